Context: an optimization exercise on an open-source flow, tuned for small area, a short achievable clock period and few clock cycles. The choices shown serve that exercise and are no tape-out recipe. At most, simulation tests tie the RTL to the original design; equivalence was not proved. Runs are listed by start time; runs that overlapped did not see each other's results, and the first one shown may already differ from the original design. Not every run is shown, and edits may drop behaviour that the tests do not exercise. No functional check of the RTL was part of runs 3 to 6, 15 and 17. Power and IR drop assume default switching activity.

==> flow/design.v <==
module apx_readout (
    input  wire        clk,
    input  wire        rst,             
    input  wire        cfg_has_start,
    input  wire [7:0]  cfg_start,
    input  wire        cfg_has_end,
    input  wire [7:0]  cfg_end,
    input  wire [3:0]  cfg_payload_len,  
    input  wire        cfg_lsb,          
    input  wire [5:0]  cfg_col_off,
    input  wire [5:0]  cfg_col_w,
    input  wire [5:0]  cfg_row_off,
    input  wire [5:0]  cfg_row_w,
    input  wire [5:0]  cfg_toa_off,
    input  wire [5:0]  cfg_toa_w,
    input  wire [5:0]  cfg_tot_off,
    input  wire [5:0]  cfg_tot_w,
    input  wire        in_valid,
    input  wire [7:0]  in_data,
    output wire        in_ready,
    output wire        hit_valid,
    input  wire        hit_ready,
    output wire [5:0]  hit_col,
    output wire [5:0]  hit_row,
    output wire [31:0] hit_toa,
    output wire [31:0] hit_tot,
    output reg  [15:0] sync_loss_count,
    output reg  [15:0] err_count,
    output reg  [2:0]  last_cause
);
    localparam N_COL    = 35;
    localparam N_ROW    = 35;
    localparam HITQ_CAP = 4;
    function [31:0] extract;
        input [63:0] bits;    
        input [5:0]  off;
        input [5:0]  w;
        input        lsb;
        reg   [6:0]  sh;
        reg   [63:0] shifted;
        reg   [31:0] mask;
        reg   [31:0] msb_val;
        reg   [31:0] rev;
        integer      i;
        begin
            sh      = 7'd64 - {1'b0, off} - {1'b0, w};
            shifted = bits >> sh;
            mask    = (w >= 6'd32) ? 32'hFFFF_FFFF : ((32'd1 << w) - 32'd1);
            msb_val = shifted[31:0] & mask;
            for (i = 0; i < 32; i = i + 1)
                rev[i] = msb_val[31 - i];
            if (lsb)
                extract = (w == 6'd0) ? 32'd0 : (rev >> (6'd32 - w));
            else
                extract = msb_val;
        end
    endfunction
    reg        reading;         
    reg        skipping;        
    reg [3:0]  cnt;             
    reg [7:0]  fbuf [0:7];      
    wire       accept   = in_valid && in_ready;
    wire [3:0] body_len = cfg_payload_len + {3'd0, cfg_has_end};
    wire       take     = reading || !cfg_has_start;
    wire       is_start = (in_data == cfg_start);
    wire       last     = take && (cnt + 4'd1 == body_len);
    reg [63:0] payload;
    integer k;
    always @(*) begin
        for (k = 0; k < 8; k = k + 1) begin
            if (take && cnt == k[3:0])
                payload[63 - 8*k -: 8] = in_data;
            else
                payload[63 - 8*k -: 8] = fbuf[k];
        end
    end
    wire [31:0] f_col = extract(payload, cfg_col_off, cfg_col_w, cfg_lsb);
    wire [31:0] f_row = extract(payload, cfg_row_off, cfg_row_w, cfg_lsb);
    wire [31:0] f_toa = extract(payload, cfg_toa_off, cfg_toa_w, cfg_lsb);
    wire [31:0] f_tot = extract(payload, cfg_tot_off, cfg_tot_w, cfg_lsb);
    reg [2:0] cause;
    always @(*) begin
        if (cfg_has_end && in_data != cfg_end)
            cause = 3'd1;
        else if (f_col >= N_COL)
            cause = 3'd3;
        else if (f_row >= N_ROW)
            cause = 3'd4;
        else
            cause = 3'd0;
    end
    wire emit      = accept && last;
    wire push      = emit && (cause == 3'd0);
    wire dec_error = emit && (cause != 3'd0);
    wire sync_loss = accept && !take && !is_start && !skipping;
    always @(posedge clk) begin
        if (rst) begin
            reading         <= 1'b0;
            skipping        <= 1'b0;
            cnt             <= 4'd0;
            sync_loss_count <= 16'd0;
            err_count       <= 16'd0;
            last_cause      <= 3'd0;
        end else if (accept) begin
            if (take) begin
                if (cnt < cfg_payload_len)
                    fbuf[cnt[2:0]] <= in_data;
                if (last) begin
                    reading  <= 1'b0;
                    skipping <= 1'b0;
                    cnt      <= 4'd0;
                end else begin
                    reading  <= 1'b1;
                    cnt      <= cnt + 4'd1;
                end
            end else if (is_start) begin
                skipping <= 1'b0;
                reading  <= 1'b1;
                cnt      <= 4'd0;
            end else begin
                skipping <= 1'b1;
            end
            if (sync_loss && sync_loss_count != 16'hFFFF)
                sync_loss_count <= sync_loss_count + 16'd1;
            if (dec_error) begin
                last_cause <= cause;
                if (err_count != 16'hFFFF)
                    err_count <= err_count + 16'd1;
            end
        end
    end
    reg [75:0] q_mem [0:HITQ_CAP-1];
    reg [1:0]  q_wr;
    reg [1:0]  q_rd;
    reg [2:0]  q_count;
    wire pop = hit_valid && hit_ready;
    always @(posedge clk) begin
        if (rst) begin
            q_wr    <= 2'd0;
            q_rd    <= 2'd0;
            q_count <= 3'd0;
        end else begin
            if (push) begin
                q_mem[q_wr] <= {f_col[5:0], f_row[5:0], f_toa, f_tot};
                q_wr        <= q_wr + 2'd1;
            end
            if (pop)
                q_rd <= q_rd + 2'd1;
            case ({push, pop})
                2'b10:   q_count <= q_count + 3'd1;
                2'b01:   q_count <= q_count - 3'd1;
                default: q_count <= q_count;
            endcase
        end
    end
    assign in_ready  = (q_count != HITQ_CAP);
    assign hit_valid = (q_count != 3'd0);
    assign {hit_col, hit_row, hit_toa, hit_tot} = q_mem[q_rd];
endmodule
==> flow/run.sh <==
#!/bin/bash
# synth_recipe.tcl (not shown) runs the flow's synth.tcl, then flattens the netlist and writes it again
# the make line also repeats each setting of config.mk as NAME=value (left out here)
make -C /OpenROAD-flow-scripts/flow DESIGN_CONFIG=/design/flow/config.mk WORK_HOME=/design/flow/orfs CLKGATE_MAP_FILE= SYNTH_SCRIPT=/design/flow/synth_recipe.tcl finish
==> flow/config.mk <==
export PLATFORM = sky130hd
export DESIGN_NAME = apx_readout
export DESIGN_NICKNAME = apx_readout
export VERILOG_FILES = /design/flow/design.v
export SDC_FILE = /design/flow/constraint.sdc
export NUM_CORES = 4
export LEC_CHECK = 0
export CAP_MARGIN = 20
export CORE_MARGIN = 2
export CORE_UTILIZATION = 30
export SLEW_MARGIN = 20
==> flow/constraint.sdc <==
create_clock -name core_clock -period 10.0 [get_ports {clk}]
set_input_delay 2.0000 -clock core_clock [delete_from_list [all_inputs] [get_ports {clk}]]
set_output_delay 2.0000 -clock core_clock [all_outputs]
set_load 0.01 [all_outputs]
==> results of run 1 <==
## final cells by class
class / instances / share of cell area
inverter: 144 / 0.00884
sequential: 418 / 0.196
tap: 2340 / 0.0475
antenna: 12 / 0.000488
multi-input combinational: 5081 / 0.630
timing repair buffer: 665 / 0.0934
clock buffer: 50 / 0.0186
clock inverter: 28 / 0.00549
## through the flow
stage               cell area, um^2  power [W]   util  setup WS, ns  instances
floorplan                     53300    0.00549      -        0.0177       6183
global placement              60000    0.00769  0.341         0.175       8647
finish                        61600    0.00958  0.350         0.720       8738
CTS                           61500    0.00938  0.349         0.972       8725
global route                  61600    0.00992  0.350         0.442       8730
detailed placement            60000    0.00767  0.341         0.330       8647
## report_power, final
group	internal (W)	total (W)	leakage, nW	switching [W]
combinational	0.00202	0.00592	17.2	0.00389
clock	0.000965	0.00169	0.716	0.000725
sequential	0.00196	0.00197	3.73	0.0000127
total	0.00495	0.00958	21.6	0.00463
## kinds of logic after synthesis
| logic type | Yosys count | share of synthesized area |
|---|---|---|
| compound gates | 1870 | 0.254 |
| xor+xnor | 128 | 0.0211 |
| fa+ha+maj | 93 | 0.0226 |
| buf+inv | 684 | 0.0542 |
| flops | 418 | 0.227 |
| mux | 773 | 0.216 |
| simple gates | 2217 | 0.206 |
## synthesized netlist by cell type, types with 82 or more instances
master and instances:
nor3_1 204, nor2_1 485, mux2i_1 389, a31oi_1 82, o22ai_1 87, nand3_1 186, edfxtp_1 368, a21oi_1 280
o21ai_0 314, mux2_2 90, nand2_1 626, nor4_1 96, ha_1 88, mux4_2 288, inv_1 126, a211oi_1 103
nand2b_1 122, nand4_1 108, clkbuf_1 325, buf_2 116
## state kept, by name (all words and copies together) (netlist names), 2 cells and up, named ones only
signal and flops:
cnt 4, err_count 16, fbuf 64, last_cause 3, q_count 3, q_mem 304
q_rd 2, q_wr 2, sync_loss_count 16
## worst paths after layout
| path | cells after the start | to | slack [ns] |
|---|---|---|---|
| worst min-delay path | 2 | skipping | 0.46 |
| worst max-delay path | 28 | q_count[2] | 0.72 |
| worst max register to register | 24 | q_mem[1][70] | 1.58 |
| worst min register to register | 2 | skipping | 0.46 |
## routing by layer
metal / vias to the layer above / routed length [um] / track usage / share of wire
met1: 28878 / 113000 / 0.396 / 0.41
met3: 796 / 29000 / 0.0700 / 0.11
met2: 3972 / 118000 / 0.436 / 0.43
met5: - / 135 / 0 / 0.00049
met4: 16 / 13900 / 0.116 / 0.051
li1: 24974 / - / - / -
## worst max-delay path: stages
cell	delay, ns
clkdlybuf4s50_1	0.50
clkinv_2	0.14
ha_4	0.19
ha_4	0.50
buf_12	0.28
nor2_1	0.10
and4_1	0.23
o41ai_1	0.54
o221ai_1	0.22
nor3_1	0.62
o221ai_1	0.47
nor4b_1	0.74
a211oi_1	0.18
a2111o_1	0.42
o2111ai_1	0.16
o22ai_1	0.13
a311oi_1	0.31
a2111o_1	0.19
buf_12	0.16
nor4_4	0.06
nand2b_1	0.14
buf_4	0.21
ha_1	0.19
inv_1	0.07
fa_1	0.38
xor2_1	0.16
or3_1	0.30
a21oi_1	0.16
## cells in the final DEF, fill, tap and decap left out, drive strengths merged, types with 96 or more instances in the layout
cell and count:
nor2 487, mux2 96, o21ai 324, nor4 102
nand2b 122, mux4 288, edfxtp 368, mux2i 389
a21oi 280, buf 479, nor3 212, clkdlybuf4s50 186
nand2 626, nand3 188, a211oi 106, inv 139
nand4 108
==> impl_metrics.tcl, run 1 <==
set metrics [dict create \
    p_per_area_nw_per_um2 156 \
    ys_seq_area_frac 0.227 \
    cp.required_ns 10.54 \
    drive_gt1_frac 0.176 \
    ys.flop_type "edfxtp_1" \
    critPathKind "in -> reg" \
    setup_viol 0 \
    avgViaCountPerCell 6.71 \
    grt_setup_unrepaired "false" \
    period_needed_ns 9.28 \
    design.core.area_um2 176000 \
    drc 0 \
    cts_hold_buf 0 \
    hpwl_mm 208 \
    slew_headroom 0.176 \
    post_cts_buffers 0 \
    grt_pass1_wl_mm 394 \
    avgSynthCellArea_um2 8.61 \
    r2r_start "cnt[2]" \
    hold_start "skipping" \
    ys_types 114 \
    num_io_pins 196 \
    grt_pass1_vias 54848 \
    grt-ovfl-total 0 \
    report.final.slew_viol_count 0 \
    dieWidth_um 425 \
    drt_iter0_drc 9138 \
    die_area_um2 181000 \
    cp-startpoint "cfg_col_w[0]" \
    die_h_um 425 \
    syn_nets 6359 \
    maxCapViolations 0 \
    cts.path.max_buffers 3 \
    io_buffer_count 195 \
    fin_worst_skew_ns 0.0346 \
    finalWirelength_mm 274 \
    critPathLaunchType "primary input" \
    vias 58636 \
    start_util 0.302 \
    cts_made_buffers 45 \
    fin_nets 6531 \
    yosysTopAreaCell "edfxtp_1" \
    max_freq_mhz 108 \
    grt_antenna_before_repair 18 \
    tns_ns 0 \
    cp_max_fo 36 \
    grt_max_degree 68 \
    hold_violations 0 \
    endpoint_kind "register" \
    synthCells 6183 \
    yosysWarnings 1 \
    worst_slew_pin_slew_ns 1.20 \
    ctsHtreeMaxLevel 2 \
    ys_ff_latch 418 \
    finalCritPeriodShare 0.928 \
    synthArstFlopShare 0 \
    holdCritPathClass "reg -> reg" \
    ant_nets 0 \
    grt_usage 0.289 \
    ir_drop_mv 0.115 \
    holdWs_ns 0.462 \
    synthTopCellsByArea "edfxtp_1, mux4_2, mux2i_1" \
    clk_pin_slew_ns 0.06 \
    syn-cell-area_um2 53200 \
    p_leak_nw 21.6 \
    gp_congestion 1.05 \
    area_growth_pct 15.7 \
    arrival_ns 9.82 \
    multi_input_area_um2 38800 \
    synth_edf_count 368 \
    fill_cells 18215 \
    cts_resized 0 \
    status "no timing/DRC/antenna violations" \
    core.rowCount 154 \
    synth_top_area_frac 0.208 \
    firstDrtPassIters 7 \
    cts_tree "built" \
    clock-root-buffer "clkbuf_16" \
    insertion_delay_ns 0.65 \
    cts.sinks 418 \
    wl_per_cell_um 31.3 \
    regArea_um2 12100 \
]
Testbench counts, summed over its fixed seeds: cycles 40,623.
==> run 2: changes to the inputs <==
==> flow/design.v (replaced) <==
module apx_fld (
    input  wire [5:0]  off,
    input  wire [5:0]  w,
    input  wire        lsb,
    input  wire [3:0]  cnt,
    input  wire [7:0]  din,     
    output wire [31:0] en,      
    output wire [31:0] wm,      
    output wire [7:0]  rot,
    output wire        span     
);
    wire [6:0] e    = {1'b0, off} + {1'b0, w} - 7'd1;
    wire [2:0] a    = lsb ? off[2:0] : ~e[2:0];
    wire [2:0] base = lsb ? off[5:3] : e[5:3];
    wire [4:0] d    = lsb ? ({1'b0, cnt} - {2'b0, base}) : ({2'b0, base} - {1'b0, cnt});
    wire [7:0] dsel;
    genvar k;
    generate
        for (k = 0; k < 8; k = k + 1) begin : g_rev
            assign dsel[k] = lsb ? din[7 - k] : din[k];
        end
        for (k = 0; k < 8; k = k + 1) begin : g_rot
            wire [2:0] idx = k[2:0] + a;
            assign rot[k] = dsel[idx];
        end
    endgenerate
    wire [5:0] dh;
    assign dh[0] = (d == 5'd0);
    assign dh[1] = (d == 5'd1);
    assign dh[2] = (d == 5'd2);
    assign dh[3] = (d == 5'd3);
    assign dh[4] = (d == 5'd4);
    assign dh[5] = 1'b0;
    generate
        for (k = 0; k < 32; k = k + 1) begin : g_en
            wire cy = ({1'b0, a} + (k % 8)) >= 4'd8;
            assign wm[k] = (w > k);
            assign en[k] = wm[k] & (cy ? dh[k / 8 + 1] : dh[k / 8]);
        end
    endgenerate
    assign span = (w != 6'd0) && ({1'b0, cnt} >= {2'b0, off[5:3]}) && ({1'b0, cnt} <= {2'b0, e[5:3]});
endmodule
module apx_addr (
    input  wire [5:0] off,
    input  wire [5:0] w,
    input  wire       lsb,
    input  wire [3:0] cnt,
    input  wire [7:0] din,
    output wire [5:0] en,
    output wire [5:0] wm,
    output wire [7:0] rot,
    output wire       span,
    output wire       hi_bit    
);
    wire [31:0] en32, wm32;
    apx_fld u_f (.off(off), .w(w), .lsb(lsb), .cnt(cnt), .din(din),
                 .en(en32), .wm(wm32), .rot(rot), .span(span));
    assign en = en32[5:0];
    assign wm = wm32[5:0];
    wire [6:0] e  = {1'b0, off} + {1'b0, w} - 7'd1;
    wire [6:0] lo = lsb ? ({1'b0, off} + 7'd6) : {1'b0, off};
    wire [6:0] hi = lsb ? e : (e - 7'd6);
    wire       any = (w > 6'd6);
    wire [7:0] hm;
    genvar k;
    generate
        for (k = 0; k < 8; k = k + 1) begin : g_hm
            wire [6:0] idx = {cnt, 3'd0} + k;
            assign hm[k] = (idx >= lo) && (idx <= hi) && din[7 - k];
        end
    endgenerate
    assign hi_bit = any && (|hm);
endmodule
module apx_readout (
    input  wire        clk,
    input  wire        rst,             
    input  wire        cfg_has_start,
    input  wire [7:0]  cfg_start,
    input  wire        cfg_has_end,
    input  wire [7:0]  cfg_end,
    input  wire [3:0]  cfg_payload_len,  
    input  wire        cfg_lsb,          
    input  wire [5:0]  cfg_col_off,
    input  wire [5:0]  cfg_col_w,
    input  wire [5:0]  cfg_row_off,
    input  wire [5:0]  cfg_row_w,
    input  wire [5:0]  cfg_toa_off,
    input  wire [5:0]  cfg_toa_w,
    input  wire [5:0]  cfg_tot_off,
    input  wire [5:0]  cfg_tot_w,
    input  wire        in_valid,
    input  wire [7:0]  in_data,
    output wire        in_ready,
    output wire        hit_valid,
    input  wire        hit_ready,
    output wire [5:0]  hit_col,
    output wire [5:0]  hit_row,
    output wire [31:0] hit_toa,
    output wire [31:0] hit_tot,
    output reg  [15:0] sync_loss_count,
    output reg  [15:0] err_count,
    output reg  [2:0]  last_cause
);
    localparam N_COL = 35;
    localparam N_ROW = 35;
    reg        reading;         
    reg        skipping;        
    reg [3:0]  cnt;             
    reg        rec_valid;       
    reg [31:0] toa_r, tot_r;
    reg [5:0]  col_r, row_r;
    reg        col_hi, row_hi;  
    wire [3:0] body_len = cfg_payload_len + {3'd0, cfg_has_end};
    wire       take     = reading || !cfg_has_start;
    wire       is_start = (in_data == cfg_start);
    wire       last     = (cnt + 4'd1 == body_len);
    wire       first    = (cnt == 4'd0);
    wire [31:0] toa_en, toa_wm, tot_en, tot_wm;
    wire [7:0]  toa_rot, tot_rot, col_rot, row_rot;
    wire [5:0]  col_en, col_wm, row_en, row_wm;
    wire        toa_span, tot_span, col_span, row_span, col_hb, row_hb;
    apx_fld  u_toa (.off(cfg_toa_off), .w(cfg_toa_w), .lsb(cfg_lsb), .cnt(cnt), .din(in_data),
                    .en(toa_en), .wm(toa_wm), .rot(toa_rot), .span(toa_span));
    apx_fld  u_tot (.off(cfg_tot_off), .w(cfg_tot_w), .lsb(cfg_lsb), .cnt(cnt), .din(in_data),
                    .en(tot_en), .wm(tot_wm), .rot(tot_rot), .span(tot_span));
    apx_addr u_col (.off(cfg_col_off), .w(cfg_col_w), .lsb(cfg_lsb), .cnt(cnt), .din(in_data),
                    .en(col_en), .wm(col_wm), .rot(col_rot), .span(col_span), .hi_bit(col_hb));
    apx_addr u_row (.off(cfg_row_off), .w(cfg_row_w), .lsb(cfg_lsb), .cnt(cnt), .din(in_data),
                    .en(row_en), .wm(row_wm), .rot(row_rot), .span(row_span), .hi_bit(row_hb));
    wire writes = take && (toa_span || tot_span || col_span || row_span || last);
    assign in_ready  = !rec_valid || !writes || hit_ready;
    assign hit_valid = rec_valid;
    wire accept = in_valid && in_ready;
    wire wr     = accept && take;
    reg [5:0] col_n, row_n;
    integer i;
    always @(*) begin
        for (i = 0; i < 6; i = i + 1) begin
            col_n[i] = col_en[i] ? col_rot[i] : (col_r[i] & col_wm[i]);
            row_n[i] = row_en[i] ? row_rot[i] : (row_r[i] & row_wm[i]);
        end
    end
    wire col_hi_n = (col_hi && !first) || col_hb;
    wire row_hi_n = (row_hi && !first) || row_hb;
    reg [2:0] cause;
    always @(*) begin
        if (cfg_has_end && in_data != cfg_end)
            cause = 3'd1;
        else if (col_hi_n || col_n >= N_COL)
            cause = 3'd3;
        else if (row_hi_n || row_n >= N_ROW)
            cause = 3'd4;
        else
            cause = 3'd0;
    end
    wire emit      = wr && last;
    wire push      = emit && (cause == 3'd0);
    wire dec_error = emit && (cause != 3'd0);
    wire sync_loss = accept && !take && !is_start && !skipping;
    wire pop       = rec_valid && hit_ready;
    always @(posedge clk) begin
        if (rst) begin
            reading         <= 1'b0;
            skipping        <= 1'b0;
            cnt             <= 4'd0;
            rec_valid       <= 1'b0;
            sync_loss_count <= 16'd0;
            err_count       <= 16'd0;
            last_cause      <= 3'd0;
        end else begin
            if (push)
                rec_valid <= 1'b1;
            else if (pop)
                rec_valid <= 1'b0;
            if (accept) begin
                if (take) begin
                    if (last) begin
                        reading  <= 1'b0;
                        skipping <= 1'b0;
                        cnt      <= 4'd0;
                    end else begin
                        reading  <= 1'b1;
                        cnt      <= cnt + 4'd1;
                    end
                end else if (is_start) begin
                    skipping <= 1'b0;
                    reading  <= 1'b1;
                    cnt      <= 4'd0;
                end else begin
                    skipping <= 1'b1;
                end
                if (sync_loss && sync_loss_count != 16'hFFFF)
                    sync_loss_count <= sync_loss_count + 16'd1;
                if (dec_error) begin
                    last_cause <= cause;
                    if (err_count != 16'hFFFF)
                        err_count <= err_count + 16'd1;
                end
            end
        end
    end
    always @(posedge clk) begin
        if (wr) begin
            col_r  <= col_n;
            row_r  <= row_n;
            col_hi <= col_hi_n;
            row_hi <= row_hi_n;
        end
        for (i = 0; i < 32; i = i + 1) begin
            if (wr && toa_en[i])
                toa_r[i] <= toa_rot[i % 8];
            else if (!toa_wm[i])
                toa_r[i] <= 1'b0;
            if (wr && tot_en[i])
                tot_r[i] <= tot_rot[i % 8];
            else if (!tot_wm[i])
                tot_r[i] <= 1'b0;
        end
    end
    assign hit_col = col_r;
    assign hit_row = row_r;
    assign hit_toa = toa_r;
    assign hit_tot = tot_r;
endmodule
==> run 2 against run 1 <==
Effect of this change: still clean; first-iteration DRC count decreased by 91%; wire length decreased by 83%; flip-flop and latch count decreased by 298; count of clock-buffer cells in the layout decreased by 28; combinational power decreased by 83%; clock skew decreased by 0.021 ns; via count decreased by 78%; worst hold slack improved by 0.0035 ns; global-route usage decreased by 9.8 points; total power decreased by 77%; critical path depth decreased by 11; design area decreased by 73%; largest cell class unchanged; largest power group unchanged.
==> impl_metrics.tcl, run 2 <==
set metrics [dict create \
    design.core.area_um2 45300 \
    core.rowCount 78 \
    ir_drop_mv 0.119 \
    ys_seq_area_frac 0.231 \
    yosysWarnings 1 \
    report.final.slew_viol_count 0 \
    drive_gt1_frac 0.0681 \
    crit_top_cell "ha_1" \
    die_area_um2 47600 \
    grt_pass1_vias 12708 \
    firstDrtPassIters 5 \
    synthCells 1687 \
    avgViaCountPerCell 5.32 \
    yosysTopAreaCell "edfxtp_1" \
    p_comb_frac 0.445 \
    met2_length_mm 20.9 \
    power_frac_seq 0.259 \
    fin_nets 2077 \
    grt_max_degree 72 \
    synth_edf_count 78 \
    grt_pass1_wl_mm 71.3 \
    regArea_um2 3180 \
    vias 13047 \
    cts_hold_buf 0 \
    avgSynthCellArea_um2 8.15 \
    ys_ff_latch 120 \
    io_buffer_count 195 \
    intPower_w 0.00136 \
    wl_per_cell_um 18.7 \
    cp_max_fo 9 \
    max_stage_delay_ns 0.60 \
    path_cells "clkdlybuf4s50_1, clkinv_1, ha_1, inv_1, ha_1, a21o_1, a21oi_1, xor2_1, ha_1, a21o_1, a21oi_1, a31oi_1, o32a_1, a31oi_1, o211a_1, inv_1, clkdlybuf4s50_1" \
    drt_iter0_drc 864 \
    start_util 0.304 \
    path_buf_inv 5 \
    cp.required_ns 8.00 \
    final_cell_mix "clkdlybuf4s50_1, inv_1, nand2_1, ha_1, nor2_1" \
    period_needed_ns 8.20 \
    critPathLaunchType "primary input" \
    cts.path.max_buffers 2 \
    ctsHtreeMaxLevel 4 \
    finalCritPeriodShare 0.820 \
    wl_met3_mm 2.72 \
    tns_ns 0 \
    die_h_um 218 \
    synthArstFlopShare 0 \
    endpoint_kind "output pin" \
    cts.sinks 120 \
    fin_util 0.372 \
    reg2regPathDepth 14 \
    post_cts_buffers 0 \
    holdCritPathClass "reg -> reg" \
    p_per_area_nw_per_um2 132 \
    hold_depth 2 \
    arrival_ns 6.20 \
    num_io_pins 196 \
    netSwitchingPower_w 0.000858 \
    setup_viol 0 \
    insertion_delay_ns 0.44 \
    ant_nets 0 \
    hpwl_mm 35.5 \
    grt_usage 0.191 \
    grt_antenna_before_repair 7 \
    ys.flop_type "edfxtp_1" \
    gp_congestion 0.930 \
    final_cells 2453 \
    cp.depth 17 \
    dp_cells 2418 \
    fill_cells 4658 \
    post-place-ws_ns 1.59 \
    hold_violations 0 \
    p_leak_nw 6.65 \
    crit_slowest_cell "clkdlybuf4s50_1" \
    slew_headroom 0.307 \
    multi_input_area_um2 9660 \
    fin_ws_ns 1.80 \
    dieWidth_um 218 \
    clock-root-buffer "clkbuf_16" \
    final_common_cell "clkdlybuf4s50_1" \
    cts_tree "built" \
    drc 0 \
    cp_top_family "buffers and inverters" \
    status "no timing/DRC/antenna violations" \
    area_growth_pct 22.5 \
    syn_nets 1926 \
    grt-ovfl-total 0 \
    highest-signal-layer "met5" \
    worst_slew_pin_slew_ns 1.01 \
    cts_resized 0 \
    max_freq_mhz 122 \
    synth_top_area_frac 0.170 \
    critPathKind "in -> out" \
    grt_setup_unrepaired "false" \
    switching_share 0.386 \
    clk_pin_slew_ns 0.06 \
    netlist_top_cells_count "inv_1, nand2_1, ha_1, nor2_1, o21ai_0" \
    syn-cell-area_um2 13800 \
    ys_types 88 \
    pwr-share-clk 0.296 \
    fin_worst_skew_ns 0.0134 \
    synthTopCellsByArea "edfxtp_1, ha_1, dfxtp_1" \
    drt-met1-wl_mm 21.2 \
    maxCapViolations 0 \
    cts_made_buffers 17 \
    finalWirelength_mm 45.8 \
]
[run 2: changes by cell type in the layout (fill, tap and decap cells not counted), moves of 191 or more]
cell,previous run,this run
mux4_2,288,12
nor2_1,482,131
edfxtp_1,368,78
buf_4,444,14
mux2i_1,388,41
o21ai_0,314,123
nand2_1,626,146
[run 2: layout make-up]
class                      instances  share of cell area
sequential                       120               0.189
tap                              600              0.0446
clock inverter                    10             0.00594
multi-input combinational       1339               0.574
antenna                            2            0.000297
inverter                         151              0.0336
timing repair buffer             209               0.122
clock buffer                      22              0.0313
[run 2: worst paths after layout]
check | slack, ns | to | from
max | 1.80 | in_ready | cfg_toa_w[2]
min | 0.47 | skipping | skipping
max reg2reg | 4.64 | err_count[9] | cnt[1]
min reg2reg | 0.47 | skipping | skipping
[run 2: through the flow]
step | hold slack (ns) | cell area, um^2 | total power [W]
6_report | 0.465 | 16800 | 0.00222
4_1_cts | 0.463 | 16800 | 0.00223
2_1_floorplan | 0.437 | 13800 | 0.00127
3_3_place_gp | 0.448 | 16200 | 0.00154
5_1_grt | 0.477 | 16800 | 0.00236
3_5_place_dp | 0.454 | 16200 | 0.00156
[run 2: power groups by stage]
stage	clock (W)	combinational [W]	sequential, W
after floorplan	0	0.000672	0.000594
after global placement	0	0.000952	0.000586
after detailed placement	0	0.000976	0.000585
after CTS	0.000675	0.000982	0.000575
after global routing	0.000690	0.00109	0.000577
final	0.000658	0.000990	0.000575
[run 2: layer usage]
metal,up-vias,GRT usage
met5,-,0
met4,8,0.0556
met3,70,0.0406
met2,391,0.309
met1,6211,0.256
li1,6367,-
[run 2: logic make-up after synthesis]
kind of cell / share of synthesized area
buffers and inverters: 0.0668
adder cells (fa/ha/maj): 0.148
XOR/XNOR: 0.0662
flip-flops: 0.231
multiplexers: 0.0907
AO/OA/AOI/OAI: 0.196
AND/OR/NAND/NOR: 0.201
[run 2: worst min-delay path, stage by stage (launching register included)]
cell and delay (ns):
dfxtp_1 0.31, nand2_1 0.05, a21oi_1 0.05
Testbench counts for the RTL of run 2, summed over its fixed seeds: cycles 41,250.
==> run 3: changes to the inputs <==
==> flow/design.v (replaced) <==
module apx_fld #(parameter N = 32) (
    input  wire [2:0]   a,       
    input  wire [2:0]   base,    
    input  wire [5:0]   w,
    input  wire         lsb,
    input  wire [3:0]   cnt,
    input  wire [7:0]   din,     
    output wire [N-1:0] en,
    output wire [7:0]   rot
);
    function gtc;
        input [6:0] x;
        input [6:0] c;
        integer i;
        reg r, eq;
        begin
            r  = 1'b0;
            eq = 1'b1;
            for (i = 6; i >= 0; i = i - 1) begin
                if (!c[i]) r = r | (eq & x[i]);
                eq = eq & (x[i] == c[i]);
            end
            gtc = r;
        end
    endfunction
    wire [4:0] d    = lsb ? ({1'b0, cnt} - {2'b0, base}) : ({2'b0, base} - {1'b0, cnt});
    wire [7:0]  dsel = lsb ? {din[0], din[1], din[2], din[3], din[4], din[5], din[6], din[7]} : din;
    wire [15:0] dd   = {dsel, dsel} >> a;
    assign rot = dd[7:0];
    wire [5:0] dh;
    assign dh[0] = (d == 5'd0);
    assign dh[1] = (d == 5'd1);
    assign dh[2] = (d == 5'd2);
    assign dh[3] = (d == 5'd3);
    assign dh[4] = (d == 5'd4);
    assign dh[5] = 1'b0;
    genvar k;
    generate
        for (k = 0; k < N; k = k + 1) begin : g_en
            wire cy = gtc({4'd0, a}, 7 - (k % 8));
            assign en[k] = gtc({1'b0, w}, k) && (cy ? dh[k / 8 + 1] : dh[k / 8]);
        end
    endgenerate
endmodule
module apx_readout (
    input  wire        clk,
    input  wire        rst,             
    input  wire        cfg_has_start,
    input  wire [7:0]  cfg_start,
    input  wire        cfg_has_end,
    input  wire [7:0]  cfg_end,
    input  wire [3:0]  cfg_payload_len,  
    input  wire        cfg_lsb,          
    input  wire [5:0]  cfg_col_off,
    input  wire [5:0]  cfg_col_w,
    input  wire [5:0]  cfg_row_off,
    input  wire [5:0]  cfg_row_w,
    input  wire [5:0]  cfg_toa_off,
    input  wire [5:0]  cfg_toa_w,
    input  wire [5:0]  cfg_tot_off,
    input  wire [5:0]  cfg_tot_w,
    input  wire        in_valid,
    input  wire [7:0]  in_data,
    output wire        in_ready,
    output wire        hit_valid,
    input  wire        hit_ready,
    output wire [5:0]  hit_col,
    output wire [5:0]  hit_row,
    output wire [31:0] hit_toa,
    output wire [31:0] hit_tot,
    output reg  [15:0] sync_loss_count,
    output reg  [15:0] err_count,
    output reg  [2:0]  last_cause
);
    localparam N_COL = 35;
    localparam N_ROW = 35;
    reg        t_has_start, t_has_end, t_lsb;
    reg [3:0]  t_last;                        
    reg [2:0]  t_col_a, t_row_a, t_toa_a, t_tot_a;
    reg [2:0]  t_col_b, t_row_b, t_toa_b, t_tot_b;
    reg [5:0]  t_col_w, t_row_w, t_toa_w, t_tot_w;
    reg [3:0]  t_col_lo, t_row_lo, t_toa_lo, t_tot_lo;    
    reg [3:0]  t_col_hi, t_row_hi, t_toa_hi, t_tot_hi;    
    function [13:0] fld_tab;     
        input [5:0] off;
        input [5:0] w;
        input       lsb;
        reg   [6:0] e;
        begin
            e = {1'b0, off} + {1'b0, w} - 7'd1;
            fld_tab[13:11] = lsb ? off[2:0] : ~e[2:0];
            fld_tab[10:8]  = lsb ? off[5:3] : e[5:3];
            fld_tab[7:4]   = (w == 6'd0) ? 4'd15 : {1'b0, off[5:3]};
            fld_tab[3:0]   = {1'b0, e[5:3]};
        end
    endfunction
    always @(posedge clk) begin
        t_has_start <= cfg_has_start;
        t_has_end   <= cfg_has_end;
        t_lsb       <= cfg_lsb;
        t_last      <= cfg_payload_len + {3'd0, cfg_has_end} - 4'd1;
        t_col_w     <= cfg_col_w;
        t_row_w     <= cfg_row_w;
        t_toa_w     <= cfg_toa_w;
        t_tot_w     <= cfg_tot_w;
        {t_col_a, t_col_b, t_col_lo, t_col_hi} <= fld_tab(cfg_col_off, cfg_col_w, cfg_lsb);
        {t_row_a, t_row_b, t_row_lo, t_row_hi} <= fld_tab(cfg_row_off, cfg_row_w, cfg_lsb);
        {t_toa_a, t_toa_b, t_toa_lo, t_toa_hi} <= fld_tab(cfg_toa_off, cfg_toa_w, cfg_lsb);
        {t_tot_a, t_tot_b, t_tot_lo, t_tot_hi} <= fld_tab(cfg_tot_off, cfg_tot_w, cfg_lsb);
    end
    reg        reading;         
    reg        skipping;        
    reg [3:0]  cnt;             
    reg        rec_valid;       
    reg        blk;             
    reg [31:0] toa_r, tot_r;
    reg [5:0]  col_r, row_r;
    reg        col_hi, row_hi;  
    wire       take     = reading || !t_has_start;
    wire       is_start = (in_data == cfg_start);
    wire       last     = (cnt == t_last);
    wire       first    = (cnt == 4'd0);
    assign in_ready  = !rec_valid || !blk || hit_ready;
    assign hit_valid = rec_valid;
    wire accept = in_valid && in_ready;
    wire wr     = accept && take;
    wire [31:0] toa_en, tot_en, col_en, row_en;
    wire [7:0]  toa_rot, tot_rot, col_rot, row_rot;
    apx_fld u_toa (.a(t_toa_a), .base(t_toa_b), .w(t_toa_w), .lsb(t_lsb), .cnt(cnt),
                   .din(in_data), .en(toa_en), .rot(toa_rot));
    apx_fld u_tot (.a(t_tot_a), .base(t_tot_b), .w(t_tot_w), .lsb(t_lsb), .cnt(cnt),
                   .din(in_data), .en(tot_en), .rot(tot_rot));
    apx_fld u_col (.a(t_col_a), .base(t_col_b), .w(t_col_w), .lsb(t_lsb), .cnt(cnt),
                   .din(in_data), .en(col_en), .rot(col_rot));
    apx_fld u_row (.a(t_row_a), .base(t_row_b), .w(t_row_w), .lsb(t_lsb), .cnt(cnt),
                   .din(in_data), .en(row_en), .rot(row_rot));
    reg [5:0] col_n, row_n;
    reg       col_hb, row_hb;
    integer i;
    always @(*) begin
        for (i = 0; i < 6; i = i + 1) begin
            col_n[i] = col_en[i] ? col_rot[i] : col_r[i];
            row_n[i] = row_en[i] ? row_rot[i] : row_r[i];
        end
        col_hb = 1'b0;
        row_hb = 1'b0;
        for (i = 6; i < 32; i = i + 1) begin
            col_hb = col_hb | (col_en[i] & col_rot[i % 8]);
            row_hb = row_hb | (row_en[i] & row_rot[i % 8]);
        end
    end
    wire col_hi_n = (col_hi && !first) || col_hb;
    wire row_hi_n = (row_hi && !first) || row_hb;
    wire bad_end = t_has_end && (in_data != cfg_end);
    wire bad_col = col_hi_n || (col_n >= N_COL);
    wire bad_row = row_hi_n || (row_n >= N_ROW);
    wire bad     = bad_end || bad_col || bad_row;
    wire [2:0] cause = bad_end ? 3'd1 : bad_col ? 3'd3 : 3'd4;
    wire emit      = wr && last;
    wire push      = emit && !bad;
    wire dec_error = emit && bad;
    wire sync_loss = accept && !take && !is_start && !skipping;
    wire pop       = rec_valid && hit_ready;
    reg  [3:0] cnt_n;
    reg        reading_n;
    always @(*) begin
        cnt_n     = cnt;
        reading_n = reading;
        if (accept) begin
            if (take) begin
                if (last) begin
                    reading_n = 1'b0;
                    cnt_n     = 4'd0;
                end else begin
                    reading_n = 1'b1;
                    cnt_n     = cnt + 4'd1;
                end
            end else if (is_start) begin
                reading_n = 1'b1;
                cnt_n     = 4'd0;
            end
        end
    end
    function in_span;
        input [3:0] j;
        input [3:0] lo;
        input [3:0] hi;
        begin
            in_span = !(j < lo) && !(j > hi);
        end
    endfunction
    wire blk_n = (reading_n || !t_has_start) &&
                 (in_span(cnt_n, t_toa_lo, t_toa_hi) || in_span(cnt_n, t_tot_lo, t_tot_hi) ||
                  in_span(cnt_n, t_col_lo, t_col_hi) || in_span(cnt_n, t_row_lo, t_row_hi) ||
                  (cnt_n == t_last));
    always @(posedge clk) begin
        if (rst) begin
            reading         <= 1'b0;
            skipping        <= 1'b0;
            cnt             <= 4'd0;
            rec_valid       <= 1'b0;
            blk             <= 1'b1;
            sync_loss_count <= 16'd0;
            err_count       <= 16'd0;
            last_cause      <= 3'd0;
        end else begin
            reading <= reading_n;
            cnt     <= cnt_n;
            blk     <= blk_n;
            if (push)
                rec_valid <= 1'b1;
            else if (pop)
                rec_valid <= 1'b0;
            if (accept) begin
                if (take) begin
                    if (last)
                        skipping <= 1'b0;
                end else if (is_start) begin
                    skipping <= 1'b0;
                end else begin
                    skipping <= 1'b1;
                end
            end
            if (sync_loss && sync_loss_count != 16'hFFFF)
                sync_loss_count <= sync_loss_count + 16'd1;
            if (dec_error)
                last_cause <= cause;
            if (dec_error && err_count != 16'hFFFF)
                err_count <= err_count + 16'd1;
        end
    end
    always @(posedge clk) begin
        for (i = 0; i < 32; i = i + 1) begin
            if (rst || (wr && toa_en[i]))
                toa_r[i] <= toa_rot[i % 8] && !rst;
            if (rst || (wr && tot_en[i]))
                tot_r[i] <= tot_rot[i % 8] && !rst;
        end
        for (i = 0; i < 6; i = i + 1) begin
            if (rst || (wr && col_en[i]))
                col_r[i] <= col_rot[i] && !rst;
            if (rst || (wr && row_en[i]))
                row_r[i] <= row_rot[i] && !rst;
        end
        if (wr) begin
            col_hi <= col_hi_n;
            row_hi <= row_hi_n;
        end
    end
    assign hit_col = col_r;
    assign hit_row = row_r;
    assign hit_toa = toa_r;
    assign hit_tot = tot_r;
endmodule
==> flow/flow/run.sh (new file) <==
#!/bin/bash
# The standard layout, with plain buf_1 cells as the port buffers in
# place of the delay buffers buffer_ports picks by default.
set -euo pipefail
export BUFFER_PORTS_ARGS="-buffer_cell sky130_fd_sc_hd__buf_1"
bash standard.sh > standard.log 2>&1
==> flow/standard.sh (new file) <==
#!/bin/bash
# synth_recipe.tcl (not shown) runs the flow's synth.tcl, then flattens the netlist and writes it again
# the make line also repeats each setting of config.mk as NAME=value (left out here)
make -C /OpenROAD-flow-scripts/flow DESIGN_CONFIG=/design/flow/config.mk WORK_HOME=/design/flow/orfs CLKGATE_MAP_FILE= SYNTH_SCRIPT=/design/flow/synth_recipe.tcl "${@:-finish}"
removed: flow/run.sh
==> run 3 against run 2 <==
Effect of this change: largest power group unchanged; sequential share of layout area is 8.8 points higher; sequential power is 83% higher; largest cell class unchanged; still clean; highest routed layer unchanged; worst hold slack worse by 0.0063 ns; clock skew is 0.0061 ns higher; non-clock buffer count is 5 higher; fmax is 47% higher; die area is 13% higher; combinational power is 11% higher; critical path type is now in -> reg.
==> impl_metrics.tcl, run 3 <==
set metrics [dict create \
    fin_worst_skew_ns 0.0195 \
    clock-root-buffer "clkbuf_16" \
    ys_types 81 \
    grt_usage 0.190 \
    die_h_um 231 \
    critPathLaunchType "primary input" \
    final_cells 2584 \
    num_io_pins 196 \
    finalWirelength_mm 52.0 \
    fin_nets 2069 \
    r2r_start "cnt[0]" \
    synthTopCellsByArea "dfxtp_1, edfxtp_1, mux4_2" \
    r2r_slack_ns 4.62 \
    power_frac_seq 0.343 \
    cp_max_fo 21 \
    report.final.slew_viol_count 0 \
    cts.sinks 204 \
    cp.required_ns 10.47 \
    start_util 0.303 \
    drt_iter0_drc 1154 \
    synth_most_common_cell "nand2_1" \
    grt_pass1_vias 13438 \
    drc 0 \
    endpoint_kind "register" \
    hpwl_mm 39.7 \
    intPower_w 0.00190 \
    dp_cells 2537 \
    ant_nets 0 \
    setup_viol 0 \
    core.rowCount 83 \
    hold_violations 0 \
    wl_per_cell_um 20.1 \
    final_cell_mix "buf_1, nand2_1, inv_1, nor2_1, dfxtp_1" \
    gp_congestion 0.982 \
    finalCritPeriodShare 0.559 \
    syn_nets 1950 \
    tns_ns 0 \
    critPathKind "in -> reg" \
    synth_top_area_frac 0.163 \
    holdCritPathClass "reg -> reg" \
    cts_hold_buf 0 \
    maxCapViolations 0 \
    die_area_um2 53600 \
    clk_pin_slew_ns 0.06 \
    hold_depth 2 \
    synthArstFlopShare 0 \
    ctsHtreeMaxLevel 1 \
    placed_cell_area_um2 16700 \
    insertion_delay_ns 0.57 \
    hold_start "last_cause[1]" \
    grt_max_degree 83 \
    finalPower_w 0.00306 \
    design.core.area_um2 51200 \
    p_leak_nw 6.88 \
    final_common_cell "buf_1" \
    vias 13962 \
    area_growth_pct 13.2 \
    p_per_area_nw_per_um2 174 \
    yosysWarnings 2 \
    p_comb_frac 0.359 \
    grt_pass1_wl_mm 79.9 \
    status "no timing/DRC/antenna violations" \
    hold_end "last_cause[1]" \
    worst_slew_pin_slew_ns 1.02 \
    firstDrtPassIters 6 \
    yosysTopAreaCell "dfxtp_1" \
    cts_made_buffers 25 \
    netSwitchingPower_w 0.00116 \
    io_buffer_count 195 \
    switching_share 0.379 \
    cts_tree "built" \
    ir_drop_mv 0.104 \
    r2r_end "err_count[12]" \
    cts_resized 0 \
    ys_seq_area_frac 0.314 \
    ys_ff_latch 204 \
    arrival_ns 6.06 \
    grt_antenna_before_repair 3 \
    drive_gt1_frac 0.0904 \
    fill_cells 5311 \
    syn-cell-area_um2 15500 \
    pwr-share-clk 0.298 \
    reg2regPathDepth 14 \
    netlist_top_cells_count "nand2_1, inv_1, nor2_1, dfxtp_1, o21ai_0" \
    avgViaCountPerCell 5.40 \
    final_area_um2 17600 \
    synth_edf_count 78 \
    slew_headroom 0.313 \
    period_needed_ns 5.59 \
    synthCells 1765 \
    dieWidth_um 231 \
    cts.path.max_buffers 3 \
    grt-ovfl-total 0 \
    ys.flop_type "dfxtp_1" \
    grt_setup_unrepaired "false" \
    max_freq_mhz 179 \
    post_cts_buffers 0 \
    avgSynthCellArea_um2 8.79 \
]
-- run 3: cell count changes in the layout (fill, tap and decap cells not counted), sizes merged, moves of 19 or more --
cell and delta:
and2 +24, o31ai +20, xor2 +19, buf +197, ha -54, nor3b -21
dfxtp +84, mux4 +40, clkdlybuf4s50 -193, xnor2 -26
-- run 3: cells by family (layout without fill, tap and decap cells) --
family | after synthesis | after routing | synth area share
and+or+nand+nor | 531 | 531 | 0.165
AOI/OAI and AO/OA | 429 | 429 | 0.176
buffers and inverters | 265 | 403 | 0.0668
DFF | 204 | 204 | 0.314
muxes | 137 | 137 | 0.135
adders and majority gates | 102 | 102 | 0.0881
xor gates and xnor gates | 97 | 97 | 0.0552
other | 0 | 1 | 0
-- run 3: metrics by stage --
stage | worst slack, ns | hold WS (ns) | util
5_1_grt | 4.16 | 0.484 | 0.343
6_report | 4.41 | 0.459 | 0.343
3_5_place_dp | 3.90 | 0.450 | 0.327
3_3_place_gp | 3.99 | 0.446 | 0.327
2_1_floorplan | 4.70 | 0.435 | -
4_1_cts | 4.48 | 0.460 | 0.343
-- run 3: worst max path at each step --
stage / start / end / depth (start not counted)
after floorplan: in_data[1] / err_count[14] / 12
after global placement: in_data[5] / blk / 15
after detailed placement: in_data[2] / err_count[12] / 11
after CTS: in_data[2] / err_count[12] / 11
after global routing: in_data[2] / err_count[12] / 11
final: in_data[2] / err_count[12] / 11
-- run 3: layout make-up --
type / count / area [um^2] / area share
Clock buffer: 29 / 672 / 0.0383
Sequential cell: 204 / 4870 / 0.277
Clock inverter: 17 / 139 / 0.00791
Timing Repair Buffer: 214 / 877 / 0.0499
Multi-Input combinational cell: 1296 / 9620 / 0.548
Inverter: 143 / 537 / 0.0306
Tap cell: 680 / 851 / 0.0484
Antenna cell: 1 / 2.50 / 0.000142
-- run 3: critical path: stages --
cell	delay [ns]
buf_1	0.37
mux4_2	0.62
mux2_2	0.30
mux2i_1	0.39
o32ai_1	0.13
or4_1	0.54
a2111o_1	0.48
or3_4	0.46
o21ai_4	0.40
nor2_1	0.09
a311oi_1	0.26
-- run 3: routing by layer --
layer  part of all wire  up-vias  global-route usage
met4              0.044        6              0.0839
met5            0.00077        -                   0
met3              0.065       94              0.0267
li1                   -     6589                   -
met2               0.47      541               0.310
met1               0.42     6732               0.250
-- run 3: power groups by stage --
| stage | Clock, W | Sequential (W) | Combinational, W |
|---|---|---|---|
| detailed placement | 0 | 0.00107 | 0.00109 |
| CTS | 0.000935 | 0.00105 | 0.00109 |
| finish | 0.000914 | 0.00105 | 0.00110 |
| global route | 0.000964 | 0.00106 | 0.00121 |
| floorplan | 0 | 0.00104 | 0.000784 |
| global placement | 0 | 0.00107 | 0.00108 |
==> run 4: changes to the inputs <==
==> flow/run.sh (new file) <==
#!/bin/bash
# synth_recipe.tcl (not shown) runs the flow's synth.tcl, then flattens the netlist and writes it again
# the make line also repeats each setting of config.mk as NAME=value (left out here)
make -C /OpenROAD-flow-scripts/flow DESIGN_CONFIG=/design/flow/config.mk WORK_HOME=/design/flow/orfs CLKGATE_MAP_FILE= SYNTH_SCRIPT=/design/flow/synth_recipe.tcl finish
removed: flow/flow/run.sh
removed: flow/standard.sh
==> run 4 against run 3 <==
Effect of this change: clock skew is 0.0065 ns higher; non-clock buffer count decreased by 1; via count shrank 0.33%; register-to-register slack lost 0.28 ns; critical endpoint unchanged; largest power group unchanged.
==> impl_metrics.tcl, run 4 <==
set metrics [dict create \
    status "no timing/DRC/antenna violations" \
    max_freq_mhz 160 \
    firstDrtPassIters 5 \
    drive_gt1_frac 0.0894 \
    grt_max_degree 70 \
    synth_edf_count 78 \
    ys_ff_latch 204 \
    regArea_um2 4870 \
    holdCritPathClass "reg -> reg" \
    start_util 0.303 \
    core.rowCount 83 \
    synthCells 1765 \
    dieWidth_um 231 \
    grt_usage 0.186 \
    hold_depth 2 \
    netlist_top_cells_count "nand2_1, inv_1, nor2_1, dfxtp_1, o21ai_0" \
    grt_antenna_before_repair 1 \
    hold_end "skipping" \
    die_h_um 231 \
    clk_pin_slew_ns 0.06 \
    cts_made_buffers 25 \
    p_per_area_nw_per_um2 168 \
    insertion_delay_ns 0.55 \
    drt_iter0_drc 1155 \
    final_common_cell "clkdlybuf4s50_1" \
    hpwl_mm 39.4 \
    hold_start "skipping" \
    yosysWarnings 2 \
    tns_ns 0 \
    ys_seq_area_frac 0.314 \
    grt_pass1_wl_mm 78.7 \
    crit_slowest_cell "clkdlybuf4s50_1" \
    die_area_um2 53600 \
    r2r_slack_ns 4.34 \
    cts_hold_buf 0 \
    report.final.slew_viol_count 0 \
    ant_nets 0 \
    gp_congestion 0.931 \
    synthArstFlopShare 0 \
    ir_drop_mv 0.142 \
    cts.sinks 204 \
    ctsHtreeMaxLevel 1 \
    period_needed_ns 6.24 \
    synthTopCellsByArea "dfxtp_1, edfxtp_1, mux4_2" \
    fill_cells 5088 \
    ys_types 81 \
    syn-cell-area_um2 15500 \
    critPathKind "in -> reg" \
    reg2regPathDepth 13 \
    avgViaCountPerCell 5.39 \
    max_stage_delay_ns 0.86 \
    cts_tree "built" \
    grt_pass1_vias 13619 \
    cp_max_fo 21 \
    wl_per_cell_um 20.0 \
    area_growth_pct 21.2 \
    grt-ovfl-total 0 \
    cts.path.max_buffers 3 \
    maxCapViolations 0 \
    post_cts_buffers 0 \
    worst_slew_pin_slew_ns 1.05 \
    ys.flop_type "dfxtp_1" \
    cp.required_ns 10.45 \
    finalWirelength_mm 51.5 \
    holdWs_ns 0.470 \
    r2r_start "cnt[1]" \
    drc 0 \
    slew_headroom 0.291 \
    endpoint_kind "register" \
    syn_nets 1950 \
    critPathLaunchType "primary input" \
    p_leak_nw 7.40 \
    design.core.area_um2 51200 \
    cts_resized 0 \
    final_cell_mix "clkdlybuf4s50_1, nand2_1, inv_1, nor2_1, dfxtp_1" \
    arrival_ns 6.68 \
    num_io_pins 196 \
    yosysTopAreaCell "dfxtp_1" \
    multi_input_area_um2 9620 \
    synth_most_common_cell "nand2_1" \
    path_cells "clkdlybuf4s50_1, mux4_2, mux2_2, mux2i_1, o32ai_1, or4_1, a2111o_1, or3_4, o21ai_4, nor2_1, a311oi_1" \
    fin_util 0.367 \
    finalCritPeriodShare 0.624 \
    fin_worst_skew_ns 0.0260 \
    avgSynthCellArea_um2 8.79 \
    clock-root-buffer "clkbuf_16" \
    hold_violations 0 \
    r2r_end "err_count[12]" \
    io_buffer_count 195 \
    vias 13916 \
    synth_top_area_frac 0.163 \
    fin_nets 2068 \
    grt_setup_unrepaired "false" \
    setup_viol 0 \
]
## run 4: cell counts after synthesis
No cell type changed its count.
## run 4: worst max-delay path, delay by kind of cell
kind	cells	cell delay, ns
AOI/OAI and AO/OA	4	1.32
buffers and inverters	1	0.86
and+or+nand+nor	3	1.11
muxes	3	1.38
## run 4: kinds of logic (layout without fill, tap and decap cells)
group                      Yosys count  in the layout  synth area share
buffers and inverters              265            401            0.0668
DFF                                204            204             0.314
xor gates and xnor gates            97             97            0.0552
AOI/OAI and AO/OA                  429            429             0.176
and+or+nand+nor                    531            531             0.165
other                                0              1                 0
adders and majority gates          102            102            0.0881
muxes                              137            137             0.135
## run 4: final cells by class
cell class	count	share of cell area
Multi-Input combinational cell	1296	0.511
Sequential cell	204	0.259
Timing Repair Buffer	213	0.111
Tap cell	680	0.0452
Clock buffer	36	0.0398
Inverter	143	0.0285
Clock inverter	9	0.00565
Antenna cell	1	0.000133
## run 4: power breakdown
part | internal (W) | total, W | leakage [nW] | switching (W)
Clock | 0.000571 | 0.000943 | 0.419 | 0.000372
Combinational | 0.000492 | 0.00116 | 5.14 | 0.000671
Sequential | 0.000968 | 0.00105 | 1.84 | 0.0000794
Total | 0.00203 | 0.00315 | 7.40 | 0.00112
## run 4: worst max-delay path by stage
stage                          start             to  slack (ns)  cells after the start
after floorplan           in_data[1]  err_count[14]        4.70                     12
after global placement    in_data[5]  err_count[14]        3.53                     11
after detailed placement  in_data[2]  err_count[12]        3.33                     11
after CTS                 in_data[2]  err_count[12]        3.88                     11
after global routing      in_data[2]  err_count[12]        3.63                     11
final                     in_data[2]  err_count[12]        3.76                     11
## run 4: per-layer routing
layer  track usage  share of wire  vias up
li1              -              -     6589
met1         0.236           0.43     6765
met2         0.321           0.49      465
met3        0.0210          0.047       97
met4        0.0762          0.039        0
met5             0              0        -
## run 4: metrics by stage
stage | instance area (um^2) | instances | power [W] | setup slack, ns
floorplan | 15500 | 1765 | 0.00182 | 4.70
global placement | 18000 | 2536 | 0.00220 | 3.53
detailed placement | 18000 | 2536 | 0.00222 | 3.33
CTS | 18800 | 2581 | 0.00317 | 3.88
global route | 18800 | 2582 | 0.00332 | 3.63
finish | 18800 | 2582 | 0.00315 | 3.76
==> run 5: changes to the inputs <==
--- a/flow/design.v
+++ b/flow/design.v
@@ -79,8 +79,5 @@
     reg [2:0]  t_col_a, t_row_a, t_toa_a, t_tot_a;
     reg [2:0]  t_col_b, t_row_b, t_toa_b, t_tot_b;
-    reg [5:0]  t_col_w, t_row_w, t_toa_w, t_tot_w;
-    reg [3:0]  t_col_lo, t_row_lo, t_toa_lo, t_tot_lo;    
-    reg [3:0]  t_col_hi, t_row_hi, t_toa_hi, t_tot_hi;    
-    function [13:0] fld_tab;     
+    function [5:0] fld_tab;      
         input [5:0] off;
         input [5:0] w;
@@ -89,8 +86,6 @@
         begin
             e = {1'b0, off} + {1'b0, w} - 7'd1;
-            fld_tab[13:11] = lsb ? off[2:0] : ~e[2:0];
-            fld_tab[10:8]  = lsb ? off[5:3] : e[5:3];
-            fld_tab[7:4]   = (w == 6'd0) ? 4'd15 : {1'b0, off[5:3]};
-            fld_tab[3:0]   = {1'b0, e[5:3]};
+            fld_tab[5:3] = lsb ? off[2:0] : ~e[2:0];
+            fld_tab[2:0] = lsb ? off[5:3] : e[5:3];
         end
     endfunction
@@ -100,12 +95,8 @@
         t_lsb       <= cfg_lsb;
         t_last      <= cfg_payload_len + {3'd0, cfg_has_end} - 4'd1;
-        t_col_w     <= cfg_col_w;
-        t_row_w     <= cfg_row_w;
-        t_toa_w     <= cfg_toa_w;
-        t_tot_w     <= cfg_tot_w;
-        {t_col_a, t_col_b, t_col_lo, t_col_hi} <= fld_tab(cfg_col_off, cfg_col_w, cfg_lsb);
-        {t_row_a, t_row_b, t_row_lo, t_row_hi} <= fld_tab(cfg_row_off, cfg_row_w, cfg_lsb);
-        {t_toa_a, t_toa_b, t_toa_lo, t_toa_hi} <= fld_tab(cfg_toa_off, cfg_toa_w, cfg_lsb);
-        {t_tot_a, t_tot_b, t_tot_lo, t_tot_hi} <= fld_tab(cfg_tot_off, cfg_tot_w, cfg_lsb);
+        {t_col_a, t_col_b} <= fld_tab(cfg_col_off, cfg_col_w, cfg_lsb);
+        {t_row_a, t_row_b} <= fld_tab(cfg_row_off, cfg_row_w, cfg_lsb);
+        {t_toa_a, t_toa_b} <= fld_tab(cfg_toa_off, cfg_toa_w, cfg_lsb);
+        {t_tot_a, t_tot_b} <= fld_tab(cfg_tot_off, cfg_tot_w, cfg_lsb);
     end
     reg        reading;         
@@ -113,5 +104,4 @@
     reg [3:0]  cnt;             
     reg        rec_valid;       
-    reg        blk;             
     reg [31:0] toa_r, tot_r;
     reg [5:0]  col_r, row_r;
@@ -121,5 +111,5 @@
     wire       last     = (cnt == t_last);
     wire       first    = (cnt == 4'd0);
-    assign in_ready  = !rec_valid || !blk || hit_ready;
+    assign in_ready  = !rec_valid || !take || hit_ready;
     assign hit_valid = rec_valid;
     wire accept = in_valid && in_ready;
@@ -127,11 +117,11 @@
     wire [31:0] toa_en, tot_en, col_en, row_en;
     wire [7:0]  toa_rot, tot_rot, col_rot, row_rot;
-    apx_fld u_toa (.a(t_toa_a), .base(t_toa_b), .w(t_toa_w), .lsb(t_lsb), .cnt(cnt),
+    apx_fld u_toa (.a(t_toa_a), .base(t_toa_b), .w(cfg_toa_w), .lsb(t_lsb), .cnt(cnt),
                    .din(in_data), .en(toa_en), .rot(toa_rot));
-    apx_fld u_tot (.a(t_tot_a), .base(t_tot_b), .w(t_tot_w), .lsb(t_lsb), .cnt(cnt),
+    apx_fld u_tot (.a(t_tot_a), .base(t_tot_b), .w(cfg_tot_w), .lsb(t_lsb), .cnt(cnt),
                    .din(in_data), .en(tot_en), .rot(tot_rot));
-    apx_fld u_col (.a(t_col_a), .base(t_col_b), .w(t_col_w), .lsb(t_lsb), .cnt(cnt),
+    apx_fld u_col (.a(t_col_a), .base(t_col_b), .w(cfg_col_w), .lsb(t_lsb), .cnt(cnt),
                    .din(in_data), .en(col_en), .rot(col_rot));
-    apx_fld u_row (.a(t_row_a), .base(t_row_b), .w(t_row_w), .lsb(t_lsb), .cnt(cnt),
+    apx_fld u_row (.a(t_row_a), .base(t_row_b), .w(cfg_row_w), .lsb(t_lsb), .cnt(cnt),
                    .din(in_data), .en(row_en), .rot(row_rot));
     reg [5:0] col_n, row_n;
@@ -162,36 +152,4 @@
     wire sync_loss = accept && !take && !is_start && !skipping;
     wire pop       = rec_valid && hit_ready;
-    reg  [3:0] cnt_n;
-    reg        reading_n;
-    always @(*) begin
-        cnt_n     = cnt;
-        reading_n = reading;
-        if (accept) begin
-            if (take) begin
-                if (last) begin
-                    reading_n = 1'b0;
-                    cnt_n     = 4'd0;
-                end else begin
-                    reading_n = 1'b1;
-                    cnt_n     = cnt + 4'd1;
-                end
-            end else if (is_start) begin
-                reading_n = 1'b1;
-                cnt_n     = 4'd0;
-            end
-        end
-    end
-    function in_span;
-        input [3:0] j;
-        input [3:0] lo;
-        input [3:0] hi;
-        begin
-            in_span = !(j < lo) && !(j > hi);
-        end
-    endfunction
-    wire blk_n = (reading_n || !t_has_start) &&
-                 (in_span(cnt_n, t_toa_lo, t_toa_hi) || in_span(cnt_n, t_tot_lo, t_tot_hi) ||
-                  in_span(cnt_n, t_col_lo, t_col_hi) || in_span(cnt_n, t_row_lo, t_row_hi) ||
-                  (cnt_n == t_last));
     always @(posedge clk) begin
         if (rst) begin
@@ -200,12 +158,22 @@
             cnt             <= 4'd0;
             rec_valid       <= 1'b0;
-            blk             <= 1'b1;
             sync_loss_count <= 16'd0;
             err_count       <= 16'd0;
             last_cause      <= 3'd0;
         end else begin
-            reading <= reading_n;
-            cnt     <= cnt_n;
-            blk     <= blk_n;
+            if (accept) begin
+                if (take) begin
+                    if (last) begin
+                        reading <= 1'b0;
+                        cnt     <= 4'd0;
+                    end else begin
+                        reading <= 1'b1;
+                        cnt     <= cnt + 4'd1;
+                    end
+                end else if (is_start) begin
+                    reading <= 1'b1;
+                    cnt     <= 4'd0;
+                end
+            end
             if (push)
                 rec_valid <= 1'b1;
==> flow/flow/run.sh (new file) <==
#!/bin/bash
# The standard layout, with plain buf_1 cells as the port buffers in
# place of the delay buffers buffer_ports picks by default.
set -euo pipefail
export BUFFER_PORTS_ARGS="-buffer_cell sky130_fd_sc_hd__buf_1"
bash standard.sh > standard.log 2>&1
==> flow/standard.sh (new file) <==
#!/bin/bash
# synth_recipe.tcl (not shown) runs the flow's synth.tcl, then flattens the netlist and writes it again
# the make line also repeats each setting of config.mk as NAME=value (left out here)
make -C /OpenROAD-flow-scripts/flow DESIGN_CONFIG=/design/flow/config.mk WORK_HOME=/design/flow/orfs CLKGATE_MAP_FILE= SYNTH_SCRIPT=/design/flow/synth_recipe.tcl "${@:-finish}"
--- a/flow/config.mk
+++ b/flow/config.mk
@@ -6,6 +6,8 @@
 export NUM_CORES = 4
 export LEC_CHECK = 0
+export ABC_AREA = 1
 export CAP_MARGIN = 20
 export CORE_MARGIN = 2
-export CORE_UTILIZATION = 30
+export CORE_UTILIZATION = 50
+export CTS_BUF_LIST = sky130_fd_sc_hd__clkbuf_4 sky130_fd_sc_hd__clkbuf_8
 export SLEW_MARGIN = 20
removed: flow/run.sh
==> run 5 against run 4 <==
Effect of this change: die area down 49%; worst setup slack better by 1.8 ns; wire length down 22%; final cell count down 1.7%; fmax up 42%; synthesized cell count up 15%; design area down 23%; core utilization up 19 points; highest routed layer unchanged; area after synthesis down 15%; critical endpoint is now err_count[1]; sequential share of layout area up 0.48 points; count of clock-buffer cells in the layout down 19; critical path depth up 8.
==> impl_metrics.tcl, run 5 <==
set metrics [dict create \
    status "no timing/DRC/antenna violations" \
    insertion_delay_ns 0.48 \
    setup_viol 0 \
    yosysTopAreaCell "edfxtp_1" \
    gp_congestion 0.990 \
    cp_max_fo 24 \
    r2r_slack_ns 5.71 \
    area_growth_pct 9.96 \
    clock-root-buffer "clkbuf_8" \
    avgViaCountPerCell 5.53 \
    max_freq_mhz 227 \
    post-place-ws_ns 5.16 \
    core.rowCount 59 \
    reg2regPathDepth 21 \
    syn-cell-area_um2 13100 \
    drive_gt1_frac 0.0391 \
    hpwl_mm 31.2 \
    design.core.area_um2 25900 \
    p_per_area_nw_per_um2 141 \
    grt_max_degree 105 \
    fin_ws_ns 5.60 \
    wl_per_cell_um 15.9 \
    crit_slowest_cell "a21oi_1" \
    cts_hold_buf 0 \
    fin_nets 2350 \
    synthArstFlopShare 0 \
    grt_usage 0.290 \
    hold_start "last_cause[2]" \
    ctsHtreeMaxLevel 4 \
    ys.flop_type "edfxtp_1" \
    yosysWarnings 2 \
    hold_violations 0 \
    critPathKind "in -> reg" \
    final_cell_mix "nand2_1, inv_1, nor2_1, nand3_1, buf_1" \
    grt-ovfl-total 0 \
    r2r_start "cnt[1]" \
    report.final.slew_viol_count 0 \
    grt_setup_unrepaired "false" \
    num_io_pins 196 \
    hold_depth 2 \
    synth_most_common_cell "nand2_1" \
    die_h_um 166 \
    vias 14033 \
    critPathLaunchType "primary input" \
    start_util 0.507 \
    finalCritPeriodShare 0.440 \
    avgSynthCellArea_um2 6.47 \
    holdCritPathClass "reg -> reg" \
    use_met2 0.471 \
    hold_end "last_cause[2]" \
    grt_busiest_layer "met2" \
    arrival_ns 4.78 \
    r2r_end "err_count[1]" \
    cts_tree "built" \
    p_leak_nw 6.91 \
    grt_pass1_vias 12939 \
    path_cells "buf_1, nor2_1, nand2_1, nand2_1, inv_1, a21oi_1, o31ai_1, nand2_1, nand3_1, nor2_1, nand2_1, nor2_2, nand2_2, nor2_2, nand2_4, nand3_2, nand2_1, nand2_1, nor2_1" \
    fill_cells 2647 \
    cts_made_buffers 17 \
    ant_nets 0 \
    syn_nets 2192 \
    fin_worst_skew_ns 0.0264 \
    ys_types 53 \
    fin_util 0.557 \
    firstDrtPassIters 5 \
    period_needed_ns 4.40 \
    tns_ns 0 \
    path_buf_inv 2 \
    cp.required_ns 10.37 \
    grt_pass1_wl_mm 65.5 \
    met1_usage 0.395 \
    max_stage_delay_ns 0.34 \
    final_common_cell "nand2_1" \
    dieWidth_um 166 \
    finalWirelength_mm 40.4 \
    cts.sinks 151 \
    slew_headroom 0.327 \
    clk_pin_slew_ns 0.10 \
    grt_antenna_before_repair 0 \
    post_cts_buffers 0 \
    antenna_cells 0 \
    cts_resized 0 \
    synth_top_area_frac 0.178 \
    io_buffer_count 195 \
    drc 0 \
    synthCells 2031 \
    cts.path.max_buffers 2 \
    synthTopCellsByArea "edfxtp_1, nand2_1, dfxtp_1" \
    worst_slew_pin_slew_ns 1.01 \
    ys_ff_latch 151 \
    maxCapViolations 0 \
    netlist_top_cells_count "nand2_1, inv_1, nor2_1, nand3_1, o21ai_0" \
    die_area_um2 27600 \
    cp_top_family "simple AND/OR/NAND/NOR gates" \
    ys_seq_area_frac 0.290 \
    drt_iter0_drc 1263 \
    crit_top_cell "nand2_1" \
    synth_edf_count 78 \
    grt.met3_usage 0.0472 \
    endpoint_kind "register" \
    ir_drop_mv 0.0808 \
]
==> run 5: cell count changes in the layout (fill, tap and decap cells not counted), sizes merged, moves of 49 or more <==
cell,delta
buf,+184
clkdlybuf4s50,-194
dfxtp,-53
inv,+166
mux2i,-49
mux4,-52
nand2,+344
nand3,+157
nor2,+97
o21ai,+82
==> run 5: layout make-up <==
class / instances / area [um^2] / area share
multi-input combinational: 1505 / 7830 / 0.542
sequential: 151 / 3800 / 0.264
inverter: 311 / 1170 / 0.0812
timing repair buffer: 203 / 792 / 0.0549
tap: 335 / 419 / 0.0290
clock buffer: 17 / 234 / 0.0162
clock inverter: 15 / 184 / 0.0127
==> run 5: layer usage <==
layer	vias to the layer above	wire, um
met4	0	1060
li1	6981	-
met1	6362	17900
met2	610	18200
met5	-	0
met3	80	3260
==> run 5: worst max path at each step <==
| stage | start | slack [ns] | cells past startpoint | endpoint |
|---|---|---|---|---|
| 2_1_floorplan | hit_ready | 5.82 | 2 | in_ready |
| 4_1_cts | hit_ready | 5.60 | 4 | in_ready |
| 6_report | cfg_col_w[2] | 5.60 | 19 | err_count[1] |
| 3_5_place_dp | cfg_row_w[5] | 5.16 | 20 | err_count[8] |
| 5_1_grt | cnt[1] | 5.18 | 24 | err_count[1] |
| 3_3_place_gp | cfg_row_w[5] | 5.19 | 20 | err_count[8] |
==> run 5: logic make-up (layout without fill, tap and decap cells) <==
kind of cell | after synthesis | in the layout | synth area share
flops | 151 | 151 | 0.290
compound gates | 372 | 372 | 0.155
fa+ha+maj | 78 | 78 | 0.0812
simple gates | 1018 | 1018 | 0.334
xor+xnor | 37 | 37 | 0.0267
buf+inv | 375 | 546 | 0.114
==> run 5: power by group <==
group | internal (W) | switching [W]
combinational | 0.000234 | 0.000516
clock | 0.000233 | 0.000276
sequential | 0.000729 | 0.0000515
==> run 5: worst min-delay path, cell delays in order, from the launching register on <==
cell and delay [ns]:
dfxtp_1 0.33, inv_1 0.05, a21oi_1 0.05
==> run 5: stage by stage <==
stage | instance area, um^2 | hold WS [ns] | instances | total power [W]
after CTS | 14400 | 0.478 | 2537 | 0.00204
after global placement | 14000 | 0.455 | 2505 | 0.00152
after global routing | 14400 | 0.490 | 2537 | 0.00218
final | 14400 | 0.475 | 2537 | 0.00204
after detailed placement | 14000 | 0.464 | 2505 | 0.00153
after floorplan | 13100 | 0.444 | 2031 | 0.00132
==> run 6: changes to the inputs <==
--- a/flow/config.mk
+++ b/flow/config.mk
@@ -11,3 +11,4 @@
 export CORE_UTILIZATION = 50
 export CTS_BUF_LIST = sky130_fd_sc_hd__clkbuf_4 sky130_fd_sc_hd__clkbuf_8
+export SETUP_SLACK_MARGIN = 5
 export SLEW_MARGIN = 20
==> run 6 against run 5 <==
Effect of this change: still clean on timing, DRC and antenna; non-clock buffer count stayed put; synthesized cell count stayed put; worst setup slack stayed put; wire length stayed put; area after synthesis stayed put; flip-flop and latch count stayed put; via count stayed put; combinational power hardly changed; critical path depth stayed put; global-route usage stayed put; die area stayed put; first-iteration DRC count stayed put; largest cell class unchanged; largest power group unchanged.
==> impl_metrics.tcl, run 6 <==
set metrics [dict create \
    status "no timing/DRC/antenna violations" \
    hold_depth 2 \
    p_leak_nw 6.91 \
    firstDrtPassIters 5 \
    critPathKind "in -> reg" \
    intPower_w 0.00120 \
    cts.sinks 151 \
    netlist_top_cells_count "nand2_1, inv_1, nor2_1, nand3_1, o21ai_0" \
    grt_pass1_wl_mm 65.5 \
    die_h_um 166 \
    cts_resized 0 \
    grt_antenna_before_repair 0 \
    synthCells 2031 \
    num_io_pins 196 \
    max_freq_mhz 227 \
    die_area_um2 27600 \
    hpwl_mm 31.2 \
    avgViaCountPerCell 5.53 \
    yosysWarnings 2 \
    cts_made_buffers 17 \
    final_cell_mix "nand2_1, inv_1, nor2_1, nand3_1, buf_1" \
    fin_nets 2350 \
    holdCritPathClass "reg -> reg" \
    worst_slew_pin_slew_ns 1.01 \
    cts_hold_buf 0 \
    pwr-share-clk 0.250 \
    synthTopCellsByArea "edfxtp_1, nand2_1, dfxtp_1" \
    cp.required_ns 10.37 \
    hold_violations 0 \
    cts_tree "built" \
    syn-cell-area_um2 13100 \
    drt_iter0_drc 1263 \
    switching_share 0.413 \
    antenna_cells 0 \
    finalCritPeriodShare 0.440 \
    slew_headroom 0.327 \
    synth_edf_count 78 \
    cp_max_fo 24 \
    dieWidth_um 166 \
    gp_congestion 0.990 \
    p_comb_frac 0.368 \
    period_needed_ns 4.40 \
    final_common_cell "nand2_1" \
    placed_cell_area_um2 14000 \
    grt_pass1_vias 12939 \
    synth_most_common_cell "nand2_1" \
    drive_gt1_frac 0.0391 \
    arrival_ns 4.78 \
    wl_per_cell_um 15.9 \
    vias 14033 \
    post_cts_buffers 0 \
    final_area_um2 14400 \
    ant_nets 0 \
    ctsHtreeMaxLevel 4 \
    syn_nets 2192 \
    reg2regPathDepth 21 \
    power_frac_seq 0.382 \
    p_per_area_nw_per_um2 141 \
    start_util 0.507 \
    io_buffer_count 195 \
    ys_seq_area_frac 0.290 \
    clock-root-buffer "clkbuf_8" \
    holdWs_ns 0.475 \
    cts.path.max_buffers 2 \
    finalWirelength_mm 40.4 \
    critPathLaunchType "primary input" \
    drc 0 \
    clk_pin_slew_ns 0.10 \
    core.rowCount 59 \
    fin_worst_skew_ns 0.0264 \
    ys_ff_latch 151 \
    ys_types 53 \
    grt_usage 0.290 \
    area_growth_pct 9.96 \
    grt-ovfl-total 0 \
    grt_max_degree 105 \
    ys.flop_type "edfxtp_1" \
    report.final.slew_viol_count 0 \
    insertion_delay_ns 0.48 \
    tns_ns 0 \
    avgSynthCellArea_um2 6.47 \
    synthArstFlopShare 0 \
    ir_drop_mv 0.0808 \
    yosysTopAreaCell "edfxtp_1" \
    grt_setup_unrepaired "false" \
    maxCapViolations 0 \
    design.core.area_um2 25900 \
    endpoint_kind "register" \
    netSwitchingPower_w 0.000843 \
    fin_util 0.557 \
    setup_viol 0 \
    synth_top_area_frac 0.178 \
]
-- run 6: cell counts in the layout (fill, tap and decap cells not counted) --
Identical to the previous run, type by type.
-- run 6: layout make-up --
class / instances / area, um^2
repair buffers: 203 / 792
clock buffers: 17 / 234
inverters: 311 / 1170
well taps: 335 / 419
fillers: 2647 / 11500
clock inverters: 15 / 184
multi-input cells: 1505 / 7830
flip-flops and latches: 151 / 3800
-- run 6: metal layers --
layer | up-vias | global-route usage | wire [um]
li1 | 6981 | - | -
met4 | 0 | 0.0979 | 1060
met3 | 80 | 0.0472 | 3260
met2 | 610 | 0.471 | 18200
met1 | 6362 | 0.395 | 17900
met5 | - | 0 | 0
-- run 6: per-stage QoR --
step	cells	total power, W	setup slack, ns
6_report	2537	0.00204	5.60
5_1_grt	2537	0.00218	5.18
4_1_cts	2537	0.00204	5.60
3_5_place_dp	2505	0.00153	5.16
3_3_place_gp	2505	0.00152	5.19
2_1_floorplan	2031	0.00132	5.82
-- run 6: worst paths after layout --
path                      start             to  slack [ns]
setup / recovery   cfg_col_w[2]   err_count[1]        5.60
hold / removal    last_cause[2]  last_cause[2]        0.47
setup reg to reg         cnt[1]   err_count[1]        5.71
hold reg to reg   last_cause[2]  last_cause[2]        0.47
-- run 6: critical path, cell delays in order --
cell and delay (ns):
buf_1 0.20, nor2_1 0.23, nand2_1 0.10, nand2_1 0.18
inv_1 0.12, a21oi_1 0.34, o31ai_1 0.18, nand2_1 0.10
nand3_1 0.08, nor2_1 0.10, nand2_1 0.08, nor2_2 0.16
nand2_2 0.14, nor2_2 0.17, nand2_4 0.19, nand3_2 0.22
nand2_1 0.07, nand2_1 0.06, nor2_1 0.05
-- run 6: power groups by stage --
| stage | clock network (W) | registers (W) | logic, W |
|---|---|---|---|
| after floorplan | 0 | 0.000791 | 0.000532 |
| after global placement | 0 | 0.000793 | 0.000731 |
| after detailed placement | 0 | 0.000794 | 0.000739 |
| after CTS | 0.000518 | 0.000779 | 0.000742 |
| after global routing | 0.000543 | 0.000788 | 0.000853 |
| final | 0.000509 | 0.000780 | 0.000750 |
-- run 6: cell families after synthesis --
group | after synthesis | share of synthesized area
DFF | 151 | 0.290
buffers and inverters | 375 | 0.114
xor gates and xnor gates | 37 | 0.0267
adders and majority gates | 78 | 0.0812
AOI/OAI and AO/OA | 372 | 0.155
and+or+nand+nor | 1018 | 0.334
==> run 7: changes to the inputs <==
--- a/flow/design.v
+++ b/flow/design.v
@@ -5,6 +5,8 @@
     input  wire         lsb,
     input  wire [3:0]   cnt,
+    input  wire         wr,      
     input  wire [7:0]   din,     
-    output wire [N-1:0] en,
+    output wire [N-1:0] en,      
+    output wire [N-1:0] we,      
     output wire [7:0]   rot
 );
@@ -35,9 +37,12 @@
     assign dh[4] = (d == 5'd4);
     assign dh[5] = 1'b0;
+    wire [5:0] dw = dh & {6{wr}};
     genvar k;
     generate
         for (k = 0; k < N; k = k + 1) begin : g_en
             wire cy = gtc({4'd0, a}, 7 - (k % 8));
-            assign en[k] = gtc({1'b0, w}, k) && (cy ? dh[k / 8 + 1] : dh[k / 8]);
+            wire wm = gtc({1'b0, w}, k);
+            assign en[k] = wm && (cy ? dh[k / 8 + 1] : dh[k / 8]);
+            assign we[k] = wm && (cy ? dw[k / 8 + 1] : dw[k / 8]);
         end
     endgenerate
@@ -79,4 +84,18 @@
     reg [2:0]  t_col_a, t_row_a, t_toa_a, t_tot_a;
     reg [2:0]  t_col_b, t_row_b, t_toa_b, t_tot_b;
+    reg        t_col_hany, t_row_hany;
+    reg [5:0]  t_col_hlo, t_col_hhi, t_row_hlo, t_row_hhi;
+    function [12:0] hi_tab;      
+        input [5:0] off;
+        input [5:0] w;
+        input       lsb;
+        reg   [6:0] e;
+        begin
+            e = {1'b0, off} + {1'b0, w} - 7'd1;
+            hi_tab[12]  = (w > 6'd6);
+            hi_tab[11:6] = lsb ? off + 6'd6 : off;
+            hi_tab[5:0]  = lsb ? e[5:0] : e[5:0] - 6'd6;
+        end
+    endfunction
     function [5:0] fld_tab;      
         input [5:0] off;
@@ -96,4 +115,6 @@
         t_last      <= cfg_payload_len + {3'd0, cfg_has_end} - 4'd1;
         {t_col_a, t_col_b} <= fld_tab(cfg_col_off, cfg_col_w, cfg_lsb);
+        {t_col_hany, t_col_hlo, t_col_hhi} <= hi_tab(cfg_col_off, cfg_col_w, cfg_lsb);
+        {t_row_hany, t_row_hlo, t_row_hhi} <= hi_tab(cfg_row_off, cfg_row_w, cfg_lsb);
         {t_row_a, t_row_b} <= fld_tab(cfg_row_off, cfg_row_w, cfg_lsb);
         {t_toa_a, t_toa_b} <= fld_tab(cfg_toa_off, cfg_toa_w, cfg_lsb);
@@ -115,16 +136,16 @@
     wire accept = in_valid && in_ready;
     wire wr     = accept && take;
-    wire [31:0] toa_en, tot_en, col_en, row_en;
+    wire [31:0] toa_en, tot_en, toa_we, tot_we;
+    wire [5:0]  col_en, row_en, col_we, row_we;
     wire [7:0]  toa_rot, tot_rot, col_rot, row_rot;
-    apx_fld u_toa (.a(t_toa_a), .base(t_toa_b), .w(cfg_toa_w), .lsb(t_lsb), .cnt(cnt),
-                   .din(in_data), .en(toa_en), .rot(toa_rot));
-    apx_fld u_tot (.a(t_tot_a), .base(t_tot_b), .w(cfg_tot_w), .lsb(t_lsb), .cnt(cnt),
-                   .din(in_data), .en(tot_en), .rot(tot_rot));
-    apx_fld u_col (.a(t_col_a), .base(t_col_b), .w(cfg_col_w), .lsb(t_lsb), .cnt(cnt),
-                   .din(in_data), .en(col_en), .rot(col_rot));
-    apx_fld u_row (.a(t_row_a), .base(t_row_b), .w(cfg_row_w), .lsb(t_lsb), .cnt(cnt),
-                   .din(in_data), .en(row_en), .rot(row_rot));
+    apx_fld u_toa (.a(t_toa_a), .base(t_toa_b), .w(cfg_toa_w), .lsb(t_lsb), .cnt(cnt), .wr(wr),
+                   .din(in_data), .en(toa_en), .we(toa_we), .rot(toa_rot));
+    apx_fld u_tot (.a(t_tot_a), .base(t_tot_b), .w(cfg_tot_w), .lsb(t_lsb), .cnt(cnt), .wr(wr),
+                   .din(in_data), .en(tot_en), .we(tot_we), .rot(tot_rot));
+    apx_fld #(.N(6)) u_col (.a(t_col_a), .base(t_col_b), .w(cfg_col_w), .lsb(t_lsb), .cnt(cnt), .wr(wr),
+                   .din(in_data), .en(col_en), .we(col_we), .rot(col_rot));
+    apx_fld #(.N(6)) u_row (.a(t_row_a), .base(t_row_b), .w(cfg_row_w), .lsb(t_lsb), .cnt(cnt), .wr(wr),
+                   .din(in_data), .en(row_en), .we(row_we), .rot(row_rot));
     reg [5:0] col_n, row_n;
-    reg       col_hb, row_hb;
     integer i;
     always @(*) begin
@@ -133,11 +154,20 @@
             row_n[i] = row_en[i] ? row_rot[i] : row_r[i];
         end
-        col_hb = 1'b0;
-        row_hb = 1'b0;
-        for (i = 6; i < 32; i = i + 1) begin
-            col_hb = col_hb | (col_en[i] & col_rot[i % 8]);
-            row_hb = row_hb | (row_en[i] & row_rot[i % 8]);
-        end
-    end
+    end
+    function [7:0] byte_mask;
+        input [3:0] j;
+        input [5:0] lo;
+        input [5:0] hi;
+        reg   [7:0] ge, le;
+        begin
+            ge = (j > {1'b0, lo[5:3]}) ? 8'hFF : (j == {1'b0, lo[5:3]}) ? (8'hFF << lo[2:0]) : 8'h00;
+            le = (j < {1'b0, hi[5:3]}) ? 8'hFF : (j == {1'b0, hi[5:3]}) ? (8'hFF >> ~hi[2:0]) : 8'h00;
+            byte_mask = ge & le;
+        end
+    endfunction
+    wire [7:0] sb = {in_data[0], in_data[1], in_data[2], in_data[3],
+                     in_data[4], in_data[5], in_data[6], in_data[7]};
+    wire col_hb = t_col_hany && |(sb & byte_mask(cnt, t_col_hlo, t_col_hhi));
+    wire row_hb = t_row_hany && |(sb & byte_mask(cnt, t_row_hlo, t_row_hhi));
     wire col_hi_n = (col_hi && !first) || col_hb;
     wire row_hi_n = (row_hi && !first) || row_hb;
@@ -200,13 +230,13 @@
     always @(posedge clk) begin
         for (i = 0; i < 32; i = i + 1) begin
-            if (rst || (wr && toa_en[i]))
+            if (rst || toa_we[i])
                 toa_r[i] <= toa_rot[i % 8] && !rst;
-            if (rst || (wr && tot_en[i]))
+            if (rst || tot_we[i])
                 tot_r[i] <= tot_rot[i % 8] && !rst;
         end
         for (i = 0; i < 6; i = i + 1) begin
-            if (rst || (wr && col_en[i]))
+            if (rst || col_we[i])
                 col_r[i] <= col_rot[i] && !rst;
-            if (rst || (wr && row_en[i]))
+            if (rst || row_we[i])
                 row_r[i] <= row_rot[i] && !rst;
         end
--- a/flow/config.mk
+++ b/flow/config.mk
@@ -11,4 +11,3 @@
 export CORE_UTILIZATION = 50
 export CTS_BUF_LIST = sky130_fd_sc_hd__clkbuf_4 sky130_fd_sc_hd__clkbuf_8
-export SETUP_SLACK_MARGIN = 5
 export SLEW_MARGIN = 20
==> run 7 against run 6 <==
Effect of this change: critical endpoint unchanged; sequential power rose by 18%; first-iteration DRC count down 2.9%; critical path type is now reg -> reg; non-clock buffer count down 3; worst setup slack worse by 0.24 ns; clock power rose by 13%; worst hold slack worse by 0.0017 ns; total power up 8.1%; count of clock-buffer cells in the layout up 3; critical path depth did not move.
==> impl_metrics.tcl, run 7 <==
set metrics [dict create \
    r2r_slack_ns 5.36 \
    ir_drop_mv 0.0967 \
    post_cts_buffers 0 \
    arrival_ns 4.98 \
    grt_pass1_vias 11624 \
    report.final.slew_viol_count 0 \
    hold_start "skipping" \
    synth_most_common_cell "nand2_1" \
    gp_congestion 0.901 \
    ant_nets 0 \
    reg2regPathDepth 19 \
    hpwl_mm 28.1 \
    hold_depth 2 \
    drt_iter0_drc 1226 \
    yosysTopAreaCell "edfxtp_1" \
    grt_usage 0.277 \
    critPathKind "reg -> reg" \
    synth_edf_count 78 \
    r2r_end "err_count[1]" \
    grt_pass1_wl_mm 59.4 \
    switching_share 0.368 \
    power_frac_seq 0.418 \
    vias 12504 \
    start_util 0.512 \
    synth_top_area_frac 0.181 \
    syn_nets 2026 \
    synthArstFlopShare 0 \
    design.core.area_um2 25300 \
    max_freq_mhz 216 \
    final_cell_mix "nand2_1, inv_1, o21ai_0, buf_1, nor2_1" \
    finalCritPeriodShare 0.464 \
    cts.path.max_buffers 2 \
    wl_per_cell_um 15.8 \
    p_comb_frac 0.321 \
    r2r_start "cnt[1]" \
    firstDrtPassIters 6 \
    period_needed_ns 4.64 \
    maxCapViolations 0 \
    cts_made_buffers 17 \
    syn-cell-area_um2 13000 \
    finalWirelength_mm 37.0 \
    grt_setup_unrepaired "false" \
    synthTopCellsByArea "edfxtp_1, dfxtp_1, nand2_1" \
    cts.sinks 177 \
    final_common_cell "nand2_1" \
    drive_gt1_frac 0.0422 \
    ys_ff_latch 177 \
    intPower_w 0.00139 \
    cts_tree "built" \
    grt_antenna_before_repair 0 \
    fin_ws_ns 5.36 \
    holdWs_ns 0.473 \
    hold_end "skipping" \
    clk_pin_slew_ns 0.09 \
    ys_seq_area_frac 0.334 \
    die_h_um 165 \
    pwr-share-clk 0.261 \
    clock-root-buffer "clkbuf_8" \
    hold_violations 0 \
    io_buffer_count 195 \
    avgSynthCellArea_um2 7.01 \
    fin_worst_skew_ns 0.0263 \
    grt_max_degree 95 \
    endpoint_kind "register" \
    ys_types 49 \
    core.rowCount 58 \
    num_io_pins 196 \
    fin_nets 2178 \
    insertion_delay_ns 0.49 \
    p_per_area_nw_per_um2 154 \
    synthCells 1849 \
    setup_viol 0 \
    dieWidth_um 165 \
    cts_hold_buf 0 \
    grt-ovfl-total 0 \
    ys.flop_type "dfxtp_1" \
    status "no timing/DRC/antenna violations" \
    netSwitchingPower_w 0.000811 \
    post-place-ws_ns 5.13 \
    area_growth_pct 10.2 \
    ctsHtreeMaxLevel 4 \
    worst_slew_pin_slew_ns 1.02 \
    cp.required_ns 10.34 \
    die_area_um2 27200 \
    drc 0 \
    antenna_cells 0 \
    holdCritPathClass "reg -> reg" \
    cts_resized 0 \
    yosysWarnings 3 \
    critPathLaunchType "register" \
    cp_max_fo 20 \
    netlist_top_cells_count "nand2_1, inv_1, o21ai_0, nor2_1" \
    tns_ns 0 \
    p_leak_nw 6.49 \
    avgViaCountPerCell 5.34 \
    slew_headroom 0.316 \
]
## run 7: cell count changes after synthesis, moves of 13 or more
| cell | change |
|---|---|
| dfxtp_1 | +26 |
| ha_1 | +16 |
| inv_1 | -24 |
| nand2_1 | -66 |
| nand3_1 | -115 |
| nor2_1 | -53 |
| o21ai_0 | +29 |
| or2_2 | +13 |
| xnor2_1 | +17 |
## run 7: how the worst max path moves through the flow
stage / from / slack [ns] / depth (start not counted) / end
3_3_place_gp: hit_ready / 5.17 / 9 / tot_r[19]
6_report: cnt[1] / 5.36 / 19 / err_count[1]
3_5_place_dp: hit_ready / 5.13 / 9 / tot_r[10]
2_1_floorplan: hit_ready / 5.82 / 2 / in_ready
5_1_grt: cnt[1] / 4.95 / 17 / err_count[1]
4_1_cts: cnt[1] / 5.31 / 19 / err_count[1]
## run 7: cell type report
class,instances,area [um^2]
Clock buffer,20,269
Clock inverter,11,174
Fill cell,2604,11000
Inverter,275,1030
Multi-Input combinational cell,1330,7300
Sequential cell,177,4320
Tap cell,330,413
Timing Repair Buffer,200,772
## run 7: critical path, stage by stage, from the launching register on
cell     delay (ns)
dfxtp_1        1.01
inv_1          0.57
fa_1           0.59
or2_2          0.29
o21ai_0        0.08
nand2_1        0.11
nor2_1         0.12
nand3_2        0.17
o21ai_1        0.17
nand3_1        0.12
nand2_1        0.07
nand3_1        0.06
nand3_1        0.08
nand2_1        0.07
nand2_2        0.09
nor2_4         0.04
nand2_2        0.33
nand3_4        0.31
nand2_1        0.14
a21oi_1        0.07
## run 7: through the flow
| stage | total power [W] | std cells | cell area, um^2 | util |
|---|---|---|---|---|
| global placement | 0.00163 | 2312 | 13800 | 0.546 |
| global route | 0.00236 | 2343 | 14300 | 0.564 |
| finish | 0.00220 | 2343 | 14300 | 0.564 |
| CTS | 0.00221 | 2343 | 14300 | 0.564 |
| floorplan | 0.00144 | 1849 | 13000 | - |
| detailed placement | 0.00164 | 2312 | 13800 | 0.546 |
## run 7: power groups by stage
stage / Combinational (W) / Sequential, W / Clock (W)
after floorplan: 0.000505 / 0.000935 / 0
after detailed placement: 0.000702 / 0.000938 / 0
after global placement: 0.000690 / 0.000937 / 0
final: 0.000708 / 0.000921 / 0.000575
after global routing: 0.000819 / 0.000933 / 0.000608
after CTS: 0.000706 / 0.000921 / 0.000583
## run 7: kinds of logic (layout without fill, tap and decap cells)
| kind of cell | after synthesis | count (layout) | share of synthesized area |
|---|---|---|---|
| fa+ha+maj | 94 | 94 | 0.0977 |
| compound gates | 381 | 381 | 0.157 |
| simple gates | 792 | 792 | 0.263 |
| xor+xnor | 63 | 63 | 0.0432 |
| flops | 177 | 177 | 0.334 |
| buf+inv | 342 | 506 | 0.105 |
## run 7: layer usage
metal | vias up | wire length [um] | track usage | share of wire
met5 | - | 0 | 0 | 0
met4 | 0 | 700 | 0.0727 | 0.019
met3 | 50 | 2080 | 0.0372 | 0.056
met2 | 402 | 17800 | 0.481 | 0.48
met1 | 5714 | 16300 | 0.362 | 0.44
li1 | 6338 | - | - | -
Testbench counts for the RTL of run 7, summed over its fixed seeds: cycles 41,264.
==> run 8: changes to the inputs <==
==> flow/flow/run.sh (replaced) <==
#!/bin/bash
# The standard layout, with plain buf_1 cells as the port buffers in
# place of the delay buffers buffer_ports picks by default, and timing
# repair aimed at a setup slack of 5.8 ns at the 10 ns clock.
set -euo pipefail
export BUFFER_PORTS_ARGS="-buffer_cell sky130_fd_sc_hd__buf_1"
export SETUP_SLACK_MARGIN=5.8
bash standard.sh > standard.log 2>&1
==> run 8 against run 7 <==
Effect of this change: final cell count grew 0.51%; via count grew 0.11%; wire length grew 0.18%; worst setup slack gained 0.29 ns; non-clock buffer count grew 12; combinational power grew 2%; fmax grew 6.8%; count of clock-buffer cells in the layout is the same; flip-flop and latch count is the same; clock power is essentially flat; sequential power is essentially flat; clock skew shrank 0.0061 ns; highest routed layer unchanged.
==> impl_metrics.tcl, run 8 <==
set metrics [dict create \
    final_common_cell "nand2_1" \
    grt_pass1_wl_mm 59.4 \
    hold_violations 0 \
    crit_slowest_cell "buf_6" \
    cts_tree "built" \
    wl_per_cell_um 15.7 \
    area_growth_pct 11.6 \
    avgViaCountPerCell 5.32 \
    cp.required_ns 8.00 \
    synthArstFlopShare 0 \
    report.final.slew_viol_count 0 \
    max_stage_delay_ns 0.13 \
    synth_edf_count 78 \
    num_io_pins 196 \
    r2r_start "cnt[2]" \
    hold_depth 2 \
    worst_slew_pin_slew_ns 0.990 \
    core.rowCount 58 \
    grt_max_degree 95 \
    holdWs_ns 0.474 \
    cts.path.max_buffers 2 \
    vias 12518 \
    grt_pass1_vias 11603 \
    syn_nets 2026 \
    dieWidth_um 165 \
    tns_ns 0 \
    avgSynthCellArea_um2 7.01 \
    critPathKind "in -> out" \
    netlist_top_cells_count "nand2_1, inv_1, o21ai_0, nor2_1" \
    arrival_ns 2.35 \
    insertion_delay_ns 0.48 \
    path_cells "buf_6, inv_4, nand3_2, buf_6" \
    io_buffer_count 195 \
    ant_nets 0 \
    grt_setup_unrepaired "true" \
    ir_drop_mv 0.0965 \
    crit_top_cell "buf_6" \
    start_util 0.512 \
    drc 0 \
    critPathLaunchType "primary input" \
    ys.flop_type "dfxtp_1" \
    hold_start "skipping" \
    ys_ff_latch 177 \
    maxCapViolations 0 \
    gp_congestion 0.901 \
    cts_made_buffers 17 \
    yosysTopAreaCell "edfxtp_1" \
    slew_headroom 0.339 \
    ys_seq_area_frac 0.334 \
    endpoint_kind "output pin" \
    r2r_slack_ns 6.05 \
    holdCritPathClass "reg -> reg" \
    grt-ovfl-total 0 \
    ys_types 49 \
    cp_max_fo 3 \
    hpwl_mm 28.1 \
    cts.sinks 177 \
    synth_top_area_frac 0.181 \
    yosysWarnings 3 \
    p_leak_nw 6.55 \
    grt_antenna_before_repair 0 \
    path_buf_inv 3 \
    finalWirelength_mm 37.0 \
    fin_nets 2190 \
    clock-root-buffer "clkbuf_8" \
    finalCritPeriodShare 0.435 \
    syn-cell-area_um2 13000 \
    p_per_area_nw_per_um2 153 \
    firstDrtPassIters 5 \
    max_freq_mhz 230 \
    drt_iter0_drc 1192 \
    die_area_um2 27200 \
    hold_end "skipping" \
    synth_most_common_cell "nand2_1" \
    clk_pin_slew_ns 0.09 \
    synthTopCellsByArea "edfxtp_1, dfxtp_1, nand2_1" \
    ctsHtreeMaxLevel 4 \
    grt_usage 0.277 \
    final_cell_mix "nand2_1, inv_1, o21ai_0, buf_1, nor2_1" \
    synthCells 1849 \
    antenna_cells 0 \
    drive_gt1_frac 0.0583 \
    cp.depth 4 \
    status "no timing/DRC/antenna violations" \
    setup_viol 0 \
    design.core.area_um2 25300 \
    cp_top_family "buffers and inverters" \
    r2r_end "toa_r[23]" \
    fill_cells 2585 \
    period_needed_ns 4.35 \
    reg2regPathDepth 13 \
    die_h_um 165 \
    fin_worst_skew_ns 0.0203 \
]
[run 8: tightest hold or removal path, stage by stage, from the launching register on]
cell and delay (ns):
dfxtp_1 0.32, nand2_1 0.06, a21oi_1 0.05
[run 8: worst max-delay path by stage]
stage               from        end  slack (ns)
2_1_floorplan  hit_ready   in_ready        5.82
3_3_place_gp   hit_ready  tot_r[19]        5.17
3_5_place_dp   hit_ready  tot_r[10]        5.13
4_1_cts        hit_ready   in_ready        5.65
5_1_grt        hit_ready   in_ready        5.64
6_report       hit_ready   in_ready        5.65
[run 8: cells by family (layout without fill, tap and decap cells)]
family,count (synthesis),in the layout,share of synthesized area
simple gates,792,792,0.263
compound gates,381,381,0.157
flops,177,177,0.334
buf+inv,342,518,0.105
xor+xnor,63,63,0.0432
fa+ha+maj,94,94,0.0977
[run 8: layout make-up]
class,count,area (um^2),area share
inverter,275,1050,0.0726
sequential,177,4330,0.299
clock buffer,20,269,0.0186
clock inverter,11,174,0.0120
tap,330,413,0.0286
timing repair buffer,212,882,0.0610
multi-input combinational,1330,7350,0.508
[run 8: power by group]
| part | internal, W | switching, W | leakage (nW) |
|---|---|---|---|
| sequential | 0.000860 | 0.0000609 | 1.62 |
| clock | 0.000291 | 0.000284 | 0.229 |
| combinational | 0.000248 | 0.000472 | 4.69 |
| total | 0.00140 | 0.000817 | 6.55 |
[run 8: metrics by stage]
step | util | std cells | setup WS [ns] | total power, W | area, um^2
2_1_floorplan | - | 1849 | 5.82 | 0.00144 | 13000
6_report | 0.571 | 2355 | 5.65 | 0.00222 | 14500
4_1_cts | 0.565 | 2345 | 5.65 | 0.00221 | 14300
3_3_place_gp | 0.546 | 2312 | 5.17 | 0.00163 | 13800
5_1_grt | 0.571 | 2355 | 5.64 | 0.00238 | 14500
3_5_place_dp | 0.546 | 2312 | 5.13 | 0.00164 | 13800
[run 8: timing repair]
action                                 4_1_cts  5_1_grt
setup endpoints to repair                   61       33
hold buffers                                 0        0
setup buffers                                2       10
endpoints found under the hold margin        0        0
pin swaps                                    3        0
gates resized for setup                      6       23
[run 8: per-layer routing]
metal | GRT usage | vias up | share of wire
met5 | 0 | - | 0
met4 | 0.0735 | 0 | 0.017
met3 | 0.0377 | 44 | 0.055
met2 | 0.481 | 410 | 0.48
met1 | 0.362 | 5697 | 0.44
li1 | - | 6367 | -
==> run 9: changes to the inputs <==
==> flow/flow/run.sh (replaced) <==
#!/bin/bash
# The standard layout, with plain buf_1 cells as the port buffers in
# place of the delay buffers buffer_ports picks by default, and timing
# repair aimed at a setup slack of 5.4 ns at the 10 ns clock.
set -euo pipefail
export BUFFER_PORTS_ARGS="-buffer_cell sky130_fd_sc_hd__buf_1"
export SETUP_SLACK_MARGIN=5.4
bash standard.sh > standard.log 2>&1
==> run 9 against run 8 <==
Effect of this change: total power is 0.39% lower; largest power group unchanged; design area is 0.86% lower; area after synthesis did not move; via count rose by 0.30%; worst hold slack worse by 0.00080 ns; flip-flop and latch count unchanged; non-clock buffer count is 7 lower.
==> impl_metrics.tcl, run 9 <==
set metrics [dict create \
    endpoint_kind "output pin" \
    hpwl_mm 28.1 \
    cts_tree "built" \
    synth_top_area_frac 0.181 \
    fin_worst_skew_ns 0.0219 \
    r2r_start "cnt[1]" \
    yosysWarnings 3 \
    cts.sinks 177 \
    hold_start "skipping" \
    status "no timing/DRC/antenna violations" \
    path_buf_inv 3 \
    post-place-ws_ns 5.13 \
    vias 12556 \
    period_needed_ns 4.36 \
    avgViaCountPerCell 5.35 \
    fill_cells 2602 \
    synthCells 1849 \
    fin_nets 2183 \
    num_io_pins 196 \
    design.core.area_um2 25300 \
    insertion_delay_ns 0.48 \
    synth_edf_count 78 \
    ant_nets 0 \
    grt_antenna_before_repair 0 \
    p_leak_nw 6.51 \
    grt_pass1_wl_mm 59.4 \
    avgSynthCellArea_um2 7.01 \
    setup_viol 0 \
    start_util 0.512 \
    cp_max_fo 3 \
    regArea_um2 4330 \
    area_growth_pct 10.6 \
    maxCapViolations 0 \
    firstDrtPassIters 8 \
    grt_max_degree 95 \
    crit_top_cell "buf_1" \
    synth_most_common_cell "nand2_1" \
    grt_setup_unrepaired "false" \
    cp.required_ns 8.00 \
    clk_pin_slew_ns 0.09 \
    cp_top_family "buffers and inverters" \
    finalWirelength_mm 37.0 \
    syn-cell-area_um2 13000 \
    ir_drop_mv 0.0966 \
    finalCritPeriodShare 0.436 \
    cts.path.max_buffers 2 \
    die_h_um 165 \
    dieWidth_um 165 \
    final_common_cell "nand2_1" \
    slew_headroom 0.341 \
    core.rowCount 58 \
    p_per_area_nw_per_um2 154 \
    grt_usage 0.277 \
    cts_hold_buf 0 \
    max_freq_mhz 229 \
    synthTopCellsByArea "edfxtp_1, dfxtp_1, nand2_1" \
    final_cell_mix "nand2_1, inv_1, o21ai_0, buf_1, nor2_1" \
    gp_congestion 0.901 \
    clock-root-buffer "clkbuf_8" \
    fin_ws_ns 5.64 \
    drive_gt1_frac 0.0466 \
    ys_ff_latch 177 \
    hold_violations 0 \
    report.final.slew_viol_count 0 \
    path_cells "buf_1, inv_1, nand3_1, buf_1" \
    grt_pass1_vias 11627 \
    drc 0 \
    critPathKind "in -> out" \
    holdCritPathClass "reg -> reg" \
    arrival_ns 2.36 \
    synthArstFlopShare 0 \
    finalPower_w 0.00221 \
    ctsHtreeMaxLevel 4 \
    crit_slowest_cell "buf_1" \
    tns_ns 0 \
    grt-ovfl-total 0 \
    netlist_top_cells_count "nand2_1, inv_1, o21ai_0, nor2_1" \
    ys_seq_area_frac 0.334 \
    ys_types 49 \
    wl_per_cell_um 15.7 \
    io_buffer_count 195 \
    multi_input_area_um2 7310 \
    ys.flop_type "dfxtp_1" \
    drt_iter0_drc 1074 \
    critPathLaunchType "primary input" \
    cts_made_buffers 17 \
    worst_slew_pin_slew_ns 0.987 \
    die_area_um2 27200 \
    syn_nets 2026 \
    max_stage_delay_ns 0.13 \
    antenna_cells 0 \
    yosysTopAreaCell "edfxtp_1" \
    cp-startpoint "hit_ready" \
]
## run 9: cell counts after synthesis
No cell type changed its count.
## run 9: metrics by stage
step                cells  area [um^2]  hold slack (ns)   util
floorplan            1849        13000            0.440      -
finish               2348        14300            0.473  0.566
detailed placement   2312        13800            0.463  0.546
CTS                  2343        14300            0.477  0.564
global placement     2312        13800            0.451  0.546
global route         2348        14300            0.514  0.566
## run 9: metal layers
layer,wire (um),global-route usage,vias to the layer above
li1,-,-,6359
met1,16500,0.361,5764
met2,17900,0.481,388
met3,1880,0.0379,45
met4,633,0.0727,0
met5,0,0,-
## run 9: worst register-to-register path, stage by stage, from the launching register on
cell,delay (ns)
dfxtp_2,0.70
inv_1,0.45
fa_1,0.56
or2_2,0.29
o21ai_0,0.08
nand2_1,0.10
nor2_1,0.12
nand3_2,0.17
o21ai_1,0.18
nand3_1,0.12
nand2_1,0.08
nand3_1,0.06
nand3_1,0.08
nand2_1,0.07
nand2_2,0.09
nor2_4,0.05
nand2_4,0.22
nand3_4,0.27
nor2_1,0.18
nor2_1,0.06
## run 9: worst paths after layout
check	endpoint	slack, ns	depth (start not counted)
hold / removal	skipping	0.47	2
hold reg to reg	skipping	0.47	2
setup / recovery	in_ready	5.64	4
setup reg to reg	err_count[0]	5.99	19
## run 9: what timing repair did
item / 4_1_cts / 5_1_grt
resized for setup: 1 / 4
setup endpoints to repair: 15 / 17
pin swaps: 0 / 1
cloned: 0 / 0
setup buffers: 0 / 5
## run 9: power by group
part	switching [W]	internal (W)	total [W]
combinational	0.000469	0.000243	0.000712
clock	0.000283	0.000291	0.000574
sequential	0.0000611	0.000860	0.000921
total	0.000813	0.00139	0.00221
## run 9: kinds of logic after synthesis
logic type,Yosys count,share of synthesized area
flops,177,0.334
buf+inv,342,0.105
simple gates,792,0.263
compound gates,381,0.157
xor+xnor,63,0.0432
fa+ha+maj,94,0.0977
## run 9: final cells by class
type                    count  share of cell area
repair buffers            205              0.0565
clock buffers              20              0.0188
inverters                 275              0.0725
multi-input cells        1330               0.510
flip-flops and latches    177               0.302
well taps                 330              0.0288
clock inverters            11              0.0121
==> run 10: changes to the inputs <==
--- a/flow/design.v
+++ b/flow/design.v
@@ -132,5 +132,5 @@
     wire       last     = (cnt == t_last);
     wire       first    = (cnt == 4'd0);
-    assign in_ready  = !rec_valid || !take || hit_ready;
+    assign in_ready  = !rec_valid || !take;
     assign hit_valid = rec_valid;
     wire accept = in_valid && in_ready;
==> flow/flow/run.sh (replaced) <==
#!/bin/bash
# The standard layout, with plain buf_1 cells as the port buffers in
# place of the delay buffers buffer_ports picks by default, and timing
# repair aimed at a setup slack of 7.0 ns at the 10 ns clock.
set -euo pipefail
export BUFFER_PORTS_ARGS="-buffer_cell sky130_fd_sc_hd__buf_1"
export SETUP_SLACK_MARGIN=7.0
bash standard.sh > standard.log 2>&1
==> run 10 against run 9 <==
Effect of this change: design area increased by 30%; die area about the same; clock power decreased by 13%; global-route usage increased by 2.6 points; worst setup slack improved by 0.79 ns; combinational power increased by about 50%; flip-flop and latch count unchanged; count of clock-buffer cells in the layout decreased by 1; total power increased by 13%; largest cell class unchanged.
==> impl_metrics.tcl, run 10 <==
set metrics [dict create \
    status "no timing/DRC/antenna violations" \
    cts_made_buffers 17 \
    avgViaCountPerCell 5.47 \
    die_h_um 165 \
    setup_viol 0 \
    core.rowCount 58 \
    grt_setup_unrepaired "true" \
    clk_pin_slew_ns 0.11 \
    wl_per_cell_um 17.0 \
    drt-met1-wl_mm 17.5 \
    ys_types 53 \
    final_cell_mix "nand2_1, inv_1, buf_4, nor2_1, o21ai_1" \
    maxCapViolations 0 \
    ys_ff_latch 177 \
    netSwitchingPower_w 0.000995 \
    cts_tree "built" \
    grt_max_degree 76 \
    dp_cells 2319 \
    num_io_pins 196 \
    period_needed_ns 3.57 \
    synth_edf_count 78 \
    fin_nets 2380 \
    insertion_delay_ns 0.50 \
    grt_pass1_vias 12985 \
    avgSynthCellArea_um2 6.99 \
    ir_drop_mv 0.0789 \
    firstDrtPassIters 6 \
    holdCritPathClass "reg -> reg" \
    slew_headroom 0.340 \
    yosysWarnings 3 \
    met2_length_mm 21.8 \
    ant_nets 0 \
    netlist_top_cells_count "nand2_1, inv_1, o21ai_0, nor2_1, dfxtp_1" \
    grt_antenna_before_repair 0 \
    ys_seq_area_frac 0.334 \
    cts_hold_buf 0 \
    finalCritPeriodShare 0.357 \
    drt_iter0_drc 1345 \
    placed_cell_area_um2 14800 \
    finalWirelength_mm 43.3 \
    grt_pass1_wl_mm 65.0 \
    tns_ns 0 \
    hpwl_mm 28.6 \
    cts.path.max_buffers 2 \
    start_util 0.512 \
    wl_met3_mm 2.58 \
    hold_violations 0 \
    synth_top_area_frac 0.181 \
    worst_slew_pin_slew_ns 0.981 \
    max_freq_mhz 280 \
    synthCells 1856 \
    io_buffer_count 195 \
    drive_gt1_frac 0.370 \
    grt_usage 0.304 \
    final_cells 2546 \
    final_common_cell "nand2_1" \
    highest-signal-layer "met4" \
    design.core.area_um2 25300 \
    gp_congestion 0.937 \
    synthTopCellsByArea "edfxtp_1, dfxtp_1, nand2_1" \
    report.final.slew_viol_count 0 \
    die_area_um2 27200 \
    ctsHtreeMaxLevel 4 \
    finalPower_w 0.00250 \
    vias 13933 \
    dieWidth_um 165 \
    synth_most_common_cell "nand2_1" \
    cp_max_fo 8 \
    final_area_um2 18600 \
    p_comb_frac 0.429 \
    intPower_w 0.00151 \
    pwr-share-clk 0.200 \
    endpoint_kind "register" \
    syn-cell-area_um2 13000 \
    yosysTopAreaCell "edfxtp_1" \
    ys.flop_type "dfxtp_1" \
    clock-root-buffer "clkbuf_8" \
    p_per_area_nw_per_um2 135 \
    syn_nets 2033 \
    critPathKind "in -> reg" \
    critPathLaunchType "primary input" \
    antenna_cells 0 \
    p_leak_nw 8.48 \
    cp.required_ns 10.43 \
    switching_share 0.398 \
    fin_worst_skew_ns 0.0258 \
    area_growth_pct 43.4 \
    synthArstFlopShare 0 \
    arrival_ns 4.00 \
    grt-ovfl-total 0 \
    cts.sinks 177 \
    power_frac_seq 0.370 \
    drc 0 \
]
[run 10: worst paths after layout]
check / startpoint / end / slack [ns] / depth (start not counted)
max: in_data[6] / err_count[5] / 6.43 / 20
min: last_cause[1] / last_cause[1] / 0.49 / 2
max reg2reg: cnt[0] / err_count[5] / 6.59 / 22
min reg2reg: last_cause[1] / last_cause[1] / 0.49 / 2
[run 10: kinds of logic after synthesis]
| family | after synthesis | share of synthesized area |
|---|---|---|
| compound gates | 360 | 0.150 |
| simple gates | 819 | 0.270 |
| flops | 177 | 0.334 |
| fa+ha+maj | 94 | 0.0977 |
| buf+inv | 339 | 0.103 |
| xor+xnor | 67 | 0.0453 |
[run 10: worst max-delay path, cell delays in order]
cell and delay, ns:
buf_12 0.12, nand2_4 0.05, o21a_4 0.22, nand2_2 0.08, nand3_2 0.08, nand2_2 0.08, nand2_2 0.08, nand2_1 0.06
nand4_1 0.08, nand2_1 0.07, nor2_1 0.08, nand3_1 0.10, nand2_1 0.10, nand2_2 0.08, nor2_4 0.15, nand2_4 0.09
nand3_4 0.12, buf_12 0.19, nand2_4 0.05, a21oi_2 0.12
[run 10: stage by stage]
step | worst slack, ns | hold slack, ns | utilization
6_report | 6.43 | 0.490 | 0.734
3_5_place_dp | 5.41 | 0.465 | 0.583
2_1_floorplan | 6.28 | 0.456 | -
3_3_place_gp | 5.46 | 0.466 | 0.583
4_1_cts | 6.57 | 0.476 | 0.686
5_1_grt | 6.28 | 0.512 | 0.734
[run 10: area by class of cell]
class                   instances  area, um^2
flip-flops and latches        177        4390
repair buffers                394        3020
fillers                      1981        6740
inverters                     272        1230
clock buffers                  19         255
multi-input cells            1341        9160
clock inverters                13         123
well taps                     330         413
[run 10: metal layers]
layer  global-route usage  vias up
met1                0.379     6459
met3               0.0392      116
met4                0.123        0
met2                0.530      586
met5                    0        -
li1                     -     6772
[run 10: power groups by stage]
stage	clock (W)	sequential, W	combinational, W
2_1_floorplan	0	0.000941	0.000582
3_3_place_gp	0	0.000939	0.000772
3_5_place_dp	0	0.000942	0.000786
4_1_cts	0.000501	0.000921	0.000947
5_1_grt	0.000537	0.000936	0.00118
6_report	0.000501	0.000926	0.00107
[run 10: repair_timing]
| action | CTS | global route |
|---|---|---|
| setup buffers | 140 | 49 |
| gates resized for setup | 399 | 258 |
| endpoints found under the setup margin | 320 | 288 |
| pin swaps | 93 | 105 |
| cloned | 2 | 4 |
Testbench counts for the RTL of run 10, summed over its fixed seeds: cycles 43,825.
==> run 11: changes to the inputs <==
==> flow/flow/run.sh (replaced) <==
#!/bin/bash
# The standard layout, with plain buf_1 cells as the port buffers in
# place of the delay buffers buffer_ports picks by default, and timing
# repair aimed at a setup slack of 6.6 ns at the 10 ns clock.
set -euo pipefail
export BUFFER_PORTS_ARGS="-buffer_cell sky130_fd_sc_hd__buf_1"
export SETUP_SLACK_MARGIN=6.6
bash standard.sh > standard.log 2>&1
==> run 11 against run 10 <==
Effect of this change: still clean; clock power is 2% higher; design area fell by 12%; area after synthesis stayed put; count of clock-buffer cells in the layout shrank 1; wire length fell by 8.8%; first-iteration DRC count shrank 16%; via count decreased by 4.7%; critical path type unchanged.
==> impl_metrics.tcl, run 11 <==
set metrics [dict create \
    final_common_cell "nand2_1" \
    status "no timing/DRC/antenna violations" \
    syn_nets 2033 \
    switching_share 0.395 \
    clock-root-buffer "clkbuf_8" \
    die_area_um2 27200 \
    hold_violations 0 \
    grt_setup_unrepaired "true" \
    slew_headroom 0.499 \
    setup_viol 0 \
    grt_antenna_before_repair 0 \
    synth_most_common_cell "nand2_1" \
    area_growth_pct 26.6 \
    ys_ff_latch 177 \
    cts_tree "built" \
    avgViaCountPerCell 5.38 \
    yosysWarnings 3 \
    synth_edf_count 78 \
    post-place-ws_ns 5.32 \
    synthArstFlopShare 0 \
    intPower_w 0.00140 \
    wl_per_cell_um 16.0 \
    synthTopCellsByArea "edfxtp_1, dfxtp_1, nand2_1" \
    avgSynthCellArea_um2 6.99 \
    worst_slew_pin_slew_ns 0.749 \
    cp_max_fo 6 \
    fin_util 0.648 \
    maxCapViolations 0 \
    firstDrtPassIters 6 \
    fin_worst_skew_ns 0.0270 \
    cts_hold_buf 0 \
    num_io_pins 196 \
    fin_ws_ns 6.41 \
    finalWirelength_mm 39.4 \
    netSwitchingPower_w 0.000917 \
    grt_pass1_wl_mm 61.7 \
    grt-ovfl-total 0 \
    p_comb_frac 0.383 \
    holdCritPathClass "reg -> reg" \
    ctsHtreeMaxLevel 4 \
    drt_iter0_drc 1133 \
    yosysTopAreaCell "edfxtp_1" \
    ys_seq_area_frac 0.334 \
    final_cell_mix "nand2_1, inv_1, o21ai_0, buf_1, nor2_1" \
    ant_nets 0 \
    hpwl_mm 28.9 \
    cts.sinks 177 \
    grt_max_degree 80 \
    critPathLaunchType "primary input" \
    synthCells 1856 \
    multi_input_area_um2 8160 \
    clk_pin_slew_ns 0.12 \
    finalCritPeriodShare 0.359 \
    cts_made_buffers 17 \
    tns_ns 0 \
    endpoint_kind "register" \
    grt_usage 0.289 \
    cp.required_ns 10.44 \
    arrival_ns 4.03 \
    insertion_delay_ns 0.49 \
    ir_drop_mv 0.0875 \
    start_util 0.512 \
    ys_types 53 \
    regArea_um2 4330 \
    io_buffer_count 195 \
    max_freq_mhz 278 \
    critPathKind "in -> reg" \
    holdWs_ns 0.485 \
    vias 13280 \
    power_frac_seq 0.397 \
    cts.path.max_buffers 2 \
    gp_congestion 0.953 \
    drive_gt1_frac 0.195 \
    p_leak_nw 7.47 \
    antenna_cells 0 \
    synth_top_area_frac 0.181 \
    fin_nets 2302 \
    syn-cell-area_um2 13000 \
    netlist_top_cells_count "nand2_1, inv_1, o21ai_0, nor2_1, dfxtp_1" \
    ys.flop_type "dfxtp_1" \
    p_per_area_nw_per_um2 141 \
    period_needed_ns 3.59 \
    fill_cells 2354 \
    report.final.slew_viol_count 0 \
    pwr-share-clk 0.220 \
    grt_pass1_vias 12393 \
    dieWidth_um 165 \
    core.rowCount 58 \
    drc 0 \
    design.core.area_um2 25300 \
    die_h_um 165 \
]
==> run 11: cell count changes in the layout (fill, tap and decap cells not counted), moves of 37 or more <==
cell,before,now
buf_4,150,98
buf_1,53,171
dfxtp_1,59,96
o21ai_0,76,178
o21ai_1,99,23
buf_6,60,17
clkbuf_2,68,6
==> run 11: final timing paths <==
kind,endpoint,cells past startpoint,slack (ns),startpoint
setup / recovery,err_count[0],23,6.41,in_data[2]
hold / removal,last_cause[1],2,0.49,last_cause[1]
setup reg to reg,last_cause[2],21,6.63,cnt[0]
hold reg to reg,last_cause[1],2,0.49,last_cause[1]
==> run 11: per-stage QoR <==
stage          total power [W]  cells  cell area (um^2)
6_report               0.00232   2468             16400
5_1_grt                0.00247   2468             16400
4_1_cts                0.00228   2439             15800
3_5_place_dp           0.00168   2322             14200
3_3_place_gp           0.00166   2322             14200
2_1_floorplan          0.00148   1856             13400
==> run 11: kinds of logic after synthesis <==
logic type / share of synthesized area
compound gates: 0.150
buf+inv: 0.103
simple gates: 0.270
fa+ha+maj: 0.0977
xor+xnor: 0.0453
flops: 0.334
==> run 11: layer usage <==
metal | GRT usage | wire (um)
met3 | 0.0417 | 2530
met1 | 0.373 | 16800
met4 | 0.0976 | 1080
met5 | 0 | 0
met2 | 0.495 | 19000
==> run 11: critical path, stage by stage <==
cell,delay (ns)
buf_8,0.13
nand2_4,0.07
nand2_8,0.11
inv_4,0.05
nand2_2,0.06
nand3_2,0.10
nand2_2,0.11
nand2_1,0.07
nand2_1,0.08
nand3_1,0.06
nand2_1,0.08
nand3_1,0.06
nand3_1,0.08
nand2_1,0.08
nand2_2,0.10
nor2_4,0.05
nand2_4,0.12
nand3_4,0.13
buf_6,0.17
buf_6,0.10
nand2_2,0.05
nand2_1,0.05
nor2_1,0.10
==> run 11: layout make-up <==
| type | count | area share |
|---|---|---|
| Sequential cell | 177 | 0.264 |
| Clock buffer | 18 | 0.0151 |
| Multi-Input combinational cell | 1340 | 0.497 |
| Inverter | 272 | 0.0682 |
| Timing Repair Buffer | 317 | 0.122 |
| Tap cell | 330 | 0.0251 |
| Clock inverter | 14 | 0.00846 |
==> run 11: timing repair <==
action,CTS,global route
setup endpoints to repair,184,146
gates resized for setup,152,116
gates cloned,2,0
setup buffers,83,29
pin swaps,54,48
==> run 11: power by group through the flow <==
stage	combinational [W]	sequential, W	clock [W]
after global placement	0.000727	0.000937	0
after global routing	0.000997	0.000934	0.000543
after detailed placement	0.000744	0.000938	0
after floorplan	0.000536	0.000941	0
after CTS	0.000837	0.000922	0.000518
final	0.000888	0.000922	0.000511
==> run 12: changes to the inputs <==
==> flow/flow/run.sh (replaced) <==
#!/bin/bash
# The standard layout, with plain buf_1 cells as the port buffers in
# place of the delay buffers buffer_ports picks by default, and timing
# repair aimed at a setup slack of 6.2 ns at the 10 ns clock.
set -euo pipefail
export BUFFER_PORTS_ARGS="-buffer_cell sky130_fd_sc_hd__buf_1"
export SETUP_SLACK_MARGIN=6.2
bash standard.sh > standard.log 2>&1
==> run 12 against run 11 <==
Effect of this change: clock power is 7.6% higher; combinational power is 16% lower; core utilization is 6.4 points lower; total power is 4.0% lower; area after synthesis stayed put; flip-flop and latch count stayed put; critical path depth is 6 lower; critical endpoint unchanged; first-iteration DRC count is 0.44% higher; sequential share of layout area is 2.9 points higher; clock skew is 0.0052 ns lower; largest power group unchanged; global-route usage is 1.1 points lower.
==> impl_metrics.tcl, run 12 <==
set metrics [dict create \
    status "no timing/DRC/antenna violations" \
    ir_drop_mv 0.0944 \
    cts.path.max_buffers 2 \
    ant_nets 0 \
    critPathLaunchType "primary input" \
    antenna_cells 0 \
    ys_types 53 \
    synth_most_common_cell "nand2_1" \
    wl_per_cell_um 15.9 \
    endpoint_kind "register" \
    design.core.area_um2 25300 \
    die_area_um2 27200 \
    critPathKind "in -> reg" \
    finalWirelength_mm 37.9 \
    area_growth_pct 14.1 \
    cp.required_ns 10.37 \
    holdWs_ns 0.473 \
    r2r_slack_ns 6.48 \
    synthTopCellsByArea "edfxtp_1, dfxtp_1, nand2_1" \
    cts.sinks 177 \
    grt_pass1_vias 11714 \
    synthCells 1856 \
    synth_edf_count 78 \
    start_util 0.512 \
    fin_nets 2220 \
    core.rowCount 58 \
    arrival_ns 4.03 \
    avgViaCountPerCell 5.39 \
    vias 12850 \
    reg2regPathDepth 21 \
    ys_ff_latch 177 \
    tns_ns 0 \
    cp_max_fo 8 \
    syn_nets 2033 \
    ys_seq_area_frac 0.334 \
    finalCritPeriodShare 0.366 \
    clock-root-buffer "clkbuf_8" \
    netlist_top_cells_count "nand2_1, inv_1, o21ai_0, nor2_1, dfxtp_1" \
    yosysTopAreaCell "edfxtp_1" \
    final_cells 2386 \
    holdCritPathClass "reg -> reg" \
    grt_usage 0.278 \
    report.final.slew_viol_count 0 \
    fin_ws_ns 6.34 \
    worst_slew_pin_slew_ns 0.905 \
    final_common_cell "nand2_1" \
    fin_worst_skew_ns 0.0218 \
    cts_made_buffers 17 \
    grt_pass1_wl_mm 59.4 \
    max_freq_mhz 273 \
    hold_depth 2 \
    maxCapViolations 0 \
    dieWidth_um 165 \
    dp_cells 2319 \
    ctsHtreeMaxLevel 4 \
    setup_viol 0 \
    syn-cell-area_um2 13000 \
    drive_gt1_frac 0.0900 \
    p_leak_nw 6.77 \
    slew_headroom 0.397 \
    die_h_um 165 \
    final_cell_mix "nand2_1, inv_1, o21ai_0, buf_1, nor2_1" \
    drc 0 \
    fill_cells 2502 \
    multi_input_area_um2 7460 \
    grt_antenna_before_repair 0 \
    ys.flop_type "dfxtp_1" \
    p_per_area_nw_per_um2 151 \
    gp_congestion 0.984 \
    regArea_um2 4330 \
    num_io_pins 196 \
    grt-ovfl-total 0 \
    hpwl_mm 28.6 \
    avgSynthCellArea_um2 6.99 \
    grt_setup_unrepaired "false" \
    hold_violations 0 \
    cts_tree "built" \
    firstDrtPassIters 8 \
    insertion_delay_ns 0.48 \
    synthArstFlopShare 0 \
    drt_iter0_drc 1138 \
    post-place-ws_ns 5.29 \
    io_buffer_count 195 \
    grt_max_degree 68 \
    synth_top_area_frac 0.181 \
    period_needed_ns 3.66 \
    yosysWarnings 3 \
    clk_pin_slew_ns 0.09 \
]
-- run 12: critical path, cell delays in order --
cell,delay [ns]
clkbuf_4,0.16
inv_2,0.06
o21a_4,0.22
nand2_1,0.05
o21ai_0,0.12
or2_2,0.32
nand3_1,0.07
nand2_1,0.08
nand4_1,0.08
nand3_1,0.07
nand3_1,0.11
a21oi_2,0.09
nand2_4,0.10
nand3_4,0.11
clkbuf_16,0.22
nor2_1,0.09
nor2_1,0.05
-- run 12: path summary, 6_finish.rpt --
| check | to | start |
|---|---|---|
| setup reg to reg | err_count[5] | cnt[1] |
| hold / removal | skipping | skipping |
| setup / recovery | err_count[0] | in_data[1] |
| hold reg to reg | skipping | skipping |
-- run 12: power by group --
| part | switching, W | total, W | leakage [nW] | internal [W] |
|---|---|---|---|---|
| Sequential | 0.0000629 | 0.000926 | 1.62 | 0.000863 |
| Combinational | 0.000486 | 0.000750 | 4.94 | 0.000264 |
| Clock | 0.000295 | 0.000550 | 0.216 | 0.000255 |
| Total | 0.000844 | 0.00223 | 6.77 | 0.00138 |
-- run 12: final cells by class --
cell class              instances  share of cell area
flip-flops and latches        177               0.293
inverters                     272              0.0707
repair buffers                235              0.0764
clock inverters                14              0.0119
clock buffers                  18              0.0163
multi-input cells            1340               0.504
well taps                     330              0.0279
-- run 12: kinds of logic after synthesis --
family,synth area share
and+or+nand+nor,0.270
AOI/OAI and AO/OA,0.150
buffers and inverters,0.103
DFF,0.334
adders and majority gates,0.0977
xor gates and xnor gates,0.0453
-- run 12: repair_timing --
| item | in CTS | in global routing |
|---|---|---|
| cloned | 0 | 2 |
| setup buffers | 12 | 21 |
| endpoints found under the setup margin | 168 | 58 |
| hold endpoints to repair | 0 | 0 |
| pin swaps | 4 | 18 |
| resized for setup | 26 | 75 |
| hold buffers | 0 | 0 |
-- run 12: metrics by stage --
stage | power (W) | utilization | area, um^2
6_report | 0.00223 | 0.584 | 14800
5_1_grt | 0.00239 | 0.584 | 14800
4_1_cts | 0.00221 | 0.569 | 14400
3_5_place_dp | 0.00165 | 0.546 | 13800
3_3_place_gp | 0.00164 | 0.546 | 13800
2_1_floorplan | 0.00145 | - | 13000
-- run 12: routing by layer --
metal / track usage / up-vias / part of all wire
met4: 0.104 / 0 / 0.029
met1: 0.361 / 5880 / 0.43
met3: 0.0452 / 70 / 0.068
met5: 0 / - / 0
li1: - / 6426 / -
met2: 0.466 / 474 / 0.47
==> run 13: changes to the inputs <==
==> flow/flow/run.sh (replaced) <==
#!/bin/bash
# The standard layout, with plain buf_1 cells as the port buffers in
# place of the delay buffers buffer_ports picks by default, and timing
# repair aimed at a setup slack of 5.9 ns at the 10 ns clock.
set -euo pipefail
export BUFFER_PORTS_ARGS="-buffer_cell sky130_fd_sc_hd__buf_1"
export SETUP_SLACK_MARGIN=5.9
bash standard.sh > standard.log 2>&1
==> run 13 against run 12 <==
Effect of this change: still clean on timing, DRC and antenna; sequential power hardly changed; count of clock-buffer cells in the layout is 1 higher; worst setup slack worse by 0.36 ns; die area stayed put; wire length is 0.98% lower.
==> impl_metrics.tcl, run 13 <==
set metrics [dict create \
    path_buf_inv 3 \
    design.core.area_um2 25300 \
    hold_depth 2 \
    ant_nets 0 \
    cts_tree "built" \
    crit_slowest_cell "nand4_1" \
    num_io_pins 196 \
    drt_iter0_drc 1232 \
    cp_max_fo 18 \
    firstDrtPassIters 5 \
    fin_util 0.567 \
    synthXorXnorAreaFrac 0.0453 \
    syn_nets 2033 \
    synth_top_area_frac 0.181 \
    cts_made_buffers 17 \
    setup_viol 0 \
    fill_cells 2557 \
    grt_pass1_vias 11693 \
    fin_nets 2196 \
    die_area_um2 27200 \
    report.final.slew_viol_count 0 \
    wl_per_cell_um 15.9 \
    fin_worst_skew_ns 0.0283 \
    ys_seq_area_frac 0.334 \
    synth_adder_area_share 0.0977 \
    finalCritPeriodShare 0.402 \
    hpwl_mm 28.7 \
    cp.required_ns 10.20 \
    final_common_cell "nand2_1" \
    synthCells 1856 \
    multi_input_area_um2 7310 \
    drive_gt1_frac 0.0576 \
    endpoint_kind "register" \
    grt_antenna_before_repair 0 \
    insertion_delay_ns 0.48 \
    drc 0 \
    ctsHtreeMaxLevel 4 \
    cp.depth 9 \
    dieWidth_um 165 \
    crit_top_cell "nand2_1" \
    holdCritPathClass "reg -> reg" \
    arrival_ns 4.22 \
    synth_comb_area_leader "simple AND/OR/NAND/NOR gates" \
    syn-cell-area_um2 13000 \
    path_cells "buf_1, nand2_1, inv_1, nand2_1, inv_1, nand4_1, nand2_1, nand2_1, o21ai_0" \
    period_needed_ns 4.02 \
    cts_hold_buf 0 \
    max_stage_delay_ns 0.63 \
    synth_most_common_cell "nand2_1" \
    ys.flop_type "dfxtp_1" \
    p_per_area_nw_per_um2 149 \
    area_growth_pct 10.8 \
    status "no timing/DRC/antenna violations" \
    synth-compound-area-share 0.150 \
    avgSynthCellArea_um2 6.99 \
    ys_ff_latch 177 \
    gp_congestion 0.938 \
    yosysTopAreaCell "edfxtp_1" \
    yosysWarnings 3 \
    start_util 0.512 \
    critPathKind "in -> reg" \
    critPathLaunchType "primary input" \
    io_buffer_count 195 \
    clock-root-buffer "clkbuf_8" \
    hold_violations 0 \
    cp_top_family "simple AND/OR/NAND/NOR gates" \
    grt_setup_unrepaired "true" \
    die_h_um 165 \
    ys_types 53 \
    synth-simple-area-share 0.270 \
    maxCapViolations 0 \
    netlist_top_cells_count "nand2_1, inv_1, o21ai_0, nor2_1, dfxtp_1" \
    final_cell_mix "nand2_1, inv_1, o21ai_0, buf_1, nor2_1" \
    grt_usage 0.277 \
    ir_drop_mv 0.0891 \
    p_leak_nw 6.59 \
    finalWirelength_mm 37.6 \
    avgViaCountPerCell 5.39 \
    cts.sinks 177 \
    reg2regPathDepth 14 \
    antenna_cells 0 \
    max_freq_mhz 249 \
    grt_pass1_wl_mm 59.4 \
    core.rowCount 58 \
    clk_pin_slew_ns 0.11 \
    grt_max_degree 93 \
    synthMuxAreaShare 0 \
    grt-ovfl-total 0 \
    regArea_um2 4330 \
    worst_slew_pin_slew_ns 1.00 \
    slew_headroom 0.330 \
    tns_ns 0 \
    synthTopCellsByArea "edfxtp_1, dfxtp_1, nand2_1" \
    synth_edf_count 78 \
    cts.path.max_buffers 2 \
    vias 12741 \
    synthArstFlopShare 0 \
]
run 13: cell counts after synthesis:
Identical to the previous run, type by type.
run 13: cell families (layout without fill, tap and decap cells):
group           after synthesis  in the layout
simple gates                819            819
compound gates              360            360
buf+inv                     339            515
flops                       177            177
fa+ha+maj                    94             94
xor+xnor                     67             67
run 13: area by class of cell:
type                       count  share of cell area
tap                          330              0.0287
multi-input combinational   1340               0.509
clock inverter                13             0.00828
timing repair buffer         211              0.0629
inverter                     272              0.0718
clock buffer                  19              0.0178
sequential                   177               0.301
run 13: worst min-delay path, cell delays in order, from the launching register on:
cell	delay, ns
dfxtp_1	0.32
nand2_1	0.06
a21oi_1	0.05
run 13: worst paths after layout:
path / from / to / slack, ns
worst max register to register: cnt[1] / tot_r[30] / 6.15
worst min-delay path: skipping / skipping / 0.47
worst min register to register: skipping / skipping / 0.47
worst max-delay path: in_valid / tot_r[30] / 5.98
run 13: timing repair:
action,CTS,global route
pin swaps,0,3
resized for setup,3,17
setup endpoints to repair,49,91
endpoints found under the hold margin,0,0
setup buffers,3,9
run 13: power breakdown:
group / total [W] / internal (W) / leakage, nW / switching [W]
combinational: 0.000723 / 0.000249 / 4.78 / 0.000474
sequential: 0.000926 / 0.000864 / 1.62 / 0.0000628
clock: 0.000497 / 0.000192 / 0.200 / 0.000305
total: 0.00215 / 0.00130 / 6.59 / 0.000841
run 13: stage by stage:
stage	power (W)	cell area, um^2	hold WS [ns]	setup WS [ns]	cells
floorplan	0.00144	13000	0.444	6.09	1856
global placement	0.00164	13800	0.456	5.32	2318
global route	0.00230	14400	0.483	5.87	2362
detailed placement	0.00165	13800	0.456	5.30	2318
CTS	0.00214	14200	0.472	5.95	2353
finish	0.00215	14400	0.473	5.98	2362
run 13: metal layers:
metal  GRT usage  routed length (um)  up-vias
met1       0.361               16300     5891
met3      0.0364                2110       61
met4      0.0838                 902        0
met2       0.478               18200      421
met5           0                   0        -
li1            -                   -     6368
==> run 14: changes to the inputs <==
==> flow/flow/run.sh (replaced) <==
#!/bin/bash
# The standard layout, with plain buf_1 cells as the port buffers in
# place of the delay buffers buffer_ports picks by default, and timing
# repair aimed at a setup slack of 6.3 ns at the 10 ns clock.
set -euo pipefail
export BUFFER_PORTS_ARGS="-buffer_cell sky130_fd_sc_hd__buf_1"
export SETUP_SLACK_MARGIN=6.3
bash standard.sh > standard.log 2>&1
--- a/flow/config.mk
+++ b/flow/config.mk
@@ -9,5 +9,5 @@
 export CAP_MARGIN = 20
 export CORE_MARGIN = 2
-export CORE_UTILIZATION = 50
+export CORE_UTILIZATION = 65
 export CTS_BUF_LIST = sky130_fd_sc_hd__clkbuf_4 sky130_fd_sc_hd__clkbuf_8
 export SLEW_MARGIN = 20
==> run 14 against run 13 <==
Effect of this change: still clean; area after synthesis stayed put; fmax grew 8.9%; wire length fell by 2.0%; worst setup slack improved by 0.33 ns; first-iteration DRC count shrank 7.4%; clock skew fell by 0.012 ns; non-clock buffer count increased by 18; critical path depth grew 1; highest routed layer unchanged.
==> impl_metrics.tcl, run 14 <==
set metrics [dict create \
    drive_gt1_frac 0.105 \
    syn_nets 2033 \
    final_area_um2 14900 \
    grt_antenna_before_repair 0 \
    ys_ff_latch 177 \
    design.core.area_um2 19500 \
    hpwl_mm 27.0 \
    finalPower_w 0.00222 \
    cts_made_buffers 17 \
    worst_slew_pin_slew_ns 0.968 \
    avgViaCountPerCell 5.67 \
    grt-ovfl-total 0 \
    netlist_top_cells_count "nand2_1, inv_1, o21ai_0, nor2_1, dfxtp_1" \
    ys_seq_area_frac 0.334 \
    path_cells "buf_1, inv_2, ha_1, inv_1, ha_1, fa_1, xnor2_1, nand2_1, xor2_1, inv_1" \
    cts.path.max_buffers 2 \
    grt_pass1_vias 11927 \
    die_h_um 145 \
    setup_viol 0 \
    drc 0 \
    synth_edf_count 78 \
    cts_tree "built" \
    core.rowCount 51 \
    final_cell_mix "nand2_1, inv_1, o21ai_0, buf_1, nor2_1" \
    cp_top_family "adder cells" \
    report.final.slew_viol_count 0 \
    post-place-ws_ns 5.40 \
    gp_congestion 0.960 \
    dieWidth_um 145 \
    syn-cell-area_um2 13000 \
    max_stage_delay_ns 0.40 \
    ir_drop_mv 0.119 \
    synthCells 1856 \
    fill_cells 1531 \
    placed_cell_area_um2 13800 \
    insertion_delay_ns 0.49 \
    p_leak_nw 6.81 \
    status "no timing/DRC/antenna violations" \
    cts_hold_buf 0 \
    vias 13127 \
    hold_violations 0 \
    tns_ns 0 \
    ant_nets 0 \
    finalCritPeriodShare 0.369 \
    final_cells 2315 \
    fin_worst_skew_ns 0.0167 \
    start_util 0.664 \
    fin_nets 2214 \
    critPathLaunchType "primary input" \
    cp_max_fo 5 \
    cp.required_ns 10.39 \
    endpoint_kind "register" \
    fin_ws_ns 6.31 \
    grt_setup_unrepaired "true" \
    period_needed_ns 3.69 \
    synth_top_area_frac 0.181 \
    grt_pass1_wl_mm 58.0 \
    yosysWarnings 3 \
    cts.sinks 177 \
    arrival_ns 4.09 \
    slew_headroom 0.355 \
    p_per_area_nw_per_um2 149 \
    area_growth_pct 14.7 \
    grt_max_degree 62 \
    io_buffer_count 195 \
    die_area_um2 21100 \
    ys.flop_type "dfxtp_1" \
    clock-root-buffer "clkbuf_8" \
    dp_cells 2254 \
    synth_most_common_cell "nand2_1" \
    wl_per_cell_um 15.9 \
    grt_usage 0.338 \
    avgSynthCellArea_um2 6.99 \
    finalWirelength_mm 36.8 \
    path_buf_inv 4 \
    num_io_pins 196 \
    clk_pin_slew_ns 0.10 \
    drt_iter0_drc 1141 \
    holdCritPathClass "reg -> reg" \
    ys_types 53 \
    antenna_cells 0 \
    yosysTopAreaCell "edfxtp_1" \
    synthArstFlopShare 0 \
    critPathKind "in -> reg" \
    synthTopCellsByArea "edfxtp_1, dfxtp_1, nand2_1" \
    crit_slowest_cell "fa_1" \
    maxCapViolations 0 \
    ctsHtreeMaxLevel 4 \
    firstDrtPassIters 6 \
    final_common_cell "nand2_1" \
    max_freq_mhz 271 \
]
[run 14: cell counts after synthesis]
Identical to the previous run, type by type.
[run 14: kinds of logic after synthesis]
logic type / Yosys count / synth area share
buffers and inverters: 339 / 0.103
AND/OR/NAND/NOR: 819 / 0.270
AO/OA/AOI/OAI: 360 / 0.150
flip-flops: 177 / 0.334
XOR/XNOR: 67 / 0.0453
adder cells (fa/ha/maj): 94 / 0.0977
[run 14: per-layer routing]
| metal | global-route usage | part of all wire | vias up |
|---|---|---|---|
| li1 | - | - | 6406 |
| met1 | 0.438 | 0.41 | 5908 |
| met2 | 0.559 | 0.47 | 693 |
| met3 | 0.0528 | 0.084 | 120 |
| met4 | 0.149 | 0.043 | 0 |
| met5 | 0 | 0 | - |
[run 14: area by class of cell]
cell class,count,area [um^2],share of cell area
clock buffers,19,262,0.0176
flip-flops and latches,177,4330,0.292
multi-input cells,1340,7650,0.515
repair buffers,229,1100,0.0742
clock inverters,13,136,0.00917
well taps,265,332,0.0223
inverters,272,1050,0.0706
[run 14: path summary, 6_finish.rpt]
kind	slack, ns	endpoint	from	depth (start not counted)
worst max-delay path	6.31	t_col_hhi[4]	cfg_col_w[1]	10
worst min-delay path	0.47	skipping	skipping	2
worst max register to register	6.47	err_count[2]	cnt[1]	21
worst min register to register	0.47	skipping	skipping	2
[run 14: where the power goes]
part           switching, W  internal [W]  total (W)
clock network      0.000292      0.000228   0.000520
registers         0.0000613      0.000863   0.000925
logic              0.000503      0.000273   0.000776
total              0.000856       0.00136    0.00222
[run 14: worst register-to-register path: stages, from the launching register on]
cell and delay (ns):
dfxtp_1 0.32, inv_1 0.40, fa_1 0.49, or2_1 0.23
o21ai_1 0.07, nand2_1 0.09, nor2_1 0.12, nand3_2 0.19
nand2_1 0.16, nand3_2 0.11, nand2_1 0.07, nand2_1 0.05
nor2_1 0.11, nand3_1 0.10, nand2_1 0.09, nand2_2 0.08
nor2_4 0.20, nand2_8 0.08, nand3_4 0.12, clkbuf_16 0.20
nand2_1 0.05, a21oi_1 0.12
[run 14: repair_timing]
item,CTS,global route
endpoints found under the setup margin,166,138
pin swaps,8,26
setup buffers,11,16
gates cloned,1,1
endpoints found under the hold margin,0,0
resized for setup,43,88
[run 14: stage by stage]
| step | hold slack [ns] | utilization |
|---|---|---|
| 6_report | 0.474 | 0.761 |
| 5_1_grt | 0.495 | 0.761 |
| 4_1_cts | 0.470 | 0.742 |
| 3_5_place_dp | 0.456 | 0.709 |
| 3_3_place_gp | 0.455 | 0.709 |
| 2_1_floorplan | 0.444 | - |
==> run 15: changes to the inputs <==
--- a/flow/design.v
+++ b/flow/design.v
@@ -132,19 +132,30 @@
     wire       last     = (cnt == t_last);
     wire       first    = (cnt == 4'd0);
-    assign in_ready  = !rec_valid || !take;
+    reg        h_valid;         
+    reg        h_push;          
+    reg [7:0]  hbuf;
+    reg        rst_d;
+    always @(posedge clk)
+        rst_d <= rst;
+    assign in_ready  = !rst_d && !h_valid && !(rec_valid && take && !first);
     assign hit_valid = rec_valid;
     wire accept = in_valid && in_ready;
-    wire wr     = accept && take;
+    wire pop    = rec_valid && hit_ready;
+    wire park   = accept && take && rec_valid && !hit_ready;
+    wire drain  = h_valid && hit_ready;
+    wire wr     = (accept && take && !park) || drain;
+    wire [3:0] cnt_w = h_valid ? 4'd0 : cnt;
+    wire [7:0] din_w = h_valid ? hbuf : in_data;
     wire [31:0] toa_en, tot_en, toa_we, tot_we;
     wire [5:0]  col_en, row_en, col_we, row_we;
     wire [7:0]  toa_rot, tot_rot, col_rot, row_rot;
-    apx_fld u_toa (.a(t_toa_a), .base(t_toa_b), .w(cfg_toa_w), .lsb(t_lsb), .cnt(cnt), .wr(wr),
-                   .din(in_data), .en(toa_en), .we(toa_we), .rot(toa_rot));
-    apx_fld u_tot (.a(t_tot_a), .base(t_tot_b), .w(cfg_tot_w), .lsb(t_lsb), .cnt(cnt), .wr(wr),
-                   .din(in_data), .en(tot_en), .we(tot_we), .rot(tot_rot));
-    apx_fld #(.N(6)) u_col (.a(t_col_a), .base(t_col_b), .w(cfg_col_w), .lsb(t_lsb), .cnt(cnt), .wr(wr),
-                   .din(in_data), .en(col_en), .we(col_we), .rot(col_rot));
-    apx_fld #(.N(6)) u_row (.a(t_row_a), .base(t_row_b), .w(cfg_row_w), .lsb(t_lsb), .cnt(cnt), .wr(wr),
-                   .din(in_data), .en(row_en), .we(row_we), .rot(row_rot));
+    apx_fld u_toa (.a(t_toa_a), .base(t_toa_b), .w(cfg_toa_w), .lsb(t_lsb), .cnt(cnt_w), .wr(wr),
+                   .din(din_w), .en(toa_en), .we(toa_we), .rot(toa_rot));
+    apx_fld u_tot (.a(t_tot_a), .base(t_tot_b), .w(cfg_tot_w), .lsb(t_lsb), .cnt(cnt_w), .wr(wr),
+                   .din(din_w), .en(tot_en), .we(tot_we), .rot(tot_rot));
+    apx_fld #(.N(6)) u_col (.a(t_col_a), .base(t_col_b), .w(cfg_col_w), .lsb(t_lsb), .cnt(cnt_w), .wr(wr),
+                   .din(din_w), .en(col_en), .we(col_we), .rot(col_rot));
+    apx_fld #(.N(6)) u_row (.a(t_row_a), .base(t_row_b), .w(cfg_row_w), .lsb(t_lsb), .cnt(cnt_w), .wr(wr),
+                   .din(din_w), .en(row_en), .we(row_we), .rot(row_rot));
     reg [5:0] col_n, row_n;
     integer i;
@@ -177,9 +188,9 @@
     wire bad     = bad_end || bad_col || bad_row;
     wire [2:0] cause = bad_end ? 3'd1 : bad_col ? 3'd3 : 3'd4;
-    wire emit      = wr && last;
+    wire tk        = accept && take;
+    wire emit      = tk && last;
     wire push      = emit && !bad;
     wire dec_error = emit && bad;
     wire sync_loss = accept && !take && !is_start && !skipping;
-    wire pop       = rec_valid && hit_ready;
     always @(posedge clk) begin
         if (rst) begin
@@ -188,4 +199,5 @@
             cnt             <= 4'd0;
             rec_valid       <= 1'b0;
+            h_valid         <= 1'b0;
             sync_loss_count <= 16'd0;
             err_count       <= 16'd0;
@@ -206,8 +218,15 @@
                 end
             end
-            if (push)
+            if ((push && !park) || (drain && h_push))
                 rec_valid <= 1'b1;
             else if (pop)
                 rec_valid <= 1'b0;
+            if (park) begin
+                h_valid <= 1'b1;
+                h_push  <= push;
+                hbuf    <= in_data;
+            end else if (drain) begin
+                h_valid <= 1'b0;
+            end
             if (accept) begin
                 if (take) begin
@@ -230,16 +249,16 @@
     always @(posedge clk) begin
         for (i = 0; i < 32; i = i + 1) begin
-            if (rst || toa_we[i])
-                toa_r[i] <= toa_rot[i % 8] && !rst;
-            if (rst || tot_we[i])
-                tot_r[i] <= tot_rot[i % 8] && !rst;
+            if (rst_d || toa_we[i])
+                toa_r[i] <= toa_rot[i % 8] && !rst_d;
+            if (rst_d || tot_we[i])
+                tot_r[i] <= tot_rot[i % 8] && !rst_d;
         end
         for (i = 0; i < 6; i = i + 1) begin
-            if (rst || col_we[i])
-                col_r[i] <= col_rot[i] && !rst;
-            if (rst || row_we[i])
-                row_r[i] <= row_rot[i] && !rst;
-        end
-        if (wr) begin
+            if (rst_d || col_we[i])
+                col_r[i] <= col_rot[i] && !rst_d;
+            if (rst_d || row_we[i])
+                row_r[i] <= row_rot[i] && !rst_d;
+        end
+        if (tk) begin
             col_hi <= col_hi_n;
             row_hi <= row_hi_n;
==> flow/flow/run.sh (replaced) <==
#!/bin/bash
# The standard layout, with plain buf_1 cells as the port buffers in
# place of the delay buffers buffer_ports picks by default, and timing
# repair aimed at a setup slack of 6.2 ns at the 10 ns clock.
set -euo pipefail
export BUFFER_PORTS_ARGS="-buffer_cell sky130_fd_sc_hd__buf_1"
export SETUP_SLACK_MARGIN=6.2
bash standard.sh > standard.log 2>&1
--- a/flow/config.mk
+++ b/flow/config.mk
@@ -9,5 +9,5 @@
 export CAP_MARGIN = 20
 export CORE_MARGIN = 2
-export CORE_UTILIZATION = 65
+export CORE_UTILIZATION = 40
 export CTS_BUF_LIST = sky130_fd_sc_hd__clkbuf_4 sky130_fd_sc_hd__clkbuf_8
 export SLEW_MARGIN = 20
==> run 15 against run 14 <==
Effect of this change: flip-flop and latch count is 11 higher; largest cell class unchanged; register-to-register slack worse by 0.17 ns; area after synthesis increased by 2.8%.
==> impl_metrics.tcl, run 15 <==
set metrics [dict create \
    status "no timing/DRC/antenna violations" \
    fin_nets 2252 \
    hold_start "last_cause[1]" \
    arrival_ns 4.30 \
    period_needed_ns 3.88 \
    core.rowCount 66 \
    slew_headroom 0.308 \
    syn-cell-area_um2 13300 \
    cts_tree "built" \
    grt_pass1_wl_mm 65.4 \
    switching_share 0.377 \
    die_h_um 186 \
    worst_slew_pin_slew_ns 1.04 \
    dieWidth_um 186 \
    hpwl_mm 30.4 \
    setup_viol 0 \
    hold_end "last_cause[1]" \
    synthTopCellsByArea "edfxtp_1, dfxtp_1, nand2_1" \
    antenna_cells 0 \
    cp.required_ns 10.42 \
    final_common_cell "inv_1" \
    synthArstFlopShare 0 \
    holdCritPathClass "reg -> reg" \
    maxCapViolations 0 \
    start_util 0.407 \
    critPathKind "in -> reg" \
    drt_iter0_drc 992 \
    ctsHtreeMaxLevel 4 \
    area_growth_pct 18.4 \
    grt_setup_unrepaired "true" \
    multi_input_area_um2 7750 \
    report.final.slew_viol_count 0 \
    p_per_area_nw_per_um2 145 \
    final_cell_mix "inv_1, nand2_1, nor2_1, o21ai_0, buf_1" \
    reg2regPathDepth 16 \
    ys_ff_latch 188 \
    grt_usage 0.233 \
    r2r_start "h_valid" \
    cts_hold_buf 0 \
    max_freq_mhz 258 \
    intPower_w 0.00143 \
    ir_drop_mv 0.0883 \
    drc 0 \
    hold_violations 0 \
    grt_antenna_before_repair 0 \
    num_io_pins 196 \
    regArea_um2 4650 \
    yosysWarnings 3 \
    synthCells 1889 \
    tns_ns 0 \
    netlist_top_cells_count "nand2_1, inv_1, nor2_1, o21ai_0, nand3_1" \
    endpoint_kind "register" \
    syn_nets 2052 \
    vias 13195 \
    insertion_delay_ns 0.49 \
    finalCritPeriodShare 0.388 \
    gp_congestion 0.923 \
    grt_pass1_vias 12486 \
    p_comb_frac 0.334 \
    die_area_um2 34800 \
    design.core.area_um2 32700 \
    cts.path.max_buffers 2 \
    r2r_slack_ns 6.30 \
    avgViaCountPerCell 5.19 \
    hold_depth 2 \
    cts_made_buffers 17 \
    io_buffer_count 195 \
    synth_top_area_frac 0.196 \
    clk_pin_slew_ns 0.10 \
    firstDrtPassIters 6 \
    ys_types 55 \
    cp_max_fo 5 \
    finalPower_w 0.00229 \
    ys_seq_area_frac 0.348 \
    fin_worst_skew_ns 0.0142 \
    ant_nets 0 \
    drive_gt1_frac 0.123 \
    ys.flop_type "dfxtp_1" \
    pwr-share-clk 0.239 \
    synth_most_common_cell "nand2_1" \
    yosysTopAreaCell "edfxtp_1" \
    critPathLaunchType "primary input" \
    netSwitchingPower_w 0.000864 \
    cts.sinks 188 \
    p_leak_nw 6.83 \
    grt_max_degree 48 \
    fill_cells 3436 \
    r2r_end "err_count[6]" \
    clock-root-buffer "clkbuf_8" \
    avgSynthCellArea_um2 7.05 \
    synth_edf_count 87 \
    grt-ovfl-total 0 \
    fin_util 0.482 \
    wl_per_cell_um 16.0 \
    finalWirelength_mm 40.7 \
    power_frac_seq 0.426 \
]
==> run 15: logic make-up after synthesis <==
kind of cell             Yosys count  synth area share
flip-flops                       188             0.348
AND/OR/NAND/NOR                  782             0.254
adder cells (fa/ha/maj)           80            0.0780
AO/OA/AOI/OAI                    404             0.168
XOR/XNOR                          67            0.0446
buffers and inverters            367             0.107
multiplexers                       1          0.000751
==> run 15: metrics by stage <==
| step | hold slack (ns) | instance area (um^2) | cells | worst slack (ns) |
|---|---|---|---|---|
| 6_report | 0.474 | 15800 | 2544 | 6.12 |
| 5_1_grt | 0.494 | 15800 | 2544 | 6.02 |
| 4_1_cts | 0.481 | 15200 | 2513 | 6.20 |
| 3_5_place_dp | 0.467 | 14400 | 2463 | 5.07 |
| 3_3_place_gp | 0.457 | 14400 | 2463 | 5.12 |
| 2_1_floorplan | 0.468 | 13400 | 1889 | 6.04 |
==> run 15: cell type report <==
| type | instances | share of cell area |
|---|---|---|
| multi-input cells | 1339 | 0.491 |
| flip-flops and latches | 188 | 0.295 |
| well taps | 442 | 0.0351 |
| clock buffers | 20 | 0.0167 |
| inverters | 298 | 0.0719 |
| clock inverters | 12 | 0.00944 |
| repair buffers | 245 | 0.0809 |
==> run 15: power by group through the flow <==
stage               combinational (W)  clock (W)  sequential, W
finish                       0.000765   0.000548       0.000977
global placement             0.000683          0       0.000996
detailed placement           0.000693          0       0.000996
global route                 0.000868   0.000595       0.000990
floorplan                    0.000484          0       0.000994
CTS                          0.000728   0.000566       0.000978
==> run 15: worst max-delay path by stage <==
stage	endpoint	start	cells past startpoint
detailed placement	err_count[1]	in_data[1]	20
global route	err_count[6]	in_data[1]	18
floorplan	err_count[11]	in_data[5]	18
finish	err_count[6]	in_data[1]	18
CTS	err_count[13]	in_data[0]	20
global placement	err_count[1]	in_data[1]	20
==> run 15: timing repair <==
| item | in CTS | in global routing |
|---|---|---|
| setup endpoints to repair | 83 | 85 |
| pin swaps | 10 | 53 |
| gates cloned | 5 | 1 |
| gates resized for setup | 58 | 109 |
| setup buffers | 13 | 30 |
==> run 15: metal layers <==
| metal | wire length [um] | GRT usage | vias up |
|---|---|---|---|
| li1 | - | - | 6644 |
| met1 | 18100 | 0.304 | 6096 |
| met2 | 19600 | 0.403 | 400 |
| met3 | 1920 | 0.0322 | 55 |
| met4 | 980 | 0.0711 | 0 |
| met5 | 0 | 0 | - |
==> run 15: critical path, stage by stage <==
cell and delay (ns):
buf_4 0.13, inv_2 0.06, nand2_2 0.05, o21ai_2 0.10, nand2_1 0.12, and2_4 0.26, o21ai_4 0.15, nand2_1 0.08
nand2_1 0.08, nand2_1 0.05, and2_4 0.16, o21ai_2 0.12, nand3_2 0.11, a21oi_4 0.26, nand2_4 0.14, nand3_4 0.16
nand2_1 0.11, a21oi_1 0.14
==> run 16: changes to the inputs <==
==> flow/design.v: back to that of run 10 <==
--- a/flow/config.mk
+++ b/flow/config.mk
@@ -9,5 +9,6 @@
 export CAP_MARGIN = 20
 export CORE_MARGIN = 2
-export CORE_UTILIZATION = 40
+export CORE_UTILIZATION = 50
 export CTS_BUF_LIST = sky130_fd_sc_hd__clkbuf_4 sky130_fd_sc_hd__clkbuf_8
+export PLACE_DENSITY = 0.75
 export SLEW_MARGIN = 20
==> run 16 against run 15 <==
Effect of this change: critical path type unchanged; design area shrank 6.6%; fmax increased by 5.6%; flip-flop and latch count decreased by 11; clock skew is 0.013 ns higher; critical endpoint is now sync_loss_count[11]; final cell count fell by 6.2%; worst setup slack better by 0.21 ns; sequential power shrank 5.3%; highest routed layer unchanged; global-route usage increased by 3.7 points; count of clock-buffer cells in the layout is 1 higher; still clean; via count fell by 2.6%.
==> impl_metrics.tcl, run 16 <==
set metrics [dict create \
    status "no timing/DRC/antenna violations" \
    insertion_delay_ns 0.50 \
    fin_worst_skew_ns 0.0276 \
    synth_edf_count 78 \
    clk_pin_slew_ns 0.09 \
    cp-startpoint "in_data[6]" \
    clock-root-buffer "clkbuf_8" \
    io_buffer_count 195 \
    grt-ovfl-total 0 \
    cts.sinks 177 \
    yosysWarnings 3 \
    area_growth_pct 13.7 \
    firstDrtPassIters 6 \
    synth_most_common_cell "nand2_1" \
    ys_seq_area_frac 0.334 \
    p_leak_nw 6.75 \
    design.core.area_um2 25300 \
    drive_gt1_frac 0.0837 \
    p_per_area_nw_per_um2 150 \
    cp.required_ns 10.38 \
    core.rowCount 58 \
    vias 12854 \
    ys_ff_latch 177 \
    final_cell_mix "nand2_1, inv_1, o21ai_0, buf_1, nor2_1" \
    avgViaCountPerCell 5.39 \
    final_common_cell "nand2_1" \
    ys_types 53 \
    gp_congestion 0.947 \
    period_needed_ns 3.67 \
    max_stage_delay_ns 0.23 \
    slew_headroom 0.488 \
    drc 0 \
    grt_pass1_vias 11847 \
    path_cells "clkbuf_2, inv_2, nand2_1, nor3b_1, nand4_1, and2_4, nand2_1, nor2_1, nand2_2, nor3_2, nand3_1, nor2_2, nand3_1, o21ai_0, nor2_1" \
    synthTopCellsByArea "edfxtp_1, dfxtp_1, nand2_1" \
    synth_top_area_frac 0.181 \
    finalWirelength_mm 37.2 \
    report.final.slew_viol_count 0 \
    critPathLaunchType "primary input" \
    grt_busiest_layer "met2" \
    cts.path.max_buffers 2 \
    grt_max_degree 88 \
    met1_usage 0.348 \
    setup_viol 0 \
    syn_nets 2033 \
    netlist_top_cells_count "nand2_1, inv_1, o21ai_0, nor2_1, dfxtp_1" \
    dp_cells 2319 \
    avgSynthCellArea_um2 6.99 \
    path_buf_inv 2 \
    drt_iter0_drc 1235 \
    grt_antenna_before_repair 1 \
    fin_ws_ns 6.33 \
    post-place-ws_ns 5.39 \
    fin_nets 2219 \
    start_util 0.512 \
    synthArstFlopShare 0 \
    cts_made_buffers 17 \
    grt_usage 0.270 \
    hold_start "last_cause[1]" \
    worst_slew_pin_slew_ns 0.766 \
    wl_per_cell_um 15.6 \
    ys.flop_type "dfxtp_1" \
    syn-cell-area_um2 13000 \
    grt_setup_unrepaired "false" \
    finalCritPeriodShare 0.367 \
    maxCapViolations 0 \
    dieWidth_um 165 \
    final_cells 2386 \
    critPathKind "in -> reg" \
    cp_top_family "simple AND/OR/NAND/NOR gates" \
    hpwl_mm 27.6 \
    ir_drop_mv 0.0850 \
    use_met2 0.452 \
    r2r_start "cnt[0]" \
    hold_violations 0 \
    synthCells 1856 \
    endpoint_kind "register" \
    num_io_pins 196 \
    ant_nets 0 \
    cp_max_fo 7 \
    cts_tree "built" \
    holdCritPathClass "reg -> reg" \
    yosysTopAreaCell "edfxtp_1" \
    ctsHtreeMaxLevel 4 \
    finalPower_w 0.00221 \
    grt.met3_usage 0.0434 \
    tns_ns 0 \
    grt_pass1_wl_mm 58.0 \
    die_h_um 165 \
    max_freq_mhz 272 \
    die_area_um2 27200 \
    crit_slowest_cell "and2_4" \
    arrival_ns 4.05 \
]
[run 16: cell count changes after synthesis, moves of 10 or more]
| cell | delta |
|---|---|
| a21oi_1 | +11 |
| inv_1 | -25 |
| nand2_1 | +146 |
| nand3_1 | -17 |
| nor2_1 | -90 |
| o21ai_0 | -14 |
| o21ai_1 | -10 |
| o31ai_1 | -19 |
[run 16: worst paths after layout]
check / slack [ns] / cells past startpoint / endpoint
min reg2reg: 0.48 / 2 / last_cause[1]
max: 6.33 / 15 / sync_loss_count[11]
min: 0.48 / 2 / last_cause[1]
max reg2reg: 6.47 / 21 / err_count[4]
[run 16: layer usage]
layer | wire, um | share of wire
met5 | 0 | 0
met4 | 1150 | 0.031
met3 | 2570 | 0.069
met2 | 17600 | 0.47
met1 | 15800 | 0.43
[run 16: kinds of logic (layout without fill, tap and decap cells)]
| kind of cell | Yosys count | in the layout | synth area share |
|---|---|---|---|
| buf+inv | 339 | 538 | 0.103 |
| simple gates | 819 | 819 | 0.270 |
| compound gates | 360 | 360 | 0.150 |
| fa+ha+maj | 94 | 94 | 0.0977 |
| other cells | 0 | 1 | 0 |
| xor+xnor | 67 | 67 | 0.0453 |
| flops | 177 | 177 | 0.334 |
[run 16: timing repair]
action / in CTS / in global routing
setup buffers: 21 / 11
cloned: 1 / 1
pin swaps: 8 / 15
endpoints found under the setup margin: 147 / 122
hold buffers: 0 / 0
gates resized for setup: 30 / 52
[run 16: worst register-to-register path, cell delays in order (launching register included)]
cell        delay [ns]
dfxtp_4           0.48
clkinvlp_4        0.13
buf_4             0.18
ha_1              0.20
inv_1             0.08
fa_1              0.41
nor2_1            0.14
o21ai_2           0.08
nor2_4            0.11
nand4_2           0.22
nand2_1           0.12
nand3_1           0.12
nand2_1           0.08
o21ai_0           0.08
nor2_1            0.13
nand3_1           0.14
a21oi_4           0.22
nand2_8           0.08
nand3_4           0.13
clkbuf_16         0.20
nand2_1           0.04
a21oi_1           0.12
[run 16: cell type report]
type	count	area [um^2]
Timing Repair Buffer	234	1120
Tap cell	330	413
Clock inverter	11	128
Multi-Input combinational cell	1340	7430
Inverter	272	1040
Clock buffer	21	270
Sequential cell	177	4330
Fill cell	2452	10600
Antenna cell	1	2.50
[run 16: where the power goes]
part | switching, W | internal (W)
clock | 0.000291 | 0.000240
combinational | 0.000489 | 0.000267
sequential | 0.0000612 | 0.000864
total | 0.000841 | 0.00137
[run 16: stage by stage]
| step | util | hold slack (ns) | instance area [um^2] |
|---|---|---|---|
| detailed placement | 0.546 | 0.461 | 13800 |
| finish | 0.582 | 0.478 | 14700 |
| floorplan | - | 0.444 | 13000 |
| global placement | 0.546 | 0.455 | 13800 |
| global route | 0.582 | 0.496 | 14700 |
| CTS | 0.573 | 0.478 | 14500 |
Testbench counts for the RTL of run 16, summed over its fixed seeds: cycles 43,825.
==> run 17: changes to the inputs <==
--- a/flow/design.v
+++ b/flow/design.v
@@ -26,14 +26,14 @@
         end
     endfunction
-    wire [4:0] d    = lsb ? ({1'b0, cnt} - {2'b0, base}) : ({2'b0, base} - {1'b0, cnt});
+    wire [4:0] d    = {1'b0, cnt} - {2'b0, base};
     wire [7:0]  dsel = lsb ? {din[0], din[1], din[2], din[3], din[4], din[5], din[6], din[7]} : din;
     wire [15:0] dd   = {dsel, dsel} >> a;
     assign rot = dd[7:0];
     wire [5:0] dh;
-    assign dh[0] = (d == 5'd0);
-    assign dh[1] = (d == 5'd1);
-    assign dh[2] = (d == 5'd2);
-    assign dh[3] = (d == 5'd3);
-    assign dh[4] = (d == 5'd4);
+    assign dh[0] = lsb ? (d == 5'd0) : (d == 5'd0);
+    assign dh[1] = lsb ? (d == 5'd1) : (d == 5'd31);
+    assign dh[2] = lsb ? (d == 5'd2) : (d == 5'd30);
+    assign dh[3] = lsb ? (d == 5'd3) : (d == 5'd29);
+    assign dh[4] = lsb ? (d == 5'd4) : (d == 5'd28);
     assign dh[5] = 1'b0;
     wire [5:0] dw = dh & {6{wr}};
@@ -94,6 +94,6 @@
             e = {1'b0, off} + {1'b0, w} - 7'd1;
             hi_tab[12]  = (w > 6'd6);
-            hi_tab[11:6] = lsb ? off + 6'd6 : off;
-            hi_tab[5:0]  = lsb ? e[5:0] : e[5:0] - 6'd6;
+            hi_tab[11:6] = off + {3'd0, lsb, lsb, 1'b0};
+            hi_tab[5:0]  = e[5:0] - {3'd0, !lsb, !lsb, 1'b0};
         end
     endfunction
--- a/flow/config.mk
+++ b/flow/config.mk
@@ -11,4 +11,3 @@
 export CORE_UTILIZATION = 50
 export CTS_BUF_LIST = sky130_fd_sc_hd__clkbuf_4 sky130_fd_sc_hd__clkbuf_8
-export PLACE_DENSITY = 0.75
 export SLEW_MARGIN = 20
==> run 17 against run 16 <==
Effect of this change: flip-flop and latch count unchanged; worst hold slack gained 0.00091 ns; clock power fell by 8.5%; worst setup slack worse by 0.059 ns; sequential power barely moved; count of clock-buffer cells in the layout shrank 3; core utilization is 0.42 points higher; fmax fell by 1.6%; critical endpoint is now err_count[6]; largest cell class unchanged; highest routed layer unchanged.
==> impl_metrics.tcl, run 17 <==
set metrics [dict create \
    hpwl_mm 26.2 \
    holdCritPathClass "reg -> reg" \
    syn-cell-area_um2 12500 \
    cp_max_fo 7 \
    ant_nets 0 \
    die_area_um2 26300 \
    arrival_ns 4.05 \
    fin_worst_skew_ns 0.0188 \
    grt_usage 0.264 \
    synthTopCellsByArea "edfxtp_1, dfxtp_1, nand2_1" \
    ys_types 51 \
    r2r_end "err_count[6]" \
    switching_share 0.383 \
    hold_violations 0 \
    max_freq_mhz 268 \
    slew_headroom 0.246 \
    p_comb_frac 0.345 \
    grt_setup_unrepaired "true" \
    finalCritPeriodShare 0.373 \
    cts_hold_buf 0 \
    ys_seq_area_frac 0.345 \
    core.rowCount 57 \
    avgSynthCellArea_um2 7.08 \
    cp.required_ns 10.31 \
    critPathKind "in -> reg" \
    clock-root-buffer "clkbuf_8" \
    cp-endpoint "err_count[6]" \
    critPathLaunchType "primary input" \
    netlist_top_cells_count "nand2_1, inv_1, o21ai_0, nor2_1, dfxtp_1" \
    avgViaCountPerCell 5.34 \
    cts.sinks 177 \
    endpoint_kind "register" \
    hold_depth 2 \
    insertion_delay_ns 0.47 \
    grt_antenna_before_repair 2 \
    final_common_cell "nand2_1" \
    dieWidth_um 162 \
    grt_pass1_wl_mm 55.8 \
    yosysTopAreaCell "edfxtp_1" \
    num_io_pins 196 \
    netSwitchingPower_w 0.000823 \
    grt_max_degree 95 \
    status "no timing/DRC/antenna violations" \
    period_needed_ns 3.73 \
    ys_ff_latch 177 \
    synth_most_common_cell "nand2_1" \
    firstDrtPassIters 5 \
    drive_gt1_frac 0.0802 \
    r2r_slack_ns 6.42 \
    wl_per_cell_um 15.3 \
    area_growth_pct 14.5 \
    ys.flop_type "dfxtp_1" \
    ir_drop_mv 0.100 \
    post-place-ws_ns 5.43 \
    crit_top_cell "nand2_1" \
    io_buffer_count 195 \
    fin_ws_ns 6.27 \
    synth_edf_count 78 \
    fill_cells 2363 \
    drt_iter0_drc 913 \
    cts_made_buffers 17 \
    p_per_area_nw_per_um2 150 \
    final_cell_mix "nand2_1, inv_1, o21ai_0, buf_1, nor2_1" \
    report.final.slew_viol_count 0 \
    cts.path.max_buffers 2 \
    path_cells "buf_2, inv_4, nand2_2, o21ai_4, nand2_2, o211ai_1, nand2_1, nand2_1, nand2_1, nand3_1, nand2_1, nor2_2, nand3_2, a21oi_4, nand3_4, buf_6, nand4_1, a21oi_1" \
    multi_input_area_um2 7230 \
    r2r_start "cnt[0]" \
    tns_ns 0 \
    synthCells 1769 \
    synthArstFlopShare 0 \
    start_util 0.512 \
    synth_top_area_frac 0.187 \
    pwr-share-clk 0.226 \
    max_stage_delay_ns 0.24 \
    regArea_um2 4330 \
    cp-startpoint "in_data[0]" \
    grt-ovfl-total 0 \
    worst_slew_pin_slew_ns 1.13 \
    p_leak_nw 6.35 \
    finalPower_w 0.00215 \
    cts_tree "built" \
    setup_viol 0 \
    design.core.area_um2 24500 \
    yosysWarnings 3 \
    fin_nets 2125 \
    ctsHtreeMaxLevel 4 \
    drc 0 \
    maxCapViolations 0 \
    finalWirelength_mm 35.1 \
    clk_pin_slew_ns 0.10 \
    reg2regPathDepth 16 \
    syn_nets 1938 \
    die_h_um 162 \
    grt_pass1_vias 11242 \
    intPower_w 0.00133 \
    crit_slowest_cell "a21oi_4" \
    vias 12252 \
    gp_congestion 0.917 \
    power_frac_seq 0.429 \
]
[run 17: worst max-delay path, delay by kind of cell]
family	cells	cell delay, ns
AO/OA/AOI/OAI	4	0.56
buffers and inverters	3	0.43
AND/OR/NAND/NOR	11	1.04
[run 17: timing repair]
item | CTS | global route
gates resized for setup | 16 | 59
pin swaps | 2 | 8
setup buffers | 4 | 15
endpoints found under the setup margin | 80 | 111
cloned | 1 | 3
[run 17: power by group through the flow]
stage,clock [W],sequential [W],combinational (W)
floorplan,0,0.000935,0.000501
global placement,0,0.000936,0.000684
detailed placement,0,0.000937,0.000696
CTS,0.000499,0.000921,0.000707
global route,0.000525,0.000932,0.000848
finish,0.000486,0.000922,0.000741
[run 17: layer usage]
layer | track usage | share of wire | vias to the layer above
met3 | 0.0360 | 0.059 | 61
li1 | - | - | 6206
met4 | 0.0937 | 0.026 | 0
met1 | 0.346 | 0.45 | 5558
met2 | 0.447 | 0.47 | 427
met5 | 0 | 0 | -
[run 17: worst min-delay path by stage]
stage                   from       endpoint  slack [ns]
2_1_floorplan       skipping       skipping        0.44
3_5_place_dp        skipping       skipping        0.45
6_report       last_cause[2]  last_cause[2]        0.48
4_1_cts             skipping       skipping        0.48
5_1_grt              reading        reading        0.50
3_3_place_gp        skipping       skipping        0.45
[run 17: cells by family after synthesis]
logic type | after synthesis | synth area share
AND/OR/NAND/NOR | 739 | 0.249
AO/OA/AOI/OAI | 372 | 0.165
buffers and inverters | 327 | 0.100
flip-flops | 177 | 0.345
adder cells (fa/ha/maj) | 86 | 0.0931
XOR/XNOR | 67 | 0.0469
multiplexers | 1 | 0.000899
[run 17: layout make-up]
type	count	area share
well taps	324	0.0283
multi-input cells	1269	0.504
repair buffers	223	0.0689
clock inverters	14	0.00890
flip-flops and latches	177	0.302
clock buffers	18	0.0168
inverters	268	0.0708
diodes	2	0.000349
[run 17: metrics by stage]
step                      instance area [um^2]  std cells  hold WS [ns]  utilization
after floorplan                          12600       1769         0.441            -
after global placement                   13500       2238         0.453        0.553
after detailed placement                 13500       2238         0.453        0.553
after CTS                                14000       2275         0.478        0.572
after global routing                     14300       2293         0.501        0.586
final                                    14300       2295         0.479        0.586
==> run 18: changes to the inputs <==
--- a/flow/design.v
+++ b/flow/design.v
@@ -30,5 +30,5 @@
     wire [15:0] dd   = {dsel, dsel} >> a;
     assign rot = dd[7:0];
-    wire [5:0] dh;
+    wire [5:0] dh;       
     assign dh[0] = lsb ? (d == 5'd0) : (d == 5'd0);
     assign dh[1] = lsb ? (d == 5'd1) : (d == 5'd31);
==> run 18 against run 17 <==
Effect of this change: still clean; combinational power about the same; total power unchanged; global-route usage unchanged; critical path depth unchanged; die area unchanged; register-to-register slack about the same; final cell count unchanged; area after synthesis unchanged; critical path type unchanged.
==> impl_metrics.tcl, run 18 <==
set metrics [dict create \
    status "no timing/DRC/antenna violations" \
    design.core.area_um2 24500 \
    max_stage_delay_ns 0.24 \
    clk_pin_slew_ns 0.10 \
    netlist_top_cells_count "nand2_1, inv_1, o21ai_0, nor2_1, dfxtp_1" \
    grt_setup_unrepaired "true" \
    avgSynthCellArea_um2 7.08 \
    fill_cells 2363 \
    fin_worst_skew_ns 0.0188 \
    vias 12252 \
    placed_cell_area_um2 13500 \
    final_cell_mix "nand2_1, inv_1, o21ai_0, buf_1, nor2_1" \
    ant_nets 0 \
    synthCells 1769 \
    hpwl_mm 26.2 \
    synth_most_common_cell "nand2_1" \
    wl_per_cell_um 15.3 \
    critPathKind "in -> reg" \
    setup_viol 0 \
    die_area_um2 26300 \
    syn-cell-area_um2 12500 \
    start_util 0.512 \
    slew_headroom 0.246 \
    firstDrtPassIters 5 \
    r2r_slack_ns 6.42 \
    ir_drop_mv 0.100 \
    p_per_area_nw_per_um2 150 \
    finalWirelength_mm 35.1 \
    synth_edf_count 78 \
    yosysWarnings 3 \
    avgViaCountPerCell 5.34 \
    final_common_cell "nand2_1" \
    ctsHtreeMaxLevel 4 \
    grt_pass1_wl_mm 55.8 \
    gp_congestion 0.917 \
    ys_seq_area_frac 0.345 \
    core.rowCount 57 \
    drive_gt1_frac 0.0802 \
    path_cells "buf_2, inv_4, nand2_2, o21ai_4, nand2_2, o211ai_1, nand2_1, nand2_1, nand2_1, nand3_1, nand2_1, nor2_2, nand3_2, a21oi_4, nand3_4, buf_6, nand4_1, a21oi_1" \
    critPathLaunchType "primary input" \
    grt_antenna_before_repair 2 \
    cp_max_fo 7 \
    cp.required_ns 10.31 \
    endpoint_kind "register" \
    worst_slew_pin_slew_ns 1.13 \
    maxCapViolations 0 \
    clock-root-buffer "clkbuf_8" \
    synthArstFlopShare 0 \
    tns_ns 0 \
    die_h_um 162 \
    crit_slowest_cell "a21oi_4" \
    report.final.slew_viol_count 0 \
    insertion_delay_ns 0.47 \
    ys_types 51 \
    grt_max_degree 95 \
    yosysTopAreaCell "edfxtp_1" \
    cts_hold_buf 0 \
    ys_ff_latch 177 \
    drc 0 \
    num_io_pins 196 \
    finalCritPeriodShare 0.373 \
    cts.path.max_buffers 2 \
    cts.sinks 177 \
    syn_nets 1938 \
    drt_iter0_drc 913 \
    holdCritPathClass "reg -> reg" \
    dieWidth_um 162 \
    hold_violations 0 \
    max_freq_mhz 268 \
    cts_made_buffers 17 \
    synth_top_area_frac 0.187 \
    io_buffer_count 195 \
    cts_tree "built" \
    ys.flop_type "dfxtp_1" \
    p_leak_nw 6.35 \
    period_needed_ns 3.73 \
    crit_top_cell "nand2_1" \
    synthTopCellsByArea "edfxtp_1, dfxtp_1, nand2_1" \
    grt_usage 0.264 \
    grt_pass1_vias 11242 \
    area_growth_pct 14.5 \
    final_area_um2 14300 \
    fin_nets 2125 \
    arrival_ns 4.05 \
    grt-ovfl-total 0 \
]
==> run 18: cell type report <==
type | count | area [um^2] | share of cell area
inverters | 268 | 1010 | 0.0708
multi-input cells | 1269 | 7230 | 0.504
clock buffers | 18 | 241 | 0.0168
well taps | 324 | 405 | 0.0283
flip-flops and latches | 177 | 4330 | 0.302
clock inverters | 14 | 128 | 0.00890
repair buffers | 223 | 988 | 0.0689
diodes | 2 | 5.00 | 0.000349
==> run 18: logic make-up after synthesis <==
group | Yosys count | synth area share
compound gates | 372 | 0.165
mux | 1 | 0.000899
simple gates | 739 | 0.249
fa+ha+maj | 86 | 0.0931
xor+xnor | 67 | 0.0469
buf+inv | 327 | 0.100
flops | 177 | 0.345
==> run 18: worst paths after layout <==
path	from	endpoint	cells after the start
max	in_data[0]	err_count[6]	18
min	last_cause[2]	last_cause[2]	2
max reg2reg	cnt[0]	err_count[6]	16
min reg2reg	last_cause[2]	last_cause[2]	2
==> run 18: through the flow <==
step	hold WS (ns)	setup slack (ns)	total power, W	utilization	std cells
after floorplan	0.441	6.14	0.00144	-	1769
after global placement	0.453	5.48	0.00162	0.553	2238
after detailed placement	0.453	5.43	0.00163	0.553	2238
after CTS	0.478	6.20	0.00213	0.572	2275
after global routing	0.501	6.15	0.00230	0.586	2293
final	0.479	6.27	0.00215	0.586	2295
==> run 18: critical path, delay by kind of cell <==
family,cells,cell delay (ns)
buffers and inverters,3,0.43
AOI/OAI and AO/OA,4,0.56
and+or+nand+nor,11,1.04
==> run 18: layer usage <==
layer	share of wire	wire length, um	up-vias	track usage
li1	-	-	6206	-
met1	0.45	15700	5558	0.346
met2	0.47	16400	427	0.447
met3	0.059	2060	61	0.0360
met4	0.026	918	0	0.0937
met5	0	0	-	0
==> run 18: repair_timing <==
item | CTS | global route
pin swaps | 2 | 8
resized for setup | 16 | 59
setup buffers | 4 | 15
endpoints found under the setup margin | 80 | 111
gates cloned | 1 | 3
==> run 18: power by group <==
group / internal (W) / switching, W
combinational: 0.000260 / 0.000481
sequential: 0.000862 / 0.0000593
clock: 0.000202 / 0.000284
total: 0.00133 / 0.000823
Testbench counts for the RTL of run 18, summed over its fixed seeds: cycles 43,825.
==> run 19: changes to the inputs <==
==> flow/flow/run.sh (replaced) <==
#!/bin/bash
# The standard layout, with plain buf_1 cells as the port buffers in
# place of the delay buffers buffer_ports picks by default, and timing
# repair aimed at a setup slack of 6.35 ns at the 10 ns clock.
set -euo pipefail
export BUFFER_PORTS_ARGS="-buffer_cell sky130_fd_sc_hd__buf_1"
export SETUP_SLACK_MARGIN=6.35
bash standard.sh > standard.log 2>&1
==> run 19 against run 18 <==
Effect of this change: still clean; count of clock-buffer cells in the layout is 1 higher; area after synthesis is the same; fmax grew 4.7%; sequential share of layout area decreased by 0.74 points; wire length increased by 0.18%; sequential power about the same; worst setup slack improved by 0.17 ns; register-to-register slack improved by 0.12 ns; synthesized cell count unchanged; via count barely moved; clock power rose by 12%; non-clock buffer count rose by 8; critical endpoint is now err_count[1]; largest power group unchanged; highest routed layer unchanged.
==> impl_metrics.tcl, run 19 <==
set metrics [dict create \
    syn-cell-area_um2 12500 \
    cp_max_fo 5 \
    gp_congestion 0.898 \
    cts_hold_buf 0 \
    finalWirelength_mm 35.1 \
    p_per_area_nw_per_um2 151 \
    synth_comb_area_leader "simple AND/OR/NAND/NOR gates" \
    core.rowCount 57 \
    synthCells 1769 \
    arrival_ns 3.99 \
    grt_pass1_vias 11254 \
    max_freq_mhz 281 \
    ir_drop_mv 0.0846 \
    synthArstFlopShare 0 \
    tns_ns 0 \
    avgSynthCellArea_um2 7.08 \
    fin_worst_skew_ns 0.0236 \
    firstDrtPassIters 8 \
    area_growth_pct 17.5 \
    path_cells "clkbuf_4, inv_4, o21ai_4, inv_2, nand2_1, nand3_1, nand2_1, nor2_1, a31oi_1, inv_1, o21ai_2, a21oi_2, nand3_4, nand3_4, buf_6, nand2_1, nand2_1, nor2_1" \
    ys_ff_latch 177 \
    synth_most_common_cell "nand2_1" \
    grt_pass1_wl_mm 55.8 \
    slew_headroom 0.377 \
    ys_types 51 \
    drc 0 \
    fin_nets 2129 \
    yosysWarnings 3 \
    netlist_top_cells_count "nand2_1, inv_1, o21ai_0, nor2_1, dfxtp_1" \
    synth_adder_area_share 0.0931 \
    insertion_delay_ns 0.49 \
    grt-ovfl-total 0 \
    setup_viol 0 \
    grt_antenna_before_repair 2 \
    final_cell_mix "nand2_1, inv_1, o21ai_0, buf_1, nor2_1" \
    holdWs_ns 0.477 \
    fin_ws_ns 6.44 \
    synthXorXnorAreaFrac 0.0469 \
    ys.flop_type "dfxtp_1" \
    synthMuxAreaShare 0.000899 \
    cts_tree "built" \
    holdCritPathClass "reg -> reg" \
    grt_max_degree 105 \
    finalCritPeriodShare 0.356 \
    num_io_pins 196 \
    cts_made_buffers 17 \
    syn_nets 1938 \
    synth_edf_count 78 \
    report.final.slew_viol_count 0 \
    critPathLaunchType "primary input" \
    regArea_um2 4330 \
    vias 12246 \
    synth-compound-area-share 0.165 \
    crit_slowest_cell "o21ai_4" \
    ys_seq_area_frac 0.345 \
    wl_per_cell_um 15.3 \
    grt_usage 0.264 \
    start_util 0.512 \
    fill_cells 2356 \
    avgViaCountPerCell 5.33 \
    design.core.area_um2 24500 \
    final_common_cell "nand2_1" \
    yosysTopAreaCell "edfxtp_1" \
    crit_top_cell "nand2_1" \
    cp.required_ns 10.43 \
    synth_top_area_frac 0.187 \
    worst_slew_pin_slew_ns 0.935 \
    synthTopCellsByArea "edfxtp_1, dfxtp_1, nand2_1" \
    grt_setup_unrepaired "true" \
    ant_nets 0 \
    critPathKind "in -> reg" \
    drt_iter0_drc 1016 \
    status "no timing/DRC/antenna violations" \
    drive_gt1_frac 0.112 \
    p_leak_nw 6.51 \
    clk_pin_slew_ns 0.10 \
    maxCapViolations 0 \
    endpoint_kind "register" \
    max_stage_delay_ns 0.22 \
    io_buffer_count 195 \
    cts.sinks 177 \
    hpwl_mm 25.9 \
    period_needed_ns 3.56 \
    dieWidth_um 162 \
    hold_violations 0 \
    clock-root-buffer "clkbuf_8" \
    ctsHtreeMaxLevel 4 \
    post-place-ws_ns 5.39 \
    finalPower_w 0.00222 \
    multi_input_area_um2 7400 \
    die_h_um 162 \
    synth-simple-area-share 0.249 \
    cts.path.max_buffers 2 \
    die_area_um2 26300 \
]
-- run 19: cell counts after synthesis --
Identical to the previous run, type by type.
-- run 19: logic make-up (layout without fill, tap and decap cells) --
family,after synthesis,after routing
AND/OR/NAND/NOR,739,739
flip-flops,177,177
XOR/XNOR,67,67
adder cells (fa/ha/maj),86,86
other,0,2
AO/OA/AOI/OAI,372,372
buffers and inverters,327,531
multiplexers,1,1
-- run 19: critical path: cells and delay by family --
| family | cells | cell delay [ns] |
|---|---|---|
| simple gates | 9 | 0.76 |
| buf+inv | 5 | 0.56 |
| compound gates | 4 | 0.64 |
-- run 19: repair_timing --
item | CTS | global route
setup buffers | 10 | 19
pin swaps | 3 | 25
resized for setup | 30 | 111
setup endpoints to repair | 94 | 120
gates cloned | 0 | 1
-- run 19: path summary, 6_finish.rpt --
| check | start | endpoint | slack (ns) | cells past startpoint |
|---|---|---|---|---|
| worst max-delay path | in_data[2] | err_count[1] | 6.44 | 18 |
| worst min-delay path | reading | reading | 0.48 | 2 |
| worst max register to register | cnt[0] | tot_r[31] | 6.54 | 14 |
| worst min register to register | reading | reading | 0.48 | 2 |
-- run 19: power by group --
group,switching (W),internal (W)
clock,0.000292,0.000250
sequential,0.0000595,0.000862
combinational,0.000489,0.000269
total,0.000840,0.00138
-- run 19: final cells by class --
| type | instances | share of cell area |
|---|---|---|
| multi-input combinational | 1265 | 0.503 |
| antenna | 2 | 0.000340 |
| tap | 324 | 0.0275 |
| sequential | 177 | 0.294 |
| clock buffer | 19 | 0.0173 |
| inverter | 268 | 0.0713 |
| clock inverter | 13 | 0.0111 |
| timing repair buffer | 231 | 0.0748 |
-- run 19: layer usage --
metal / part of all wire / GRT usage / wire (um) / vias to the layer above
li1: - / - / - / 6212
met1: 0.45 / 0.340 / 15700 / 5637
met2: 0.49 / 0.462 / 17000 / 358
met3: 0.048 / 0.0355 / 1700 / 39
met4: 0.018 / 0.0805 / 625 / 0
met5: 0 / 0 / 0 / -
-- run 19: metrics by stage --
step	instances	area (um^2)	utilization
floorplan	1769	12700	-
global placement	2235	13600	0.557
detailed placement	2235	13600	0.557
CTS	2277	14200	0.581
global route	2297	14700	0.601
finish	2299	14700	0.602
==> run 20: changes to the inputs <==
--- a/flow/config.mk
+++ b/flow/config.mk
@@ -6,5 +6,5 @@
 export NUM_CORES = 4
 export LEC_CHECK = 0
-export ABC_AREA = 1
+export ABC_AREA = 0
 export CAP_MARGIN = 20
 export CORE_MARGIN = 2
==> run 20 against run 19 <==
Effect of this change: flip-flop and latch count unchanged; non-clock buffer count rose by 23; sequential share of layout area decreased by 1.3 points.
==> impl_metrics.tcl, run 20 <==
set metrics [dict create \
    hold_depth 2 \
    drc 0 \
    cts_made_buffers 17 \
    syn-cell-area_um2 12900 \
    ys_types 91 \
    period_needed_ns 4.09 \
    cp.required_ns 10.37 \
    power_frac_seq 0.412 \
    pwr-share-clk 0.226 \
    slew_headroom 0.368 \
    hold_start "last_cause[1]" \
    grt-ovfl-total 0 \
    ys_seq_area_frac 0.335 \
    multi_input_area_um2 8320 \
    wl_per_cell_um 18.3 \
    reg2regPathDepth 15 \
    hold_violations 0 \
    tns_ns 0 \
    syn_nets 1620 \
    holdCritPathClass "reg -> reg" \
    status "no timing/DRC/antenna violations" \
    ant_nets 0 \
    ctsHtreeMaxLevel 4 \
    cts_tree "built" \
    synth_top_area_frac 0.182 \
    final_common_cell "buf_1" \
    cts.path.max_buffers 2 \
    fin_ws_ns 5.91 \
    design.core.area_um2 25300 \
    r2r_start "cnt[0]" \
    report.final.slew_viol_count 0 \
    hpwl_mm 25.9 \
    critPathKind "in -> reg" \
    area_growth_pct 19.4 \
    regArea_um2 4330 \
    p_per_area_nw_per_um2 148 \
    worst_slew_pin_slew_ns 0.946 \
    netSwitchingPower_w 0.000855 \
    setup_viol 0 \
    ys_ff_latch 177 \
    path_buf_inv 2 \
    finalCritPeriodShare 0.409 \
    hold_end "last_cause[1]" \
    final_cell_mix "buf_1, nor2_1, nand2_1, inv_1, dfxtp_1" \
    ir_drop_mv 0.0880 \
    netlist_top_cells_count "nor2_1, inv_1, nand2_1, dfxtp_1, o21ai_0" \
    finalWirelength_mm 36.5 \
    cp_top_family "multiplexers" \
    grt_pass1_wl_mm 56.6 \
    synthTopCellsByArea "edfxtp_1, dfxtp_1, ha_1" \
    die_area_um2 27100 \
    p_comb_frac 0.363 \
    dieWidth_um 165 \
    fill_cells 2300 \
    start_util 0.511 \
    endpoint_kind "register" \
    grt_pass1_vias 10659 \
    switching_share 0.376 \
    insertion_delay_ns 0.47 \
    max_freq_mhz 244 \
    crit_top_cell "mux2_4" \
    drt_iter0_drc 1102 \
    clock-root-buffer "clkbuf_8" \
    grt_antenna_before_repair 0 \
    fin_util 0.610 \
    crit_slowest_cell "mux2_4" \
    max_stage_delay_ns 0.31 \
    yosysWarnings 3 \
    grt_max_degree 73 \
    antenna_cells 0 \
    fin_worst_skew_ns 0.0179 \
    arrival_ns 4.46 \
    synthArstFlopShare 0 \
    clk_pin_slew_ns 0.11 \
    yosysTopAreaCell "edfxtp_1" \
    r2r_slack_ns 5.98 \
    io_buffer_count 195 \
    cts.sinks 177 \
    core.rowCount 58 \
    synthCells 1451 \
    avgSynthCellArea_um2 8.89 \
    synth_most_common_cell "nor2_1" \
    maxCapViolations 0 \
    synth_edf_count 78 \
    die_h_um 165 \
    drive_gt1_frac 0.174 \
    p_leak_nw 6.29 \
    num_io_pins 196 \
    r2r_end "err_count[11]" \
    gp_congestion 0.935 \
    firstDrtPassIters 5 \
    vias 11443 \
    post-place-ws_ns 4.44 \
    intPower_w 0.00142 \
    grt_setup_unrepaired "true" \
    ys.flop_type "dfxtp_1" \
    avgViaCountPerCell 5.74 \
    fin_nets 1820 \
    cp_max_fo 7 \
    critPathLaunchType "primary input" \
    path_cells "buf_12, mux2_4, mux2i_4, mux2i_1, mux2_4, mux2_4, a211o_4, o41ai_4, buf_6, a21oi_4, nand4_1, mux2_4" \
    holdWs_ns 0.491 \
    grt_usage 0.267 \
]
## run 20: cell types whose count changed after synthesis, moves of 22 or more
cell     before  now
nand2_1     408  134
inv_1       259  136
o21ai_0     213   97
nand3_1      95   30
mux2i_1       0   53
mux4_2        0   27
xnor2_1      28   50
## run 20: through the flow
stage / instance area (um^2) / cells / total power [W]
2_1_floorplan: 13300 / 1451 / 0.00148
3_3_place_gp: 14000 / 1905 / 0.00165
3_5_place_dp: 14000 / 1905 / 0.00167
4_1_cts: 15100 / 1983 / 0.00224
5_1_grt: 15400 / 1994 / 0.00240
6_report: 15400 / 1994 / 0.00227
## run 20: logic make-up after synthesis
| group | Yosys count | synth area share |
|---|---|---|
| AND/OR/NAND/NOR | 449 | 0.165 |
| XOR/XNOR | 84 | 0.0582 |
| multiplexers | 112 | 0.117 |
| adder cells (fa/ha/maj) | 86 | 0.0904 |
| AO/OA/AOI/OAI | 328 | 0.163 |
| flip-flops | 177 | 0.335 |
| buffers and inverters | 215 | 0.0718 |
## run 20: repair_timing
| item | CTS | global route |
|---|---|---|
| hold buffers | 0 | 0 |
| endpoints found under the setup margin | 115 | 103 |
| pin swaps | 24 | 19 |
| cloned | 4 | 2 |
| gates resized for setup | 89 | 62 |
| setup buffers | 42 | 9 |
## run 20: layout make-up
class	instances	share of cell area
Sequential cell	177	0.281
Clock buffer	17	0.0152
Multi-Input combinational cell	1063	0.540
Inverter	138	0.0378
Clock inverter	15	0.0101
Tap cell	330	0.0268
Timing Repair Buffer	254	0.0893
## run 20: worst reg2reg max path, delay by kind of cell, from the launching register on
kind	cells	cell delay, ns
flops	1	0.38
buf+inv	3	0.36
compound gates	4	0.95
simple gates	3	0.92
mux	3	0.62
fa+ha+maj	2	0.69
## run 20: power by group through the flow
stage,clock network (W),logic (W),registers [W]
finish,0.000514,0.000825,0.000936
global route,0.000548,0.000909,0.000947
CTS,0.000520,0.000784,0.000934
detailed placement,0,0.000716,0.000950
global placement,0,0.000707,0.000948
floorplan,0,0.000555,0.000929
## run 20: layer usage
layer | share of wire | GRT usage | vias to the layer above
li1 | - | - | 5532
met1 | 0.46 | 0.381 | 5466
met2 | 0.45 | 0.422 | 398
met3 | 0.063 | 0.0367 | 47
met4 | 0.021 | 0.0802 | 0
met5 | 0 | 0 | -
## run 20: how the worst max path moves through the flow
stage / start / to / slack, ns / cells after the start
after floorplan: in_data[6] / err_count[11] / 5.49 / 12
after global placement: in_data[5] / err_count[11] / 4.51 / 11
after detailed placement: in_data[1] / err_count[11] / 4.44 / 11
after CTS: in_data[2] / err_count[11] / 5.85 / 12
after global routing: in_data[6] / err_count[14] / 5.84 / 13
final: in_data[6] / err_count[11] / 5.91 / 12
==> run 21: changes to the inputs <==
==> flow/flow/run.sh (replaced) <==
#!/bin/bash
# The standard layout, with plain buf_1 cells as the port buffers in
# place of the delay buffers buffer_ports picks by default, and timing
# repair aimed at a setup slack of 6.30 ns at the 10 ns clock.
set -euo pipefail
export BUFFER_PORTS_ARGS="-buffer_cell sky130_fd_sc_hd__buf_1"
export SETUP_SLACK_MARGIN=6.30
bash standard.sh > standard.log 2>&1
--- a/flow/config.mk
+++ b/flow/config.mk
@@ -6,5 +6,5 @@
 export NUM_CORES = 4
 export LEC_CHECK = 0
-export ABC_AREA = 0
+export ABC_AREA = 1
 export CAP_MARGIN = 20
 export CORE_MARGIN = 2
==> run 21 against run 20 <==
Effect of this change: critical path type unchanged; critical endpoint is now t_col_hhi[5]; first-iteration DRC count down 10%; critical path depth fell by 1; via count increased by 5.8%.
==> impl_metrics.tcl, run 21 <==
set metrics [dict create \
    tns_ns 0 \
    final_cell_mix "nand2_1, inv_1, o21ai_0, buf_1, nor2_1" \
    syn-cell-area_um2 12500 \
    ys_types 51 \
    yosysTopAreaCell "edfxtp_1" \
    hold_start "reading" \
    p_per_area_nw_per_um2 148 \
    worst_slew_pin_slew_ns 0.846 \
    arrival_ns 3.98 \
    cp_top_family "adder cells" \
    drive_gt1_frac 0.0944 \
    path_cells "buf_1, inv_8, ha_4, inv_2, ha_4, fa_1, inv_1, fa_2, nand2_1, nor2_1, xnor2_1" \
    final_common_cell "nand2_1" \
    synth_most_common_cell "nand2_1" \
    avgSynthCellArea_um2 7.08 \
    synth_top_area_frac 0.187 \
    finalCritPeriodShare 0.362 \
    area_growth_pct 15.4 \
    reg2regPathDepth 13 \
    design.core.area_um2 24500 \
    drc 0 \
    ant_nets 0 \
    critPathLaunchType "primary input" \
    netlist_top_cells_count "nand2_1, inv_1, o21ai_0, nor2_1, dfxtp_1" \
    cp_max_fo 3 \
    grt-ovfl-total 0 \
    max_freq_mhz 276 \
    grt_setup_unrepaired "true" \
    maxCapViolations 0 \
    insertion_delay_ns 0.48 \
    hpwl_mm 25.8 \
    syn_nets 1938 \
    crit_top_cell "ha_4" \
    cts.path.max_buffers 2 \
    grt_pass1_vias 11153 \
    holdWs_ns 0.480 \
    grt_antenna_before_repair 1 \
    slew_headroom 0.435 \
    hold_end "reading" \
    max_stage_delay_ns 0.55 \
    cts.sinks 177 \
    multi_input_area_um2 7260 \
    avgViaCountPerCell 5.28 \
    die_h_um 162 \
    cts_tree "built" \
    endpoint_kind "register" \
    clk_pin_slew_ns 0.10 \
    r2r_start "cnt[0]" \
    wl_per_cell_um 14.9 \
    gp_congestion 0.915 \
    cts_made_buffers 17 \
    cp.required_ns 10.36 \
    crit_slowest_cell "fa_1" \
    fin_worst_skew_ns 0.0176 \
    setup_viol 0 \
    synth_edf_count 78 \
    finalWirelength_mm 34.2 \
    critPathKind "in -> reg" \
    report.final.slew_viol_count 0 \
    ys_ff_latch 177 \
    fill_cells 2411 \
    dieWidth_um 162 \
    grt_usage 0.260 \
    hold_depth 2 \
    synthCells 1769 \
    ys.flop_type "dfxtp_1" \
    period_needed_ns 3.62 \
    vias 12112 \
    grt_pass1_wl_mm 55.1 \
    status "no timing/DRC/antenna violations" \
    num_io_pins 196 \
    hold_violations 0 \
    die_area_um2 26300 \
    clock-root-buffer "clkbuf_8" \
    ir_drop_mv 0.0702 \
    cp-startpoint "cfg_col_off[1]" \
    holdCritPathClass "reg -> reg" \
    r2r_slack_ns 6.55 \
    ctsHtreeMaxLevel 4 \
    r2r_end "toa_r[14]" \
    fin_nets 2127 \
    synthTopCellsByArea "edfxtp_1, dfxtp_1, nand2_1" \
    path_buf_inv 4 \
    synthArstFlopShare 0 \
    core.rowCount 57 \
    drt_iter0_drc 992 \
    regArea_um2 4330 \
    yosysWarnings 3 \
    firstDrtPassIters 6 \
    grt_max_degree 95 \
    p_leak_nw 6.39 \
    start_util 0.512 \
    io_buffer_count 195 \
    ys_seq_area_frac 0.345 \
]
run 21: cells by family after synthesis:
family	Yosys count	share of synthesized area
buffers and inverters	327	0.100
and+or+nand+nor	739	0.249
adders and majority gates	86	0.0931
DFF	177	0.345
AOI/OAI and AO/OA	372	0.165
xor gates and xnor gates	67	0.0469
muxes	1	0.000899
run 21: where the power goes:
part / total (W) / internal [W] / switching, W
Sequential: 0.000918 / 0.000862 / 0.0000556
Combinational: 0.000742 / 0.000265 / 0.000477
Clock: 0.000485 / 0.000202 / 0.000283
Total: 0.00215 / 0.00133 / 0.000815
run 21: timing repair:
item | 4_1_cts | 5_1_grt
pin swaps | 3 | 16
cloned | 0 | 0
hold buffers | 0 | 0
resized for setup | 26 | 70
setup buffers | 8 | 18
setup endpoints to repair | 152 | 46
run 21: per-layer routing:
layer / up-vias / share of wire / track usage
met3: 46 / 0.052 / 0.0373
li1: 6205 / - / -
met1: 5499 / 0.45 / 0.345
met4: 0 / 0.015 / 0.0636
met2: 362 / 0.48 / 0.447
met5: - / 0 / 0
run 21: worst max-delay path by stage:
stage          cells past startpoint             to  slack, ns
2_1_floorplan                     19  err_count[13]       6.17
3_3_place_gp                       7      toa_r[14]       5.36
3_5_place_dp                       7      toa_r[14]       5.33
4_1_cts                           18  err_count[14]       6.30
5_1_grt                           18   err_count[6]       6.27
6_report                          11   t_col_hhi[5]       6.38
run 21: layout make-up:
class,instances,share of cell area
Timing Repair Buffer,229,0.0720
Tap cell,324,0.0280
Sequential cell,177,0.299
Clock inverter,14,0.00900
Inverter,268,0.0723
Clock buffer,18,0.0167
Antenna cell,1,0.000173
Multi-Input combinational cell,1265,0.502
run 21: tightest hold or removal path, cell delays in order, from the launching register on:
cell and delay [ns]:
dfxtp_1 0.31, inv_1 0.06, a211oi_1 0.07
run 21: through the flow:
| step | worst slack, ns | cell area, um^2 | instances | power [W] | util |
|---|---|---|---|---|---|
| 2_1_floorplan | 6.17 | 12700 | 1769 | 0.00144 | - |
| 3_3_place_gp | 5.36 | 13600 | 2237 | 0.00162 | 0.556 |
| 3_5_place_dp | 5.33 | 13600 | 2237 | 0.00163 | 0.556 |
| 4_1_cts | 6.30 | 14100 | 2277 | 0.00213 | 0.578 |
| 5_1_grt | 6.27 | 14500 | 2295 | 0.00230 | 0.591 |
| 6_report | 6.38 | 14500 | 2296 | 0.00215 | 0.591 |
==> run 22: changes to the inputs <==
==> flow/flow/run.sh (replaced) <==
#!/bin/bash
# The standard layout, with plain buf_1 cells as the port buffers in
# place of the delay buffers buffer_ports picks by default, and timing
# repair aimed at a setup slack of 6.45 ns at the 10 ns clock.
set -euo pipefail
export BUFFER_PORTS_ARGS="-buffer_cell sky130_fd_sc_hd__buf_1"
export SETUP_SLACK_MARGIN=6.45
bash standard.sh > standard.log 2>&1
==> run 22 against run 21 <==
Effect of this change: still clean on timing, DRC and antenna; count of clock-buffer cells in the layout up 1; combinational power grew 16%; sequential share of layout area is 2.5 points lower; flip-flop and latch count did not move; sequential power increased by 0.5%; area after synthesis did not move; largest cell class unchanged.
==> impl_metrics.tcl, run 22 <==
set metrics [dict create \
    grt_max_degree 97 \
    drive_gt1_frac 0.177 \
    ys_types 51 \
    fin_nets 2197 \
    critPathKind "in -> reg" \
    grt_pass1_wl_mm 57.4 \
    crit_top_cell "nand2_2" \
    r2r_slack_ns 6.44 \
    max_freq_mhz 275 \
    cts_tree "built" \
    p_leak_nw 6.98 \
    holdCritPathClass "reg -> reg" \
    arrival_ns 4.04 \
    slew_headroom 0.493 \
    ctsHtreeMaxLevel 4 \
    r2r_end "err_count[3]" \
    fin_ws_ns 6.37 \
    design.core.area_um2 24500 \
    core.rowCount 57 \
    hold_depth 2 \
    period_needed_ns 3.63 \
    clk_pin_slew_ns 0.11 \
    area_growth_pct 25.9 \
    placed_cell_area_um2 13700 \
    vias 12679 \
    netlist_top_cells_count "nand2_1, inv_1, o21ai_0, nor2_1, dfxtp_1" \
    worst_slew_pin_slew_ns 0.761 \
    grt_usage 0.271 \
    dieWidth_um 162 \
    cts_made_buffers 17 \
    drc 0 \
    gp_congestion 0.934 \
    max_stage_delay_ns 0.25 \
    cts.path.max_buffers 2 \
    drt_iter0_drc 1038 \
    ys_seq_area_frac 0.345 \
    tns_ns 0 \
    hold_start "last_cause[2]" \
    synthTopCellsByArea "edfxtp_1, dfxtp_1, nand2_1" \
    synthCells 1769 \
    hold_end "last_cause[2]" \
    final_common_cell "nand2_1" \
    endpoint_kind "register" \
    synth_edf_count 78 \
    r2r_start "cnt[0]" \
    start_util 0.512 \
    io_buffer_count 195 \
    grt_setup_unrepaired "true" \
    cp.required_ns 10.40 \
    syn-cell-area_um2 12500 \
    ys_ff_latch 177 \
    fill_cells 2220 \
    final_cell_mix "nand2_1, inv_1, o21ai_0, buf_1, nor2_1" \
    synth_top_area_frac 0.187 \
    holdWs_ns 0.470 \
    fin_worst_skew_ns 0.0191 \
    reg2regPathDepth 20 \
    ant_nets 0 \
    status "no timing/DRC/antenna violations" \
    synthArstFlopShare 0 \
    grt-ovfl-total 0 \
    hpwl_mm 26.2 \
    post-place-ws_ns 5.42 \
    report.final.slew_viol_count 0 \
    die_area_um2 26300 \
    yosysWarnings 3 \
    crit_slowest_cell "o21ai_4" \
    die_h_um 162 \
    finalWirelength_mm 36.8 \
    syn_nets 1938 \
    final_area_um2 15800 \
    num_io_pins 196 \
    maxCapViolations 0 \
    ys.flop_type "dfxtp_1" \
    grt_antenna_before_repair 1 \
    wl_per_cell_um 15.5 \
    avgViaCountPerCell 5.36 \
    ir_drop_mv 0.0965 \
    hold_violations 0 \
    synth_most_common_cell "nand2_1" \
    grt_pass1_vias 11569 \
    finalCritPeriodShare 0.363 \
    insertion_delay_ns 0.48 \
    cts.sinks 177 \
    setup_viol 0 \
    yosysTopAreaCell "edfxtp_1" \
    critPathLaunchType "primary input" \
    p_per_area_nw_per_um2 150 \
    avgSynthCellArea_um2 7.08 \
    path_cells "buf_12, o21ai_4, nand2_2, o211ai_1, nand2_1, nand2_2, nand2_2, nand3_2, nand2_2, nor2_2, nand3_2, a21oi_4, nand3_4, nand3_4, buf_6, buf_12, nand2_2, a21oi_2" \
    firstDrtPassIters 5 \
    cp_max_fo 6 \
    clock-root-buffer "clkbuf_8" \
]
run 22: worst max-delay path by stage:
stage	start	depth (start not counted)	to	slack (ns)
6_report	in_data[7]	18	err_count[3]	6.37
2_1_floorplan	in_data[4]	19	err_count[13]	6.17
5_1_grt	cnt[0]	20	err_count[3]	6.22
3_3_place_gp	cfg_col_w[4]	15	err_count[1]	5.46
3_5_place_dp	cfg_col_w[5]	15	err_count[1]	5.42
4_1_cts	cfg_row_w[5]	17	err_count[1]	6.41
run 22: power by group:
| part | internal (W) | switching [W] | total (W) |
|---|---|---|---|
| sequential | 0.000862 | 0.0000609 | 0.000923 |
| clock | 0.000285 | 0.000292 | 0.000577 |
| combinational | 0.000332 | 0.000527 | 0.000859 |
run 22: area by class of cell:
cell class	count	area, um^2	area share
clock buffers	19	249	0.0158
repair buffers	299	1810	0.115
flip-flops and latches	177	4330	0.275
inverters	268	1090	0.0690
well taps	324	405	0.0257
multi-input cells	1265	7680	0.487
clock inverters	13	200	0.0127
diodes	1	2.50	0.000159
run 22: worst max-delay path, delay by kind of cell:
family	cells	cell delay, ns
and+or+nand+nor	11	0.99
AOI/OAI and AO/OA	4	0.68
buffers and inverters	3	0.34
run 22: logic make-up after synthesis:
family	share of synthesized area
simple gates	0.249
compound gates	0.165
buf+inv	0.100
flops	0.345
fa+ha+maj	0.0931
xor+xnor	0.0469
mux	0.000899
run 22: layer usage:
layer  up-vias  GRT usage  part of all wire
met2       377      0.468              0.48
met5         -          0                 0
li1       6358          -                 -
met4         0     0.0849             0.027
met1      5876      0.352              0.44
met3        68     0.0380             0.049
run 22: through the flow:
stage	total power, W	cells	utilization
final	0.00236	2366	0.645
after global routing	0.00251	2365	0.645
after CTS	0.00229	2324	0.611
after detailed placement	0.00165	2233	0.561
after global placement	0.00163	2233	0.561
after floorplan	0.00146	1769	-
run 22: timing repair:
action,CTS,global route
setup buffers,58,41
hold buffers,0,0
setup endpoints to repair,164,111
gates cloned,1,0
resized for setup,102,159
pin swaps,19,66

[what the ideal ports hide]
Ports are ideal in the flow. The routed layouts listed here were re-timed in OpenROAD. Step 1 sets driving cells, clkbuf_16 on the clock port and buf_2 on the other inputs (assumed; they add their load-dependent delay and slew). Step 2 times the ports against the registers' clock, not the clock port: input delays grow and output delays shrink by t, the midpoint of the rising clock arrivals with the driver on. a / b / c = ideal / step 1 / step 2; a / b = the first two.
run | t (ns) | setup WS [ns] | worst register clock-pin slew, ns | worst data-port slew with drivers (ns)
run 1 | 0.718 | 0.720 / 0.781 / 0.064 | 0.08 / 0.08 | 0.13
run 2 | 0.487 | 1.802 / 1.778 / 1.470 | 0.07 / 0.07 | 0.08
run 3 | 0.614 | 4.406 / 4.434 / 3.820 | 0.08 / 0.08 | 0.11
run 4 | 0.593 | 3.762 / 3.788 / 3.195 | 0.07 / 0.07 | 0.08
run 5 | 0.511 | 5.598 / 5.587 / 5.116 | 0.11 / 0.11 | 0.06
run 6 | 0.511 | 5.598 / 5.587 / 5.116 | 0.11 / 0.11 | 0.06
run 7 | 0.520 | 5.360 / 5.360 / 5.060 | 0.11 / 0.11 | 0.05
run 8 | 0.518 | 5.655 / 5.619 / 5.432 | 0.11 / 0.11 | 0.05
run 9 | 0.516 | 5.642 / 5.622 / 5.281 | 0.11 / 0.11 | 0.06
run 10 | 0.534 | 6.430 / 6.432 / 5.898 | 0.12 / 0.12 | 0.09
run 11 | 0.522 | 6.406 / 6.374 / 5.852 | 0.12 / 0.12 | 0.09
run 12 | 0.520 | 6.339 / 6.352 / 5.832 | 0.11 / 0.11 | 0.04
run 13 | 0.518 | 5.980 / 5.986 / 5.468 | 0.12 / 0.12 | 0.06
run 14 | 0.533 | 6.307 / 6.324 / 5.791 | 0.10 / 0.10 | 0.05
run 15 | 0.529 | 6.122 / 6.137 / 5.608 | 0.11 / 0.11 | 0.06
run 16 | 0.527 | 6.329 / 6.341 / 5.814 | 0.11 / 0.11 | 0.07
run 17 | 0.503 | 6.270 / 6.293 / 5.790 | 0.11 / 0.11 | 0.09
run 18 | 0.503 | 6.270 / 6.293 / 5.790 | 0.11 / 0.11 | 0.09
run 19 | 0.524 | 6.438 / 6.428 / 5.904 | 0.11 / 0.11 | 0.08
run 20 | 0.506 | 5.908 / 5.856 / 5.351 | 0.12 / 0.12 | 0.15
run 21 | 0.516 | 6.377 / 6.398 / 5.881 | 0.11 / 0.11 | 0.08
run 22 | 0.516 | 6.367 / 6.369 / 5.853 | 0.11 / 0.11 | 0.08
After both steps every run listed still meets setup and hold. For run 1, which loses most, drivers alone change the setup slack by +0.061 ns; drivers and shift together by -0.656 ns.
